This design comes from an exercise in tuning for small area, a short achievable clock period and few clock cycles on the open sky130 flow, not from production work. Where RTL was checked, it was by simulation tests only, not by an equivalence proof against the original. Runs are listed by start time; runs that overlapped did not see each other's results, and the first one shown may already differ from the original design. The series may have gaps, and a smaller design here may also do less where the tests do not look. Only the layout flow was run in runs 5, 6, 8 and 17; the RTL was not checked for function there.

==> flow/run.sh <==
#!/bin/bash
# synth_recipe.tcl (not shown) runs the flow's synth.tcl, then flattens the netlist and writes it again
# the make line also repeats each setting of config.mk as NAME=value (left out here)
make -C /OpenROAD-flow-scripts/flow DESIGN_CONFIG=/design/flow/config.mk WORK_HOME=/design/flow/orfs CLKGATE_MAP_FILE= SYNTH_SCRIPT=/design/flow/synth_recipe.tcl finish
==> flow/constraint.sdc <==
create_clock -name core_clock -period 7.5 [get_ports {clk}]
set_input_delay 1.5000 -clock core_clock [delete_from_list [all_inputs] [get_ports {clk}]]
set_output_delay 1.5000 -clock core_clock [all_outputs]
set_load 0.01 [all_outputs]
==> flow/config.mk <==
export PLATFORM = sky130hd
export DESIGN_NAME = dai_line_decoder
export DESIGN_NICKNAME = dai_line_decoder
export VERILOG_FILES = /design/flow/design.v
export SDC_FILE = /design/flow/constraint.sdc
export NUM_CORES = 4
export LEC_CHECK = 0
export CAP_MARGIN = 20
export CORE_MARGIN = 2
export CORE_UTILIZATION = 30
export PLACE_DENSITY = 0.5
export SLEW_MARGIN = 20
==> flow/design.v <==
module dai_line_decoder (
    input  wire        clk,
    input  wire        rst,
    input  wire        in_valid,
    output wire        in_ready,
    input  wire [7:0]  in_data,
    input  wire        in_last,
    output wire        px_valid,
    input  wire        px_ready,
    output wire [31:0] px_data,
    output wire        st_valid,
    input  wire        st_ready,
    output wire [8:0]  st_rows,
    output wire        st_brk,
    output wire [1:0]  st_fault,
    output wire [15:0] st_creg,
    output wire [3:0]  st_prevbg,
    output wire [15:0] st_unknown,
    output wire [15:0] st_text,
    output wire [15:0] st_unread
);
    localparam [8:0] ROW_CAP = 9'd260;
    localparam [8:0] BRK_AT  = 9'd212;
    localparam [1:0] F_NONE  = 2'd0;
    localparam [1:0] F_SHORT = 2'd1;    
    localparam [1:0] F_WIDTH = 2'd2;    
    localparam [2:0] S_CTRL  = 3'd0;
    localparam [2:0] S_COL   = 3'd1;
    localparam [2:0] S_PAY   = 3'd2;
    localparam [2:0] S_EMIT  = 3'd3;
    localparam [2:0] S_DRAIN = 3'd4;
    localparam [2:0] S_STAT  = 3'd5;
    reg [2:0]  state;
    reg [7:0]  ctrl_r;
    reg [7:0]  col_r;
    reg [7:0]  plen;         
    reg [7:0]  pcnt;         
    reg [7:0]  hi_r;         
    reg        pay_nz;       
    reg        last_seen;    
    reg [3:0]  creg [0:3];
    reg [3:0]  prevbg;
    reg [8:0]  rows;
    reg        brk;
    reg [1:0]  fault;
    reg [15:0] n_unknown;
    reg [15:0] n_text;
    reg [15:0] n_unread;
    reg [31:0] rowbuf [0:43];
    reg [5:0]  beat;
    reg [4:0]  copies;       
    wire [1:0] disp = ctrl_r[7:6];
    wire [1:0] res  = ctrl_r[5:4];
    wire [3:0] rep  = ctrl_r[3:0];
    wire       nuc  = col_r[6];
    wire       is_gfx = nuc && !disp[0];
    wire       is_gfx16 = is_gfx && disp[1];
    wire [1:0] c_disp = ctrl_r[7:6];
    wire [1:0] c_res  = ctrl_r[5:4];
    wire       c_nuc  = in_data[6];
    wire       c_unknown = c_nuc && c_disp[0] && (c_res != 2'd3);
    reg  [7:0] c_plen;
    always @(*) begin
        if (!c_nuc)
            c_plen = 8'd2;
        else if (!c_disp[0])
            case (c_res)
                2'd0:    c_plen = 8'd22;
                2'd1:    c_plen = 8'd44;
                2'd2:    c_plen = 8'd88;
                default: c_plen = 8'd132;
            endcase
        else
            c_plen = 8'd132;    
    end
    wire in_fire = in_valid && in_ready;
    wire px_fire = px_valid && px_ready;
    wire st_fire = st_valid && st_ready;
    assign in_ready = (state == S_CTRL) || (state == S_COL) ||
                      (state == S_PAY)  || (state == S_DRAIN);
    assign px_valid = (state == S_EMIT);
    assign px_data  = rowbuf[beat];
    assign st_valid = (state == S_STAT);
    assign st_rows    = rows;
    assign st_brk     = brk;
    assign st_fault   = fault;
    assign st_creg    = {creg[3], creg[2], creg[1], creg[0]};
    assign st_prevbg  = prevbg;
    assign st_unknown = n_unknown;
    assign st_text    = n_text;
    assign st_unread  = n_unread;
    wire [7:0] pr_hi = hi_r;
    wire [7:0] pr_lo = in_data;
    wire [3:0] fg = pr_lo[7:4];
    wire [3:0] bg = pr_lo[3:0];
    reg  [3:0] pix [0:7];    
    reg  [3:0] pb;
    reg  [1:0] idx;
    integer i;
    always @(*) begin
        pb = prevbg;
        for (i = 0; i < 8; i = i + 1) begin
            idx = {pr_hi[7-i], pr_lo[7-i]};
            if (is_gfx16) begin
                if (pr_hi[7-i]) begin
                    pix[i] = fg;
                    pb = bg;
                end else begin
                    pix[i] = pb;
                end
            end else begin
                pix[i] = creg[idx];
            end
        end
    end
    wire [31:0] w_res2 = {pix[7], pix[6], pix[5], pix[4],
                          pix[3], pix[2], pix[1], pix[0]};
    wire [31:0] w_res1_0 = {pix[3], pix[3], pix[2], pix[2],
                            pix[1], pix[1], pix[0], pix[0]};
    wire [31:0] w_res1_1 = {pix[7], pix[7], pix[6], pix[6],
                            pix[5], pix[5], pix[4], pix[4]};
    wire [31:0] w_res0_0 = {{4{pix[1]}}, {4{pix[0]}}};
    wire [31:0] w_res0_1 = {{4{pix[3]}}, {4{pix[2]}}};
    wire [31:0] w_res0_2 = {{4{pix[5]}}, {4{pix[4]}}};
    wire [31:0] w_res0_3 = {{4{pix[7]}}, {4{pix[6]}}};
    wire [6:0] pair = pcnt[7:1];    
    wire       pair_done = in_fire && (state == S_PAY) && pcnt[0];
    wire       row_write = pair_done && is_gfx && (res != 2'd3);
    integer w;
    always @(posedge clk) begin
        if (row_write) begin
            for (w = 0; w < 44; w = w + 1) begin
                case (res)
                    2'd2: if (w == pair) rowbuf[w] <= w_res2;
                    2'd1: begin
                        if (w == {pair, 1'b0}) rowbuf[w] <= w_res1_0;
                        if (w == {pair, 1'b1}) rowbuf[w] <= w_res1_1;
                    end
                    default: begin
                        if (w == {pair, 2'd0}) rowbuf[w] <= w_res0_0;
                        if (w == {pair, 2'd1}) rowbuf[w] <= w_res0_1;
                        if (w == {pair, 2'd2}) rowbuf[w] <= w_res0_2;
                        if (w == {pair, 2'd3}) rowbuf[w] <= w_res0_3;
                    end
                endcase
            end
        end
    end
    wire [15:0] hdr = {ctrl_r, col_r};
    wire        pay_zero = !pay_nz && (in_data == 8'd0);
    wire [8:0]  room = ROW_CAP - rows;
    wire [8:0]  want = {5'd0, rep} + 9'd1;
    wire [8:0]  ncopy = (want < room) ? want : room;
    wire [2:0]  next_rec_last  = S_STAT;
    wire [2:0]  next_rec_more  = (rows >= ROW_CAP) ? S_DRAIN : S_CTRL;
    task pass_init;
        begin
            creg[0]   <= 4'd1;
            creg[1]   <= 4'd9;
            creg[2]   <= 4'd12;
            creg[3]   <= 4'd15;
            prevbg    <= 4'd0;
            rows      <= 9'd0;
            brk       <= 1'b0;
            fault     <= F_NONE;
            n_unknown <= 16'd0;
            n_text    <= 16'd0;
            n_unread  <= 16'd0;
            last_seen <= 1'b0;
        end
    endtask
    always @(posedge clk) begin
        if (rst) begin
            state  <= S_CTRL;
            ctrl_r <= 8'd0;
            col_r  <= 8'd0;
            plen   <= 8'd0;
            pcnt   <= 8'd0;
            hi_r   <= 8'd0;
            pay_nz <= 1'b0;
            beat   <= 6'd0;
            copies <= 5'd0;
            pass_init;
        end else begin
            case (state)
                S_CTRL: if (in_fire) begin
                    ctrl_r <= in_data;
                    if (in_last) begin
                        fault <= F_SHORT;
                        state <= S_STAT;
                    end else begin
                        state <= S_COL;
                    end
                end
                S_COL: if (in_fire) begin
                    col_r  <= in_data;
                    plen   <= c_plen;
                    pcnt   <= 8'd0;
                    pay_nz <= 1'b0;
                    if (c_unknown) begin
                        n_unknown <= n_unknown + 16'd1;
                        state <= in_last ? S_STAT : S_CTRL;
                    end else if (in_last) begin
                        fault <= F_SHORT;
                        state <= S_STAT;
                    end else begin
                        if (c_nuc && (c_disp == 2'd0) && in_data[7] && !brk &&
                            (c_res != 2'd3))
                            creg[in_data[5:4]] <= in_data[3:0];
                        state <= S_PAY;
                    end
                end
                S_PAY: if (in_fire) begin
                    pcnt <= pcnt + 8'd1;
                    if (!pcnt[0])
                        hi_r <= in_data;
                    if (in_data != 8'd0)
                        pay_nz <= 1'b1;
                    if (pcnt[0] && is_gfx16 && (res != 2'd3) && (pr_hi != 8'd0))
                        prevbg <= bg;
                    if (pcnt == plen - 8'd1) begin
                        last_seen <= in_last;
                        if (is_gfx) begin
                            if (res == 2'd3) begin
                                fault <= F_WIDTH;
                                state <= in_last ? S_STAT : S_DRAIN;
                            end else begin
                                rows   <= rows + ncopy;
                                copies <= ncopy[4:0];
                                beat   <= 6'd0;
                                state  <= S_EMIT;
                            end
                        end else begin
                            if (ctrl_r == 8'h7A)
                                n_text <= n_text + 16'd1;
                            else if (hdr == 16'h3088 && rows == BRK_AT && !brk)
                                brk <= 1'b1;
                            else if (hdr == 16'h3088 && brk)
                                ;    
                            else if (hdr == 16'h0000 || hdr == 16'hFFFF)
                                ;    
                            else if (!nuc && pay_zero)
                                ;    
                            else
                                n_unknown <= n_unknown + 16'd1;
                            state <= in_last ? next_rec_last : next_rec_more;
                        end
                    end else if (in_last) begin
                        fault <= F_SHORT;
                        state <= S_STAT;
                    end
                end
                S_EMIT: if (px_fire) begin
                    if (beat == 6'd43) begin
                        beat   <= 6'd0;
                        copies <= copies - 5'd1;
                        if (copies == 5'd1)
                            state <= last_seen ? next_rec_last : next_rec_more;
                    end else begin
                        beat <= beat + 6'd1;
                    end
                end
                S_DRAIN: if (in_fire) begin
                    n_unread <= n_unread + 16'd1;
                    if (in_last)
                        state <= S_STAT;
                end
                S_STAT: if (st_fire) begin
                    pass_init;
                    state <= S_CTRL;
                end
                default: state <= S_CTRL;
            endcase
        end
    end
endmodule
==> results of run 1 <==
-- worst paths after layout --
check             startpoint           end  slack [ns]  cells past startpoint
setup / recovery     beat[4]    px_data[7]        0.65                      9
hold reg to reg       pay_nz        pay_nz        0.45                      2
hold / removal        pay_nz        pay_nz        0.45                      2
setup reg to reg    state[1]  rowbuf[8][2]        2.77                      6
-- cells in the final DEF, fill, tap and decap left out, types with 62 or more instances in the layout --
cell                n
edfxtp_1         1424
a22oi_1           547
nand2_1           317
nor2_1            197
buf_4             190
clkbuf_16         162
a21oi_1           136
clkdlybuf4s50_1   127
dfxtp_1           119
nand4_1            99
nand3_1            80
and3_1             67
o21ai_0            62
-- registers in the layout, summed over array words and instances (netlist names), 9 cells and up --
signal,count
rowbuf,1408
creg,16
n_text,16
n_unknown,16
n_unread,16
rows,9
-- routing by layer --
metal | routed length [microns] | GRT usage | up-vias
li1 | - | - | 17300
met1 | 107000 | 0.351 | 23200
met2 | 118000 | 0.375 | 3580
met3 | 35200 | 0.0643 | 560
met4 | 9930 | 0.0812 | 0
met5 | 0 | 0 | -
-- layout make-up --
cell class                      count  share of cell area
Multi-Input combinational cell   2332               0.222
Antenna cell                        6            0.000206
Clock buffer                      201              0.0581
Sequential cell                  1543               0.618
Inverter                           55             0.00283
Timing Repair Buffer              331              0.0407
Clock inverter                     84              0.0113
Tap cell                         2688              0.0461
-- worst max-delay path: cells and delay by family (launching register included) --
| family | cells | cell delay (ns) |
|---|---|---|
| flip-flops | 1 | 0.70 |
| AO/OA/AOI/OAI | 2 | 0.24 |
| buffers and inverters | 2 | 1.05 |
| AND/OR/NAND/NOR | 4 | 2.36 |
| multiplexers | 1 | 0.18 |
-- cells by family (layout without fill, tap and decap cells) --
kind of cell             count (synthesis)  in the layout  synth area share
AO/OA/AOI/OAI                         1107           1107             0.128
XOR/XNOR                                38             38           0.00561
adder cells (fa/ha/maj)                 34             34           0.00694
buffers and inverters                  339            671            0.0209
flip-flops                            1543           1543             0.728
multiplexers                           112            112            0.0253
other                                    1              7         0.0000605
AND/OR/NAND/NOR                       1040           1040            0.0845
-- through the flow --
stage	instance area, sq um	std cells	hold slack, ns
floorplan	62000	4214	0.426
global placement	67800	6943	0.439
detailed placement	67900	6946	0.443
CTS	72900	7231	0.451
global route	73000	7234	0.472
finish	73000	7240	0.453
==> impl_metrics.yaml, run 1 <==
sta:
  finalSetupViolCount: 0
  timing.fmax_mhz: 146
  worst_slack_ns: 0.652
  rsz0062_at_grt: "no"
  min_period_ns: 6.85
  slew_viol_final: 0
  finalCritPeriodShare: 0.913
  tightest_slew_ns: 1.36
  slew_headroom: 0.0865
  finClkSkew_ns: 0.0442
  final_hold_viol_count: 0
  setup-tns-final_ns: 0
floorplanning:
  dieHeight_microns: 459
  fp.coreArea_sq_mm: 0.205
  pin_count: 129
  fp.dieArea_sq_mm: 0.210
  rows: 166
  die_w_microns: 459
  start_util: 0.302
setup_path:
  arrival_ns: 5.35
  slowest_stage: "and2_2"
  critPathMaxStageDelay_ns: 1.07
  crit_path_start_kind: "flip-flop"
  cp-end-kind: "primary output"
  path_cells: "nor4b_1 -> and2_2 -> buf_4 -> a22oi_1 -> nand4_1 -> a211oi_1 -> nand3_1 -> mux2_2 -> clkdlybuf4s50_1"
  required_ns: 6.00
  path_class: "reg -> out"
  worst-path-max-fanout: 20
synth:
  synth_common_cells: "edfxtp_1, a22oi_1, nand2_1, clkbuf_1, nor2_1"
  synthCells: 4214
  seq_area_frac_synth: 0.728
  synth_warnings: 3
  async_flop_share: 0
  yosys.area.top_type: "edfxtp_1"
  syn_area_sq_mm: 0.0620
  syn-num-nets: 4261
  synth_top_area_frac: 0.690
  syn_avg_cell_area_sq_um: 14.7
  synth_cell_types: 81
  yosysMostFrequentCell: "edfxtp_1"
  ys_top_cells_by_area: "edfxtp_1, a22oi_1, dfxtp_1"
  ys_ff_latch: 1543
  synth_edf_count: 1424
  synthFlopType: "edfxtp_1"
flow_run:
  drv_cap: 0
drt:
  drc: 0
  firstDrtPassIters: 6
  wirelength_microns: 270000
  wl_per_cell_microns: 37.3
  ant_nets: 0
  dr.first_iter.drc_count: 8360
  vias: 44600
  via_per_inst: 6.16
cells_and_area:
  multi_input_area_sq_mm: 0.0162
  final.fill_count: 19400
  regArea_sq_mm: 0.0451
  final_nets: 4470
  drive_gt1_frac: 0.135
  final_util: 0.356
  synthToLayoutAreaGrowth_pct: 17.8
cts:
  cts_max_level: 4
  numCtsBuffers: 160
  ctsHoldBuffers: 0
  clock_latency_ns: 0.83
  clock-sinks: 1543
  root_buffer: "clkbuf_16"
  ctsResizeCount: 0
  clk_path_buf_depth: 3
  clk_pin_slew_ns: 0.06
  post_cts_buffers: 0
  cts_tree: "built"
global_route:
  antenna_found_initial: 5
  grt_pass1_vias: 41300
  grt_pass1_wl_microns: 362000
  grt_max_degree: 73
  grt-ovfl-total: 0
  grt.total_usage: 0.250
placed_design:
  pre_cts_slack_ns: 1.72
  dp_hpwl_microns: 151000
  io_buffers: 128
  place.gp.congestion: 0.928
min_path:
  hold_path.class: "reg -> reg"
status:
  status: "complete, no violations"
Testbench counts, summed over its fixed seeds: cycles 656,889.
Power of run 1 is not shown: the default activity estimate is doubtful for this run.
==> run 2, diff against run 1 <==
==> flow/design.v (replaced) <==
module dai_line_decoder (
    input  wire        clk,
    input  wire        rst,
    input  wire        in_valid,
    output wire        in_ready,
    input  wire [7:0]  in_data,
    input  wire        in_last,
    output wire        px_valid,
    input  wire        px_ready,
    output wire [31:0] px_data,
    output wire        st_valid,
    input  wire        st_ready,
    output wire [8:0]  st_rows,
    output wire        st_brk,
    output wire [1:0]  st_fault,
    output wire [15:0] st_creg,
    output wire [3:0]  st_prevbg,
    output wire [15:0] st_unknown,
    output wire [15:0] st_text,
    output wire [15:0] st_unread
);
    localparam [8:0] ROW_CAP = 9'd260;
    localparam [8:0] BRK_AT  = 9'd212;
    localparam [1:0] F_NONE  = 2'd0;
    localparam [1:0] F_SHORT = 2'd1;    
    localparam [1:0] F_WIDTH = 2'd2;    
    localparam [2:0] S_CTRL  = 3'd0;
    localparam [2:0] S_COL   = 3'd1;
    localparam [2:0] S_PAY   = 3'd2;
    localparam [2:0] S_DRAIN = 3'd3;
    localparam [2:0] S_STAT  = 3'd4;
    reg        f0_v, f1_v;
    reg [8:0]  f0, f1;           
    wire       pop;
    wire       push = in_valid && !f1_v;
    assign in_ready = !f1_v;
    always @(posedge clk) begin
        if (rst) begin
            f0_v <= 1'b0;
            f1_v <= 1'b0;
        end else if (pop) begin
            if (f1_v) begin
                f0   <= f1;
                f1_v <= 1'b0;
            end else begin
                f0   <= {in_last, in_data};
                f0_v <= push;
            end
        end else if (!f0_v) begin
            f0   <= {in_last, in_data};
            f0_v <= push;
        end else if (push) begin
            f1   <= {in_last, in_data};
            f1_v <= 1'b1;
        end
    end
    wire       h_v  = f0_v;
    wire [7:0] h    = f0[7:0];
    wire       hl   = f0[8];
    reg [2:0]  state;
    reg [7:0]  ctrl_r;
    reg [7:0]  col_r;
    reg [7:0]  pcnt;         
    reg [7:0]  hi_r;         
    reg        pay_nz;       
    reg [3:0]  creg [0:3];
    reg [8:0]  rows;
    reg        brk;
    reg [1:0]  fault;
    reg [15:0] n_unknown;
    reg [15:0] n_text;
    reg [15:0] n_unread;
    wire [1:0] disp = ctrl_r[7:6];
    wire [1:0] res  = ctrl_r[5:4];
    wire [3:0] rep  = ctrl_r[3:0];
    wire       nuc  = col_r[6];
    wire       is_gfx = nuc && !disp[0];
    wire       is_row = is_gfx && (res != 2'd3);
    wire       c_nuc = h[6];
    wire       c_unknown = c_nuc && disp[0] && (res != 2'd3);
    reg  [7:0] c_plast;      
    always @(*) begin
        if (!c_nuc)
            c_plast = 8'd1;
        else if (!disp[0])
            case (res)
                2'd0:    c_plast = 8'd21;
                2'd1:    c_plast = 8'd43;
                2'd2:    c_plast = 8'd87;
                default: c_plast = 8'd131;
            endcase
        else
            c_plast = 8'd131;
    end
    reg  [7:0] plast;
    reg [703:0] ring;                      
    wire [15:0] r_head = ring[15:0];
    wire [15:0] r_tail = ring[703:688];
    reg  [2:0]  pend;        
    reg  [3:0]  reps;        
    reg  [5:0]  bidx;        
    reg         g16;         
    reg  [1:0]  gres;        
    reg  [3:0]  pbr;         
    reg  [3:0]  pbs;         
    reg         pxv_r;
    reg  [31:0] pxd_r;
    wire out_free = !pxv_r || px_ready;
    wire gen_idle = (pend == 3'd0) && (reps == 4'd0);
    wire first_e  = (pend != 3'd0) && out_free;
    wire rep_e    = (pend == 3'd0) && (reps != 4'd0) && out_free;
    wire beat_e   = first_e || rep_e;
    wire [2:0] p_m = (res == 2'd2) ? 3'd1 : (res == 2'd1) ? 3'd2 : 3'd4;
    wire at_row  = (state == S_PAY) && is_row;
    wire pay_lo  = pcnt[0];
    wire row_go  = at_row && h_v && (pay_lo ? ((pend == 3'd0) || ((pend == 3'd1) && first_e))
                                            : ((pcnt != 8'd0) || gen_idle));
    wire lo_take = row_go && pay_lo;
    wire        sh_dup = first_e && (pend != 3'd1);
    wire        sh     = lo_take || sh_dup || rep_e;
    wire [15:0] tail_in = lo_take ? {hi_r, h} : (sh_dup ? r_tail : r_head);
    always @(posedge clk)
        if (sh) ring <= {tail_in, ring[703:16]};
    wire [15:0] src = (pend != 3'd0) ? r_tail : r_head;
    wire [7:0]  shi = src[15:8];
    wire [7:0]  slo = src[7:0];
    wire [3:0]  fg  = slo[7:4];
    wire [3:0]  bg  = slo[3:0];
    reg  [3:0]  pix [0:7];    
    integer i;
    always @(*) begin
        for (i = 0; i < 8; i = i + 1) begin
            if (g16) begin
                if (shi[7-i])
                    pix[i] = fg;
                else if (i != 0 && (shi >> (8 - i)) != 8'd0)
                    pix[i] = bg;
                else
                    pix[i] = pbr;
            end else begin
                pix[i] = creg[{shi[7-i], slo[7-i]}];
            end
        end
    end
    wire [1:0] q = bidx[1:0];
    reg  [31:0] word;
    always @(*) begin
        case (gres)
            2'd2: word = {pix[7], pix[6], pix[5], pix[4],
                          pix[3], pix[2], pix[1], pix[0]};
            2'd1: word = q[0] ? {pix[7], pix[7], pix[6], pix[6],
                                 pix[5], pix[5], pix[4], pix[4]}
                              : {pix[3], pix[3], pix[2], pix[2],
                                 pix[1], pix[1], pix[0], pix[0]};
            default:
                case (q)
                    2'd0: word = {{4{pix[1]}}, {4{pix[0]}}};
                    2'd1: word = {{4{pix[3]}}, {4{pix[2]}}};
                    2'd2: word = {{4{pix[5]}}, {4{pix[4]}}};
                    default: word = {{4{pix[7]}}, {4{pix[6]}}};
                endcase
        endcase
    end
    wire pair_end = (gres == 2'd2) || ((gres == 2'd1) ? q[0] : (q == 2'd3));
    wire row_end  = (bidx == 6'd43);
    assign px_valid = pxv_r;
    assign px_data  = pxd_r;
    always @(posedge clk) begin
        if (out_free)
            pxd_r <= word;
    end
    wire [15:0] hdr = {ctrl_r, col_r};
    wire        last_pay = (pcnt == plast);
    wire [8:0]  room  = ROW_CAP - rows;
    wire [8:0]  want  = {5'd0, rep} + 9'd1;
    wire [8:0]  ncopy = (want < room) ? want : room;
    wire [8:0]  rows_nx = rows + ncopy;
    wire st_ok = (state == S_STAT) && gen_idle && !pxv_r;
    assign st_valid = st_ok;
    wire st_fire = st_ok && st_ready;
    assign pop = h_v && ((state == S_CTRL) || (state == S_COL) ||
                         (state == S_DRAIN) ||
                         ((state == S_PAY) && (!is_row || row_go)));
    assign st_rows    = rows;
    assign st_brk     = brk;
    assign st_fault   = fault;
    assign st_creg    = {creg[3], creg[2], creg[1], creg[0]};
    assign st_prevbg  = pbr;
    assign st_unknown = n_unknown;
    assign st_text    = n_text;
    assign st_unread  = n_unread;
    always @(posedge clk) begin
        if (rst) begin
            state     <= S_CTRL;
            pcnt      <= 8'd0;
            pay_nz    <= 1'b0;
            creg[0]   <= 4'd1;
            creg[1]   <= 4'd9;
            creg[2]   <= 4'd12;
            creg[3]   <= 4'd15;
            rows      <= 9'd0;
            brk       <= 1'b0;
            fault     <= F_NONE;
            n_unknown <= 16'd0;
            n_text    <= 16'd0;
            n_unread  <= 16'd0;
            pend      <= 3'd0;
            reps      <= 4'd0;
            bidx      <= 6'd0;
            pbr       <= 4'd0;
            pxv_r     <= 1'b0;
        end else begin
            if (beat_e) begin
                pxv_r <= 1'b1;
                bidx  <= row_end ? 6'd0 : bidx + 6'd1;
                if (first_e)
                    pend <= pend - 3'd1;
                if (rep_e && row_end)
                    reps <= reps - 4'd1;
                if (row_end && (first_e ? (reps != 4'd0) : (reps != 4'd1)))
                    pbr <= pbs;
                else if (pair_end && g16 && (shi != 8'd0))
                    pbr <= bg;
            end else if (px_ready) begin
                pxv_r <= 1'b0;
            end
            case (state)
                S_CTRL: if (h_v) begin
                    ctrl_r <= h;
                    if (hl) begin
                        fault <= F_SHORT;
                        state <= S_STAT;
                    end else begin
                        state <= S_COL;
                    end
                end
                S_COL: if (h_v) begin
                    col_r  <= h;
                    plast  <= c_plast;
                    pcnt   <= 8'd0;
                    pay_nz <= 1'b0;
                    if (c_unknown) begin
                        n_unknown <= n_unknown + 16'd1;
                        state <= hl ? S_STAT : S_CTRL;
                    end else if (hl) begin
                        fault <= F_SHORT;
                        state <= S_STAT;
                    end else begin
                        state <= S_PAY;
                    end
                end
                S_PAY: if (pop) begin
                    pcnt <= pcnt + 8'd1;
                    if (h != 8'd0)
                        pay_nz <= 1'b1;
                    if (is_row) begin
                        if (!pay_lo)
                            hi_r <= h;
                        if (pcnt == 8'd0) begin
                            if (!disp[1] && col_r[7] && !brk)
                                creg[col_r[5:4]] <= col_r[3:0];
                            pbs  <= pbr;
                            g16  <= disp[1];
                            gres <= res;
                        end
                        if (pay_lo)
                            pend <= p_m;
                    end
                    if (last_pay) begin
                        if (is_gfx) begin
                            if (!is_row) begin
                                fault <= F_WIDTH;
                                state <= hl ? S_STAT : S_DRAIN;
                            end else begin
                                rows  <= rows_nx;
                                reps  <= ncopy[3:0] - 4'd1;
                                state <= hl ? S_STAT :
                                         (rows_nx == ROW_CAP) ? S_DRAIN : S_CTRL;
                            end
                        end else begin
                            if (ctrl_r == 8'h7A)
                                n_text <= n_text + 16'd1;
                            else if (hdr == 16'h3088 && rows == BRK_AT && !brk)
                                brk <= 1'b1;
                            else if (hdr == 16'h3088 && brk)
                                ;    
                            else if (hdr == 16'h0000 || hdr == 16'hFFFF)
                                ;    
                            else if (!nuc && !pay_nz && h == 8'd0)
                                ;    
                            else
                                n_unknown <= n_unknown + 16'd1;
                            state <= hl ? S_STAT :
                                     (rows == ROW_CAP) ? S_DRAIN : S_CTRL;
                        end
                    end else if (hl) begin
                        fault <= F_SHORT;
                        state <= S_STAT;
                    end
                end
                S_DRAIN: if (h_v) begin
                    n_unread <= n_unread + 16'd1;
                    if (hl)
                        state <= S_STAT;
                end
                S_STAT: if (st_fire) begin
                    creg[0]   <= 4'd1;
                    creg[1]   <= 4'd9;
                    creg[2]   <= 4'd12;
                    creg[3]   <= 4'd15;
                    pbr       <= 4'd0;
                    rows      <= 9'd0;
                    brk       <= 1'b0;
                    fault     <= F_NONE;
                    n_unknown <= 16'd0;
                    n_text    <= 16'd0;
                    n_unread  <= 16'd0;
                    bidx      <= 6'd0;
                    state     <= S_CTRL;
                end
                default: state <= S_CTRL;
            endcase
        end
    end
endmodule
==> impl_metrics.yaml, run 2 <==
global_route:
  antenna_found_initial: 2
  grt.total_usage: 0.126
  grt-ovfl-total: 0
  grt_pass1_vias: 17900
  grt_max_degree: 158
  grt_pass1_wl_microns: 113000
cells_and_area:
  drive_gt1_frac: 0.112
  n_antenna_cell: 0
  largest_reg_flops: 704
  postLayoutCellArea_sq_mm: 0.0398
  layout_commonest_cell: "edfxtp_1"
  top_register: "ring"
  final.fill_count: 10400
  final_cell_mix: "edfxtp_1, nor2_1, clkdlybuf4s50_1"
  top_regs: "ring x704, pxd_r x32"
  synthToLayoutAreaGrowth_pct: 18.2
  regArea_sq_mm: 0.0260
  final_nets: 2283
  multi_input_area_sq_mm: 0.00714
floorplanning:
  rows: 122
  fp.dieArea_sq_mm: 0.115
  dieHeight_microns: 339
  fp.coreArea_sq_mm: 0.111
  die_w_microns: 339
  start_util: 0.303
  pin_count: 129
synth:
  synth_warnings: 2
  yosysMostFrequentCell: "edfxtp_1"
  synthFlopType: "edfxtp_1"
  ys_top_cells_by_area: "edfxtp_1, dfxtp_1, mux2i_1"
  async_flop_share: 0
  synth_cell_types: 85
  syn_area_sq_mm: 0.0337
  seq_area_frac_synth: 0.774
  synth_common_cells: "edfxtp_1, nor2_1, nand2_1, dfxtp_1, o21ai_0"
  synth_edf_count: 806
  synthCells: 2056
  syn-num-nets: 2107
  synth_top_area_frac: 0.719
  yosys.area.top_type: "edfxtp_1"
  ys_ff_latch: 898
  syn_avg_cell_area_sq_um: 16.4
sta:
  setup-tns-final_ns: 0
  final_hold_viol_count: 0
  tightest_slew_ns: 1.08
  finalCritPeriodShare: 0.697
  timing.fmax_mhz: 191
  slew_viol_final: 0
  finalSetupViolCount: 0
  finClkSkew_ns: 0.0310
  min_period_ns: 5.23
  slew_headroom: 0.261
  rsz0062_at_grt: "no"
setup_path:
  path_cells: "inv_1 -> ha_1 -> nor2b_1 -> nor2_1 -> xor2_1 -> ha_1 -> o211ai_1 -> a211oi_2 -> mux2i_1 -> inv_1 -> ha_1 -> inv_1 -> fa_1 -> nor2b_1 -> o21a_1 -> o31a_1 -> nor3b_1 -> o211ai_1 -> a2111oi_0 -> o21ai_0 -> a21oi_1"
  critPathMaxStageDelay_ns: 0.60
  critical_path_buf_inv_count: 3
  path_class: "reg -> reg"
  slowest_stage: "a2111oi_0"
  required_ns: 8.07
  cp-end-kind: "flip-flop"
  arrival_ns: 5.80
  worst-path-max-fanout: 7
  reg2reg_slack_ns: 2.27
  critPathTopFamily: "compound AO/OA/AOI/OAI gates"
  crit_path_start_kind: "flip-flop"
cts:
  cts_max_level: 3
  root_buffer: "clkbuf_16"
  numCtsBuffers: 91
  ctsResizeCount: 0
  post_cts_buffers: 0
  clk_pin_slew_ns: 0.06
  ctsHoldBuffers: 0
  cts_tree: "built"
  clk_path_buf_depth: 3
  clock-sinks: 898
  clock_latency_ns: 0.67
drt:
  wirelength_microns: 74100
  drc: 0
  ant_nets: 0
  via_per_inst: 4.77
  vias: 18100
  wl_per_cell_microns: 19.6
  dr.first_iter.drc_count: 1477
  firstDrtPassIters: 5
flow_run:
  drv_cap: 0
placed_design:
  place.gp.congestion: 0.850
  dpl_cell_area_sq_mm: 0.0368
  dp_hpwl_microns: 47600
  io_buffers: 128
status:
  status: "complete, no violations"
min_path:
  hold_path.class: "reg -> reg"
run 2: changes by cell type after synthesis, moves of 43 or more:
| cell | before | now |
|---|---|---|
| a22oi_1 | 547 | 8 |
| nand2_1 | 317 | 102 |
| clkbuf_1 | 228 | 56 |
| nand4_1 | 99 | 21 |
| a221oi_1 | 46 | 3 |
| nor2_1 | 203 | 143 |
| edfxtp_1 | 1424 | 806 |
| and3_1 | 71 | 14 |
| a21oi_1 | 182 | 70 |
| a22o_1 | 51 | 0 |
run 2: path summary, 6_finish.rpt:
path,from,end,depth (start not counted)
worst max-delay path,rows[0],state[1],21
worst min register to register,ring[485],ring[469],0
worst max register to register,rows[0],state[1],21
worst min-delay path,ring[485],ring[469],0
run 2: routing by layer:
layer / global-route usage / vias to the layer above / part of all wire
li1: - / 8274 / -
met1: 0.175 / 9175 / 0.46
met2: 0.195 / 521 / 0.46
met3: 0.0288 / 131 / 0.057
met4: 0.0437 / 0 / 0.028
met5: 0 / - / 0
run 2: worst reg2reg max path, stage by stage, from the launching register on:
cell	delay, ns
dfxtp_1	0.45
inv_1	0.13
ha_1	0.27
nor2b_1	0.17
nor2_1	0.08
xor2_1	0.17
ha_1	0.31
o211ai_1	0.11
a211oi_2	0.55
mux2i_1	0.40
inv_1	0.08
ha_1	0.21
inv_1	0.07
fa_1	0.21
nor2b_1	0.06
o21a_1	0.21
o31a_1	0.31
nor3b_1	0.25
o211ai_1	0.18
a2111oi_0	0.60
o21ai_0	0.15
a21oi_1	0.18
run 2: logic make-up (layout without fill, tap and decap cells):
| logic type | after synthesis | after routing | share of synthesized area |
|---|---|---|---|
| AO/OA/AOI/OAI | 317 | 317 | 0.0630 |
| XOR/XNOR | 67 | 67 | 0.0174 |
| adder cells (fa/ha/maj) | 37 | 37 | 0.0140 |
| buffers and inverters | 127 | 374 | 0.0148 |
| flip-flops | 898 | 898 | 0.774 |
| multiplexers | 126 | 126 | 0.0446 |
| AND/OR/NAND/NOR | 484 | 484 | 0.0726 |
run 2: metrics by stage:
step	hold slack (ns)	cells	util	setup WS [ns]
4_1_cts	0.396	3790	0.358	2.29
3_5_place_dp	0.405	3626	0.332	1.98
5_1_grt	0.402	3791	0.358	1.93
3_3_place_gp	0.401	3625	0.332	2.12
2_1_floorplan	0.400	2056	-	0.0139
6_report	0.403	3791	0.358	2.27
run 2: layout make-up:
type / count / area share
well taps: 1488 / 0.0468
multi-input cells: 1031 / 0.180
clock buffers: 106 / 0.0592
repair buffers: 154 / 0.0393
inverters: 56 / 0.00538
clock inverters: 58 / 0.0149
flip-flops and latches: 898 / 0.655
Testbench counts for the RTL of run 2, summed over its fixed seeds: cycles 490,095.
Power of run 2 is not shown: the default activity estimate is doubtful for this run.
==> run 3, diff against run 2 <==
--- a/flow/config.mk
+++ b/flow/config.mk
@@ -7,6 +7,8 @@
 export LEC_CHECK = 0
+export ABC_CLOCK_PERIOD_IN_PS = 3000
 export CAP_MARGIN = 20
 export CORE_MARGIN = 2
-export CORE_UTILIZATION = 30
-export PLACE_DENSITY = 0.5
+export CORE_UTILIZATION = 50
+export PLACE_DENSITY = 0.6
+export SETUP_SLACK_MARGIN = 4.6
 export SLEW_MARGIN = 20
==> impl_metrics.yaml, run 3 <==
setup_path:
  path_cells: "ha_2 -> xor2_2 -> ha_1 -> nor2b_1 -> o211ai_1 -> a211oi_4 -> mux2i_2 -> inv_1 -> ha_2 -> inv_2 -> fa_2 -> nor2b_1 -> o21a_2 -> o31a_1 -> nor3b_2 -> o211ai_1 -> a2111oi_2 -> a211oi_1 -> nor3_1"
  path_depth: 19
  cp-end-kind: "flip-flop"
  arrival_ns: 4.75
  path_class: "reg -> reg"
  critPathTopFamily: "compound AO/OA/AOI/OAI gates"
  r2r_cells: 19
  worst-path-max-fanout: 4
  required_ns: 8.07
  critPathMaxStageDelay_ns: 0.45
  crit_path_start_kind: "flip-flop"
  slowest_stage: "edfxtp_1"
  critical_path_buf_inv_count: 2
sta:
  rsz0062_at_grt: "yes"
  timing.fmax_mhz: 239
  final_hold_viol_count: 0
  finalSetupViolCount: 0
  min_period_ns: 4.18
  tightest_slew_ns: 1.05
  finalCritPeriodShare: 0.558
  slew_headroom: 0.299
  slew_viol_final: 0
  finClkSkew_ns: 0.0306
  setup-tns-final_ns: 0
cts:
  cts_max_level: 3
  root_buffer: "clkbuf_16"
  clock_latency_ns: 0.65
  cts_tree: "built"
  clk_pin_slew_ns: 0.06
  clock-sinks: 898
  numCtsBuffers: 91
  clk_path_buf_depth: 3
cells_and_area:
  final_cells: 3342
  postLayoutCellArea_sq_mm: 0.0421
  n_antenna_cell: 0
  drive_gt1_frac: 0.267
  final_util: 0.628
  multi_input_area_sq_mm: 0.00843
  regArea_sq_mm: 0.0261
  top_regs: "ring x704, pxd_r x32"
  synthToLayoutAreaGrowth_pct: 24.9
  final_nets: 2446
  layout_commonest_cell: "edfxtp_1"
  largest_reg_flops: 704
  final.fill_count: 4902
  top_register: "ring"
  final_cell_mix: "edfxtp_1, nor2_1, buf_4"
placed_design:
  dpl_cell_area_sq_mm: 0.0362
  placed_cells: 3007
  place.gp.congestion: 0.907
  io_buffers: 128
  dp_hpwl_microns: 42200
drt:
  dr.first_iter.drc_count: 1817
  firstDrtPassIters: 7
  ant_nets: 0
  drc: 0
  wl_per_cell_microns: 22.0
  vias: 19100
  via_per_inst: 5.70
  wirelength_microns: 73700
synth:
  synth_common_cells: "edfxtp_1, nor2_1, nand2_1, dfxtp_1, o21ai_0"
  ys_ff_latch: 898
  syn_area_sq_mm: 0.0337
  synth_edf_count: 806
  synthCells: 2056
  synth_cell_types: 85
  ys_top_cells_by_area: "edfxtp_1, dfxtp_1, mux2i_1"
  seq_area_frac_synth: 0.774
  syn-num-nets: 2107
  syn_avg_cell_area_sq_um: 16.4
  yosys.area.top_type: "edfxtp_1"
  synth_warnings: 2
  synthFlopType: "edfxtp_1"
  async_flop_share: 0
  yosysMostFrequentCell: "edfxtp_1"
  synth_top_area_frac: 0.719
floorplanning:
  fp.dieArea_sq_mm: 0.0694
  fp.coreArea_sq_mm: 0.0669
  rows: 95
  pin_count: 129
  dieHeight_microns: 263
  die_w_microns: 263
  start_util: 0.503
min_path:
  hold_path_depth: 0
  hold_path.class: "reg -> reg"
status:
  status: "complete, no violations"
global_route:
  grt.total_usage: 0.206
  antenna_found_initial: 3
  grt_pass1_wl_microns: 110000
  grt_pass1_vias: 18400
  grt_max_degree: 109
  grt-ovfl-total: 0
flow_run:
  drv_cap: 0
[run 3: stage by stage]
step / hold WS, ns / worst slack [ns]
6_report: 0.407 / 3.32
5_1_grt: 0.418 / 3.08
4_1_cts: 0.407 / 3.30
3_5_place_dp: 0.405 / 2.01
3_3_place_gp: 0.401 / 2.10
2_1_floorplan: 0.400 / 0.175
[run 3: area by class of cell]
class | count | area share
clock buffer | 113 | 0.0583
clock inverter | 54 | 0.0135
inverter | 56 | 0.00527
multi-input combinational | 1035 | 0.200
sequential | 898 | 0.621
tap | 873 | 0.0260
timing repair buffer | 312 | 0.0751
timing repair inverter | 1 | 0.000119
[run 3: kinds of logic after synthesis]
| group | Yosys count | synth area share |
|---|---|---|
| multiplexers | 126 | 0.0446 |
| XOR/XNOR | 67 | 0.0174 |
| AND/OR/NAND/NOR | 484 | 0.0726 |
| buffers and inverters | 127 | 0.0148 |
| adder cells (fa/ha/maj) | 37 | 0.0140 |
| flip-flops | 898 | 0.774 |
| AO/OA/AOI/OAI | 317 | 0.0630 |
[run 3: timing repair]
action | 4_1_cts | 5_1_grt
setup buffers | 103 | 44
hold buffers | 0 | 0
pin swaps | 57 | 47
endpoints found under the setup margin | 1025 | 635
gates cloned | 12 | 9
resized for setup | 421 | 125
hold endpoints to repair | 0 | 0
[run 3: layer usage]
metal / global-route usage / part of all wire / routed length (microns) / up-vias
met3: 0.0387 / 0.058 / 4300 / 212
li1: - / - / - / 8650
met2: 0.308 / 0.45 / 33300 / 604
met4: 0.0879 / 0.042 / 3100 / 0
met1: 0.297 / 0.45 / 33000 / 9592
met5: 0 / 0 / 0 / -
[run 3: path summary, 6_finish.rpt]
| path | startpoint | to | slack [ns] |
|---|---|---|---|
| setup reg to reg | ctrl_r[0] | state[0] | 3.32 |
| setup / recovery | ctrl_r[0] | state[0] | 3.32 |
| hold / removal | ring[677] | ring[661] | 0.41 |
| hold reg to reg | ring[677] | ring[661] | 0.41 |
[run 3: worst reg2reg max path, delay by kind of cell (launching register included)]
kind | cells | cell delay, ns
DFF | 1 | 0.45
buffers and inverters | 2 | 0.14
and+or+nand+nor | 4 | 0.52
adders and majority gates | 4 | 0.90
AOI/OAI and AO/OA | 7 | 1.62
muxes | 1 | 0.32
xor gates and xnor gates | 1 | 0.16
Power of run 3 is not shown: the default activity estimate is doubtful for this run.
==> run 4, diff against run 3 <==
--- a/flow/config.mk
+++ b/flow/config.mk
@@ -7,3 +7,2 @@
 export LEC_CHECK = 0
-export ABC_CLOCK_PERIOD_IN_PS = 3000
 export CAP_MARGIN = 20
==> impl_metrics.yaml, run 4 <==
floorplanning:
  pin_count: 129
  fp.dieArea_sq_mm: 0.0694
  rows: 95
  dieHeight_microns: 263
  fp.coreArea_sq_mm: 0.0669
  die_w_microns: 263
  start_util: 0.503
cells_and_area:
  top_regs: "ring x704, pxd_r x32"
  n_antenna_cell: 0
  layout_commonest_cell: "edfxtp_1"
  final.fill_count: 4902
  synthToLayoutAreaGrowth_pct: 24.9
  final_cells: 3342
  drive_gt1_frac: 0.267
  final_nets: 2446
  largest_reg_flops: 704
  final_cell_mix: "edfxtp_1, nor2_1, buf_4"
  top_register: "ring"
min_path:
  hold_path_depth: 0
  hold_path.class: "reg -> reg"
  hold_start: "ring[677]"
  whs_endpoint: "ring[661]"
setup_path:
  path_class: "reg -> reg"
  cp-end-kind: "flip-flop"
  critPathMaxStageDelay_ns: 0.45
  path_cells: "ha_2 -> xor2_2 -> ha_1 -> nor2b_1 -> o211ai_1 -> a211oi_4 -> mux2i_2 -> inv_1 -> ha_2 -> inv_2 -> fa_2 -> nor2b_1 -> o21a_2 -> o31a_1 -> nor3b_2 -> o211ai_1 -> a2111oi_2 -> a211oi_1 -> nor3_1"
  crit_path_start_kind: "flip-flop"
  required_ns: 8.07
  r2r_start: "ctrl_r[0]"
  r2r_cells: 19
  slowest_stage: "edfxtp_1"
  reg2reg_slack_ns: 3.32
  worst-path-max-fanout: 4
  worstReg2RegEnd: "state[0]"
  arrival_ns: 4.75
cts:
  numCtsBuffers: 91
  root_buffer: "clkbuf_16"
  cts_max_level: 3
  cts_tree: "built"
  clock-sinks: 898
  clk_pin_slew_ns: 0.06
  clk_path_buf_depth: 3
  clock_latency_ns: 0.65
flow_run:
  drv_cap: 0
synth:
  synth_warnings: 2
  synth_top_area_frac: 0.719
  synth_common_cells: "edfxtp_1, nor2_1, nand2_1, dfxtp_1, o21ai_0"
  synthCells: 2056
  synth_edf_count: 806
  synthFlopType: "edfxtp_1"
  synth.area.mux_share: 0.0446
  seq_area_frac_synth: 0.774
  ys_top_cells_by_area: "edfxtp_1, dfxtp_1, mux2i_1"
  synth_comb_area_leader: "simple AND/OR/NAND/NOR gates"
  synth_cell_types: 85
  yosysMostFrequentCell: "edfxtp_1"
  yosys.area_share.adder: 0.0140
  ys_ff_latch: 898
  synth_simple_gate_area_frac: 0.0726
  synth-xor-area-share: 0.0174
  async_flop_share: 0
  syn_area_sq_mm: 0.0337
  yosys.area.top_type: "edfxtp_1"
  syn_avg_cell_area_sq_um: 16.4
  synth-compound-area-share: 0.0630
  syn-num-nets: 2107
global_route:
  grt_max_degree: 109
  grt_pass1_wl_microns: 110000
  antenna_found_initial: 3
  grt-ovfl-total: 0
  grt.total_usage: 0.206
  grt_pass1_vias: 18400
sta:
  finalSetupViolCount: 0
  rsz0062_at_grt: "yes"
  slew_headroom: 0.299
  finalCritPeriodShare: 0.558
  min_period_ns: 4.18
  final_hold_viol_count: 0
  slew_viol_final: 0
  finClkSkew_ns: 0.0306
  setup-tns-final_ns: 0
  tightest_slew_ns: 1.05
  timing.fmax_mhz: 239
drt:
  wl_per_cell_microns: 22.0
  drc: 0
  firstDrtPassIters: 7
  ant_nets: 0
  vias: 19100
  wirelength_microns: 73700
  dr.first_iter.drc_count: 1817
  via_per_inst: 5.70
status:
  status: "complete, no violations"
placed_design:
  placed_cells: 3007
  dp_hpwl_microns: 42200
  io_buffers: 128
  place.gp.congestion: 0.907
==> run 4: cell counts in the layout (fill, tap and decap cells not counted) <==
No cell type changed its count.
==> run 4: final cells by class <==
type | count | area, sq um | area share
clock inverters | 54 | 568 | 0.0135
repair buffers | 312 | 3160 | 0.0751
multi-input cells | 1035 | 8430 | 0.200
well taps | 873 | 1090 | 0.0260
clock buffers | 113 | 2450 | 0.0583
inverters | 56 | 221 | 0.00527
flip-flops and latches | 898 | 26100 | 0.621
repair inverters | 1 | 5.00 | 0.000119
==> run 4: cell families after synthesis <==
family,count (synthesis)
multiplexers,126
buffers and inverters,127
AO/OA/AOI/OAI,317
XOR/XNOR,67
flip-flops,898
adder cells (fa/ha/maj),37
AND/OR/NAND/NOR,484
==> run 4: worst max path at each step <==
stage                     startpoint        end  cells past startpoint
after floorplan             px_ready    ring[0]                      7
after global placement      px_ready  ring[283]                      8
after detailed placement    px_ready  ring[251]                      8
after CTS                  ctrl_r[1]   state[0]                     19
after global routing       ctrl_r[1]   state[0]                     19
final                      ctrl_r[0]   state[0]                     19
==> run 4: timing repair <==
action / 4_1_cts / 5_1_grt
hold buffers: 0 / 0
pin swaps: 57 / 47
gates resized for setup: 421 / 125
endpoints found under the setup margin: 1025 / 635
cloned: 12 / 9
setup buffers: 103 / 44
==> run 4: worst max-delay path: cells and delay by family (launching register included) <==
kind | cells | cell delay [ns]
multiplexers | 1 | 0.32
buffers and inverters | 2 | 0.14
AO/OA/AOI/OAI | 7 | 1.62
AND/OR/NAND/NOR | 4 | 0.52
flip-flops | 1 | 0.45
adder cells (fa/ha/maj) | 4 | 0.90
XOR/XNOR | 1 | 0.16
==> run 4: per-layer routing <==
| metal | GRT usage | vias to the layer above | part of all wire |
|---|---|---|---|
| li1 | - | 8650 | - |
| met1 | 0.297 | 9592 | 0.45 |
| met2 | 0.308 | 604 | 0.45 |
| met3 | 0.0387 | 212 | 0.058 |
| met4 | 0.0879 | 0 | 0.042 |
| met5 | 0 | - | 0 |
==> run 4: stage by stage <==
step	util	instance area, sq um	hold WS, ns	worst slack [ns]
2_1_floorplan	-	33900	0.400	0.175
3_3_place_gp	0.541	36200	0.401	2.10
3_5_place_dp	0.541	36200	0.405	2.01
4_1_cts	0.615	41100	0.407	3.30
5_1_grt	0.628	42100	0.418	3.08
6_report	0.628	42100	0.407	3.32
Power of run 4 is not shown: the default activity estimate is doubtful for this run.
==> run 5, diff against run 4 <==
--- a/flow/design.v
+++ b/flow/design.v
@@ -31,2 +31,3 @@
     localparam [2:0] S_STAT  = 3'd4;
+    localparam [2:0] S_CLR   = 3'd5;
     reg        f0_v, f1_v;
@@ -176,6 +177,7 @@
     wire [8:0]  ncopy = (want < room) ? want : room;
-    wire [8:0]  rows_nx = rows + ncopy;
-    wire st_ok = (state == S_STAT) && gen_idle && !pxv_r;
-    assign st_valid = st_ok;
-    wire st_fire = st_ok && st_ready;
+    reg  [4:0]  ncopy_r;     
+    reg         cap_r;       
+    reg  st_v_r;
+    assign st_valid = st_v_r;
+    wire st_fire = st_v_r && st_ready;
     assign pop = h_v && ((state == S_CTRL) || (state == S_COL) ||
@@ -211,3 +213,5 @@
             pxv_r     <= 1'b0;
+            st_v_r    <= 1'b0;
         end else begin
+            st_v_r <= (state == S_STAT) && !st_fire && gen_idle && !pxv_r;
             if (beat_e) begin
@@ -239,2 +243,4 @@
                     plast  <= c_plast;
+                    ncopy_r <= ncopy[4:0];
+                    cap_r   <= (want >= room);
                     pcnt   <= 8'd0;
@@ -274,6 +280,5 @@
                             end else begin
-                                rows  <= rows_nx;
-                                reps  <= ncopy[3:0] - 4'd1;
-                                state <= hl ? S_STAT :
-                                         (rows_nx == ROW_CAP) ? S_DRAIN : S_CTRL;
+                                rows  <= rows + {4'd0, ncopy_r};
+                                reps  <= ncopy_r[3:0] - 4'd1;
+                                state <= hl ? S_STAT : cap_r ? S_DRAIN : S_CTRL;
                             end
@@ -305,3 +310,5 @@
                 end
-                S_STAT: if (st_fire) begin
+                S_STAT: if (st_fire)
+                    state <= S_CLR;
+                S_CLR: begin
                     creg[0]   <= 4'd1;
--- a/flow/config.mk
+++ b/flow/config.mk
@@ -9,5 +9,5 @@
 export CORE_MARGIN = 2
-export CORE_UTILIZATION = 50
-export PLACE_DENSITY = 0.6
-export SETUP_SLACK_MARGIN = 4.6
+export CORE_UTILIZATION = 55
+export PLACE_DENSITY = 0.65
+export SETUP_SLACK_MARGIN = 5
 export SLEW_MARGIN = 20
==> impl_metrics.yaml, run 5 <==
global_route:
  grt_pass1_vias: 20400
  antenna_found_initial: 3
  grt_pass1_wl_microns: 129000
  grt_max_degree: 77
  grt.total_usage: 0.273
  grt-ovfl-total: 0
floorplanning:
  start_util: 0.555
  die_w_microns: 254
  dieHeight_microns: 254
  rows: 91
  pin_count: 129
  fp.coreArea_sq_mm: 0.0617
  fp.dieArea_sq_mm: 0.0643
sta:
  tightest_slew_ns: 1.03
  holdWs_ns: 0.403
  finalSetupViolCount: 0
  timing.fmax_mhz: 305
  setup-tns-final_ns: 0
  slew_viol_final: 0
  slew_headroom: 0.312
  finClkSkew_ns: 0.0319
  rsz0062_at_grt: "yes"
  final_hold_viol_count: 0
  min_period_ns: 3.28
  finalCritPeriodShare: 0.437
setup_path:
  reg2reg_slack_ns: 4.22
  slowest_stage: "o32ai_2"
  r2r_cells: 15
  required_ns: 8.00
  critPathMaxStageDelay_ns: 0.49
  path_common_cell: "buf_6"
  critical_path_buf_inv_count: 7
  arrival_ns: 3.77
  path_class: "reg -> reg"
  path_cells: "inv_2 -> ha_4 -> buf_6 -> buf_6 -> or4b_4 -> o31a_4 -> buf_4 -> o32ai_2 -> a32oi_4 -> buf_6 -> buf_6 -> buf_6 -> o21bai_4 -> a21oi_2 -> nand2_1"
  r2r_start: "pend[0]"
  worstReg2RegEnd: "pxd_r[12]"
  cp-end-kind: "flip-flop"
  crit_path_start_kind: "flip-flop"
  critPathTopFamily: "compound AO/OA/AOI/OAI gates"
  worst-path-max-fanout: 6
cells_and_area:
  layout_commonest_cell: "edfxtp_1"
  final.fill_count: 3451
  final_cell_mix: "edfxtp_1, buf_4, clkbuf_16"
  top_regs: "ring x704, pxd_r x32"
  top_register: "ring"
  final_util: 0.756
  synthToLayoutAreaGrowth_pct: 36.2
  largest_reg_flops: 704
  n_antenna_cell: 0
  final_nets: 2731
  final_cells: 3590
  drive_gt1_frac: 0.359
cts:
  clk_path_buf_depth: 3
  clock-sinks: 905
  numCtsBuffers: 86
  root_buffer: "clkbuf_16"
  cts_max_level: 3
  clk_pin_slew_ns: 0.07
  clock_latency_ns: 0.66
  cts_tree: "built"
drt:
  via_per_inst: 6.15
  wl_per_cell_microns: 28.9
  drc: 0
  ant_nets: 0
  firstDrtPassIters: 6
  dr.first_iter.drc_count: 2546
  vias: 22100
  wirelength_microns: 104000
synth:
  syn_avg_cell_area_sq_um: 16.0
  synth_top_area_frac: 0.711
  yosysMostFrequentCell: "edfxtp_1"
  syn-num-nets: 2193
  synth_edf_count: 812
  synthFlopType: "edfxtp_1"
  synth_cell_types: 98
  async_flop_share: 0
  synth_warnings: 2
  yosys.area.top_type: "edfxtp_1"
  synthCells: 2142
  synth_common_cells: "edfxtp_1, nand2_1, nor2_1, dfxtp_1, a21oi_1"
  seq_area_frac_synth: 0.766
  ys_top_cells_by_area: "edfxtp_1, dfxtp_1, mux2i_1"
  syn_area_sq_mm: 0.0343
  ys_ff_latch: 905
placed_design:
  place.gp.congestion: 0.901
  io_buffers: 128
  placed_cells: 3043
  dp_hpwl_microns: 45800
min_path:
  hold_start: "ring[471]"
  whs_endpoint: "ring[455]"
  hold_path.class: "reg -> reg"
  hold_path_depth: 0
flow_run:
  drv_cap: 0
status:
  status: "complete, no violations"
run 5: cell types whose count changed after synthesis, sizes merged, moves of 9 or more:
cell,change
nand2,+37
nand2b,+9
nor3,+18
and3,+20
xnor2,+10
mux2,-19
clkbuf,+9
nor2,-17
o21ai,-21
o31ai,+9
run 5: through the flow:
stage | instance area, sq um | setup slack, ns
after detailed placement | 36700 | 1.91
after global routing | 46700 | 4.17
final | 46700 | 4.22
after global placement | 36700 | 1.98
after CTS | 43700 | 4.41
after floorplan | 34600 | -28.27
run 5: kinds of logic after synthesis:
logic type      Yosys count  synth area share
simple gates            573            0.0851
flops                   905             0.766
xor+xnor                 70            0.0179
fa+ha+maj                37            0.0137
compound gates          316            0.0666
buf+inv                 140            0.0166
mux                     101            0.0343
run 5: layout make-up:
type / count / area, sq um / area share
clock buffers: 98 / 2210 / 0.0473
clock inverters: 63 / 870 / 0.0186
inverters: 52 / 208 / 0.00445
multi-input cells: 1102 / 8890 / 0.191
flip-flops and latches: 905 / 26400 / 0.566
well taps: 837 / 1050 / 0.0224
repair buffers: 533 / 7040 / 0.151
run 5: how the worst max path moves through the flow:
stage              from   endpoint  cells after the start
4_1_cts         pend[1]  pxd_r[16]                     11
5_1_grt         pend[0]  pxd_r[12]                     15
6_report        pend[0]  pxd_r[12]                     15
3_3_place_gp   px_ready  ring[507]                      9
2_1_floorplan  px_ready    ring[0]                      4
3_5_place_dp   px_ready  ring[507]                      9
run 5: routing by layer:
layer / GRT usage / part of all wire
met5: 0 / 0.00028
met4: 0.103 / 0.046
met3: 0.0461 / 0.078
met2: 0.438 / 0.50
met1: 0.377 / 0.38
run 5: what timing repair did:
item                                   in CTS  in global routing
pin swaps                                  58                 49
resized for setup                         885                195
setup buffers                             181                 89
cloned                                     50                 66
setup endpoints to repair                1043                992
hold buffers                                0                  0
endpoints found under the hold margin       0                  0
Power of run 5 is not shown: the default activity estimate is doubtful for this run.
==> run 6, diff against run 5 <==
--- a/flow/config.mk
+++ b/flow/config.mk
@@ -9,5 +9,5 @@
 export CORE_MARGIN = 2
-export CORE_UTILIZATION = 55
-export PLACE_DENSITY = 0.65
-export SETUP_SLACK_MARGIN = 5
+export CORE_UTILIZATION = 50
+export PLACE_DENSITY = 0.6
+export SETUP_SLACK_MARGIN = 4.6
 export SLEW_MARGIN = 20
==> impl_metrics.yaml, run 6 <==
drt:
  firstDrtPassIters: 6
  vias: 19900
  wl_per_cell_microns: 24.1
  via_per_inst: 5.82
  ant_nets: 0
  wirelength_microns: 82500
  drc: 0
  dr.first_iter.drc_count: 2057
synth:
  seq_area_frac_synth: 0.766
  synth_edf_count: 812
  yosysMostFrequentCell: "edfxtp_1"
  syn_area_sq_mm: 0.0343
  yosys.area.top_type: "edfxtp_1"
  ys_top_cells_by_area: "edfxtp_1, dfxtp_1, mux2i_1"
  synth_top_area_frac: 0.711
  synth_common_cells: "edfxtp_1, nand2_1, nor2_1, dfxtp_1, a21oi_1"
  synthCells: 2142
  synth_cell_types: 98
  synth_warnings: 2
  synthFlopType: "edfxtp_1"
  async_flop_share: 0
  syn-num-nets: 2193
  ys_ff_latch: 905
  syn_avg_cell_area_sq_um: 16.0
floorplanning:
  start_util: 0.508
  rows: 95
  fp.coreArea_sq_mm: 0.0675
  die_w_microns: 266
  fp.dieArea_sq_mm: 0.0707
  pin_count: 129
  dieHeight_microns: 266
min_path:
  hold_path.class: "reg -> reg"
  hold_path_depth: 0
setup_path:
  path_depth: 10
  critPathMaxStageDelay_ns: 0.51
  path_class: "reg -> reg"
  required_ns: 7.85
  path_cells: "inv_2 -> ha_4 -> buf_4 -> and3b_1 -> a21oi_1 -> mux4_2 -> mux2_4 -> a32o_2 -> o311ai_4 -> o21ai_1"
  worst-path-max-fanout: 6
  cp-end-kind: "flip-flop"
  critical_path_buf_inv_count: 2
  slowest_stage: "a21oi_1"
  crit_path_start_kind: "flip-flop"
  r2r_cells: 10
  arrival_ns: 3.45
  critPathTopFamily: "compound AO/OA/AOI/OAI gates"
cts:
  root_buffer: "clkbuf_16"
  cts_tree: "built"
  clock-sinks: 905
  clk_pin_slew_ns: 0.06
  clock_latency_ns: 0.65
  clk_path_buf_depth: 3
  ctsHoldBuffers: 0
  cts_max_level: 3
  numCtsBuffers: 90
cells_and_area:
  synthToLayoutAreaGrowth_pct: 25.3
  layout_commonest_cell: "edfxtp_1"
  top_regs: "ring x704, pxd_r x32"
  final_nets: 2525
  largest_reg_flops: 704
  final_cell_mix: "edfxtp_1, nand2_1, nor2_1"
  drive_gt1_frac: 0.227
  top_register: "ring"
sta:
  finalSetupViolCount: 0
  min_period_ns: 3.09
  tightest_slew_ns: 1.06
  slew_headroom: 0.290
  finalCritPeriodShare: 0.413
  finClkSkew_ns: 0.0258
  rsz0062_at_grt: "yes"
  slew_viol_final: 0
  setup-tns-final_ns: 0
  final_hold_viol_count: 0
  timing.fmax_mhz: 323
placed_design:
  io_buffers: 128
  place.gp.congestion: 0.900
  dp_hpwl_microns: 46900
global_route:
  grt_use_met1: 0.338
  busiest_layer: "met2"
  grt_use_met3: 0.0364
  use_met2: 0.360
  grt_pass1_vias: 19900
  grt_pass1_wl_microns: 125000
  antenna_found_initial: 2
  grt-ovfl-total: 0
  grt.total_usage: 0.234
  grt_max_degree: 77
flow_run:
  drv_cap: 0
status:
  status: "complete, no violations"
[run 6: final timing paths]
path | startpoint | to | slack (ns)
setup reg to reg | pend[1] | pxd_r[3] | 4.41
hold reg to reg | ring[68] | ring[52] | 0.40
setup / recovery | pend[1] | pxd_r[3] | 4.41
hold / removal | ring[68] | ring[52] | 0.40
[run 6: layer usage]
metal | vias to the layer above | wire length, microns
met5 | - | 0
met1 | 10100 | 37100
met4 | 0 | 2970
met3 | 180 | 4400
li1 | 8962 | -
met2 | 636 | 37900
[run 6: final cells by class]
cell class,instances,area [sq um]
Inverter,52,200
Multi-Input combinational cell,1101,8600
Sequential cell,905,26300
Clock inverter,52,547
Antenna cell,1,2.50
Timing Repair Buffer,324,3860
Fill cell,4854,24600
Clock buffer,111,2330
Tap cell,873,1090
[run 6: cells by family after synthesis]
| family | share of synthesized area |
|---|---|
| flops | 0.766 |
| simple gates | 0.0851 |
| compound gates | 0.0666 |
| buf+inv | 0.0166 |
| mux | 0.0343 |
| xor+xnor | 0.0179 |
| fa+ha+maj | 0.0137 |
[run 6: repair_timing]
item                       in CTS  in global routing
pin swaps                      33                 25
setup buffers                 108                 23
setup endpoints to repair    1026                740
gates cloned                   42                  3
gates resized for setup       414                 65
[run 6: worst register-to-register path: cells and delay by family (launching register included)]
kind / cells / cell delay, ns
AOI/OAI and AO/OA: 4 / 1.16
adders and majority gates: 1 / 0.19
buffers and inverters: 2 / 0.22
DFF: 1 / 0.34
muxes: 2 / 0.72
and+or+nand+nor: 1 / 0.18
[run 6: through the flow]
step | hold slack, ns | setup WS [ns] | cell area, sq um | std cells | util
CTS | 0.398 | 4.46 | 42500 | 3392 | 0.629
finish | 0.401 | 4.41 | 42900 | 3419 | 0.636
global placement | 0.401 | 2.09 | 36800 | 3078 | 0.545
floorplan | 0.400 | -28.27 | 34600 | 2142 | -
detailed placement | 0.405 | 1.93 | 36800 | 3079 | 0.545
global route | 0.404 | 4.30 | 42900 | 3418 | 0.636
Power of run 6 is not shown: the default activity estimate is doubtful for this run.
==> run 7, diff against run 6 <==
--- a/flow/design.v
+++ b/flow/design.v
@@ -100,2 +100,3 @@
     reg  [2:0]  pend;        
+    reg         pact;        
     reg  [3:0]  reps;        
@@ -109,5 +110,5 @@
     wire out_free = !pxv_r || px_ready;
-    wire gen_idle = (pend == 3'd0) && (reps == 4'd0);
-    wire first_e  = (pend != 3'd0) && out_free;
-    wire rep_e    = (pend == 3'd0) && (reps != 4'd0) && out_free;
+    wire gen_idle = !pact && (reps == 4'd0);
+    wire first_e  = pact && out_free;
+    wire rep_e    = !pact && (reps != 4'd0) && out_free;
     wire beat_e   = first_e || rep_e;
@@ -116,3 +117,3 @@
     wire pay_lo  = pcnt[0];
-    wire row_go  = at_row && h_v && (pay_lo ? ((pend == 3'd0) || ((pend == 3'd1) && first_e))
+    wire row_go  = at_row && h_v && (pay_lo ? (!pact || ((pend == 3'd1) && first_e))
                                             : ((pcnt != 8'd0) || gen_idle));
@@ -124,3 +125,3 @@
         if (sh) ring <= {tail_in, ring[703:16]};
-    wire [15:0] src = (pend != 3'd0) ? r_tail : r_head;
+    wire [15:0] src = pact ? r_tail : r_head;
     wire [7:0]  shi = src[15:8];
@@ -209,2 +210,3 @@
             pend      <= 3'd0;
+            pact      <= 1'b0;
             reps      <= 4'd0;
@@ -221,2 +223,4 @@
                     pend <= pend - 3'd1;
+                if (first_e)
+                    pact <= (pend != 3'd1);
                 if (rep_e && row_end)
@@ -273,2 +277,4 @@
                             pend <= p_m;
+                        if (pay_lo)
+                            pact <= 1'b1;
                     end
==> impl_metrics.yaml, run 7 <==
status:
  status: "complete, no violations"
synth:
  syn-num-nets: 2053
  async_flop_share: 0
  synth_edf_count: 812
  yosys.area.top_type: "edfxtp_1"
  synth_top_area_frac: 0.725
  synthFlopType: "edfxtp_1"
  synth_common_cells: "edfxtp_1, nor2_1, dfxtp_1, nand2_1, o21ai_0"
  seq_area_frac_synth: 0.781
  yosysMostFrequentCell: "edfxtp_1"
  synth_cell_types: 87
  syn_avg_cell_area_sq_um: 16.8
  ys_top_cells_by_area: "edfxtp_1, dfxtp_1, mux2i_1"
  synthCells: 2003
  synth_warnings: 2
  syn_area_sq_mm: 0.0336
  ys_ff_latch: 906
global_route:
  use_met2: 0.306
  grt_pass1_wl_microns: 108000
  busiest_layer: "met2"
  grt.total_usage: 0.201
  grt-ovfl-total: 0
  grt_use_met1: 0.287
  grt_pass1_vias: 18300
  antenna_found_initial: 1
  grt_max_degree: 84
  grt_use_met3: 0.0470
cts:
  clk_path_buf_depth: 3
  root_buffer: "clkbuf_16"
  numCtsBuffers: 90
  cts_tree: "built"
  cts_max_level: 3
  clk_pin_slew_ns: 0.06
  clock-sinks: 906
  clock_latency_ns: 0.65
cells_and_area:
  final_cell_mix: "edfxtp_1, nor2_1, clkbuf_16"
  drive_gt1_frac: 0.204
  final.fill_count: 4951
  top_regs: "ring x704, pxd_r x32"
  final_nets: 2340
  n_antenna_cell: 0
  synthToLayoutAreaGrowth_pct: 20.9
  layout_commonest_cell: "edfxtp_1"
  final_util: 0.608
  top_register: "ring"
  largest_reg_flops: 704
sta:
  rsz0062_at_grt: "yes"
  worst_slack_ns: 4.63
  tightest_slew_ns: 1.03
  final_hold_viol_count: 0
  slew_headroom: 0.310
  finalSetupViolCount: 0
  min_period_ns: 2.87
  finalCritPeriodShare: 0.382
  timing.fmax_mhz: 349
  slew_viol_final: 0
  setup-tns-final_ns: 0
  finClkSkew_ns: 0.0315
min_path:
  hold_path.class: "reg -> reg"
  hold_path_depth: 0
placed_design:
  dp_hpwl_microns: 40100
  io_buffers: 128
  place.gp.congestion: 0.887
  pre_cts_slack_ns: 2.54
floorplanning:
  die_w_microns: 263
  start_util: 0.503
  fp.coreArea_sq_mm: 0.0669
  fp.dieArea_sq_mm: 0.0694
  rows: 95
  dieHeight_microns: 263
  pin_count: 129
setup_path:
  arrival_ns: 3.25
  path_depth: 9
  cp-end-kind: "flip-flop"
  worst-path-max-fanout: 11
  critical_path_buf_inv_count: 2
  path_class: "reg -> reg"
  r2r_cells: 9
  crit_path_start_kind: "flip-flop"
  path_cells: "buf_12 -> buf_4 -> mux2i_2 -> nand3_1 -> a31oi_1 -> nor2_1 -> a221oi_1 -> nor3_1 -> o21bai_1"
  critPathTopFamily: "multiplexers"
  slowest_stage: "mux2i_2"
  critPathMaxStageDelay_ns: 0.73
  required_ns: 7.88
drt:
  wirelength_microns: 70100
  firstDrtPassIters: 5
  vias: 18200
  ant_nets: 0
  wl_per_cell_microns: 21.7
  via_per_inst: 5.63
  dr.first_iter.drc_count: 1780
  drc: 0
flow_run:
  drv_cap: 0
## run 7: changes by cell type after synthesis, sizes merged, moves of 17 or more
cell / before / now
clkbuf: 65 / 40
o21ai: 55 / 83
mux2i: 59 / 76
mux2: 32 / 50
nor3: 43 / 24
nand2: 139 / 87
## run 7: worst register-to-register path, delay by kind of cell (launching register included)
kind | cells | cell delay, ns
AOI/OAI and AO/OA | 3 | 0.70
buffers and inverters | 2 | 0.32
and+or+nand+nor | 3 | 0.43
DFF | 1 | 0.44
muxes | 1 | 0.73
## run 7: final timing paths
check,startpoint,to,slack (ns)
max,pact,pxd_r[8],4.63
min,ring[422],ring[406],0.40
max reg2reg,pact,pxd_r[8],4.63
min reg2reg,ring[422],ring[406],0.40
## run 7: cell families (layout without fill, tap and decap cells)
group / Yosys count / count (layout) / share of synthesized area
xor+xnor: 59 / 59 / 0.0154
simple gates: 455 / 457 / 0.0688
buf+inv: 114 / 475 / 0.0139
compound gates: 290 / 290 / 0.0563
mux: 143 / 143 / 0.0515
fa+ha+maj: 36 / 36 / 0.0136
flops: 906 / 906 / 0.781
## run 7: final cells by class
class                   count  area, sq um  share of cell area
clock buffers             103         2340              0.0576
repair inverters            1         5.00            0.000123
well taps                 873         1090              0.0268
clock inverters            65          736              0.0181
inverters                  56          215             0.00529
flip-flops and latches    906        26300               0.647
repair buffers            250         2480              0.0610
multi-input cells         985         7490               0.184
## run 7: metrics by stage
stage          hold WS (ns)  cells  cell area (sq um)
2_1_floorplan         0.400   2003              33900
3_3_place_gp          0.401   2971              36300
3_5_place_dp          0.405   2971              36300
4_1_cts               0.393   3214              40300
5_1_grt               0.409   3239              40700
6_report              0.401   3239              40700
## run 7: what timing repair did
| item | 4_1_cts | 5_1_grt |
|---|---|---|
| hold endpoints to repair | 0 | 0 |
| pin swaps | 11 | 5 |
| setup buffers | 60 | 24 |
| hold buffers | 0 | 0 |
| setup endpoints to repair | 1011 | 521 |
| gates cloned | 15 | 1 |
| gates resized for setup | 248 | 59 |
## run 7: metal layers
layer  share of wire  up-vias
met5         0.00019        -
met2            0.45      545
met3           0.062      153
li1                -     8340
met4           0.030        2
met1            0.46     9180
Testbench counts for the RTL of run 7, summed over its fixed seeds: cycles 490,151.
Power of run 7 is not shown: the default activity estimate is doubtful for this run.
==> run 8, diff against run 7 <==
--- a/flow/design.v
+++ b/flow/design.v
@@ -109,3 +109,6 @@
     reg  [31:0] pxd_r;
-    wire out_free = !pxv_r || px_ready;
+    reg         skv;
+    reg  [31:0] skd;
+    wire out_free = !skv;
+    wire main_ld  = !pxv_r || px_ready;
     wire gen_idle = !pact && (reps == 4'd0);
@@ -170,4 +173,6 @@
     always @(posedge clk) begin
-        if (out_free)
-            pxd_r <= word;
+        if (main_ld)
+            pxd_r <= skv ? skd : word;
+        if (!main_ld && !skv)
+            skd <= word;
     end
@@ -215,7 +220,13 @@
             pxv_r     <= 1'b0;
+            skv       <= 1'b0;
             st_v_r    <= 1'b0;
         end else begin
-            st_v_r <= (state == S_STAT) && !st_fire && gen_idle && !pxv_r;
+            st_v_r <= (state == S_STAT) && !st_fire && gen_idle && !pxv_r && !skv;
+            if (main_ld) begin
+                pxv_r <= skv || beat_e;
+                skv   <= 1'b0;
+            end else if (beat_e) begin
+                skv   <= 1'b1;
+            end
             if (beat_e) begin
-                pxv_r <= 1'b1;
                 bidx  <= row_end ? 6'd0 : bidx + 6'd1;
@@ -231,4 +242,2 @@
                     pbr <= bg;
-            end else if (px_ready) begin
-                pxv_r <= 1'b0;
             end
--- a/flow/config.mk
+++ b/flow/config.mk
@@ -10,2 +10,4 @@
 export CORE_UTILIZATION = 50
+export CTS_CLUSTER_DIAMETER = 70
+export CTS_CLUSTER_SIZE = 30
 export PLACE_DENSITY = 0.6
==> impl_metrics.yaml, run 8 <==
global_route:
  grt_pass1_vias: 19400
  grt_max_degree: 137
  grt_pass1_wl_microns: 119000
  grt.total_usage: 0.212
  grt-ovfl-total: 0
  antenna_found_initial: 3
drt:
  dr.first_iter.drc_count: 2095
  drc: 0
  ant_nets: 0
  via_per_inst: 5.81
  wl_per_cell_microns: 23.1
  vias: 20100
  wirelength_microns: 79700
  firstDrtPassIters: 6
synth:
  synthCells: 2221
  synth_common_cells: "edfxtp_1, nor2_1, nand2_1, dfxtp_1, a21oi_1"
  synth_cell_types: 107
  yosysMostFrequentCell: "edfxtp_1"
  yosys.area.top_type: "edfxtp_1"
  ys_top_cells_by_area: "edfxtp_1, dfxtp_1, mux2i_1"
  synth_edf_count: 844
  ys_ff_latch: 939
  syn-num-nets: 2271
  synthFlopType: "edfxtp_1"
  seq_area_frac_synth: 0.764
  syn_avg_cell_area_sq_um: 16.0
  synth_warnings: 2
  syn_area_sq_mm: 0.0356
  async_flop_share: 0
  synth_top_area_frac: 0.711
cts:
  clk_pin_slew_ns: 0.11
  ctsHoldBuffers: 0
  clock_latency_ns: 0.64
  cts_tree: "built"
  cts_max_level: 2
  root_buffer: "clkbuf_16"
  clk_path_buf_depth: 3
  clock-sinks: 939
  numCtsBuffers: 45
cells_and_area:
  top_register: "ring"
  synthToLayoutAreaGrowth_pct: 17.3
  final_cell_mix: "edfxtp_1, nor2_1, nand2_1"
  final.fill_count: 5338
  layout_commonest_cell: "edfxtp_1"
  top_regs: "ring x704, pxd_r x32, skd x32"
  final_nets: 2535
  drive_gt1_frac: 0.209
  largest_reg_flops: 704
setup_path:
  arrival_ns: 3.41
  critPathMaxStageDelay_ns: 0.52
  required_ns: 7.87
  reg2reg_slack_ns: 4.46
  path_class: "reg -> reg"
  r2r_cells: 10
  critPathTopFamily: "multiplexers"
  slowest_stage: "mux4_2"
  path_cells: "buf_4 -> buf_12 -> mux2i_1 -> buf_4 -> mux4_2 -> a221o_1 -> a31oi_4 -> a221oi_4 -> a21o_1 -> mux2_2"
  path_depth: 10
  r2r_start: "pact"
  cp-end-kind: "flip-flop"
  worstReg2RegEnd: "pxd_r[14]"
  critical_path_buf_inv_count: 3
  crit_path_start_kind: "flip-flop"
  path_common_cell: "buf_4"
  worst-path-max-fanout: 7
placed_design:
  dp_hpwl_microns: 47700
  place.gp.congestion: 0.925
  pre_cts_slack_ns: 2.95
  io_buffers: 128
floorplanning:
  fp.coreArea_sq_mm: 0.0703
  dieHeight_microns: 271
  pin_count: 129
  die_w_microns: 271
  start_util: 0.507
  rows: 97
  fp.dieArea_sq_mm: 0.0734
sta:
  tightest_slew_ns: 0.978
  slew_headroom: 0.346
  finClkSkew_ns: 0.0414
  min_period_ns: 3.04
  rsz0062_at_grt: "yes"
  finalCritPeriodShare: 0.406
  slew_viol_final: 0
  worst_slack_ns: 4.46
  finalSetupViolCount: 0
  final_hold_viol_count: 0
  timing.fmax_mhz: 329
min_path:
  hold_path_depth: 0
  whs_endpoint: "ring[556]"
  hold_start: "ring[572]"
  hold_path.class: "reg -> reg"
flow_run:
  drv_cap: 0
status:
  status: "complete, no violations"
-- run 8: changes by cell type in the layout (fill, tap and decap cells not counted), moves of 15 or more --
cell	change
edfxtp_1	+32
nand3_1	-15
nor2_1	+29
clkinv_1	-16
buf_4	+34
clkbuf_16	-42
o21ai_0	-25
nand2_1	+64
-- run 8: worst register-to-register path, delay by kind of cell (launching register included) --
family,cells,cell delay (ns)
multiplexers,3,0.99
AO/OA/AOI/OAI,4,0.91
flip-flops,1,0.45
buffers and inverters,3,0.43
-- run 8: metrics by stage --
stage | setup TNS, ns | util | instances | hold slack (ns) | instance area (sq um)
3_5_place_dp | 0 | 0.541 | 3227 | 0.405 | 38000
2_1_floorplan | -2957.17 | - | 2221 | 0.400 | 35800
6_report | 0 | 0.595 | 3454 | 0.415 | 41800
4_1_cts | 0 | 0.584 | 3403 | 0.414 | 41000
5_1_grt | 0 | 0.595 | 3453 | 0.424 | 41800
3_3_place_gp | 0 | 0.541 | 3227 | 0.400 | 38000
-- run 8: cell type report --
class                      count  area (sq um)  area share
tap                          940          1180      0.0281
antenna                        1          2.50   0.0000598
clock buffer                  48          1160      0.0277
timing repair buffer         295          2870      0.0687
clock inverter                27           359     0.00859
sequential                   939         27300       0.653
inverter                      54           209     0.00500
multi-input combinational   1150          8720       0.208
-- run 8: layer usage --
| layer | part of all wire | wire length, microns | vias up | global-route usage |
|---|---|---|---|---|
| met2 | 0.45 | 36200 | 644 | 0.323 |
| met1 | 0.44 | 35400 | 10200 | 0.305 |
| li1 | - | - | 9053 | - |
| met5 | 0.00034 | 27 | - | 0 |
| met3 | 0.070 | 5600 | 155 | 0.0466 |
| met4 | 0.032 | 2570 | 4 | 0.0691 |
-- run 8: what timing repair did --
action                                  4_1_cts  5_1_grt
resized for setup                           332      100
cloned                                       12        6
setup buffers                                89       44
endpoints found under the setup margin      995      730
pin swaps                                    35       49
-- run 8: cells by family after synthesis --
kind of cell               share of synthesized area
adders and majority gates                     0.0128
xor gates and xnor gates                      0.0130
DFF                                            0.764
AOI/OAI and AO/OA                             0.0680
muxes                                         0.0416
and+or+nand+nor                               0.0834
buffers and inverters                         0.0167
-- run 8: worst max-delay path by stage --
stage / startpoint / end / slack [ns]
after floorplan: pact / ring[0] / -4.30
after global placement: ctrl_r[4] / ring[539] / 3.14
after detailed placement: ctrl_r[4] / ring[544] / 2.95
after CTS: pact / pxd_r[2] / 4.50
after global routing: ring[701] / pxd_r[14] / 4.42
final: pact / pxd_r[14] / 4.46
Power of run 8 is not shown: the default activity estimate is doubtful for this run.
==> run 9, diff against run 8 <==
--- a/flow/design.v
+++ b/flow/design.v
@@ -109,6 +109,3 @@
     reg  [31:0] pxd_r;
-    reg         skv;
-    reg  [31:0] skd;
-    wire out_free = !skv;
-    wire main_ld  = !pxv_r || px_ready;
+    wire out_free = !pxv_r || px_ready;
     wire gen_idle = !pact && (reps == 4'd0);
@@ -173,6 +170,4 @@
     always @(posedge clk) begin
-        if (main_ld)
-            pxd_r <= skv ? skd : word;
-        if (!main_ld && !skv)
-            skd <= word;
+        if (out_free)
+            pxd_r <= word;
     end
@@ -220,13 +215,7 @@
             pxv_r     <= 1'b0;
-            skv       <= 1'b0;
             st_v_r    <= 1'b0;
         end else begin
-            st_v_r <= (state == S_STAT) && !st_fire && gen_idle && !pxv_r && !skv;
-            if (main_ld) begin
-                pxv_r <= skv || beat_e;
-                skv   <= 1'b0;
-            end else if (beat_e) begin
-                skv   <= 1'b1;
-            end
+            st_v_r <= (state == S_STAT) && !st_fire && gen_idle && !pxv_r;
             if (beat_e) begin
+                pxv_r <= 1'b1;
                 bidx  <= row_end ? 6'd0 : bidx + 6'd1;
@@ -242,2 +231,4 @@
                     pbr <= bg;
+            end else if (px_ready) begin
+                pxv_r <= 1'b0;
             end
==> impl_metrics.yaml, run 9 <==
setup_path:
  slowest_stage: "or4_4"
  crit_path_start_kind: "flip-flop"
  worst-path-max-fanout: 11
  required_ns: 7.86
  critPathMaxStageDelay_ns: 0.54
  arrival_ns: 3.24
  critPathTopFamily: "compound AO/OA/AOI/OAI gates"
  path_class: "reg -> reg"
  reg2reg_slack_ns: 4.62
  cp-end-kind: "flip-flop"
  worstReg2RegEnd: "pxd_r[14]"
  r2r_cells: 9
  critical_path_buf_inv_count: 2
  r2r_start: "pact"
  path_cells: "buf_4 -> buf_4 -> or4_4 -> a21oi_4 -> mux2_2 -> a21oi_4 -> or3_1 -> a221o_1 -> o211ai_1"
cts:
  root_buffer: "clkbuf_16"
  numCtsBuffers: 46
  clk_pin_slew_ns: 0.10
  clk_path_buf_depth: 3
  clock_latency_ns: 0.63
  clock-sinks: 906
  cts_tree: "built"
  ctsHoldBuffers: 0
  cts_max_level: 2
flow_run:
  drv_cap: 0
synth:
  synthFlopType: "edfxtp_1"
  synth_edf_count: 812
  ys_ff_latch: 906
  ys_top_cells_by_area: "edfxtp_1, dfxtp_1, mux2i_1"
  syn_avg_cell_area_sq_um: 16.8
  syn-num-nets: 2053
  synth_warnings: 2
  synthCells: 2003
  synth_top_area_frac: 0.725
  synth_common_cells: "edfxtp_1, nor2_1, dfxtp_1, nand2_1, o21ai_0"
  async_flop_share: 0
  synth_cell_types: 87
  seq_area_frac_synth: 0.781
  syn_area_sq_mm: 0.0336
  yosysMostFrequentCell: "edfxtp_1"
  yosys.area.top_type: "edfxtp_1"
sta:
  finClkSkew_ns: 0.0288
  slew_viol_final: 0
  finalSetupViolCount: 0
  final_hold_viol_count: 0
  timing.fmax_mhz: 347
  finalCritPeriodShare: 0.385
  worst_slack_ns: 4.62
  rsz0062_at_grt: "yes"
  min_period_ns: 2.88
  tightest_slew_ns: 1.04
  slew_headroom: 0.305
placed_design:
  pre_cts_slack_ns: 2.54
  io_buffers: 128
  dp_hpwl_microns: 40100
  place.gp.congestion: 0.887
global_route:
  grt-ovfl-total: 0
  grt.total_usage: 0.193
  grt_max_degree: 74
  grt_pass1_vias: 17500
  antenna_found_initial: 1
  grt_pass1_wl_microns: 104000
min_path:
  hold_path.class: "reg -> reg"
  whs_endpoint: "ring[232]"
  hold_path_depth: 0
  hold_start: "ring[248]"
status:
  status: "complete, no violations"
cells_and_area:
  drive_gt1_frac: 0.197
  top_regs: "ring x704, pxd_r x32"
  top_register: "ring"
  synthToLayoutAreaGrowth_pct: 17.0
  final_cell_mix: "edfxtp_1, nor2_1, buf_4"
  n_antenna_cell: 0
  layout_commonest_cell: "edfxtp_1"
  largest_reg_flops: 704
  final_nets: 2315
floorplanning:
  start_util: 0.503
  rows: 95
  fp.dieArea_sq_mm: 0.0694
  dieHeight_microns: 263
  pin_count: 129
  fp.coreArea_sq_mm: 0.0669
  die_w_microns: 263
drt:
  drc: 0
  dr.first_iter.drc_count: 1706
  wl_per_cell_microns: 21.5
  via_per_inst: 5.67
  ant_nets: 0
  wirelength_microns: 68100
  vias: 18000
  firstDrtPassIters: 5
run 9: changes by cell type after synthesis, sizes merged, moves of 11 or more:
cell	before	now
nand2	148	87
buf	32	18
a32oi	17	3
nand3	48	60
edfxtp	844	812
a21oi	64	75
or2	22	7
nand2b	25	12
nor3	38	24
nor2	165	129
o21ai	62	83
run 9: through the flow:
stage	cells	TNS, ns	hold slack, ns	util	cell area [sq um]
CTS	3120	0	0.391	0.579	38700
global route	3171	0	0.414	0.588	39400
floorplan	2003	-125.82	0.400	-	33900
finish	3171	0	0.408	0.588	39400
detailed placement	2971	0	0.405	0.543	36300
global placement	2971	0	0.401	0.543	36300
run 9: worst max-delay path by stage:
stage | slack (ns) | cells past startpoint | end | start
2_1_floorplan | -0.18 | 5 | ring[0] | px_ready
3_3_place_gp | 2.66 | 7 | ring[205] | px_ready
3_5_place_dp | 2.54 | 7 | ring[221] | px_ready
4_1_cts | 4.59 | 9 | pbr[1] | bidx[0]
5_1_grt | 4.49 | 10 | pxd_r[18] | pact
6_report | 4.62 | 9 | pxd_r[14] | pact
run 9: area by class of cell:
class	instances	area [sq um]
timing repair buffer	270	2540
inverter	56	219
multi-input combinational	984	7560
clock buffer	51	1180
sequential	906	26300
fill	5064	27600
timing repair inverter	1	5.00
tap	873	1090
clock inverter	30	417
run 9: kinds of logic after synthesis:
logic type                 Yosys count  share of synthesized area
DFF                                906                      0.781
and+or+nand+nor                    455                     0.0688
AOI/OAI and AO/OA                  290                     0.0563
muxes                              143                     0.0515
buffers and inverters              114                     0.0139
xor gates and xnor gates            59                     0.0154
adders and majority gates           36                     0.0136
run 9: worst reg2reg max path, cell delays in order, from the launching register on:
cell      delay (ns)
dfxtp_4         0.40
buf_4           0.18
buf_4           0.19
or4_4           0.55
a21oi_4         0.22
mux2_2          0.39
a21oi_4         0.22
or3_1           0.14
a221o_1         0.21
o211ai_1        0.11
run 9: repair_timing:
action,in CTS,in global routing
endpoints found under the hold margin,0,0
setup buffers,57,51
pin swaps,10,21
cloned,11,0
endpoints found under the setup margin,1011,405
resized for setup,261,76
run 9: layer usage:
metal	global-route usage	vias to the layer above	routed length, microns
li1	-	8243	-
met1	0.281	9096	31200
met2	0.295	510	30500
met3	0.0361	130	4210
met4	0.0676	2	2130
met5	0	-	13
Testbench counts for the RTL of run 9, summed over its fixed seeds: cycles 490,151.
Power of run 9 is not shown: the default activity estimate is doubtful for this run.
==> run 10, diff against run 9 <==
--- a/flow/config.mk
+++ b/flow/config.mk
@@ -13,3 +13,3 @@
 export PLACE_DENSITY = 0.6
-export SETUP_SLACK_MARGIN = 4.6
+export SETUP_SLACK_MARGIN = 4.75
 export SLEW_MARGIN = 20
==> impl_metrics.yaml, run 10 <==
setup_path:
  slowest_stage: "edfxtp_1"
  crit_path_start_kind: "flip-flop"
  critical_path_buf_inv_count: 1
  required_ns: 6.00
  worst-path-max-fanout: 2
  critPathTopFamily: "flip-flops"
  cp-end-kind: "primary output"
  path_class: "reg -> out"
  critPathMaxStageDelay_ns: 0.53
  path_cells: "buf_2"
  arrival_ns: 1.36
cells_and_area:
  final_nets: 2370
  regArea_sq_mm: 0.0264
  layout_commonest_cell: "edfxtp_1"
  top_regs: "ring x704, pxd_r x32"
  n_antenna_cell: 0
  final.fill_count: 4994
  final_util: 0.603
  synthToLayoutAreaGrowth_pct: 19.9
  top_register: "ring"
  multi_input_area_sq_mm: 0.00802
  largest_reg_flops: 704
  final_cell_mix: "edfxtp_1, buf_4, nor2_1"
  final_cells: 3225
  drive_gt1_frac: 0.292
cts:
  ctsHoldBuffers: 0
  cts_max_level: 2
  clk_pin_slew_ns: 0.10
  cts_tree: "built"
  clk_path_buf_depth: 3
  clock-sinks: 906
  root_buffer: "clkbuf_16"
  numCtsBuffers: 44
  clock_latency_ns: 0.63
synth:
  ys_top_cells_by_area: "edfxtp_1, dfxtp_1, mux2i_1"
  yosysMostFrequentCell: "edfxtp_1"
  synth_warnings: 2
  synth_top_area_frac: 0.725
  syn_avg_cell_area_sq_um: 16.8
  yosys.area.top_type: "edfxtp_1"
  synthFlopType: "edfxtp_1"
  seq_area_frac_synth: 0.781
  syn_area_sq_mm: 0.0336
  synth_common_cells: "edfxtp_1, nor2_1, dfxtp_1, nand2_1, o21ai_0"
  async_flop_share: 0
  synth_edf_count: 812
  ys_ff_latch: 906
  synthCells: 2003
  synth_cell_types: 87
  syn-num-nets: 2053
global_route:
  antenna_found_initial: 1
  grt-ovfl-total: 0
  grt_max_degree: 61
  grt.total_usage: 0.202
  grt_pass1_vias: 17600
  grt_pass1_wl_microns: 107000
sta:
  worst_slack_ns: 4.64
  min_period_ns: 2.86
  finClkSkew_ns: 0.0336
  slew_headroom: 0.352
  setup-tns-final_ns: 0
  finalCritPeriodShare: 0.381
  finalSetupViolCount: 0
  tightest_slew_ns: 0.969
  timing.fmax_mhz: 350
  slew_viol_final: 0
  final_hold_viol_count: 0
  rsz0062_at_grt: "yes"
floorplanning:
  fp.dieArea_sq_mm: 0.0694
  start_util: 0.503
  pin_count: 129
  dieHeight_microns: 263
  rows: 95
  fp.coreArea_sq_mm: 0.0669
  die_w_microns: 263
flow_run:
  drv_cap: 0
drt:
  vias: 18400
  firstDrtPassIters: 6
  dr.first_iter.drc_count: 1832
  drc: 0
  via_per_inst: 5.70
  wl_per_cell_microns: 22.3
  wirelength_microns: 71800
  ant_nets: 0
placed_design:
  io_buffers: 128
  placed_cells: 2974
  pre_cts_slack_ns: 2.27
  place.gp.congestion: 0.884
  dp_hpwl_microns: 41600
status:
  status: "complete, no violations"
min_path:
  hold_path.class: "reg -> reg"
## run 10: cell counts after synthesis
Identical to the previous run, type by type.
## run 10: per-layer routing
metal	track usage	wire, microns
met1	0.290	32000
met2	0.309	32600
met3	0.0486	5100
met4	0.0565	2010
met5	0	13
## run 10: logic make-up (layout without fill, tap and decap cells)
family,count (synthesis),count (layout),synth area share
muxes,143,143,0.0515
DFF,906,906,0.781
adders and majority gates,36,36,0.0136
AOI/OAI and AO/OA,290,292,0.0563
xor gates and xnor gates,59,59,0.0154
buffers and inverters,114,458,0.0139
and+or+nand+nor,455,458,0.0688
## run 10: final cells by class
class                           count  share of cell area
Multi-Input combinational cell    988               0.199
Clock inverter                     22             0.00927
Inverter                           56             0.00558
Timing Repair Buffer              323              0.0753
Tap cell                          873              0.0271
Clock buffer                       56              0.0289
Timing Repair inverter              1            0.000186
Sequential cell                   906               0.655
## run 10: per-stage QoR
step                      hold slack [ns]  cell area [sq um]
after global placement              0.401              36400
after floorplan                     0.400              34000
final                               0.409              40300
after global routing                0.414              40300
after CTS                           0.410              39500
after detailed placement            0.405              36400
## run 10: timing repair
item | in CTS | in global routing
resized for setup | 625 | 152
cloned | 17 | 4
setup buffers | 116 | 36
setup endpoints to repair | 1041 | 311
endpoints found under the hold margin | 0 | 0
pin swaps | 23 | 42
## run 10: final timing paths
check | from | endpoint | slack [ns] | cells past startpoint
max | creg[0][1] | st_creg[1] | 4.64 | 1
min | ring[353] | ring[337] | 0.41 | 0
max reg2reg | pact | pxd_r[25] | 4.69 | 12
min reg2reg | ring[353] | ring[337] | 0.41 | 0
Power of run 10 is not shown: the default activity estimate is doubtful for this run.
==> run 11, diff against run 10 <==
--- a/flow/design.v
+++ b/flow/design.v
@@ -63,3 +63,4 @@
     reg [7:0]  col_r;
-    reg [7:0]  pcnt;         
+    reg [7:0]  prem;         
+    reg        pfirst;       
     reg [7:0]  hi_r;         
@@ -95,3 +96,2 @@
     end
-    reg  [7:0] plast;
     reg [703:0] ring;                      
@@ -102,2 +102,3 @@
     reg  [3:0]  reps;        
+    reg         rv;          
     reg  [5:0]  bidx;        
@@ -112,3 +113,3 @@
     wire first_e  = pact && out_free;
-    wire rep_e    = !pact && (reps != 4'd0) && out_free;
+    wire rep_e    = rv && out_free;
     wire beat_e   = first_e || rep_e;
@@ -116,8 +117,10 @@
     wire at_row  = (state == S_PAY) && is_row;
-    wire pay_lo  = pcnt[0];
+    wire pay_lo  = !prem[0];    
     wire row_go  = at_row && h_v && (pay_lo ? (!pact || ((pend == 3'd1) && first_e))
-                                            : ((pcnt != 8'd0) || gen_idle));
+                                            : (!pfirst || gen_idle));
     wire lo_take = row_go && pay_lo;
     wire        sh_dup = first_e && (pend != 3'd1);
-    wire        sh     = lo_take || sh_dup || rep_e;
+    wire        sh_rot = first_e ? ((pend == 3'd1) && row_end && (reps != 4'd0))
+                                 : (rep_e && !(row_end && (reps == 4'd1)));
+    wire        sh     = lo_take || sh_dup || sh_rot;
     wire [15:0] tail_in = lo_take ? {hi_r, h} : (sh_dup ? r_tail : r_head);
@@ -125,3 +128,3 @@
         if (sh) ring <= {tail_in, ring[703:16]};
-    wire [15:0] src = pact ? r_tail : r_head;
+    wire [15:0] src = r_tail;
     wire [7:0]  shi = src[15:8];
@@ -130,3 +133,5 @@
     wire [3:0]  bg  = slo[3:0];
-    reg  [3:0]  pix [0:7];    
+    wire [15:0] vals = g16 ? {fg, fg, bg, pbr}
+                           : {creg[3], creg[2], creg[1], creg[0]};
+    reg  [7:0]  s1, s0;      
     integer i;
@@ -134,12 +139,4 @@
         for (i = 0; i < 8; i = i + 1) begin
-            if (g16) begin
-                if (shi[7-i])
-                    pix[i] = fg;
-                else if (i != 0 && (shi >> (8 - i)) != 8'd0)
-                    pix[i] = bg;
-                else
-                    pix[i] = pbr;
-            end else begin
-                pix[i] = creg[{shi[7-i], slo[7-i]}];
-            end
+            s1[i] = shi[i];
+            s0[i] = g16 ? ((shi >> (i + 1)) != 8'd0) : slo[i];
         end
@@ -147,20 +144,24 @@
     wire [1:0] q = bidx[1:0];
-    reg  [31:0] word;
+    reg  [7:0] c1, c0;
     always @(*) begin
         case (gres)
-            2'd2: word = {pix[7], pix[6], pix[5], pix[4],
-                          pix[3], pix[2], pix[1], pix[0]};
-            2'd1: word = q[0] ? {pix[7], pix[7], pix[6], pix[6],
-                                 pix[5], pix[5], pix[4], pix[4]}
-                              : {pix[3], pix[3], pix[2], pix[2],
-                                 pix[1], pix[1], pix[0], pix[0]};
-            default:
-                case (q)
-                    2'd0: word = {{4{pix[1]}}, {4{pix[0]}}};
-                    2'd1: word = {{4{pix[3]}}, {4{pix[2]}}};
-                    2'd2: word = {{4{pix[5]}}, {4{pix[4]}}};
-                    default: word = {{4{pix[7]}}, {4{pix[6]}}};
-                endcase
+            2'd2: begin c1 = s1; c0 = s0; end
+            2'd1: begin
+                c1 = q[0] ? {s1[3], s1[3], s1[2], s1[2], s1[1], s1[1], s1[0], s1[0]}
+                          : {s1[7], s1[7], s1[6], s1[6], s1[5], s1[5], s1[4], s1[4]};
+                c0 = q[0] ? {s0[3], s0[3], s0[2], s0[2], s0[1], s0[1], s0[0], s0[0]}
+                          : {s0[7], s0[7], s0[6], s0[6], s0[5], s0[5], s0[4], s0[4]};
+            end
+            default: begin
+                c1 = {{4{s1[7 - 2*q]}}, {4{s1[6 - 2*q]}}};
+                c0 = {{4{s0[7 - 2*q]}}, {4{s0[6 - 2*q]}}};
+            end
         endcase
     end
+    reg  [31:0] word;        
+    integer k;
+    always @(*) begin
+        for (k = 0; k < 8; k = k + 1)
+            word[4*k +: 4] = vals[4*{c1[7-k], c0[7-k]} +: 4];
+    end
     wire pair_end = (gres == 2'd2) || ((gres == 2'd1) ? q[0] : (q == 2'd3));
@@ -174,3 +175,3 @@
     wire [15:0] hdr = {ctrl_r, col_r};
-    wire        last_pay = (pcnt == plast);
+    wire        last_pay = (prem == 8'd0);
     wire [8:0]  room  = ROW_CAP - rows;
@@ -197,3 +198,2 @@
             state     <= S_CTRL;
-            pcnt      <= 8'd0;
             pay_nz    <= 1'b0;
@@ -212,2 +212,3 @@
             reps      <= 4'd0;
+            rv        <= 1'b0;
             bidx      <= 6'd0;
@@ -218,2 +219,4 @@
             st_v_r <= (state == S_STAT) && !st_fire && gen_idle && !pxv_r;
+            if (beat_e)
+                rv <= sh_rot;
             if (beat_e) begin
@@ -246,6 +249,6 @@
                     col_r  <= h;
-                    plast  <= c_plast;
+                    prem   <= c_plast;
+                    pfirst <= 1'b1;
                     ncopy_r <= ncopy[4:0];
                     cap_r   <= (want >= room);
-                    pcnt   <= 8'd0;
                     pay_nz <= 1'b0;
@@ -262,3 +265,4 @@
                 S_PAY: if (pop) begin
-                    pcnt <= pcnt + 8'd1;
+                    prem   <= prem - 8'd1;
+                    pfirst <= 1'b0;
                     if (h != 8'd0)
@@ -268,3 +272,3 @@
                             hi_r <= h;
-                        if (pcnt == 8'd0) begin
+                        if (pfirst) begin
                             if (!disp[1] && col_r[7] && !brk)
@@ -303,4 +307,3 @@
                                 n_unknown <= n_unknown + 16'd1;
-                            state <= hl ? S_STAT :
-                                     (rows == ROW_CAP) ? S_DRAIN : S_CTRL;
+                            state <= hl ? S_STAT : S_CTRL;
                         end
--- a/flow/config.mk
+++ b/flow/config.mk
@@ -13,3 +13,3 @@
 export PLACE_DENSITY = 0.6
-export SETUP_SLACK_MARGIN = 4.75
+export SETUP_SLACK_MARGIN = 4.6
 export SLEW_MARGIN = 20
==> impl_metrics.yaml, run 11 <==
status:
  status: "complete, no violations"
cells_and_area:
  synthToLayoutAreaGrowth_pct: 15.4
  final_nets: 2068
  top_regs: "ring x704, pxd_r x32"
  top_register: "ring"
  final_cells: 2906
  postLayoutCellArea_sq_mm: 0.0372
  drive_gt1_frac: 0.164
  final.fill_count: 4855
  final_cell_mix: "edfxtp_1, nand2_1, dlygate4sd2_1"
  largest_reg_flops: 704
  n_antenna_cell: 0
  layout_commonest_cell: "edfxtp_1"
global_route:
  use_met2: 0.268
  busiest_layer: "met2"
  grt_pass1_vias: 15500
  grt_use_met3: 0.0276
  grt-ovfl-total: 0
  grt_max_degree: 97
  grt.total_usage: 0.177
  grt_pass1_wl_microns: 91600
  grt_use_met1: 0.268
  antenna_found_initial: 1
synth:
  ys_ff_latch: 903
  syn_avg_cell_area_sq_um: 17.8
  yosys.area.top_type: "edfxtp_1"
  syn-num-nets: 1864
  synth_edf_count: 816
  syn_area_sq_mm: 0.0323
  synth_cell_types: 69
  synth_top_area_frac: 0.759
  synthCells: 1816
  synth_common_cells: "edfxtp_1, nand2_1, dfxtp_1, a21oi_1, nor2_1"
  yosysMostFrequentCell: "edfxtp_1"
  seq_area_frac_synth: 0.813
  ys_top_cells_by_area: "edfxtp_1, dfxtp_1, mux4_2"
  synthFlopType: "edfxtp_1"
  async_flop_share: 0
  synth_warnings: 1
floorplanning:
  dieHeight_microns: 258
  pin_count: 129
  fp.dieArea_sq_mm: 0.0666
  start_util: 0.503
  fp.coreArea_sq_mm: 0.0641
  die_w_microns: 258
  rows: 93
drt:
  via_per_inst: 5.54
  firstDrtPassIters: 5
  ant_nets: 0
  wirelength_microns: 60200
  wl_per_cell_microns: 20.7
  vias: 16100
  drc: 0
  dr.first_iter.drc_count: 1597
cts:
  cts_tree: "built"
  cts_max_level: 2
  numCtsBuffers: 45
  clock-sinks: 903
  clock_latency_ns: 0.62
  ctsHoldBuffers: 0
  root_buffer: "clkbuf_16"
  clk_path_buf_depth: 3
  clk_pin_slew_ns: 0.10
sta:
  finClkSkew_ns: 0.0314
  finalCritPeriodShare: 0.387
  tightest_slew_ns: 0.975
  final_hold_viol_count: 0
  finalSetupViolCount: 0
  holdWs_ns: 0.391
  min_period_ns: 2.90
  timing.fmax_mhz: 344
  rsz0062_at_grt: "yes"
  slew_viol_final: 0
  slew_headroom: 0.345
placed_design:
  place.gp.congestion: 0.846
  dp_hpwl_microns: 35500
  placed_cells: 2763
  dpl_cell_area_sq_mm: 0.0348
  io_buffers: 128
setup_path:
  path_cells: "buf_8 -> nor2b_4 -> o211ai_1 -> nand4_1 -> buf_6 -> a2111oi_4 -> buf_6 -> nand3b_1 -> or2_4"
  path_common_cell: "buf_6"
  worst-path-max-fanout: 5
  r2r_start: "state[1]"
  critPathMaxStageDelay_ns: 0.34
  arrival_ns: 3.28
  cp-startpoint: "px_ready"
  path_class: "in -> reg"
  required_ns: 7.88
  slowest_stage: "a2111oi_4"
  crit_path_start_kind: "input port"
  cp-end-kind: "flip-flop"
min_path:
  hold_start: "ring[612]"
  hold_path.class: "reg -> reg"
flow_run:
  drv_cap: 0
==> run 11: routing by layer <==
layer  vias up  wire [microns]  share of wire
met1      8256           28600           0.47
li1       7377               -              -
met4         0            1350          0.022
met3        85            2770          0.046
met2       386           27500           0.46
met5         -               0              0
==> run 11: path summary, 6_finish.rpt <==
path,endpoint,slack [ns],cells after the start
max,creg[2][3],4.60,9
min,ring[596],0.39,0
max reg2reg,creg[2][3],4.64,10
min reg2reg,ring[596],0.39,0
==> run 11: cell type report <==
class	count	area (sq um)	area share
Clock buffer	50	1170	0.0313
Clock inverter	28	372	0.00998
Inverter	54	221	0.00595
Multi-Input combinational cell	809	5980	0.161
Sequential cell	903	26300	0.707
Tap cell	855	1070	0.0287
Timing Repair Buffer	207	2120	0.0569
==> run 11: critical path: cells and delay by family <==
kind | cells | cell delay, ns
and+or+nand+nor | 4 | 0.66
AOI/OAI and AO/OA | 2 | 0.65
buffers and inverters | 3 | 0.47
==> run 11: repair_timing <==
| item | 4_1_cts | 5_1_grt |
|---|---|---|
| endpoints found under the setup margin | 1022 | 714 |
| resized for setup | 212 | 33 |
| pin swaps | 8 | 8 |
| gates cloned | 10 | 3 |
| setup buffers | 31 | 21 |
==> run 11: cell families after synthesis <==
kind of cell / after synthesis / synth area share
buffers and inverters: 106 / 0.0124
AO/OA/AOI/OAI: 221 / 0.0437
AND/OR/NAND/NOR: 430 / 0.0676
adder cells (fa/ha/maj): 34 / 0.0134
multiplexers: 86 / 0.0397
XOR/XNOR: 36 / 0.00977
flip-flops: 903 / 0.813
==> run 11: metrics by stage <==
stage          TNS (ns)  setup slack, ns  utilization
2_1_floorplan  -7733.27           -11.24            -
3_5_place_dp          0             3.07        0.543
6_report              0             4.60        0.581
4_1_cts               0             4.60        0.576
3_3_place_gp          0             3.14        0.543
5_1_grt               0             4.54        0.581
Testbench counts for the RTL of run 11, summed over its fixed seeds: cycles 490,151.
Power of run 11 is not shown: the default activity estimate is doubtful for this run.
==> run 12, diff against run 11 <==
--- a/flow/config.mk
+++ b/flow/config.mk
@@ -9,6 +9,6 @@
 export CORE_MARGIN = 2
-export CORE_UTILIZATION = 50
+export CORE_UTILIZATION = 65
 export CTS_CLUSTER_DIAMETER = 70
 export CTS_CLUSTER_SIZE = 30
-export PLACE_DENSITY = 0.6
+export PLACE_DENSITY = 0.72
 export SETUP_SLACK_MARGIN = 4.6
==> impl_metrics.yaml, run 12 <==
placed_design:
  place.gp.congestion: 0.871
  dp_hpwl_microns: 34600
  io_buffers: 128
  pre_cts_slack_ns: 2.13
  dpl_cell_area_sq_mm: 0.0345
cells_and_area:
  n_antenna_cell: 0
  final.fill_count: 2907
  largest_reg_flops: 704
  layout_commonest_cell: "edfxtp_1"
  postLayoutCellArea_sq_mm: 0.0369
  top_register: "ring"
  final_nets: 2066
  top_regs: "ring x704, pxd_r x32"
  synthToLayoutAreaGrowth_pct: 14.2
  final_util: 0.753
  final_cell_mix: "edfxtp_1, nand2_1, dlygate4sd2_1"
  drive_gt1_frac: 0.159
setup_path:
  slowest_stage: "dfxtp_1"
  critical_path_buf_inv_count: 1
  r2r_start: "ring[702]"
  r2r_cells: 6
  arrival_ns: 1.38
  path_cells: "dlygate4sd2_1"
  worstReg2RegEnd: "pxd_r[10]"
  crit_path_start_kind: "flip-flop"
  path_class: "reg -> out"
  required_ns: 6.00
  critPathMaxStageDelay_ns: 0.43
  critPathTopFamily: "flip-flops"
  reg2reg_slack_ns: 4.64
  cp-end-kind: "primary output"
  worst-path-max-fanout: 4
synth:
  seq_area_frac_synth: 0.813
  ys_ff_latch: 903
  synthFlopType: "edfxtp_1"
  ys_top_cells_by_area: "edfxtp_1, dfxtp_1, mux4_2"
  synthCells: 1816
  async_flop_share: 0
  syn-num-nets: 1864
  yosysMostFrequentCell: "edfxtp_1"
  syn_avg_cell_area_sq_um: 17.8
  yosys.area.top_type: "edfxtp_1"
  synth_common_cells: "edfxtp_1, nand2_1, dfxtp_1, a21oi_1, nor2_1"
  synth_cell_types: 69
  synth_edf_count: 816
  synth_top_area_frac: 0.759
  synth_warnings: 1
  syn_area_sq_mm: 0.0323
drt:
  wirelength_microns: 61100
  dr.first_iter.drc_count: 1406
  vias: 16200
  via_per_inst: 5.98
  drc: 0
  ant_nets: 0
  firstDrtPassIters: 5
  wl_per_cell_microns: 22.5
floorplanning:
  fp.dieArea_sq_mm: 0.0514
  pin_count: 129
  start_util: 0.659
  die_w_microns: 227
  rows: 81
  fp.coreArea_sq_mm: 0.0490
  dieHeight_microns: 227
sta:
  slew_viol_final: 0
  final_hold_viol_count: 0
  setup-tns-final_ns: 0
  finClkSkew_ns: 0.0369
  timing.fmax_mhz: 348
  min_period_ns: 2.88
  worst_slack_ns: 4.62
  slew_headroom: 0.288
  rsz0062_at_grt: "yes"
  tightest_slew_ns: 1.06
  finalCritPeriodShare: 0.384
  finalSetupViolCount: 0
cts:
  ctsHoldBuffers: 0
  clk_pin_slew_ns: 0.12
  clock-sinks: 903
  cts_tree: "built"
  cts_max_level: 2
  root_buffer: "clkbuf_16"
  clock_latency_ns: 0.62
  numCtsBuffers: 42
  clk_path_buf_depth: 3
min_path:
  hold_start: "ring[93]"
  whs_endpoint: "ring[77]"
  hold_path.class: "reg -> reg"
  hold_path_depth: 0
global_route:
  grt_pass1_vias: 15600
  grt.total_usage: 0.238
  grt-ovfl-total: 0
  grt_max_degree: 101
  antenna_found_initial: 2
  grt_pass1_wl_microns: 90600
flow_run:
  drv_cap: 0
status:
  status: "complete, no violations"
[run 12: layout make-up]
class / instances / area, sq um / share of cell area
Clock inverter: 20 / 254 / 0.00689
Inverter: 54 / 216 / 0.00587
Clock buffer: 51 / 1110 / 0.0300
Tap cell: 664 / 831 / 0.0225
Multi-Input combinational cell: 810 / 5970 / 0.162
Timing Repair Buffer: 207 / 2170 / 0.0589
Sequential cell: 903 / 26300 / 0.714
[run 12: timing repair]
item                                    4_1_cts  5_1_grt
resized for setup                           209       32
gates cloned                                 11        3
pin swaps                                    10        9
setup buffers                                36       16
endpoints found under the setup margin     1027      622
[run 12: worst reg2reg max path, cell delays in order, from the launching register on]
cell and delay [ns]:
edfxtp_1 0.57, or4_1 0.55, nor2_1 0.24, o21ai_0 0.20
a221oi_2 0.39, a21oi_2 0.19, mux4_2 0.47
[run 12: how the worst max path moves through the flow]
| stage | from | to | slack (ns) | cells past startpoint |
|---|---|---|---|---|
| floorplan | px_ready | ring[0] | -11.24 | 3 |
| global placement | px_ready | ring[293] | 2.15 | 6 |
| detailed placement | px_ready | ring[290] | 2.13 | 7 |
| CTS | g16 | pxd_r[10] | 4.60 | 7 |
| global route | reps[1] | rows[6] | 4.51 | 11 |
| finish | brk | st_brk | 4.62 | 1 |
[run 12: kinds of logic after synthesis]
group           share of synthesized area
compound gates                     0.0437
flops                               0.813
simple gates                       0.0676
fa+ha+maj                          0.0134
xor+xnor                          0.00977
buf+inv                            0.0124
mux                                0.0397
[run 12: layer usage]
metal | share of wire | wire length [microns] | vias to the layer above | track usage
met5 | 0 | 0 | - | 0
met4 | 0.029 | 1750 | 0 | 0.0815
met3 | 0.062 | 3770 | 103 | 0.0336
met2 | 0.48 | 29300 | 559 | 0.379
met1 | 0.43 | 26300 | 8136 | 0.343
li1 | - | - | 7397 | -
[run 12: metrics by stage]
step / instances / hold slack (ns)
finish: 2709 / 0.415
global route: 2709 / 0.422
CTS: 2690 / 0.423
detailed placement: 2572 / 0.405
global placement: 2571 / 0.401
floorplan: 1816 / 0.400
Power of run 12 is not shown: the default activity estimate is doubtful for this run.
==> run 13, diff against run 12 <==
--- a/flow/config.mk
+++ b/flow/config.mk
@@ -13,3 +13,3 @@
 export PLACE_DENSITY = 0.72
-export SETUP_SLACK_MARGIN = 4.6
+export SETUP_SLACK_MARGIN = 4.85
 export SLEW_MARGIN = 20
==> impl_metrics.yaml, run 13 <==
cts:
  root_buffer: "clkbuf_16"
  cts_max_level: 2
  clk_path_buf_depth: 3
  clk_pin_slew_ns: 0.11
  ctsHoldBuffers: 0
  clock_latency_ns: 0.62
  cts_tree: "built"
  clock-sinks: 903
  numCtsBuffers: 42
cells_and_area:
  final_nets: 2200
  drive_gt1_frac: 0.313
  final_cell_mix: "edfxtp_1, buf_4, nand2_1"
  top_register: "ring"
  n_antenna_cell: 0
  synthToLayoutAreaGrowth_pct: 19.6
  largest_reg_flops: 704
  final_cells: 2836
  top_regs: "ring x704, pxd_r x32"
  layout_commonest_cell: "edfxtp_1"
  final.fill_count: 2627
drt:
  wl_met3_microns: 4790
  dr.first_iter.drc_count: 1777
  highest_layer: "met4"
  firstDrtPassIters: 5
  via_per_inst: 6.09
  wl_met2_microns: 33300
  wirelength_microns: 68100
  drc: 0
  ant_nets: 0
  wl_per_cell_microns: 24.0
  wl_met1_microns: 28100
  vias: 17300
setup_path:
  path_class: "reg -> reg"
  cp-startpoint: "prem[5]"
  required_ns: 8.02
  critPathMaxStageDelay_ns: 0.51
  r2r_cells: 6
  cp-end-kind: "flip-flop"
  critPathTopFamily: "simple AND/OR/NAND/NOR gates"
  slowest_stage: "or4_4"
  path_depth: 6
  critical_path_buf_inv_count: 0
  arrival_ns: 3.33
  r2r_start: "prem[5]"
  worst-path-max-fanout: 6
  crit_path_start_kind: "flip-flop"
  path_cells: "or4_4 -> or3_4 -> or3_4 -> o31a_4 -> or4_4 -> a21oi_1"
sta:
  timing.fmax_mhz: 356
  slew_headroom: 0.336
  holdWs_ns: 0.416
  rsz0062_at_grt: "yes"
  slew_viol_final: 0
  setup-tns-final_ns: 0
  min_period_ns: 2.81
  tightest_slew_ns: 0.986
  finalSetupViolCount: 0
  final_hold_viol_count: 0
  finalCritPeriodShare: 0.374
  finClkSkew_ns: 0.0337
synth:
  synth_cell_types: 69
  yosys.area.top_type: "edfxtp_1"
  ys_ff_latch: 903
  syn_area_sq_mm: 0.0323
  synth_top_area_frac: 0.759
  ys_top_cells_by_area: "edfxtp_1, dfxtp_1, mux4_2"
  synthCells: 1816
  syn-num-nets: 1864
  async_flop_share: 0
  synth_warnings: 1
  synth_edf_count: 816
  synthFlopType: "edfxtp_1"
  seq_area_frac_synth: 0.813
  yosysMostFrequentCell: "edfxtp_1"
  synth_common_cells: "edfxtp_1, nand2_1, dfxtp_1, a21oi_1, nor2_1"
  syn_avg_cell_area_sq_um: 17.8
floorplanning:
  fp.dieArea_sq_mm: 0.0514
  die_w_microns: 227
  pin_count: 129
  dieHeight_microns: 227
  fp.coreArea_sq_mm: 0.0490
  start_util: 0.659
  rows: 81
placed_design:
  placed_cells: 2569
  dp_hpwl_microns: 34200
  place.gp.congestion: 0.866
  io_buffers: 128
global_route:
  grt-ovfl-total: 0
  grt.total_usage: 0.249
  grt_pass1_vias: 16000
  grt_pass1_wl_microns: 94700
  grt_max_degree: 85
  antenna_found_initial: 2
status:
  status: "complete, no violations"
min_path:
  hold_path.class: "reg -> reg"
  hold_path_depth: 0
  hold_start: "ring[160]"
flow_run:
  drv_cap: 0
## run 13: cell counts after synthesis
Identical to the previous run, type by type.
## run 13: per-stage QoR
step / util / worst slack, ns / instance area [sq um]
finish: 0.788 / 4.69 / 38600
global route: 0.788 / 4.57 / 38600
CTS: 0.762 / 4.71 / 37300
detailed placement: 0.707 / 2.79 / 34600
global placement: 0.707 / 2.85 / 34600
floorplan: - / -11.24 / 32600
## run 13: routing by layer
metal | global-route usage | up-vias
li1 | - | 7661
met1 | 0.359 | 8676
met2 | 0.398 | 795
met3 | 0.0389 | 133
met4 | 0.0783 | 0
met5 | 0 | -
## run 13: repair_timing
action / 4_1_cts / 5_1_grt
gates cloned: 17 / 13
resized for setup: 662 / 125
pin swaps: 22 / 45
endpoints found under the setup margin: 1054 / 837
setup buffers: 117 / 56
## run 13: final cells by class
type	count	area [sq um]	share of cell area
inverter	54	223	0.00577
sequential	903	26400	0.685
multi-input combinational	811	6590	0.171
clock buffer	45	1080	0.0281
clock inverter	19	280	0.00727
timing repair buffer	340	3140	0.0814
tap	664	831	0.0215
## run 13: final timing paths
kind	to	slack, ns
worst max-delay path	n_text[12]	4.69
worst min-delay path	ring[144]	0.42
worst max register to register	n_text[12]	4.69
worst min register to register	ring[144]	0.42
## run 13: worst reg2reg max path: stages, from the launching register on
cell and delay [ns]:
edfxtp_1 0.46, or4_4 0.51, or3_4 0.37, or3_4 0.43
o31a_4 0.39, or4_4 0.42, a21oi_1 0.14
## run 13: cells by family (layout without fill, tap and decap cells)
group,after synthesis,count (layout),share of synthesized area
flops,903,903,0.813
compound gates,221,224,0.0437
buf+inv,106,458,0.0124
fa+ha+maj,34,34,0.0134
mux,86,86,0.0397
simple gates,430,431,0.0676
xor+xnor,36,36,0.00977
Power of run 13 is not shown: the default activity estimate is doubtful for this run.
==> run 14, diff against run 13 <==
==> flow/flow/run.sh (new file) <==
#!/bin/bash
# Own layout flow: the standard flow, with ORFS's delay cells kept out of
# everything after synthesis (so port buffers and repairs use plain buffers).
# Each tool's output goes to a log file of its own in the work folder.
set -euo pipefail

# 1. the standard synthesis, unchanged
bash standard.sh synth > synth.log 2>&1

# 2. the rest of the standard flow, with the delay cells marked don't-use
cat >> config.mk <<'MK'
export DONT_USE_CELLS += sky130_fd_sc_hd__clkdlybuf4s15_1 sky130_fd_sc_hd__clkdlybuf4s15_2 sky130_fd_sc_hd__clkdlybuf4s18_1 sky130_fd_sc_hd__clkdlybuf4s18_2 sky130_fd_sc_hd__clkdlybuf4s25_1 sky130_fd_sc_hd__clkdlybuf4s25_2 sky130_fd_sc_hd__clkdlybuf4s50_1 sky130_fd_sc_hd__clkdlybuf4s50_2 sky130_fd_sc_hd__dlygate4sd1_1 sky130_fd_sc_hd__dlygate4sd2_1 sky130_fd_sc_hd__dlygate4sd3_1 sky130_fd_sc_hd__dlymetal6s2s_1 sky130_fd_sc_hd__dlymetal6s4s_1 sky130_fd_sc_hd__dlymetal6s6s_1
MK
bash standard.sh > layout.log 2>&1
==> flow/standard.sh (new file) <==
#!/bin/bash
# synth_recipe.tcl (not shown) runs the flow's synth.tcl, then flattens the netlist and writes it again
# the make line also repeats each setting of config.mk as NAME=value (left out here)
make -C /OpenROAD-flow-scripts/flow DESIGN_CONFIG=/design/flow/config.mk WORK_HOME=/design/flow/orfs CLKGATE_MAP_FILE= SYNTH_SCRIPT=/design/flow/synth_recipe.tcl "${@:-finish}"
--- a/flow/config.mk
+++ b/flow/config.mk
@@ -13,3 +13,4 @@
 export PLACE_DENSITY = 0.72
-export SETUP_SLACK_MARGIN = 4.85
+export SETUP_SLACK_MARGIN = 4.6
 export SLEW_MARGIN = 20
+export DONT_USE_CELLS += sky130_fd_sc_hd__clkdlybuf4s15_1 sky130_fd_sc_hd__clkdlybuf4s15_2 sky130_fd_sc_hd__clkdlybuf4s18_1 sky130_fd_sc_hd__clkdlybuf4s18_2 sky130_fd_sc_hd__clkdlybuf4s25_1 sky130_fd_sc_hd__clkdlybuf4s25_2 sky130_fd_sc_hd__clkdlybuf4s50_1 sky130_fd_sc_hd__clkdlybuf4s50_2 sky130_fd_sc_hd__dlygate4sd1_1 sky130_fd_sc_hd__dlygate4sd2_1 sky130_fd_sc_hd__dlygate4sd3_1 sky130_fd_sc_hd__dlymetal6s2s_1 sky130_fd_sc_hd__dlymetal6s4s_1 sky130_fd_sc_hd__dlymetal6s6s_1
removed: flow/run.sh
==> impl_metrics.yaml, run 14 <==
status:
  status: "complete, no violations"
cells_and_area:
  top_regs: "ring x704, pxd_r x32"
  final_nets: 2053
  final_cell_mix: "edfxtp_1, buf_1, nand2_1"
  largest_reg_flops: 704
  drive_gt1_frac: 0.122
  synthToLayoutAreaGrowth_pct: 10.6
  top_register: "ring"
  final.fill_count: 3021
  final_cells: 2697
  layout_commonest_cell: "edfxtp_1"
sta:
  holdWs_ns: 0.417
  tightest_slew_ns: 1.07
  slew_headroom: 0.281
  finalSetupViolCount: 0
  final_hold_viol_count: 0
  rsz0062_at_grt: "yes"
  worst_slack_ns: 4.57
  finClkSkew_ns: 0.0237
  timing.fmax_mhz: 342
  min_period_ns: 2.93
  setup-tns-final_ns: 0
  finalCritPeriodShare: 0.390
  slew_viol_final: 0
synth:
  synth_common_cells: "edfxtp_1, nand2_1, dfxtp_1, a21oi_1, nor2_1"
  synth_cell_types: 69
  ys_top_cells_by_area: "edfxtp_1, dfxtp_1, mux4_2"
  yosys.area.top_type: "edfxtp_1"
  syn_avg_cell_area_sq_um: 17.8
  synth_top_area_frac: 0.759
  async_flop_share: 0
  synthFlopType: "edfxtp_1"
  syn_area_sq_mm: 0.0323
  seq_area_frac_synth: 0.813
  yosysMostFrequentCell: "edfxtp_1"
  synth_warnings: 1
  ys_ff_latch: 903
  syn-num-nets: 1864
  synth_edf_count: 816
  synthCells: 1816
cts:
  ctsHoldBuffers: 0
  numCtsBuffers: 42
  cts_tree: "built"
  root_buffer: "clkbuf_16"
  clk_pin_slew_ns: 0.10
  clock_latency_ns: 0.61
  cts_max_level: 2
  clk_path_buf_depth: 3
  clock-sinks: 903
floorplanning:
  dieHeight_microns: 227
  fp.coreArea_sq_mm: 0.0490
  start_util: 0.659
  fp.dieArea_sq_mm: 0.0514
  die_w_microns: 227
  rows: 81
  pin_count: 129
drt:
  ant_nets: 0
  firstDrtPassIters: 7
  dr.first_iter.drc_count: 1488
  wl_per_cell_microns: 21.3
  vias: 16000
  drc: 0
  via_per_inst: 5.93
  wirelength_microns: 57400
min_path:
  hold_path.class: "reg -> reg"
  whs_endpoint: "ring[593]"
  hold_start: "ring[609]"
  hold_path_depth: 0
placed_design:
  pre_cts_slack_ns: 3.21
  dp_hpwl_microns: 33700
  placed_cells: 2571
  io_buffers: 128
  place.gp.congestion: 0.884
setup_path:
  reg2reg_slack_ns: 4.63
  cp-end-kind: "flip-flop"
  required_ns: 7.86
  crit_path_start_kind: "input port"
  path_class: "in -> reg"
  worstReg2RegEnd: "creg[2][3]"
  r2r_cells: 11
  worst-path-max-fanout: 7
  r2r_start: "reps[0]"
  arrival_ns: 3.29
flow_run:
  drv_cap: 0
global_route:
  grt_max_degree: 88
  antenna_found_initial: 2
  grt-ovfl-total: 0
  grt_pass1_vias: 15100
  grt_pass1_wl_microns: 86600
  grt.total_usage: 0.224
## run 14: per-stage QoR
stage,utilization,area [sq um]
after CTS,0.727,35600
after global placement,0.688,33700
final,0.729,35700
after global routing,0.729,35700
after floorplan,-,32500
after detailed placement,0.688,33700
## run 14: what timing repair did
item,in CTS,in global routing
gates resized for setup,39,21
cloned,6,1
pin swaps,7,7
endpoints found under the setup margin,897,508
setup buffers,34,13
## run 14: area by class of cell
cell class,instances,area [sq um],share of cell area
antenna,1,2.50,0.0000701
clock inverter,19,246,0.00690
multi-input combinational,809,5930,0.166
inverter,54,213,0.00596
clock buffer,52,1140,0.0320
timing repair buffer,195,1070,0.0301
tap,664,831,0.0233
sequential,903,26300,0.735
## run 14: cells by family after synthesis
logic type | count (synthesis) | synth area share
flip-flops | 903 | 0.813
buffers and inverters | 106 | 0.0124
AO/OA/AOI/OAI | 221 | 0.0437
AND/OR/NAND/NOR | 430 | 0.0676
multiplexers | 86 | 0.0397
XOR/XNOR | 36 | 0.00977
adder cells (fa/ha/maj) | 34 | 0.0134
## run 14: per-layer routing
metal  GRT usage  vias to the layer above  part of all wire
met5           0                        -                 0
met4      0.0734                        0             0.026
met3      0.0286                      101             0.062
met2       0.349                      545              0.47
met1       0.333                     7962              0.44
li1            -                     7373                 -
## run 14: how the worst max path moves through the flow
stage	slack, ns	end	depth (start not counted)	from
2_1_floorplan	-11.24	ring[0]	3	px_ready
5_1_grt	4.49	creg[1][3]	10	px_ready
6_report	4.57	creg[2][3]	10	px_ready
4_1_cts	4.60	n_text[5]	6	prem[5]
3_5_place_dp	3.21	ring[695]	8	px_ready
3_3_place_gp	3.34	ring[696]	8	px_ready
## run 14: critical path: stages
cell	delay (ns)
buf_6	0.09
nor2b_4	0.05
o211ai_1	0.19
buf_4	0.16
nand4_1	0.12
buf_4	0.21
a2111oi_4	0.35
buf_6	0.17
nand3b_1	0.16
or2_4	0.29
Power of run 14 is not shown: the default activity estimate is doubtful for this run.
==> run 15, diff against run 14 <==
==> flow/run.sh (new file) <==
#!/bin/bash
# synth_recipe.tcl (not shown) runs the flow's synth.tcl, then flattens the netlist and writes it again
# the make line also repeats each setting of config.mk as NAME=value (left out here)
make -C /OpenROAD-flow-scripts/flow DESIGN_CONFIG=/design/flow/config.mk WORK_HOME=/design/flow/orfs CLKGATE_MAP_FILE= SYNTH_SCRIPT=/design/flow/synth_recipe.tcl finish
==> flow/config.mk (replaced) <==
export PLATFORM = sky130hd
export DESIGN_NAME = dai_line_decoder
export DESIGN_NICKNAME = dai_line_decoder
export VERILOG_FILES = /design/flow/design.v
export SDC_FILE = /design/flow/constraint.sdc
export NUM_CORES = 4
export LEC_CHECK = 0
export CAP_MARGIN = 20
export CORE_MARGIN = 2
export CORE_UTILIZATION = 75
export CTS_CLUSTER_DIAMETER = 70
export CTS_CLUSTER_SIZE = 30
export PLACE_DENSITY = 0.8
export SETUP_SLACK_MARGIN = 4.6
export SLEW_MARGIN = 20
removed: flow/flow/run.sh
removed: flow/standard.sh
==> impl_metrics.yaml, run 15 <==
status:
  status: "aborted with a tool error"
  haltStage: "global routing"
  tool.error: "[ERROR DPL-0033] detailed placement checks failed during check placement."
cts:
  clock-sinks: 903
  numCtsBuffers: 40
  ctsHoldBuffers: 0
  cts_max_level: 2
  root_buffer: "clkbuf_16"
  clk_path_buf_depth: 3
placed_design:
  dp_hpwl_microns: 40400
  place.gp.congestion: 0.903
  pre_cts_slack_ns: 1.91
  io_buffers: 128
  placed_cells: 2443
synth:
  ys_top_cells_by_area: "edfxtp_1, dfxtp_1, mux4_2"
  synth_cell_types: 69
  syn-num-nets: 1864
  syn_avg_cell_area_sq_um: 17.8
  async_flop_share: 0
  synth_warnings: 1
  seq_area_frac_synth: 0.813
  syn_area_sq_mm: 0.0323
  synth_edf_count: 816
  synth_top_area_frac: 0.759
  synth_common_cells: "edfxtp_1, nand2_1, dfxtp_1, a21oi_1, nor2_1"
  yosys.area.top_type: "edfxtp_1"
  synthFlopType: "edfxtp_1"
  ys_ff_latch: 903
  synthCells: 1816
  yosysMostFrequentCell: "edfxtp_1"
floorplanning:
  dieHeight_microns: 211
  start_util: 0.764
  rows: 75
  die_w_microns: 211
  pin_count: 129
sta:
  worst-ep-kind: "register data pin"
  postGrtWorstEndpoint: "creg[1][3]$_SDFFCE_PN1P_/D"
global_route:
  grt_max_degree: 124
  antenna_found_initial: 26
-- run 15: cell counts after synthesis --
Identical to the previous run, type by type.
-- run 15: what timing repair did --
item | in CTS
setup endpoints to repair | 1041
gates cloned | 13
hold endpoints to repair | 0
resized for setup | 215
setup buffers | 37
pin swaps | 12
-- run 15: worst max-delay path by stage --
stage / from / end / slack, ns / depth (start not counted)
2_1_floorplan: px_ready / ring[0] / -11.24 / 3
3_3_place_gp: px_ready / ring[294] / 2.15 / 7
3_5_place_dp: px_ready / ring[358] / 1.91 / 7
4_1_cts: prem[3] / n_text[12] / 4.61 / 6
-- run 15: per-stage QoR --
stage / setup TNS, ns / utilization / hold WS, ns / area [sq um]
after global placement: 0 / 0.814 / 0.400 / 34400
after floorplan: -7733.27 / - / 0.400 / 32500
after detailed placement: 0 / 0.814 / 0.405 / 34400
after CTS: 0 / 0.864 / 0.423 / 36500
-- run 15: logic make-up after synthesis --
| group | share of synthesized area |
|---|---|
| AO/OA/AOI/OAI | 0.0437 |
| XOR/XNOR | 0.00977 |
| adder cells (fa/ha/maj) | 0.0134 |
| buffers and inverters | 0.0124 |
| flip-flops | 0.813 |
| multiplexers | 0.0397 |
| AND/OR/NAND/NOR | 0.0676 |
==> run 16, diff against run 15 <==
==> flow/flow/run.sh (new file) <==
#!/bin/bash
# Own layout flow: the standard flow, with ORFS's delay cells kept out of
# everything after synthesis (so port buffers and repairs use plain buffers).
# Each tool's output goes to a log file of its own in the work folder.
set -euo pipefail

# 1. the standard synthesis, unchanged
bash standard.sh synth > synth.log 2>&1

# 2. the rest of the standard flow, with the delay cells marked don't-use
cat >> config.mk <<'MK'
export DONT_USE_CELLS += sky130_fd_sc_hd__clkdlybuf4s15_1 sky130_fd_sc_hd__clkdlybuf4s15_2 sky130_fd_sc_hd__clkdlybuf4s18_1 sky130_fd_sc_hd__clkdlybuf4s18_2 sky130_fd_sc_hd__clkdlybuf4s25_1 sky130_fd_sc_hd__clkdlybuf4s25_2 sky130_fd_sc_hd__clkdlybuf4s50_1 sky130_fd_sc_hd__clkdlybuf4s50_2 sky130_fd_sc_hd__dlygate4sd1_1 sky130_fd_sc_hd__dlygate4sd2_1 sky130_fd_sc_hd__dlygate4sd3_1 sky130_fd_sc_hd__dlymetal6s2s_1 sky130_fd_sc_hd__dlymetal6s4s_1 sky130_fd_sc_hd__dlymetal6s6s_1
MK
bash standard.sh > layout.log 2>&1
==> flow/standard.sh (new file) <==
#!/bin/bash
# synth_recipe.tcl (not shown) runs the flow's synth.tcl, then flattens the netlist and writes it again
# the make line also repeats each setting of config.mk as NAME=value (left out here)
make -C /OpenROAD-flow-scripts/flow DESIGN_CONFIG=/design/flow/config.mk WORK_HOME=/design/flow/orfs CLKGATE_MAP_FILE= SYNTH_SCRIPT=/design/flow/synth_recipe.tcl "${@:-finish}"
--- a/flow/config.mk
+++ b/flow/config.mk
@@ -9,7 +9,8 @@
 export CORE_MARGIN = 2
-export CORE_UTILIZATION = 75
+export CORE_UTILIZATION = 65
 export CTS_CLUSTER_DIAMETER = 70
 export CTS_CLUSTER_SIZE = 30
-export PLACE_DENSITY = 0.8
-export SETUP_SLACK_MARGIN = 4.6
+export PLACE_DENSITY = 0.72
+export SETUP_SLACK_MARGIN = 4.75
 export SLEW_MARGIN = 20
+export DONT_USE_CELLS += sky130_fd_sc_hd__clkdlybuf4s15_1 sky130_fd_sc_hd__clkdlybuf4s15_2 sky130_fd_sc_hd__clkdlybuf4s18_1 sky130_fd_sc_hd__clkdlybuf4s18_2 sky130_fd_sc_hd__clkdlybuf4s25_1 sky130_fd_sc_hd__clkdlybuf4s25_2 sky130_fd_sc_hd__clkdlybuf4s50_1 sky130_fd_sc_hd__clkdlybuf4s50_2 sky130_fd_sc_hd__dlygate4sd1_1 sky130_fd_sc_hd__dlygate4sd2_1 sky130_fd_sc_hd__dlygate4sd3_1 sky130_fd_sc_hd__dlymetal6s2s_1 sky130_fd_sc_hd__dlymetal6s4s_1 sky130_fd_sc_hd__dlymetal6s6s_1
removed: flow/run.sh
==> impl_metrics.yaml, run 16 <==
setup_path:
  arrival_ns: 3.25
  cp-end-kind: "flip-flop"
  path_class: "in -> reg"
  worst-path-max-fanout: 6
  required_ns: 7.87
  crit_path_start_kind: "input port"
synth:
  yosys.area.top_type: "edfxtp_1"
  syn_area_sq_mm: 0.0323
  synth_cell_types: 69
  synth_common_cells: "edfxtp_1, nand2_1, dfxtp_1, a21oi_1, nor2_1"
  ys_ff_latch: 903
  syn-num-nets: 1864
  ys_top_cells_by_area: "edfxtp_1, dfxtp_1, mux4_2"
  async_flop_share: 0
  seq_area_frac_synth: 0.813
  syn_avg_cell_area_sq_um: 17.8
  synthCells: 1816
  synth_top_area_frac: 0.759
  synth_warnings: 1
  synth_edf_count: 816
  synthFlopType: "edfxtp_1"
  yosysMostFrequentCell: "edfxtp_1"
global_route:
  busiest_layer: "met2"
  grt-ovfl-total: 0
  grt_use_met1: 0.339
  grt_max_degree: 66
  grt_pass1_wl_microns: 87500
  use_met2: 0.347
  grt_pass1_vias: 15200
  grt.total_usage: 0.226
  antenna_found_initial: 2
  grt_use_met3: 0.0328
cts:
  root_buffer: "clkbuf_16"
  cts_max_level: 2
  clk_path_buf_depth: 3
  ctsHoldBuffers: 0
  clk_pin_slew_ns: 0.11
  clock-sinks: 903
  clock_latency_ns: 0.62
  cts_tree: "built"
  numCtsBuffers: 42
sta:
  finalCritPeriodShare: 0.384
  tightest_slew_ns: 0.843
  slew_headroom: 0.438
  finalSetupViolCount: 0
  timing.fmax_mhz: 347
  rsz0062_at_grt: "yes"
  min_period_ns: 2.88
  finClkSkew_ns: 0.0366
  slew_viol_final: 0
  final_hold_viol_count: 0
placed_design:
  dpl_cell_area_sq_mm: 0.0338
  dp_hpwl_microns: 33100
  placed_cells: 2570
  place.gp.congestion: 0.885
  io_buffers: 128
floorplanning:
  fp.coreArea_sq_mm: 0.0490
  die_w_microns: 227
  fp.dieArea_sq_mm: 0.0514
  rows: 81
  dieHeight_microns: 227
  start_util: 0.659
  pin_count: 129
cells_and_area:
  final_cell_mix: "edfxtp_1, buf_1, nand2_1"
  drive_gt1_frac: 0.171
  largest_reg_flops: 704
  postLayoutCellArea_sq_mm: 0.0365
  final_cells: 2737
  n_antenna_cell: 0
  top_register: "ring"
  layout_commonest_cell: "edfxtp_1"
  top_regs: "ring x704, pxd_r x32"
  synthToLayoutAreaGrowth_pct: 13.3
  final_nets: 2098
drt:
  wirelength_microns: 59100
  firstDrtPassIters: 5
  ant_nets: 0
  drc: 0
  dr.first_iter.drc_count: 1481
  wl_per_cell_microns: 21.6
  vias: 16300
  via_per_inst: 5.97
status:
  status: "complete, no violations"
min_path:
  hold_path.class: "reg -> reg"
flow_run:
  drv_cap: 0
## run 16: cell counts after synthesis
Identical to the previous run, type by type.
## run 16: final timing paths
path                  start  slack, ns  cells after the start         end
setup / recovery   px_ready       4.62                      9  creg[2][3]
hold / removal    ring[573]       0.41                      0   ring[557]
setup reg to reg   state[0]       4.70                     10   ring[462]
hold reg to reg   ring[573]       0.41                      0   ring[557]
## run 16: critical path, stage by stage
cell and delay, ns:
buf_8 0.08, nor2b_4 0.04, o211ai_1 0.22, nand4_1 0.19, buf_4 0.23, a2111oi_4 0.35
buf_6 0.17, nand3b_1 0.16, or2_4 0.29
## run 16: area by class of cell
| cell class | count | area (sq um) |
|---|---|---|
| multi-input combinational | 810 | 6280 |
| fill | 2915 | 12400 |
| clock buffer | 44 | 1080 |
| tap | 664 | 831 |
| timing repair buffer | 239 | 1510 |
| clock inverter | 23 | 313 |
| sequential | 903 | 26300 |
| inverter | 54 | 220 |
## run 16: what timing repair did
| item | CTS | global route |
|---|---|---|
| cloned | 13 | 5 |
| pin swaps | 15 | 23 |
| endpoints found under the setup margin | 968 | 863 |
| resized for setup | 77 | 96 |
| setup buffers | 48 | 34 |
## run 16: kinds of logic after synthesis
group	Yosys count	synth area share
xor gates and xnor gates	36	0.00977
DFF	903	0.813
and+or+nand+nor	430	0.0676
muxes	86	0.0397
buffers and inverters	106	0.0124
AOI/OAI and AO/OA	221	0.0437
adders and majority gates	34	0.0134
## run 16: routing by layer
| metal | routed length [microns] | share of wire |
|---|---|---|
| met2 | 27500 | 0.47 |
| met4 | 1780 | 0.030 |
| met1 | 25800 | 0.44 |
| met5 | 0 | 0 |
| met3 | 3940 | 0.067 |
## run 16: stage by stage
stage	setup slack [ns]	setup TNS, ns	util	hold WS [ns]
after global routing	4.57	0	0.746	0.410
after CTS	4.75	0	0.735	0.413
final	4.62	0	0.746	0.409
after global placement	2.49	0	0.690	0.401
after detailed placement	2.44	0	0.690	0.405
after floorplan	-11.24	-7733.27	-	0.400
Power of run 16 is not shown: the default activity estimate is doubtful for this run.
==> run 17, diff against run 16 <==
--- a/flow/design.v
+++ b/flow/design.v
@@ -118,5 +118,5 @@
     wire pay_lo  = !prem[0];    
-    wire row_go  = at_row && h_v && (pay_lo ? (!pact || ((pend == 3'd1) && first_e))
-                                            : (!pfirst || gen_idle));
-    wire lo_take = row_go && pay_lo;
+    wire hi_take = at_row && h_v && !pay_lo && (!pfirst || gen_idle);
+    wire lo_take = at_row && h_v && pay_lo && (!pact || ((pend == 3'd1) && first_e));
+    wire row_go  = hi_take || lo_take;
     wire        sh_dup = first_e && (pend != 3'd1);
@@ -264,3 +264,4 @@
                 end
-                S_PAY: if (pop) begin
+                S_PAY: begin
+                if (pop) begin
                     prem   <= prem - 8'd1;
@@ -269,17 +270,18 @@
                         pay_nz <= 1'b1;
-                    if (is_row) begin
-                        if (!pay_lo)
-                            hi_r <= h;
-                        if (pfirst) begin
-                            if (!disp[1] && col_r[7] && !brk)
-                                creg[col_r[5:4]] <= col_r[3:0];
-                            pbs  <= pbr;
-                            g16  <= disp[1];
-                            gres <= res;
-                        end
-                        if (pay_lo)
-                            pend <= p_m;
-                        if (pay_lo)
-                            pact <= 1'b1;
+                end
+                if (hi_take) begin
+                    hi_r <= h;
+                    if (pfirst) begin
+                        if (!disp[1] && col_r[7] && !brk)
+                            creg[col_r[5:4]] <= col_r[3:0];
+                        pbs  <= pbr;
+                        g16  <= disp[1];
+                        gres <= res;
                     end
+                end
+                if (lo_take) begin
+                    pend <= p_m;
+                    pact <= 1'b1;
+                end
+                if (pop) begin
                     if (last_pay) begin
@@ -314,2 +316,3 @@
                 end
+                end
                 S_DRAIN: if (h_v) begin
==> flow/run.sh (new file) <==
#!/bin/bash
# synth_recipe.tcl (not shown) runs the flow's synth.tcl, then flattens the netlist and writes it again
# the make line also repeats each setting of config.mk as NAME=value (left out here)
make -C /OpenROAD-flow-scripts/flow DESIGN_CONFIG=/design/flow/config.mk WORK_HOME=/design/flow/orfs CLKGATE_MAP_FILE= SYNTH_SCRIPT=/design/flow/synth_recipe.tcl finish
==> flow/config.mk (replaced) <==
export PLATFORM = sky130hd
export DESIGN_NAME = dai_line_decoder
export DESIGN_NICKNAME = dai_line_decoder
export VERILOG_FILES = /design/flow/design.v
export SDC_FILE = /design/flow/constraint.sdc
export NUM_CORES = 4
export LEC_CHECK = 0
export CAP_MARGIN = 20
export CORE_MARGIN = 2
export CORE_UTILIZATION = 65
export CTS_CLUSTER_DIAMETER = 70
export CTS_CLUSTER_SIZE = 30
export PLACE_DENSITY = 0.72
export SETUP_SLACK_MARGIN = 4.6
export SLEW_MARGIN = 20
removed: flow/flow/run.sh
removed: flow/standard.sh
==> impl_metrics.yaml, run 17 <==
cells_and_area:
  layout_commonest_cell: "edfxtp_1"
  drive_gt1_frac: 0.169
  final_util: 0.755
  final_cell_mix: "edfxtp_1, dlygate4sd2_1, nor2_1"
  top_register: "ring"
  final_nets: 1990
  largest_reg_flops: 704
  top_regs: "ring x704, pxd_r x32"
  final.fill_count: 2808
  synthToLayoutAreaGrowth_pct: 15.1
sta:
  finalSetupViolCount: 0
  finalCritPeriodShare: 0.382
  worst_slack_ns: 4.63
  finClkSkew_ns: 0.0355
  final_hold_viol_count: 0
  rsz0062_at_grt: "yes"
  min_period_ns: 2.87
  slew_viol_final: 0
  setup-tns-final_ns: 0
  timing.fmax_mhz: 349
  tightest_slew_ns: 1.02
  slew_headroom: 0.312
synth:
  synth_warnings: 1
  synth_top_area_frac: 0.765
  synthFlopType: "edfxtp_1"
  seq_area_frac_synth: 0.819
  synth_common_cells: "edfxtp_1, dfxtp_1, nor2_1, nand2_1, a21oi_1"
  yosysMostFrequentCell: "edfxtp_1"
  syn-num-nets: 1778
  yosys.area.top_type: "edfxtp_1"
  ys_ff_latch: 903
  ys_top_cells_by_area: "edfxtp_1, dfxtp_1, mux4_2"
  synthCells: 1730
  synth_edf_count: 816
  synth_cell_types: 76
  async_flop_share: 0
  syn_area_sq_mm: 0.0321
  syn_avg_cell_area_sq_um: 18.5
floorplanning:
  fp.dieArea_sq_mm: 0.0511
  dieHeight_microns: 226
  start_util: 0.656
  rows: 81
  fp.coreArea_sq_mm: 0.0488
  pin_count: 129
  die_w_microns: 226
setup_path:
  slowest_stage: "edfxtp_1"
  crit_path_start_kind: "flip-flop"
  required_ns: 6.00
  arrival_ns: 1.37
  path_class: "reg -> out"
  path_cells: "dlygate4sd2_1"
  critical_path_buf_inv_count: 1
  critPathMaxStageDelay_ns: 0.46
  worst-path-max-fanout: 2
  reg2reg_slack_ns: 4.66
  cp-end-kind: "primary output"
  critPathTopFamily: "flip-flops"
drt:
  wl_per_cell_microns: 23.1
  firstDrtPassIters: 7
  wl_met1_microns: 26900
  vias: 15800
  wl_met2_microns: 28700
  wirelength_microns: 60700
  highest_layer: "met5"
  wl_met3_microns: 3880
  drc: 0
  dr.first_iter.drc_count: 1731
  ant_nets: 0
  via_per_inst: 6.02
placed_design:
  io_buffers: 128
  place.gp.congestion: 0.863
  pre_cts_slack_ns: 2.53
  dp_hpwl_microns: 32200
cts:
  clk_pin_slew_ns: 0.10
  clock-sinks: 903
  clk_path_buf_depth: 3
  root_buffer: "clkbuf_16"
  numCtsBuffers: 42
  cts_max_level: 2
  cts_tree: "built"
  clock_latency_ns: 0.61
global_route:
  grt-ovfl-total: 0
  grt_max_degree: 60
  grt.total_usage: 0.231
  antenna_found_initial: 2
  grt_pass1_wl_microns: 87700
  grt_pass1_vias: 14800
status:
  status: "complete, no violations"
flow_run:
  drv_cap: 0
min_path:
  hold_path.class: "reg -> reg"
[run 17: cell count changes after synthesis, sizes merged, moves of 10 or more]
cell,delta
o21ai,-10
nand3,-13
xor2,+11
or2,-12
nand2,-49
nor2,+16
inv,-10
o31ai,-11
a21oi,-12
clkbuf,-15
mux2,+18
[run 17: cells by family after synthesis]
logic type | synth area share
compound gates | 0.0356
xor+xnor | 0.0128
fa+ha+maj | 0.0135
buf+inv | 0.0106
flops | 0.819
mux | 0.0472
simple gates | 0.0614
[run 17: through the flow]
stage          hold WS [ns]  std cells  area (sq um)
3_3_place_gp          0.400       2492         34300
3_5_place_dp          0.405       2492         34300
6_report              0.401       2631         36900
4_1_cts               0.404       2607         36600
2_1_floorplan         0.400       1730         32200
5_1_grt               0.404       2630         36900
[run 17: path summary, 6_finish.rpt]
kind,startpoint,end,cells past startpoint
setup / recovery,creg[1][0],st_creg[4],1
hold / removal,ring[478],ring[462],0
hold reg to reg,ring[478],ring[462],0
setup reg to reg,state[2],n_text[15],6
[run 17: layer usage]
layer  global-route usage  up-vias
li1                     -     7113
met1                0.355     8058
met2                0.355      555
met3               0.0337       98
met4               0.0581        2
met5                    0        -
[run 17: timing repair]
| action | in CTS | in global routing |
|---|---|---|
| cloned | 18 | 6 |
| hold buffers | 0 | 0 |
| setup buffers | 29 | 17 |
| pin swaps | 4 | 6 |
| gates resized for setup | 207 | 23 |
| setup endpoints to repair | 954 | 737 |
[run 17: area by class of cell]
class	instances	area (sq um)	area share
inverters	44	178	0.00482
clock buffers	43	1080	0.0292
repair inverters	2	17.5	0.000475
clock inverters	25	348	0.00943
flip-flops and latches	903	26300	0.713
diodes	1	2.50	0.0000678
well taps	664	831	0.0225
repair buffers	206	2300	0.0622
multi-input cells	743	5830	0.158
[run 17: worst register-to-register path, stage by stage, from the launching register on]
cell	delay, ns
dfxtp_1	0.52
nand2b_1	0.41
o41a_1	0.60
nor4_1	0.50
nand3_1	0.23
or3_1	0.38
a21oi_1	0.14
Power of run 17 is not shown: the default activity estimate is doubtful for this run.
==> run 18, diff against run 17 <==
--- a/flow/design.v
+++ b/flow/design.v
@@ -265,54 +265,54 @@
                 S_PAY: begin
-                if (pop) begin
-                    prem   <= prem - 8'd1;
-                    pfirst <= 1'b0;
-                    if (h != 8'd0)
-                        pay_nz <= 1'b1;
-                end
-                if (hi_take) begin
-                    hi_r <= h;
-                    if (pfirst) begin
-                        if (!disp[1] && col_r[7] && !brk)
-                            creg[col_r[5:4]] <= col_r[3:0];
-                        pbs  <= pbr;
-                        g16  <= disp[1];
-                        gres <= res;
+                    if (pop) begin
+                        prem   <= prem - 8'd1;
+                        pfirst <= 1'b0;
+                        if (h != 8'd0)
+                            pay_nz <= 1'b1;
                     end
-                end
-                if (lo_take) begin
-                    pend <= p_m;
-                    pact <= 1'b1;
-                end
-                if (pop) begin
-                    if (last_pay) begin
-                        if (is_gfx) begin
-                            if (!is_row) begin
-                                fault <= F_WIDTH;
-                                state <= hl ? S_STAT : S_DRAIN;
+                    if (hi_take) begin
+                        hi_r <= h;
+                        if (pfirst) begin
+                            if (!disp[1] && col_r[7] && !brk)
+                                creg[col_r[5:4]] <= col_r[3:0];
+                            pbs  <= pbr;
+                            g16  <= disp[1];
+                            gres <= res;
+                        end
+                    end
+                    if (lo_take) begin
+                        pend <= p_m;
+                        pact <= 1'b1;
+                    end
+                    if (pop) begin
+                        if (last_pay) begin
+                            if (is_gfx) begin
+                                if (!is_row) begin
+                                    fault <= F_WIDTH;
+                                    state <= hl ? S_STAT : S_DRAIN;
+                                end else begin
+                                    rows  <= rows + {4'd0, ncopy_r};
+                                    reps  <= ncopy_r[3:0] - 4'd1;
+                                    state <= hl ? S_STAT : cap_r ? S_DRAIN : S_CTRL;
+                                end
                             end else begin
-                                rows  <= rows + {4'd0, ncopy_r};
-                                reps  <= ncopy_r[3:0] - 4'd1;
-                                state <= hl ? S_STAT : cap_r ? S_DRAIN : S_CTRL;
+                                if (ctrl_r == 8'h7A)
+                                    n_text <= n_text + 16'd1;
+                                else if (hdr == 16'h3088 && rows == BRK_AT && !brk)
+                                    brk <= 1'b1;
+                                else if (hdr == 16'h3088 && brk)
+                                    ;    
+                                else if (hdr == 16'h0000 || hdr == 16'hFFFF)
+                                    ;    
+                                else if (!nuc && !pay_nz && h == 8'd0)
+                                    ;    
+                                else
+                                    n_unknown <= n_unknown + 16'd1;
+                                state <= hl ? S_STAT : S_CTRL;
                             end
-                        end else begin
-                            if (ctrl_r == 8'h7A)
-                                n_text <= n_text + 16'd1;
-                            else if (hdr == 16'h3088 && rows == BRK_AT && !brk)
-                                brk <= 1'b1;
-                            else if (hdr == 16'h3088 && brk)
-                                ;    
-                            else if (hdr == 16'h0000 || hdr == 16'hFFFF)
-                                ;    
-                            else if (!nuc && !pay_nz && h == 8'd0)
-                                ;    
-                            else
-                                n_unknown <= n_unknown + 16'd1;
-                            state <= hl ? S_STAT : S_CTRL;
+                        end else if (hl) begin
+                            fault <= F_SHORT;
+                            state <= S_STAT;
                         end
-                    end else if (hl) begin
-                        fault <= F_SHORT;
-                        state <= S_STAT;
                     end
                 end
-                end
                 S_DRAIN: if (h_v) begin
==> flow/flow/run.sh (new file) <==
#!/bin/bash
# Own layout flow: the standard flow, with ORFS's delay cells kept out of
# everything after synthesis (so port buffers and repairs use plain buffers).
# Each tool's output goes to a log file of its own in the work folder.
set -euo pipefail

# 1. the standard synthesis, unchanged
bash standard.sh synth > synth.log 2>&1

# 2. the rest of the standard flow, with the delay cells marked don't-use
cat >> config.mk <<'MK'
export DONT_USE_CELLS += sky130_fd_sc_hd__clkdlybuf4s15_1 sky130_fd_sc_hd__clkdlybuf4s15_2 sky130_fd_sc_hd__clkdlybuf4s18_1 sky130_fd_sc_hd__clkdlybuf4s18_2 sky130_fd_sc_hd__clkdlybuf4s25_1 sky130_fd_sc_hd__clkdlybuf4s25_2 sky130_fd_sc_hd__clkdlybuf4s50_1 sky130_fd_sc_hd__clkdlybuf4s50_2 sky130_fd_sc_hd__dlygate4sd1_1 sky130_fd_sc_hd__dlygate4sd2_1 sky130_fd_sc_hd__dlygate4sd3_1 sky130_fd_sc_hd__dlymetal6s2s_1 sky130_fd_sc_hd__dlymetal6s4s_1 sky130_fd_sc_hd__dlymetal6s6s_1
MK
bash standard.sh > layout.log 2>&1
==> flow/standard.sh (new file) <==
#!/bin/bash
# synth_recipe.tcl (not shown) runs the flow's synth.tcl, then flattens the netlist and writes it again
# the make line also repeats each setting of config.mk as NAME=value (left out here)
make -C /OpenROAD-flow-scripts/flow DESIGN_CONFIG=/design/flow/config.mk WORK_HOME=/design/flow/orfs CLKGATE_MAP_FILE= SYNTH_SCRIPT=/design/flow/synth_recipe.tcl "${@:-finish}"
--- a/flow/config.mk
+++ b/flow/config.mk
@@ -15 +15,2 @@
 export SLEW_MARGIN = 20
+export DONT_USE_CELLS += sky130_fd_sc_hd__clkdlybuf4s15_1 sky130_fd_sc_hd__clkdlybuf4s15_2 sky130_fd_sc_hd__clkdlybuf4s18_1 sky130_fd_sc_hd__clkdlybuf4s18_2 sky130_fd_sc_hd__clkdlybuf4s25_1 sky130_fd_sc_hd__clkdlybuf4s25_2 sky130_fd_sc_hd__clkdlybuf4s50_1 sky130_fd_sc_hd__clkdlybuf4s50_2 sky130_fd_sc_hd__dlygate4sd1_1 sky130_fd_sc_hd__dlygate4sd2_1 sky130_fd_sc_hd__dlygate4sd3_1 sky130_fd_sc_hd__dlymetal6s2s_1 sky130_fd_sc_hd__dlymetal6s4s_1 sky130_fd_sc_hd__dlymetal6s6s_1
removed: flow/run.sh
==> impl_metrics.yaml, run 18 <==
min_path:
  hold_start: "ring[456]"
  hold_path_depth: 0
  hold_path.class: "reg -> reg"
  whs_endpoint: "ring[440]"
sta:
  finClkSkew_ns: 0.0257
  rsz0062_at_grt: "yes"
  min_period_ns: 2.93
  timing.fmax_mhz: 341
  slew_viol_final: 0
  setup-tns-final_ns: 0
  worst_slack_ns: 4.57
  slew_headroom: 0.312
  finalSetupViolCount: 0
  final_hold_viol_count: 0
  finalCritPeriodShare: 0.391
  tightest_slew_ns: 1.02
setup_path:
  worstReg2RegEnd: "ring[545]"
  path_cells: "ha_2 -> nor3b_4 -> nand4_1 -> nand2b_4 -> o211ai_1 -> buf_6 -> buf_16"
  arrival_ns: 3.19
  r2r_start: "ctrl_r[4]"
  reg2reg_slack_ns: 4.57
  required_ns: 7.76
  cp-startpoint: "ctrl_r[4]"
  critPathMaxStageDelay_ns: 0.48
  crit_path_start_kind: "flip-flop"
  path_class: "reg -> reg"
  worst-path-max-fanout: 121
  cp-end-kind: "flip-flop"
  slowest_stage: "edfxtp_1"
  r2r_cells: 7
floorplanning:
  fp.dieArea_sq_mm: 0.0511
  start_util: 0.656
  pin_count: 129
  dieHeight_microns: 226
  fp.coreArea_sq_mm: 0.0488
  rows: 81
  die_w_microns: 226
synth:
  synthFlopType: "edfxtp_1"
  syn-num-nets: 1778
  synth_common_cells: "edfxtp_1, dfxtp_1, nor2_1, nand2_1, a21oi_1"
  ys_top_cells_by_area: "edfxtp_1, dfxtp_1, mux4_2"
  synth_cell_types: 76
  synth_warnings: 1
  yosysMostFrequentCell: "edfxtp_1"
  synth_edf_count: 816
  syn_avg_cell_area_sq_um: 18.5
  yosys.area.top_type: "edfxtp_1"
  ys_ff_latch: 903
  synthCells: 1730
  seq_area_frac_synth: 0.819
  syn_area_sq_mm: 0.0321
  async_flop_share: 0
  synth_top_area_frac: 0.765
cells_and_area:
  top_regs: "ring x704, pxd_r x32"
  synthToLayoutAreaGrowth_pct: 10.9
  final.fill_count: 2964
  multi_input_area_sq_mm: 0.00580
  layout_commonest_cell: "edfxtp_1"
  drive_gt1_frac: 0.127
  top_register: "ring"
  final_nets: 1952
  largest_reg_flops: 704
  regArea_sq_mm: 0.0263
  final_cell_mix: "edfxtp_1, buf_1, nor2_1"
drt:
  firstDrtPassIters: 5
  dr.first_iter.drc_count: 1442
  wirelength_microns: 55200
  wl_per_cell_microns: 21.3
  ant_nets: 0
  drc: 0
  via_per_inst: 5.92
  vias: 15400
global_route:
  grt_pass1_wl_microns: 82300
  grt_max_degree: 122
  grt_pass1_vias: 14200
  antenna_found_initial: 3
  grt.total_usage: 0.215
  grt-ovfl-total: 0
placed_design:
  io_buffers: 128
  pre_cts_slack_ns: 2.53
  dp_hpwl_microns: 31600
  place.gp.congestion: 0.859
cts:
  root_buffer: "clkbuf_16"
  clk_pin_slew_ns: 0.11
  cts_tree: "built"
  clock-sinks: 903
  numCtsBuffers: 42
  clk_path_buf_depth: 3
  clock_latency_ns: 0.62
  cts_max_level: 2
status:
  status: "complete, no violations"
flow_run:
  drv_cap: 0
run 18: cell count changes in the layout (fill, tap and decap cells not counted), moves of 11 or more:
cell / before / now
dfxtp_1: 44 / 82
dfxtp_2: 39 / 4
buf_1: 0 / 134
buf_4: 45 / 1
clkdlybuf4s50_1: 11 / 0
dlygate4sd2_1: 116 / 0
run 18: stage by stage:
| stage | area (sq um) | hold WS (ns) | cells | utilization |
|---|---|---|---|---|
| finish | 35500 | 0.414 | 2596 | 0.727 |
| global route | 35500 | 0.427 | 2595 | 0.727 |
| CTS | 35300 | 0.418 | 2579 | 0.722 |
| detailed placement | 33500 | 0.405 | 2492 | 0.685 |
| global placement | 33500 | 0.403 | 2492 | 0.685 |
| floorplan | 32200 | 0.400 | 1730 | - |
run 18: worst max-delay path by stage:
stage | depth (start not counted) | to
global placement | 9 | ring[13]
finish | 7 | ring[545]
floorplan | 4 | ring[0]
CTS | 6 | n_text[15]
detailed placement | 9 | ring[141]
global route | 7 | ring[671]
run 18: critical path: cells and delay by family, from the launching register on:
family	cells	cell delay [ns]
AO/OA/AOI/OAI	1	0.15
adder cells (fa/ha/maj)	1	0.31
AND/OR/NAND/NOR	3	0.90
flip-flops	1	0.48
buffers and inverters	2	0.63
run 18: layout make-up:
cell class / count / area share
Clock inverter: 26 / 0.00817
Tap cell: 664 / 0.0234
Timing Repair Buffer: 169 / 0.0307
Clock buffer: 44 / 0.0304
Sequential cell: 903 / 0.739
Timing Repair inverter: 1 / 0.000246
Multi-Input combinational cell: 743 / 0.163
Antenna cell: 2 / 0.000141
Inverter: 44 / 0.00500
run 18: logic make-up (layout without fill, tap and decap cells):
group,Yosys count,count (layout),share of synthesized area
compound gates,179,179,0.0356
xor+xnor,47,47,0.0128
fa+ha+maj,34,34,0.0135
buf+inv,86,284,0.0106
flops,903,903,0.819
mux,107,107,0.0472
other cells,0,2,0
simple gates,374,376,0.0614
run 18: what timing repair did:
action                                  CTS  global route
endpoints found under the setup margin  886           711
hold buffers                              0             0
setup buffers                             8            10
pin swaps                                 6             5
gates resized for setup                  53            15
gates cloned                              9             5
run 18: layer usage:
metal  global-route usage  vias to the layer above  part of all wire
li1                     -                     7024                 -
met1                0.339                     7797              0.46
met2                0.316                      454              0.45
met3               0.0320                       82             0.059
met4               0.0647                        2             0.025
met5                    0                        -           0.00024
Testbench counts for the RTL of run 18, summed over its fixed seeds: cycles 490,151.
Power of run 18 is not shown: the default activity estimate is doubtful for this run.
==> run 19, diff against run 18 <==
--- a/flow/config.mk
+++ b/flow/config.mk
@@ -13,3 +13,3 @@
 export PLACE_DENSITY = 0.72
-export SETUP_SLACK_MARGIN = 4.6
+export SETUP_SLACK_MARGIN = 4.7
 export SLEW_MARGIN = 20
==> impl_metrics.yaml, run 19 <==
cts:
  cts_tree: "built"
  clk_path_buf_depth: 3
  cts_max_level: 2
  root_buffer: "clkbuf_16"
  ctsHoldBuffers: 0
  clk_pin_slew_ns: 0.12
  clock_latency_ns: 0.63
  numCtsBuffers: 42
  clock-sinks: 903
global_route:
  grt-ovfl-total: 0
  grt_max_degree: 123
  grt_pass1_wl_microns: 83300
  grt_pass1_vias: 14300
  antenna_found_initial: 8
  grt.total_usage: 0.219
setup_path:
  required_ns: 7.88
  r2r_start: "gres[1]"
  reg2reg_slack_ns: 4.71
  worst-path-max-fanout: 21
  cp-end-kind: "flip-flop"
  r2r_cells: 6
  path_class: "in -> reg"
  crit_path_start_kind: "input port"
  arrival_ns: 3.17
  worstReg2RegEnd: "pxd_r[7]"
synth:
  synth_cell_types: 76
  syn_avg_cell_area_sq_um: 18.5
  async_flop_share: 0
  syn-num-nets: 1778
  ys_ff_latch: 903
  seq_area_frac_synth: 0.819
  yosys.area.top_type: "edfxtp_1"
  synth_edf_count: 816
  yosysMostFrequentCell: "edfxtp_1"
  synthFlopType: "edfxtp_1"
  synth_top_area_frac: 0.765
  synthCells: 1730
  synth_common_cells: "edfxtp_1, dfxtp_1, nor2_1, nand2_1, a21oi_1"
  ys_top_cells_by_area: "edfxtp_1, dfxtp_1, mux4_2"
  syn_area_sq_mm: 0.0321
  synth_warnings: 1
sta:
  setup-tns-final_ns: 0
  tightest_slew_ns: 1.09
  finalSetupViolCount: 0
  final_hold_viol_count: 0
  slew_headroom: 0.267
  timing.fmax_mhz: 358
  rsz0062_at_grt: "yes"
  finClkSkew_ns: 0.0361
  slew_viol_final: 0
  holdWs_ns: 0.415
  min_period_ns: 2.80
  finalCritPeriodShare: 0.373
min_path:
  whs_endpoint: "ring[420]"
  hold_path.class: "reg -> reg"
  hold_start: "ring[436]"
  hold_path_depth: 0
cells_and_area:
  postLayoutCellArea_sq_mm: 0.0358
  synthToLayoutAreaGrowth_pct: 11.7
  final_cell_mix: "edfxtp_1, buf_1, nor2_1"
  largest_reg_flops: 704
  multi_input_area_sq_mm: 0.00592
  final_util: 0.733
  final_nets: 1981
  regArea_sq_mm: 0.0263
  layout_commonest_cell: "edfxtp_1"
  top_register: "ring"
  drive_gt1_frac: 0.142
  final.fill_count: 2901
  top_regs: "ring x704, pxd_r x32"
floorplanning:
  fp.dieArea_sq_mm: 0.0511
  die_w_microns: 226
  start_util: 0.656
  fp.coreArea_sq_mm: 0.0488
  pin_count: 129
  rows: 81
  dieHeight_microns: 226
placed_design:
  dpl_cell_area_sq_mm: 0.0335
  place.gp.congestion: 0.854
  dp_hpwl_microns: 32300
  io_buffers: 128
drt:
  drc: 0
  firstDrtPassIters: 5
  wirelength_microns: 57000
  vias: 15600
  via_per_inst: 5.96
  dr.first_iter.drc_count: 1517
  wl_per_cell_microns: 21.7
  ant_nets: 0
flow_run:
  drv_cap: 0
status:
  status: "complete, no violations"
[run 19: cell counts after synthesis]
No cell type changed its count.
[run 19: layout make-up]
cell class              count  area share
flip-flops and latches    903       0.734
diodes                      4    0.000280
repair buffers            196      0.0347
inverters                  44     0.00496
clock buffers              44      0.0302
multi-input cells         744       0.165
clock inverters            21     0.00727
well taps                 664      0.0232
repair inverters            2    0.000489
[run 19: worst max-delay path by stage]
stage          startpoint   endpoint  slack [ns]  depth (start not counted)
2_1_floorplan    px_ready    ring[0]      -28.13                          4
3_3_place_gp     px_ready  ring[124]        2.70                          8
3_5_place_dp     px_ready  ring[254]        2.69                          9
4_1_cts           bidx[0]  ring[604]        4.63                          9
5_1_grt         ring[702]   pxd_r[7]        4.64                          8
6_report         px_ready  ring[382]        4.70                         10
[run 19: per-layer routing]
metal,global-route usage,wire [microns]
met1,0.336,25500
met4,0.0666,1340
met3,0.0463,3950
met5,0,27
met2,0.322,26200
[run 19: worst max-delay path: stages]
cell and delay [ns]:
buf_1 0.12, nor2b_4 0.22, clkinv_8 0.13, nand2_1 0.07, nand2_1 0.16, nand2b_4 0.13
o211ai_1 0.12, buf_6 0.20, buf_12 0.18, bufbuf_16 0.32
[run 19: what timing repair did]
action / in CTS / in global routing
resized for setup: 63 / 39
endpoints found under the setup margin: 906 / 803
pin swaps: 11 / 4
cloned: 10 / 4
setup buffers: 20 / 24
[run 19: stage by stage]
step | setup slack [ns] | instances
floorplan | -28.13 | 1730
global placement | 2.70 | 2494
detailed placement | 2.69 | 2495
CTS | 4.63 | 2590
global route | 4.64 | 2619
finish | 4.70 | 2622
[run 19: cells by family after synthesis]
group	after synthesis	synth area share
AOI/OAI and AO/OA	179	0.0356
xor gates and xnor gates	47	0.0128
adders and majority gates	34	0.0135
buffers and inverters	86	0.0106
DFF	903	0.819
muxes	107	0.0472
and+or+nand+nor	374	0.0614
Power of run 19 is not shown: the default activity estimate is doubtful for this run.
==> run 20, diff against run 19 <==
--- a/flow/config.mk
+++ b/flow/config.mk
@@ -13,3 +13,3 @@
 export PLACE_DENSITY = 0.72
-export SETUP_SLACK_MARGIN = 4.7
+export SETUP_SLACK_MARGIN = 5
 export SLEW_MARGIN = 20
==> impl_metrics.yaml, run 20 <==
sta:
  rsz0062_at_grt: "yes"
  finClkSkew_ns: 0.0338
  slew_viol_final: 0
  finalCritPeriodShare: 0.366
  slew_headroom: 0.405
  tightest_slew_ns: 0.883
  setup-tns-final_ns: 0
  finalSetupViolCount: 0
  final_hold_viol_count: 0
  timing.fmax_mhz: 364
  min_period_ns: 2.75
synth:
  synth_top_area_frac: 0.765
  syn-num-nets: 1778
  synthFlopType: "edfxtp_1"
  seq_area_frac_synth: 0.819
  ys_top_cells_by_area: "edfxtp_1, dfxtp_1, mux4_2"
  syn_area_sq_mm: 0.0321
  synth_common_cells: "edfxtp_1, dfxtp_1, nor2_1, nand2_1, a21oi_1"
  synth_cell_types: 76
  synth_warnings: 1
  syn_avg_cell_area_sq_um: 18.5
  async_flop_share: 0
  synth_edf_count: 816
  ys_ff_latch: 903
  yosys.area.top_type: "edfxtp_1"
  synthCells: 1730
  yosysMostFrequentCell: "edfxtp_1"
cts:
  root_buffer: "clkbuf_16"
  numCtsBuffers: 41
  cts_max_level: 2
  clk_pin_slew_ns: 0.11
  clock-sinks: 903
  clk_path_buf_depth: 3
  clock_latency_ns: 0.63
  ctsHoldBuffers: 0
  cts_tree: "built"
setup_path:
  critPathMaxStageDelay_ns: 0.46
  endpoint: "st_creg[6]"
  path_depth: 1
  r2r_start: "g16"
  arrival_ns: 1.25
  reg2reg_slack_ns: 4.81
  cp-end-kind: "primary output"
  slowest_stage: "edfxtp_1"
  critical_path_buf_inv_count: 1
  critPathTopFamily: "flip-flops"
  crit_path_start_kind: "flip-flop"
  path_class: "reg -> out"
  path_cells: "clkbuf_2"
  worst-path-max-fanout: 2
  worstReg2RegEnd: "pxd_r[7]"
  r2r_cells: 8
  required_ns: 6.00
  cp-startpoint: "creg[1][2]"
cells_and_area:
  n_antenna_cell: 0
  final_cell_mix: "edfxtp_1, buf_1, buf_6"
  synthToLayoutAreaGrowth_pct: 24.8
  final.fill_count: 2351
  final_nets: 2275
  top_regs: "ring x704, pxd_r x32"
  layout_commonest_cell: "edfxtp_1"
  top_register: "ring"
  final_util: 0.819
  regArea_sq_mm: 0.0264
  drive_gt1_frac: 0.294
  multi_input_area_sq_mm: 0.00643
  largest_reg_flops: 704
status:
  status: "complete, no violations"
global_route:
  grt_pass1_wl_microns: 95200
  grt_pass1_vias: 16000
  antenna_found_initial: 2
  grt.total_usage: 0.252
  grt-ovfl-total: 0
  grt_max_degree: 72
floorplanning:
  rows: 81
  fp.dieArea_sq_mm: 0.0511
  dieHeight_microns: 226
  die_w_microns: 226
  fp.coreArea_sq_mm: 0.0488
  start_util: 0.656
  pin_count: 129
drt:
  via_per_inst: 6.23
  drc: 0
  ant_nets: 0
  firstDrtPassIters: 5
  dr.first_iter.drc_count: 2226
  vias: 18200
  wirelength_microns: 78200
  wl_per_cell_microns: 26.8
placed_design:
  dp_hpwl_microns: 33200
  io_buffers: 128
  place.gp.congestion: 0.846
flow_run:
  drv_cap: 0
min_path:
  hold_path.class: "reg -> reg"
run 20: layout make-up:
cell class / instances / area share
flip-flops and latches: 903 / 0.660
inverters: 44 / 0.00460
well taps: 664 / 0.0208
clock inverters: 19 / 0.00600
multi-input cells: 745 / 0.161
repair inverters: 2 / 0.000438
repair buffers: 490 / 0.120
clock buffers: 52 / 0.0275
run 20: repair_timing:
action                                   CTS  global route
gates resized for setup                  418           225
setup buffers                            167            89
endpoints found under the setup margin  1050           976
gates cloned                              24            72
pin swaps                                 19            40
run 20: worst register-to-register path, stage by stage, from the launching register on:
cell and delay, ns:
edfxtp_1 0.54, buf_1 0.18, buf_1 0.13, nor3b_1 0.46, a21oi_4 0.10, a21oi_2 0.16
a31o_4 0.23, a21o_4 0.13, mux4_2 0.51
run 20: per-layer routing:
| metal | vias up | track usage | share of wire |
|---|---|---|---|
| li1 | 7701 | - | - |
| met1 | 9207 | 0.378 | 0.39 |
| met2 | 1075 | 0.396 | 0.50 |
| met3 | 194 | 0.0393 | 0.079 |
| met4 | 0 | 0.0632 | 0.031 |
| met5 | - | 0 | 0 |
run 20: stage by stage:
stage / hold slack [ns] / cell area [sq um] / worst slack [ns] / cells
final: 0.418 / 40000 / 4.75 / 2919
after detailed placement: 0.405 / 33400 / 3.06 / 2496
after global routing: 0.417 / 40000 / 4.74 / 2919
after CTS: 0.415 / 37400 / 4.74 / 2758
after global placement: 0.400 / 33400 / 3.16 / 2496
after floorplan: 0.400 / 32100 / -28.13 / 1730
run 20: kinds of logic after synthesis:
kind of cell	synth area share
DFF	0.819
xor gates and xnor gates	0.0128
AOI/OAI and AO/OA	0.0356
and+or+nand+nor	0.0614
muxes	0.0472
buffers and inverters	0.0106
adders and majority gates	0.0135
run 20: worst min path at each step:
stage / startpoint / end / slack [ns] / depth (start not counted)
finish: ring[385] / ring[369] / 0.42 / 0
global route: ring[294] / ring[278] / 0.42 / 0
floorplan: ring[16] / ring[0] / 0.40 / 0
CTS: ring[682] / ring[666] / 0.42 / 0
global placement: ring[463] / ring[447] / 0.40 / 0
detailed placement: ring[122] / ring[106] / 0.40 / 0
Power of run 20 is not shown: the default activity estimate is doubtful for this run.
==> run 21, diff against run 20 <==
--- a/flow/config.mk
+++ b/flow/config.mk
@@ -13,3 +13,3 @@
 export PLACE_DENSITY = 0.72
-export SETUP_SLACK_MARGIN = 5
+export SETUP_SLACK_MARGIN = 4.8
 export SLEW_MARGIN = 20
==> impl_metrics.yaml, run 21 <==
floorplanning:
  rows: 81
  pin_count: 129
  start_util: 0.656
  die_w_microns: 226
  fp.dieArea_sq_mm: 0.0511
  dieHeight_microns: 226
  fp.coreArea_sq_mm: 0.0488
setup_path:
  critical_path_buf_inv_count: 1
  slowest_stage: "edfxtp_1"
  worstReg2RegEnd: "pxd_r[9]"
  r2r_cells: 7
  path_class: "reg -> out"
  required_ns: 6.00
  cp-end-kind: "primary output"
  critPathMaxStageDelay_ns: 0.45
  critPathTopFamily: "flip-flops"
  worst-path-max-fanout: 2
  arrival_ns: 1.24
  path_cells: "clkbuf_2"
  crit_path_start_kind: "flip-flop"
  reg2reg_slack_ns: 4.81
  r2r_start: "gres[0]"
synth:
  synthCells: 1730
  syn-num-nets: 1778
  synth_common_cells: "edfxtp_1, dfxtp_1, nor2_1, nand2_1, a21oi_1"
  ys_top_cells_by_area: "edfxtp_1, dfxtp_1, mux4_2"
  synth_top_area_frac: 0.765
  yosys.area.top_type: "edfxtp_1"
  syn_area_sq_mm: 0.0321
  async_flop_share: 0
  ys_ff_latch: 903
  synth_warnings: 1
  synthFlopType: "edfxtp_1"
  synth_cell_types: 76
  yosysMostFrequentCell: "edfxtp_1"
  seq_area_frac_synth: 0.819
  synth_edf_count: 816
  syn_avg_cell_area_sq_um: 18.5
cells_and_area:
  layout_commonest_cell: "edfxtp_1"
  largest_reg_flops: 704
  top_regs: "ring x704, pxd_r x32"
  final_nets: 2026
  synthToLayoutAreaGrowth_pct: 12.8
  final_cell_mix: "edfxtp_1, buf_1, nor2_1"
  final_cells: 2671
  drive_gt1_frac: 0.199
  top_register: "ring"
drt:
  wirelength_microns: 59200
  firstDrtPassIters: 5
  via_per_inst: 5.93
  vias: 15800
  dr.first_iter.drc_count: 1628
  drc: 0
  wl_per_cell_microns: 22.2
  ant_nets: 0
global_route:
  grt.total_usage: 0.228
  grt-ovfl-total: 0
  grt_pass1_wl_microns: 86800
  grt_max_degree: 75
  antenna_found_initial: 3
  grt_pass1_vias: 14700
sta:
  slew_headroom: 0.291
  finalCritPeriodShare: 0.365
  finalSetupViolCount: 0
  holdWs_ns: 0.417
  rsz0062_at_grt: "yes"
  min_period_ns: 2.74
  timing.fmax_mhz: 366
  worst_slack_ns: 4.76
  setup-tns-final_ns: 0
  final_hold_viol_count: 0
  slew_viol_final: 0
  finClkSkew_ns: 0.0314
  tightest_slew_ns: 1.05
placed_design:
  placed_cells: 2496
  pre_cts_slack_ns: 3.06
  io_buffers: 128
  dp_hpwl_microns: 33200
  place.gp.congestion: 0.846
cts:
  clock-sinks: 903
  clock_latency_ns: 0.63
  cts_tree: "built"
  ctsHoldBuffers: 0
  numCtsBuffers: 41
  cts_max_level: 2
  root_buffer: "clkbuf_16"
  clk_pin_slew_ns: 0.11
  clk_path_buf_depth: 3
min_path:
  hold_path_depth: 0
  hold_start: "ring[682]"
  hold_path.class: "reg -> reg"
  whs_endpoint: "ring[666]"
status:
  status: "complete, no violations"
flow_run:
  drv_cap: 0
-- run 21: area by class of cell --
class	count	area, sq um
Tap cell	664	831
Fill cell	2918	12700
Inverter	44	178
Sequential cell	903	26400
Antenna cell	1	2.50
Multi-Input combinational cell	743	5890
Timing Repair inverter	2	17.5
Clock buffer	52	1100
Clock inverter	19	240
Timing Repair Buffer	243	1550
-- run 21: per-layer routing --
metal,wire length (microns),GRT usage,part of all wire,vias up
li1,-,-,-,7188
met1,26500,0.359,0.45,8019
met2,27500,0.342,0.46,552
met3,4200,0.0376,0.071,74
met4,1020,0.0509,0.017,0
met5,0,0,0,-
-- run 21: repair_timing --
item / in CTS / in global routing
endpoints found under the setup margin: 970 / 855
setup buffers: 48 / 38
pin swaps: 10 / 11
gates resized for setup: 141 / 104
cloned: 13 / 4
-- run 21: worst max path at each step --
stage               start          to  slack, ns  cells past startpoint
2_1_floorplan    px_ready     ring[0]     -28.13                      4
3_3_place_gp     px_ready   ring[171]       3.16                      8
3_5_place_dp     px_ready   ring[615]       3.06                      8
4_1_cts        creg[1][2]  st_creg[6]       4.74                      1
5_1_grt         ring[703]   pxd_r[21]       4.71                      6
6_report       creg[1][2]  st_creg[6]       4.76                      1
-- run 21: metrics by stage --
| step | utilization | instance area [sq um] |
|---|---|---|
| global route | 0.740 | 36200 |
| detailed placement | 0.683 | 33400 |
| floorplan | - | 32100 |
| CTS | 0.730 | 35700 |
| global placement | 0.683 | 33400 |
| finish | 0.740 | 36200 |
-- run 21: logic make-up (layout without fill, tap and decap cells) --
logic type	Yosys count	after routing	synth area share
fa+ha+maj	34	34	0.0135
mux	107	107	0.0472
compound gates	179	179	0.0356
buf+inv	86	360	0.0106
flops	903	903	0.819
xor+xnor	47	47	0.0128
simple gates	374	376	0.0614
other cells	0	1	0
Power of run 21 is not shown: the default activity estimate is doubtful for this run.
==> run 22, diff against run 21 <==
--- a/flow/config.mk
+++ b/flow/config.mk
@@ -9,6 +9,6 @@
 export CORE_MARGIN = 2
-export CORE_UTILIZATION = 65
+export CORE_UTILIZATION = 70
 export CTS_CLUSTER_DIAMETER = 70
 export CTS_CLUSTER_SIZE = 30
-export PLACE_DENSITY = 0.72
+export PLACE_DENSITY = 0.76
 export SETUP_SLACK_MARGIN = 4.8
==> impl_metrics.yaml, run 22 <==
status:
  status: "complete, no violations"
cells_and_area:
  top_register: "ring"
  synthToLayoutAreaGrowth_pct: 12.2
  largest_reg_flops: 704
  top_regs: "ring x704, pxd_r x32"
  multi_input_area_sq_mm: 0.00589
  drive_gt1_frac: 0.172
  final_nets: 2028
  layout_commonest_cell: "edfxtp_1"
  regArea_sq_mm: 0.0263
  final_cell_mix: "edfxtp_1, buf_1, nor2_1"
  final.fill_count: 2311
cts:
  numCtsBuffers: 40
  clock-sinks: 903
  cts_max_level: 2
  clk_path_buf_depth: 3
  root_buffer: "clkbuf_16"
  clk_pin_slew_ns: 0.11
  ctsHoldBuffers: 0
  clock_latency_ns: 0.60
  cts_tree: "built"
floorplanning:
  die_w_microns: 218
  rows: 78
  start_util: 0.708
  fp.coreArea_sq_mm: 0.0453
  dieHeight_microns: 218
  fp.dieArea_sq_mm: 0.0475
  pin_count: 129
placed_design:
  io_buffers: 128
  dp_hpwl_microns: 33100
  place.gp.congestion: 0.849
synth:
  synth_warnings: 1
  ys_top_cells_by_area: "edfxtp_1, dfxtp_1, mux4_2"
  syn_area_sq_mm: 0.0321
  synth_cell_types: 76
  async_flop_share: 0
  synthCells: 1730
  ys_ff_latch: 903
  synth_top_area_frac: 0.765
  syn_avg_cell_area_sq_um: 18.5
  synthFlopType: "edfxtp_1"
  synth_edf_count: 816
  syn-num-nets: 1778
  yosysMostFrequentCell: "edfxtp_1"
  synth_common_cells: "edfxtp_1, dfxtp_1, nor2_1, nand2_1, a21oi_1"
  seq_area_frac_synth: 0.819
  yosys.area.top_type: "edfxtp_1"
setup_path:
  worst-path-max-fanout: 5
  critPathMaxStageDelay_ns: 0.49
  r2r_cells: 7
  cp-end-kind: "flip-flop"
  slowest_stage: "a2111oi_1"
  reg2reg_slack_ns: 4.79
  required_ns: 7.84
  cp-startpoint: "ring[700]"
  endpoint: "pxd_r[21]"
  r2r_start: "ring[700]"
  path_class: "reg -> reg"
  path_cells: "buf_6 -> nor4_4 -> a31oi_1 -> a2111oi_1 -> a31o_2 -> a21oi_2 -> mux4_2"
  crit_path_start_kind: "flip-flop"
  path_depth: 7
  critical_path_buf_inv_count: 1
  arrival_ns: 3.05
  worstReg2RegEnd: "pxd_r[21]"
  critPathTopFamily: "compound AO/OA/AOI/OAI gates"
sta:
  finClkSkew_ns: 0.0223
  tightest_slew_ns: 1.05
  rsz0062_at_grt: "yes"
  setup-tns-final_ns: 0
  timing.fmax_mhz: 369
  min_period_ns: 2.71
  final_hold_viol_count: 0
  finalCritPeriodShare: 0.362
  slew_headroom: 0.291
  slew_viol_final: 0
  finalSetupViolCount: 0
global_route:
  antenna_found_initial: 4
  grt_max_degree: 65
  grt.total_usage: 0.260
  grt_pass1_vias: 15400
  grt_pass1_wl_microns: 91500
  grt-ovfl-total: 0
drt:
  vias: 16200
  wirelength_microns: 62000
  wl_per_cell_microns: 23.9
  drc: 0
  ant_nets: 0
  dr.first_iter.drc_count: 1730
  via_per_inst: 6.22
  firstDrtPassIters: 7
flow_run:
  drv_cap: 0
min_path:
  hold_path.class: "reg -> reg"
  hold_path_depth: 0
==> run 22: cell counts after synthesis <==
No cell type changed its count.
==> run 22: final cells by class <==
| cell class | count | area share |
|---|---|---|
| flip-flops and latches | 903 | 0.732 |
| multi-input cells | 743 | 0.164 |
| repair buffers | 246 | 0.0420 |
| clock buffers | 43 | 0.0293 |
| well taps | 600 | 0.0209 |
| clock inverters | 15 | 0.00616 |
| inverters | 44 | 0.00504 |
| repair inverters | 2 | 0.000487 |
| diodes | 1 | 0.0000696 |
==> run 22: worst min-delay path by stage <==
stage / startpoint / end / slack (ns)
3_5_place_dp: ring[128] / ring[112] / 0.40
4_1_cts: ring[659] / ring[643] / 0.42
6_report: ring[613] / ring[597] / 0.42
2_1_floorplan: ring[16] / ring[0] / 0.40
5_1_grt: ring[659] / ring[643] / 0.42
3_3_place_gp: ring[459] / ring[443] / 0.40
==> run 22: what timing repair did <==
action,CTS,global route
setup buffers,54,35
pin swaps,10,9
gates cloned,14,1
setup endpoints to repair,946,823
gates resized for setup,112,61
==> run 22: cell families after synthesis <==
family | Yosys count | share of synthesized area
AO/OA/AOI/OAI | 179 | 0.0356
XOR/XNOR | 47 | 0.0128
adder cells (fa/ha/maj) | 34 | 0.0135
buffers and inverters | 86 | 0.0106
flip-flops | 903 | 0.819
multiplexers | 107 | 0.0472
AND/OR/NAND/NOR | 374 | 0.0614
==> run 22: stage by stage <==
step	setup slack [ns]	area [sq um]	std cells	utilization	hold WS, ns
2_1_floorplan	-28.13	32100	1730	-	0.400
6_report	4.79	36000	2597	0.794	0.415
5_1_grt	4.65	36000	2597	0.794	0.417
3_3_place_gp	2.60	33300	2433	0.736	0.401
4_1_cts	4.79	35600	2560	0.786	0.418
3_5_place_dp	2.54	33300	2434	0.736	0.405
==> run 22: metal layers <==
metal	up-vias	part of all wire	wire length (microns)	track usage
li1	7170	-	-	-
met1	8176	0.42	25800	0.379
met2	699	0.49	30300	0.419
met3	115	0.072	4490	0.0423
met4	4	0.022	1370	0.0678
met5	-	0.00034	21	0
Power of run 22 is not shown: the default activity estimate is doubtful for this run.
==> run 23, diff against run 22 <==
--- a/flow/config.mk
+++ b/flow/config.mk
@@ -9,7 +9,7 @@
 export CORE_MARGIN = 2
-export CORE_UTILIZATION = 70
+export CORE_UTILIZATION = 65
 export CTS_CLUSTER_DIAMETER = 70
 export CTS_CLUSTER_SIZE = 30
-export PLACE_DENSITY = 0.76
-export SETUP_SLACK_MARGIN = 4.8
+export PLACE_DENSITY = 0.72
+export SETUP_SLACK_MARGIN = 4.9
 export SLEW_MARGIN = 20
==> impl_metrics.yaml, run 23 <==
cells_and_area:
  largest_reg_flops: 704
  final.fill_count: 2725
  regArea_sq_mm: 0.0264
  multi_input_area_sq_mm: 0.00605
  drive_gt1_frac: 0.248
  top_regs: "ring x704, pxd_r x32"
  layout_commonest_cell: "edfxtp_1"
  final_cell_mix: "edfxtp_1, buf_1, nor2_1"
  final_nets: 2149
  synthToLayoutAreaGrowth_pct: 17.4
  top_register: "ring"
synth:
  syn-num-nets: 1778
  synth_warnings: 1
  synth_common_cells: "edfxtp_1, dfxtp_1, nor2_1, nand2_1, a21oi_1"
  yosys.area.top_type: "edfxtp_1"
  yosysMostFrequentCell: "edfxtp_1"
  synth_edf_count: 816
  synth_top_area_frac: 0.765
  synth_cell_types: 76
  syn_area_sq_mm: 0.0321
  syn_avg_cell_area_sq_um: 18.5
  ys_top_cells_by_area: "edfxtp_1, dfxtp_1, mux4_2"
  synthCells: 1730
  synthFlopType: "edfxtp_1"
  async_flop_share: 0
  ys_ff_latch: 903
  seq_area_frac_synth: 0.819
setup_path:
  arrival_ns: 1.23
  worst-path-max-fanout: 2
  critPathMaxStageDelay_ns: 0.45
  worstReg2RegEnd: "pxd_r[14]"
  critPathTopFamily: "flip-flops"
  path_cells: "clkbuf_2"
  slowest_stage: "edfxtp_1"
  path_class: "reg -> out"
  cp-end-kind: "primary output"
  crit_path_start_kind: "flip-flop"
  r2r_start: "gres[0]"
  critical_path_buf_inv_count: 1
  required_ns: 6.00
  r2r_cells: 6
  reg2reg_slack_ns: 4.80
placed_design:
  io_buffers: 128
  place.gp.congestion: 0.846
  dp_hpwl_microns: 33200
global_route:
  grt.total_usage: 0.233
  grt-ovfl-total: 0
  grt_max_degree: 75
  grt_pass1_wl_microns: 88800
  antenna_found_initial: 2
  grt_pass1_vias: 15200
status:
  status: "complete, no violations"
floorplanning:
  pin_count: 129
  start_util: 0.656
  rows: 81
  fp.coreArea_sq_mm: 0.0488
  dieHeight_microns: 226
  fp.dieArea_sq_mm: 0.0511
  die_w_microns: 226
cts:
  clock_latency_ns: 0.63
  cts_max_level: 2
  clock-sinks: 903
  numCtsBuffers: 41
  cts_tree: "built"
  root_buffer: "clkbuf_16"
  ctsHoldBuffers: 0
  clk_path_buf_depth: 3
  clk_pin_slew_ns: 0.11
sta:
  slew_headroom: 0.271
  finalCritPeriodShare: 0.365
  min_period_ns: 2.73
  final_hold_viol_count: 0
  timing.fmax_mhz: 366
  finClkSkew_ns: 0.0293
  finalSetupViolCount: 0
  rsz0062_at_grt: "yes"
  setup-tns-final_ns: 0
  slew_viol_final: 0
  tightest_slew_ns: 1.08
drt:
  ant_nets: 0
  via_per_inst: 6.00
  drc: 0
  wirelength_microns: 64100
  vias: 16800
  dr.first_iter.drc_count: 1759
  wl_per_cell_microns: 22.9
  firstDrtPassIters: 5
min_path:
  hold_start: "ring[122]"
  whs_endpoint: "ring[106]"
  hold_path.class: "reg -> reg"
  hold_path_depth: 0
flow_run:
  drv_cap: 0
## run 23: layout make-up
type                       count  area share
antenna                        1   0.0000665
clock buffer                  52      0.0292
clock inverter                19     0.00638
inverter                      44     0.00482
multi-input combinational    743       0.161
sequential                   903       0.702
tap                          664      0.0221
timing repair buffer         366      0.0742
timing repair inverter         2    0.000466
## run 23: metrics by stage
| step | area, sq um | setup WS (ns) | hold WS, ns | instances | utilization |
|---|---|---|---|---|---|
| 3_5_place_dp | 33400 | 3.06 | 0.405 | 2496 | 0.683 |
| 4_1_cts | 36500 | 4.74 | 0.415 | 2715 | 0.747 |
| 2_1_floorplan | 32100 | -28.13 | 0.400 | 1730 | - |
| 5_1_grt | 37600 | 4.71 | 0.411 | 2793 | 0.770 |
| 6_report | 37600 | 4.77 | 0.414 | 2794 | 0.770 |
| 3_3_place_gp | 33400 | 3.16 | 0.400 | 2496 | 0.683 |
## run 23: worst max path at each step
stage                     depth (start not counted)         end  slack (ns)        from
after floorplan                                   4     ring[0]      -28.13    px_ready
after global placement                            8   ring[171]        3.16    px_ready
after detailed placement                          8   ring[615]        3.06    px_ready
after CTS                                         1  st_creg[6]        4.74  creg[1][2]
after global routing                              6    pxd_r[2]        4.71     gres[0]
final                                             1  st_creg[6]        4.77  creg[1][2]
## run 23: per-layer routing
metal	GRT usage	vias up	part of all wire
met3	0.0362	102	0.069
met2	0.356	665	0.47
li1	-	7446	-
met5	0	-	0
met1	0.364	8541	0.44
met4	0.0511	0	0.020
## run 23: logic make-up after synthesis
kind of cell | share of synthesized area
compound gates | 0.0356
xor+xnor | 0.0128
fa+ha+maj | 0.0135
buf+inv | 0.0106
flops | 0.819
mux | 0.0472
simple gates | 0.0614
## run 23: what timing repair did
action | in CTS | in global routing
pin swaps | 15 | 22
resized for setup | 320 | 165
setup buffers | 135 | 58
gates cloned | 13 | 20
setup endpoints to repair | 1045 | 910
Power of run 23 is not shown: the default activity estimate is doubtful for this run.

==> port drivers added, routing unchanged <==
The flow's constraints put no driver on any port. The routed layouts listed below were extracted and timed again, unchanged, in two steps. Step 1 (the two cells are an assumption about what drives the block):
set clk [get_ports {clk}]
set_driving_cell -lib_cell sky130_fd_sc_hd__clkbuf_16 $clk
set_driving_cell -lib_cell sky130_fd_sc_hd__buf_2 [delete_from_list [all_inputs] $clk]
Step 2 adds t to the input delays and takes it off the output delays; t is the mean of the earliest and latest rising clock arrival at the registers after step 1. Input paths then give back, and output paths get back, about the clock's delay inside the block. a / b / c = ideal ports / drivers / drivers and shift; a / b = the first two.
run | shift t [ns] | setup WS [ns] | latest minus earliest clock arrival (ns) | slew at the worst register clock pin (ns) | worst slew at a driven data input, ns
run 1 | 0.890 | 0.652 / 0.565 / 1.455 | 0.050 / 0.050 | 0.07 / 0.07 | 0.11
run 2 | 0.714 | 2.274 / 2.274 / 1.946 | 0.039 / 0.039 | 0.07 / 0.07 | 0.06
run 3 | 0.699 | 3.315 / 3.315 / 3.315 | 0.034 / 0.034 | 0.07 / 0.07 | 0.06
run 4 | 0.699 | 3.315 / 3.315 / 3.315 | 0.034 / 0.034 | 0.07 / 0.07 | 0.06
run 5 | 0.718 | 4.221 / 4.221 / 3.648 | 0.051 / 0.052 | 0.08 / 0.08 | 0.06
run 6 | 0.704 | 4.405 / 4.405 / 3.923 | 0.029 / 0.029 | 0.07 / 0.07 | 0.06
run 7 | 0.700 | 4.635 / 4.582 / 4.045 | 0.033 / 0.033 | 0.07 / 0.07 | 0.09
run 8 | 0.683 | 4.459 / 4.459 / 4.087 | 0.043 / 0.043 | 0.11 / 0.11 | 0.04
run 9 | 0.685 | 4.616 / 4.569 / 3.993 | 0.032 / 0.032 | 0.11 / 0.11 | 0.10
run 10 | 0.681 | 4.645 / 4.581 / 4.068 | 0.038 / 0.039 | 0.11 / 0.11 | 0.07
run 11 | 0.671 | 4.596 / 4.557 / 3.942 | 0.031 / 0.031 | 0.11 / 0.11 | 0.08
run 12 | 0.666 | 4.622 / 4.558 / 4.006 | 0.038 / 0.038 | 0.12 / 0.12 | 0.08
run 13 | 0.668 | 4.692 / 4.676 / 4.047 | 0.035 / 0.036 | 0.12 / 0.12 | 0.06
run 14 | 0.657 | 4.574 / 4.585 / 3.935 | 0.025 / 0.025 | 0.11 / 0.11 | 0.07
run 16 | 0.669 | 4.621 / 4.631 / 3.962 | 0.036 / 0.037 | 0.11 / 0.11 | 0.05
run 17 | 0.657 | 4.631 / 4.571 / 4.062 | 0.037 / 0.037 | 0.11 / 0.11 | 0.10
run 18 | 0.665 | 4.566 / 4.566 / 3.946 | 0.027 / 0.027 | 0.11 / 0.11 | 0.10
run 19 | 0.671 | 4.704 / 4.691 / 4.073 | 0.040 / 0.040 | 0.12 / 0.12 | 0.12
run 20 | 0.672 | 4.755 / 4.696 / 4.198 | 0.037 / 0.037 | 0.12 / 0.12 | 0.12
run 21 | 0.672 | 4.764 / 4.703 / 4.178 | 0.032 / 0.032 | 0.11 / 0.11 | 0.13
run 22 | 0.649 | 4.787 / 4.743 / 4.182 | 0.026 / 0.027 | 0.12 / 0.12 | 0.14
run 23 | 0.673 | 4.765 / 4.704 / 4.165 | 0.035 / 0.035 | 0.12 / 0.12 | 0.13
After both steps setup and hold are still met in every run listed. The setup slack of run 16, which loses most, moves by +0.010 ns with the drivers and by -0.659 ns with both steps.
